Context: an optimization exercise on an open-source flow, tuned for small area. The choices shown serve that exercise and are no tape-out recipe. At most, simulation tests tie the RTL to the original design; equivalence was not proved. Order is by start time. A run may have started before the one above it ended, and the first run may already hold edits. Not every run is shown, and edits may drop behaviour that the tests do not exercise. Function not checked in runs 2 to 4, 11 and 21: the RTL went through the layout flow alone. Power and IR drop assume default switching activity.

**design/flow/design.v**
```verilog
module wblsm_core (
    input  wire        clk,
    input  wire        rst,
    input  wire [31:0] prog_len,
    output wire [31:0] prog_addr,
    input  wire [31:0] prog_data,
    output wire [1:0]  status,
    output wire [2:0]  cause,
    output wire [31:0] result,
    output wire [4:0]  depth
);
    localparam MEM_SIZE  = 64;
    localparam STACK_CAP = 16;
    localparam FRAME_CAP = 8;
    localparam ST_RUN   = 2'd0;
    localparam ST_END   = 2'd1;
    localparam ST_PANIC = 2'd2;
    localparam ST_FAULT = 2'd3;
    localparam C_NONE      = 3'd0;
    localparam C_DIV_ZERO  = 3'd1;
    localparam C_MEM_RANGE = 3'd2;
    localparam C_STACK_OVF = 3'd3;
    localparam C_FRAME_OVF = 3'd4;
    localparam OP_LOAD  = 5'd0;
    localparam OP_WRITE = 5'd1;
    localparam OP_LC0   = 5'd2;
    localparam OP_LC1   = 5'd3;
    localparam OP_DUP   = 5'd4;
    localparam OP_POP   = 5'd5;
    localparam OP_JUMP  = 5'd6;
    localparam OP_CALL  = 5'd7;
    localparam OP_RET   = 5'd8;
    localparam OP_PANIC = 5'd9;
    localparam OP_ADD   = 5'd10;
    localparam OP_SUB   = 5'd11;
    localparam OP_MUL   = 5'd12;
    localparam OP_DIV   = 5'd13;
    localparam OP_MOD   = 5'd14;
    localparam S_FETCH = 2'd0;
    localparam S_EXEC  = 2'd1;
    localparam S_DIV   = 2'd2;
    localparam S_HALT  = 2'd3;
    reg [1:0]  state;
    reg [31:0] ip;
    reg [1:0]  status_q;
    reg [2:0]  cause_q;
    reg [31:0] stk [0:STACK_CAP-1];
    reg [4:0]  sp;                       
    reg [4:0]  frm_bound  [0:FRAME_CAP-1];
    reg [31:0] frm_resume [0:FRAME_CAP-1];
    reg [3:0]  fp;                       
    reg [8*MEM_SIZE-1:0] mem;
    reg [5:0]  div_cnt;
    reg [31:0] div_q;
    reg [31:0] div_r;
    reg [31:0] div_b;
    reg        div_is_mod;
    assign prog_addr = ip;
    assign status    = status_q;
    assign cause     = cause_q;
    assign depth     = sp;
    assign result    = (sp == 5'd0) ? 32'd0 : stk[sp - 5'd1];
    wire        is_op = (prog_data[31:5] == 27'd0) && (prog_data[4:0] <= OP_MOD);
    wire [4:0]  op    = prog_data[4:0];
    wire [31:0] top    = stk[sp - 5'd1];
    wire [31:0] second = stk[sp - 5'd2];
    wire        has1   = (sp >= 5'd1);
    wire        has2   = (sp >= 5'd2);
    wire [31:0] dup_n   = top;
    wire [4:0]  dup_d   = sp - 5'd1;
    wire        dup_ok  = (dup_n < {27'd0, dup_d});
    wire [4:0]  dup_idx = dup_d - 5'd1 - dup_n[4:0];
    wire [31:0] dup_val = dup_ok ? stk[dup_idx] : 32'd0;
    wire        load_ok  = (top    <= MEM_SIZE - 4);
    wire        write_ok = (second <= MEM_SIZE - 4);
    wire [5:0]  load_a   = top[5:0];
    wire [5:0]  write_a  = second[5:0];
    wire [31:0] load_val = { mem[(load_a + 6'd3) * 8 +: 8],
                             mem[(load_a + 6'd2) * 8 +: 8],
                             mem[(load_a + 6'd1) * 8 +: 8],
                             mem[ load_a         * 8 +: 8] };
    wire [31:0] add_val = second + top;
    wire [31:0] sub_val = second - top;
    wire [31:0] mul_val = second * top;
    wire [4:0]  ret_bound  = frm_bound [fp - 4'd1];
    wire [31:0] ret_resume = frm_resume[fp - 4'd1];
    wire [31:0] ip_next = ip + 32'd1;
    wire [32:0] div_shift = {div_r, div_q[31]};
    wire [32:0] div_diff  = div_shift - {1'b0, div_b};
    wire        div_ge    = ~div_diff[32];
    integer k;
    always @(posedge clk) begin
        if (rst) begin
            state      <= S_FETCH;
            ip         <= 32'd0;
            status_q   <= ST_RUN;
            cause_q    <= C_NONE;
            sp         <= 5'd0;
            fp         <= 4'd0;
            mem        <= {8*MEM_SIZE{1'b0}};
            div_cnt    <= 6'd0;
            div_q      <= 32'd0;
            div_r      <= 32'd0;
            div_b      <= 32'd0;
            div_is_mod <= 1'b0;
        end else begin
            case (state)
            S_FETCH: begin
                if (ip >= prog_len) begin
                    status_q <= ST_END;
                    state    <= S_HALT;
                end else begin
                    state <= S_EXEC;
                end
            end
            S_EXEC: begin
                state <= S_FETCH;
                ip    <= ip_next;
                if (is_op) begin
                    case (op)
                    OP_LOAD: if (has1) begin
                        if (!load_ok) begin
                            status_q <= ST_FAULT; cause_q <= C_MEM_RANGE;
                            ip <= ip; state <= S_HALT;
                        end else begin
                            stk[sp - 5'd1] <= load_val;
                        end
                    end
                    OP_WRITE: if (has2) begin
                        if (!write_ok) begin
                            status_q <= ST_FAULT; cause_q <= C_MEM_RANGE;
                            ip <= ip; state <= S_HALT;
                        end else begin
                            for (k = 0; k < 4; k = k + 1)
                                mem[(write_a + k[5:0]) * 8 +: 8] <= top[8*k +: 8];
                            sp <= sp - 5'd2;
                        end
                    end
                    OP_LC0, OP_LC1: begin
                        if (sp == STACK_CAP) begin
                            status_q <= ST_FAULT; cause_q <= C_STACK_OVF;
                            ip <= ip; state <= S_HALT;
                        end else begin
                            stk[sp] <= (op == OP_LC1) ? 32'd1 : 32'd0;
                            sp      <= sp + 5'd1;
                        end
                    end
                    OP_DUP: if (has1) begin
                        stk[sp - 5'd1] <= dup_val;
                    end
                    OP_POP: if (has1) begin
                        sp <= sp - 5'd1;
                    end
                    OP_JUMP: if (has1) begin
                        sp <= sp - 5'd1;
                        if (top != ip) ip <= top;
                    end
                    OP_CALL: if (has1) begin
                        if (fp == FRAME_CAP) begin
                            status_q <= ST_FAULT; cause_q <= C_FRAME_OVF;
                            ip <= ip; state <= S_HALT;
                        end else begin
                            sp             <= sp - 5'd1;
                            frm_bound[fp]  <= sp - 5'd1;
                            frm_resume[fp] <= ip_next;
                            fp             <= fp + 4'd1;
                            if (top != ip) ip <= top;
                        end
                    end
                    OP_RET: if (fp != 4'd0) begin
                        fp <= fp - 4'd1;
                        if (sp > ret_bound) sp <= ret_bound;
                        if (ret_resume != ip) ip <= ret_resume;
                    end
                    OP_PANIC: begin
                        status_q <= ST_PANIC;
                        ip <= ip; state <= S_HALT;
                    end
                    OP_ADD: if (has2) begin
                        stk[sp - 5'd2] <= add_val; sp <= sp - 5'd1;
                    end
                    OP_SUB: if (has2) begin
                        stk[sp - 5'd2] <= sub_val; sp <= sp - 5'd1;
                    end
                    OP_MUL: if (has2) begin
                        stk[sp - 5'd2] <= mul_val; sp <= sp - 5'd1;
                    end
                    OP_DIV, OP_MOD: if (has2) begin
                        if (top == 32'd0) begin
                            status_q <= ST_FAULT; cause_q <= C_DIV_ZERO;
                            ip <= ip; state <= S_HALT;
                        end else begin
                            div_q      <= second;
                            div_r      <= 32'd0;
                            div_b      <= top;
                            div_is_mod <= (op == OP_MOD);
                            div_cnt    <= 6'd0;
                            ip         <= ip;
                            state      <= S_DIV;
                        end
                    end
                    default: ;
                    endcase
                end
            end
            S_DIV: begin
                if (div_cnt == 6'd32) begin
                    stk[sp - 5'd2] <= div_is_mod ? div_r : div_q;
                    sp    <= sp - 5'd1;
                    ip    <= ip_next;
                    state <= S_FETCH;
                end else begin
                    div_r   <= div_ge ? div_diff[31:0] : div_shift[31:0];
                    div_q   <= {div_q[30:0], div_ge};
                    div_cnt <= div_cnt + 6'd1;
                end
            end
            default: ;  
            endcase
        end
    end
endmodule
```
**design/flow/run.sh**
```bash
#!/bin/bash
# synth_recipe.tcl (not shown) runs the flow's synth.tcl, then flattens the netlist and writes it again
# the make line also repeats each setting of config.mk as NAME=value (left out here)
make -C /OpenROAD-flow-scripts/flow DESIGN_CONFIG=/design/flow/config.mk WORK_HOME=/design/flow/orfs CLKGATE_MAP_FILE= SYNTH_SCRIPT=/design/flow/synth_recipe.tcl finish
```
**design/flow/config.mk**
```make
export PLATFORM = sky130hd
export DESIGN_NAME = wblsm_core
export DESIGN_NICKNAME = wblsm_core
export VERILOG_FILES = /design/flow/design.v
export SDC_FILE = /design/flow/constraint.sdc
export NUM_CORES = 8
export LEC_CHECK = 0
export CAP_MARGIN = 20
export CORE_MARGIN = 2
export CORE_UTILIZATION = 30
export PLACE_DENSITY = 0.5
export SLEW_MARGIN = 20
```
**design/flow/constraint.sdc**
```tcl
create_clock -name core_clock -period 12.0 [get_ports {clk}]
set_input_delay 2.4000 -clock core_clock [delete_from_list [all_inputs] [get_ports {clk}]]
set_output_delay 2.4000 -clock core_clock [all_outputs]
set_load 0.01 [all_outputs]
```
==> impl_metrics.tcl, run 1 <==
set metrics [dict create \
    outcome "finished clean" \
    syn-mean-instance-area_um2 8.74 \
    synth_flop_cell "edfxtp_1" \
    startpoint_type "flip-flop" \
    coreArea_mm2 0.412 \
    die_area_mm2 0.418 \
    hp-class "flip-flop to flip-flop" \
    wl_per_cell_um 35.6 \
    yosysSeqAreaShare 0.303 \
    dp_hpwl_mm 477 \
    place_congestion 1.06 \
    slowest_delay_ns 0.68 \
    pin_count 140 \
    cpMaxStageDelayCell "a22o_1" \
    totalNegativeSetupSlack_ns 0 \
    drtPass1Iterations 9 \
    drt_iter0_markers 20600 \
    clkTransAtPathRegs_ns 0.06 \
    start_util 0.301 \
    synth_top_area_share 0.196 \
    worst_pin_slew_ns 1.39 \
    netlist_area_mm2 0.124 \
    synthCells 14200 \
    grtUsageTotal 0.318 \
    worstPathArrival_ns 12.07 \
    setup.worst_path.class "flip-flop to flip-flop" \
    postCtsSetupRepairBufs 0 \
    syn_nets 14900 \
    rows 236 \
    min_from "div_b[5]" \
    final_cell_mix "nand2_1 (2434), nor2_1 (1057), a21oi_1 (873)" \
    root_buffer "clkbuf_16" \
    crit_required_ns 12.61 \
    synth_cell_type_count 107 \
    yosysWarnings 1 \
    postRouteAntennaNets 0 \
    syn_to_final_growth_pct 11.4 \
    hold_slack_ns 0.453 \
    utilization 0.335 \
    maxSlewViolCount 0 \
    maxCapViolCount 0 \
    clk_latency_ns 0.95 \
    endpoint_kind "flip-flop" \
    finalHoldViolCount 0 \
    cts_buffer_depth 4 \
    final_layout_size_suffix_gt1_frac 0.120 \
    cts_tree "done" \
    yosysTopAreaCell "edfxtp_1" \
    cts_made_buffers 183 \
    synth_edf_count 808 \
    detail_route.vias_per_cell 6.40 \
    die_w_um 647 \
    cts_sinks 1471 \
    vias 124000 \
    grt_max_degree 139 \
    grt_first_pass_wirelength_mm 942 \
    rsz0062_at_grt "no" \
    setup_viol 0 \
    synth_area_leaders "edfxtp_1 (20%), dfxtp_1 (11%), mux4_2 (8.8%)" \
    crit_path_start "sp[1]" \
    cts_hold_buf 0 \
    h-tree-depth 4 \
    synth-seq-cells 1471 \
    die_y_um 647 \
    fmax_mhz 87.2 \
    cp_max_fo 20 \
    final_nets 14500 \
    async_reset_ff_frac 0 \
    fillCellCount 42900 \
    max_slew_margin 0.0713 \
    wirelength_mm 690 \
    period_needed_ns 11.46 \
    drc_errors 0 \
    post_cts_resized 0 \
    first_global_vias 112000 \
    final_common_cell "nand2_1" \
    clock_skew_ns 0.0719 \
    period_share 0.955 \
    r2r_start "sp[1]" \
    gr-total-overflow 0 \
    antenna_found_initial 82 \
    io_buffers 139 \
]
[path summary, 6_finish.rpt]
path              cells after the start  slack (ns)           to
setup / recovery                     34        0.54  stk[12][30]
hold / removal                        2        0.45     div_b[5]
setup reg to reg                     34        0.54  stk[12][30]
hold reg to reg                       2        0.45     div_b[5]
[registers in the layout (all words and copies together) (netlist names), 3 cells and up]
name and count:
ip 32, stk 512, cause_q 3, mem 512
sp 5, div_cnt 6, div_b 32, div_q 32
div_r 32, frm_bound 40, fp 4, frm_resume 256
[cell usage after synthesis, drive strengths merged, types with 11 or more instances]
library cell,number
a2111oi,74
a211o,17
a211oi,754
a21o,78
a21oi,894
a221oi,59
a22o,96
a22oi,80
a311oi,204
a31oi,114
a32o,11
and2,143
and3,229
buf,489
clkbuf,809
dfxtp,663
edfxtp,808
fa,411
ha,260
inv,593
mux2,84
mux2i,713
mux4,486
nand2,2443
nand2b,40
nand3,443
nand4,43
nor2,1129
nor2b,67
nor3,280
nor4,63
o211ai,98
o21a,34
o21ai,631
o21bai,14
o221ai,22
o22ai,309
o31ai,21
o32ai,15
or2,14
or3,25
or4,12
xnor2,227
xor2,74
[kinds of logic after synthesis]
logic type,after synthesis,synth area share
fa+ha+maj,671,0.0927
buf+inv,1896,0.0639
compound gates,3608,0.192
mux,1283,0.154
flops,1471,0.303
simple gates,4954,0.173
xor+xnor,302,0.0218
[critical path: cells and delay by family (launching register included)]
family | cells | cell delay [ns]
AOI/OAI and AO/OA | 10 | 3.33
xor gates and xnor gates | 1 | 0.13
adders and majority gates | 10 | 4.39
buffers and inverters | 8 | 1.13
DFF | 1 | 0.53
muxes | 1 | 0.54
and+or+nand+nor | 4 | 0.99
[routing by layer]
layer,part of all wire,global-route usage,wire (um)
met5,0.00067,0.00208,459
met3,0.14,0.124,99800
met1,0.39,0.422,270000
met2,0.39,0.427,269000
met4,0.074,0.199,51400
[cell type report]
class,count,area [um2],area share
Inverter,598,2270,0.0165
Timing Repair Buffer,642,5490,0.0398
Multi-Input combinational cell,10800,79700,0.577
Sequential cell,1471,37500,0.272
Antenna cell,76,190,0.00138
Tap cell,5474,6850,0.0496
Clock buffer,250,5130,0.0372
Clock inverter,81,910,0.00659
[stage by stage]
| stage | instance area (um2) | instances | setup WS (ns) |
|---|---|---|---|
| floorplan | 124000 | 14200 | 0.483 |
| global placement | 132000 | 19000 | 0.381 |
| detailed placement | 132000 | 19000 | 0.394 |
| CTS | 138000 | 19300 | 0.340 |
| global route | 138000 | 19300 | 0.125 |
| finish | 138000 | 19400 | 0.536 |
Power of run 1 is left out: the tool's default activity adds up to more than one toggle a clock period on the data nets, which glitch-free logic cannot reach.
==> run 2, diff against run 1 <==
==> design/flow/design.v (replaced) <==
module wblsm_core (
    input  wire        clk,
    input  wire        rst,
    input  wire [31:0] prog_len,
    output wire [31:0] prog_addr,
    input  wire [31:0] prog_data,
    output wire [1:0]  status,
    output wire [2:0]  cause,
    output wire [31:0] result,
    output wire [4:0]  depth
);
    reg [4:0] ph;
    reg       init, halted;
    reg [1:0] status_q;
    reg [2:0] cause_q;
    reg [4:0] sp;
    reg [3:0] fp;
    reg [1:0] stage;
    reg [4:0] cur;           
    reg [4:0] nx;
    reg       eqT, eqR;
    reg [3:0] bt;            
    reg       c_q, ic_q;
    reg [31:0] D, Q, IP, R, B;
    reg        Rs;
    reg [32*14-1:0] L;       
    reg [32*8-1:0]  F;       
    reg [8*64-1:0]  M;       
    wire ph0 = (ph == 5'd0);
    wire ph1 = (ph == 5'd1);
    wire ph31 = (ph == 5'd31);
    wire run = ~init & ~halted;
    wire D0 = D[0];
    wire Q0 = Q[0];
    wire IP0 = IP[0];
    wire R0 = R[0];
    wire B0 = B[0];
    wire [13:0] Lo;
    wire [7:0]  Fo;
    wire [63:0] Mo;
    genvar g;
    generate
        for (g = 0; g < 14; g = g + 1) begin : lo
            assign Lo[g] = L[32*g];
        end
        for (g = 0; g < 8; g = g + 1) begin : fo
            assign Fo[g] = F[32*g];
        end
        for (g = 0; g < 64; g = g + 1) begin : mo
            assign Mo[g] = M[8*g];
        end
    endgenerate
    wire       V  = cur[4];
    wire [3:0] OP = cur[3:0];
    wire opLOAD  = V & (OP == 4'd0);
    wire opWRITE = V & (OP == 4'd1);
    wire opLC0   = V & (OP == 4'd2);
    wire opLC1   = V & (OP == 4'd3);
    wire opDUP   = V & (OP == 4'd4);
    wire opPOP   = V & (OP == 4'd5);
    wire opJMP   = V & (OP == 4'd6);
    wire opCALL  = V & (OP == 4'd7);
    wire opRET   = V & (OP == 4'd8);
    wire opPANIC = V & (OP == 4'd9);
    wire opADD   = V & (OP == 4'd10);
    wire opSUB   = V & (OP == 4'd11);
    wire opMUL   = V & (OP == 4'd12);
    wire opDIV   = V & (OP == 4'd13);
    wire opMOD   = V & (OP == 4'd14);
    wire isEND   = V & (OP == 4'd15);
    wire s0 = (stage == 2'd0);
    wire s1 = (stage == 2'd1);
    wire s2 = (stage == 2'd2);
    wire has1 = (sp != 5'd0);
    wire has2 = (sp[4:1] != 4'd0);
    wire sp1  = (sp == 5'd1);
    wire aLOAD  = opLOAD  & (~s0 | has1);
    wire aWRITE = opWRITE & (~s0 | has2);
    wire aLC    = opLC0 | opLC1;
    wire aDUP   = opDUP   & (~s0 | has1);
    wire aPOP   = opPOP   & has1;
    wire aJMP   = opJMP   & (~s0 | has1);
    wire aCALL  = opCALL  & (~s0 | has1);
    wire aRET   = opRET   & (~s0 | (fp != 4'd0));
    wire aADD   = opADD   & has2;
    wire aSUB   = opSUB   & has2;
    wire aMUL   = opMUL   & (~s0 | has2);
    wire aDIV   = opDIV   & (~s0 | has2);
    wire aMOD   = opMOD   & (~s0 | has2);
    wire aMD    = aMUL | aDIV | aMOD;
    wire isdiv  = aDIV | aMOD;
    wire [4:0] spn = s1 ? sp - 5'd1 : sp;
    wire spgtb = (spn > {1'b0, bt});
    wire iter  = s0 & aMD;
    wire wb    = s1 & aMD;
    wire ldP1  = s0 & aLOAD;
    wire ldP2  = s1 & aLOAD;
    wire dpP1  = s0 & aDUP;
    wire dpP2  = s1 & aDUP;
    wire w1    = s0 & aWRITE;
    wire w2    = s1 & aWRITE;
    wire w3    = s2 & aWRITE;
    wire jE    = s0 & aJMP;
    wire cE    = s0 & aCALL;
    wire rE    = s0 & aRET;
    wire rPop  = s1 & aRET;
    wire ctlF  = (s1 & (aJMP | aCALL)) | (s2 & aRET);
    wire lc    = aLC;
    wire popx  = aPOP | jE | cE | rPop | w3;
    wire arith = aADD | aSUB;
    wire lpop  = popx | arith | w2 | wb;
    wire single = s0 & ~(aLOAD | aWRITE | aDUP | aJMP | aCALL | aRET | aMD);
    wire fetch  = run & (single | ldP2 | dpP2 | wb | w3 | ctlF);
    wire Dhi0   = (D[31:6] == 26'd0);
    wire Qhi0   = (Q[31:6] == 26'd0);
    wire Dle60  = Dhi0 & (D[5:0] <= 6'd60);
    wire Qle60  = Qhi0 & (Q[5:0] <= 6'd60);
    wire Dzero  = Dhi0 & (D[5:0] == 6'd0);
    wire fMEM = (ldP1 & ~Dle60) | (w1 & ~Qle60);
    wire fSTK = lc & (sp == 5'd16);
    wire fFRM = cE & (fp == 4'd8);
    wire fDZ  = iter & isdiv & Dzero;
    wire fault = fMEM | fSTK | fFRM | fDZ;
    wire haltnow = run & ph0 & s0 & (isEND | opPANIC | fault);
    wire dshift = ~halted & ~haltnow & ~(ldP1 | dpP1 | w2 | iter);
    wire selQ = (popx & ~sp1) | arith | w1 | (wb & aDIV);
    wire selR = ldP2 | dpP2 | (wb & ~aDIV);
    wire enB  = ~(init | lc | popx | w1 | ldP2 | dpP2 | wb) | (wb & aMOD & Rs);
    wire sub  = aSUB;
    wire cin0 = aSUB | (lc & opLC1);
    wire sA = (selQ & Q0) | (selR & R0);
    wire sB = (D0 & enB) ^ sub;
    wire cu = ph0 ? cin0 : c_q;
    wire sum = sA ^ sB ^ cu;
    wire cnext = (sA & sB) | (sA & cu) | (sB & cu);
    wire        bq   = Q[31];
    wire        abit = isdiv & bq;
    wire        m    = isdiv | bq;
    wire        dsub = isdiv & (ph0 | ~Rs);
    wire [32:0] Xop  = {R, abit};
    wire [32:0] Yop  = {dsub, (D & {32{m}}) ^ {32{dsub}}};
    wire [32:0] S33  = Xop + Yop + {32'd0, dsub};
    wire        qbit = ~S33[32];
    wire [5:0]  maddr = D[5:0] + {4'd0, ph[4:3]};
    wire [63:0] msel;
    generate
        for (g = 0; g < 64; g = g + 1) begin : ms
            assign msel[g] = (maddr == g);
        end
    endgenerate
    wire membit = |(msel & Mo);
    wire [15:0] ent = {1'b0, Lo, Q0};
    wire [4:0]  spm1 = sp - 5'd1;
    wire dupok  = (D[31:4] == 28'd0) & ({1'b0, D[3:0]} < spm1);
    wire dupbit = dupok & ent[D[3:0]];
    wire icu = ph0 | ic_q;
    wire incbit = IP0 ^ icu;
    wire ip_in = init ? 1'b0 :
                 fetch ? incbit :
                 (jE | cE) ? (eqT ? IP0 : D0) :
                 rE ? (eqR ? IP0 : Fo[0]) :
                 IP0;
    wire endc = ~(IP < prog_len);
    wire isop = (prog_data[31:4] == 28'd0) & (prog_data[3:0] != 4'hF);
    wire [3:0] fpm1 = fp - 4'd1;
    wire bwrite = cE & (ph[4:2] == fp[2:0]);
    wire B_in = bwrite ? spm1[ph[1:0]] : B0;
    wire Qin = (lc | w1) ? D0 : lpop ? Lo[0] : Q0;
    wire rin = (ldP1 & membit) | (dpP1 & dupbit);
    always @(posedge clk) begin
        if (dshift) D <= {sum, D[31:1]};
        if (iter) Q <= {Q[30:0], qbit};
        else      Q <= {Qin, Q[31:1]};
        if (iter) begin
            R  <= S33[31:0];
            Rs <= S33[32];
        end else begin
            R  <= {rin, R[31:1]};
            Rs <= (wb & aMOD) ? Rs : 1'b0;
        end
        IP <= {ip_in, IP[31:1]};
        B  <= {B_in, B[31:1]};
        c_q  <= cnext;
        ic_q <= IP0 & icu;
    end
    generate
        for (g = 0; g < 14; g = g + 1) begin : lst
            wire prev = (g == 0) ? Q0 : Lo[(g == 0) ? 0 : g - 1];
            wire next = (g == 13) ? Lo[13] : Lo[(g == 13) ? 13 : g + 1];
            wire lin = lc ? prev : lpop ? next : Lo[g];
            always @(posedge clk) L[32*g +: 32] <= {lin, L[32*g+1 +: 31]};
        end
        for (g = 0; g < 8; g = g + 1) begin : fst
            wire prev = (g == 0) ? IP0 : Fo[(g == 0) ? 0 : g - 1];
            wire next = (g == 7) ? Fo[7] : Fo[(g == 7) ? 7 : g + 1];
            wire fin = cE ? prev : rE ? next : Fo[g];
            always @(posedge clk) F[32*g +: 32] <= {fin, F[32*g+1 +: 31]};
        end
        for (g = 0; g < 64; g = g + 1) begin : mst
            wire we  = init | (w2 & msel[g]);
            wire min = we ? (Q0 & ~init) : Mo[g];
            always @(posedge clk) M[8*g +: 8] <= {min, M[8*g+1 +: 7]};
        end
    endgenerate
    always @(posedge clk) begin
        if (rst) begin
            ph       <= 5'd0;
            init     <= 1'b1;
            halted   <= 1'b0;
            status_q <= 2'd0;
            cause_q  <= 3'd0;
            sp       <= 5'd0;
            fp       <= 4'd0;
            stage    <= 2'd0;
            cur      <= 5'd0;
        end else begin
            ph <= ph + 5'd1;
            if (haltnow) begin
                halted <= 1'b1;
                if (isEND) status_q <= 2'd1;
                else if (opPANIC) status_q <= 2'd2;
                else begin
                    status_q <= 2'd3;
                    cause_q  <= fDZ ? 3'd1 : fMEM ? 3'd2 : fSTK ? 3'd3 : 3'd4;
                end
            end
            if (init & ph31) init <= 1'b0;
            if (run & ph31) begin
                if (lc) sp <= sp + 5'd1;
                else if (lpop) sp <= sp - 5'd1;
                if (cE) fp <= fp + 4'd1;
                else if (rE) fp <= fp - 4'd1;
                if (fetch) begin
                    stage <= 2'd0;
                    cur   <= nx;
                end else if (aRET) begin
                    stage <= spgtb ? 2'd1 : 2'd2;
                end else begin
                    stage <= stage + 2'd1;
                end
            end
        end
    end
    always @(posedge clk) begin
        if (fetch) begin
            if (ph0) nx <= endc ? 5'b11111 : 5'b00000;
            else if (ph1 & (nx != 5'b11111)) nx <= {isop, prog_data[3:0]};
            eqT <= (ph0 | eqT) & (sum == IP0);
            eqR <= (ph0 | eqR) & (Fo[0] == IP0);
            if (ph[4:2] == fpm1[2:0]) bt <= {B0, bt[3:1]};
        end
    end
    assign prog_addr = IP;
    assign status    = status_q;
    assign cause     = cause_q;
    assign result    = D;
    assign depth     = sp;
endmodule
==> impl_metrics.tcl, run 2 <==
set metrics [dict create \
    wl_per_cell_um 14.1 \
    postCtsSetupRepairBufs 0 \
    synth_edf_count 44 \
    maxCapViolCount 0 \
    cts_made_buffers 140 \
    endpoint_kind "flip-flop" \
    period_share 0.440 \
    io_buffers 139 \
    h-tree-depth 4 \
    place_congestion 0.832 \
    setup_viol 0 \
    syn-mean-instance-area_um2 13.2 \
    start_util 0.302 \
    clkTransAtPathRegs_ns 0.06 \
    drtPass1Iterations 6 \
    outcome "finished clean" \
    rrSetupSlack_ns 6.72 \
    syn_to_final_growth_pct 21.7 \
    synthCells 2835 \
    synth_area_leaders "dfxtp_1 (74%), edfxtp_1 (3.5%), nand2_1 (3.4%)" \
    yosysTopAreaCell "dfxtp_1" \
    startpoint_type "flip-flop" \
    syn_nets 2990 \
    detail_route.vias_per_cell 4.11 \
    largest_reg_flops 512 \
    yosysMostFrequentCell "dfxtp_1" \
    clk_latency_ns 0.75 \
    yosysSeqAreaShare 0.773 \
    crit_family "compound AO/OA/AOI/OAI gates" \
    top_regs "M (512), L (448), F (256)" \
    hp-class "flip-flop to flip-flop" \
    cpMaxStageDelayCell "nand2_1" \
    rsz0062_at_grt "no" \
    wirelength_mm 67.7 \
    slowest_delay_ns 0.71 \
    path_depth 14 \
    finalHoldViolCount 0 \
    fmax_mhz 189 \
    maxSlewViolCount 0 \
    setup.worst_path.class "flip-flop to flip-flop" \
    max_slew_margin 0.346 \
    vias 19700 \
    drc_errors 0 \
    synth_cell_type_count 85 \
    worstSetupEndpoint "Rs" \
    synth-seq-cells 1418 \
    pin_count 140 \
    die_y_um 357 \
    cts_tree "done" \
    coreArea_mm2 0.123 \
    totalNegativeSetupSlack_ns 0 \
    fillCellCount 11900 \
    postRouteAntennaNets 0 \
    post_cts_resized 0 \
    worstPathArrival_ns 5.90 \
    cts_hold_buf 0 \
    hold_slack_ns 0.299 \
    cp_max_fo 32 \
    synthTopCellsByCount "dfxtp_1 (1374), nand2_1 (337), o21ai_0 (132)" \
    grt_max_degree 95 \
    critPathBufInv 0 \
    top_register "M" \
    rr_worst_depth 14 \
    antenna_found_initial 2 \
    r2r-end "Rs" \
    final_layout_size_suffix_gt1_frac 0.0913 \
    rows 129 \
    crit_path_start "cur[0]" \
    period_needed_ns 5.28 \
    drt_iter0_markers 969 \
    clock_skew_ns 0.0327 \
    gr-total-overflow 0 \
    first_global_vias 19100 \
    final_nets 3202 \
    final_common_cell "dfxtp_1" \
    cts_sinks 1418 \
    synth_top_area_share 0.737 \
    min_from "F[222]" \
    cts_buffer_depth 3 \
    cp_cell_sequence "xnor2_1 -> a211oi_4 -> nand2_1 -> o21ai_0 -> ha_1 -> o21ai_0 -> a21oi_1 -> o31ai_1 -> a21oi_1 -> a211oi_1 -> a21o_1 -> a21boi_0 -> or3_1 -> nand3_1" \
    die_area_mm2 0.127 \
    grtUsageTotal 0.108 \
    yosysWarnings 1 \
    die_w_um 357 \
    netlist_area_mm2 0.0373 \
    worst_pin_slew_ns 0.979 \
    root_buffer "clkbuf_16" \
    dp_hpwl_mm 42.9 \
    regArea_mm2 0.0288 \
    r2r_start "cur[0]" \
    grt_first_pass_wirelength_mm 107 \
    final_cell_mix "dfxtp_1 (1372), nand2_1 (336), clkbuf_16 (144)" \
    async_reset_ff_frac 0 \
    crit_required_ns 12.62 \
    synth_flop_cell "dfxtp_1" \
    multi_input_area_mm2 0.00787 \
]
[run 2: cell count changes in the layout (fill, tap and decap cells not counted), moves of 303 or more]
| cell | change |
|---|---|
| nand2_1 | -2098 |
| nor2_1 | -959 |
| a21oi_1 | -781 |
| edfxtp_1 | -764 |
| a211oi_1 | -721 |
| dfxtp_1 | +713 |
| mux2i_1 | -642 |
| inv_1 | -521 |
| mux4_2 | -478 |
| buf_4 | -443 |
| o21ai_0 | -408 |
| fa_1 | -407 |
| nand3_1 | -379 |
| o22ai_1 | -303 |
[run 2: stage by stage]
stage               cell area (um2)   util  std cells  setup slack (ns)
global placement              40600  0.329       4542              6.87
global route                  45400  0.368       4794              6.29
CTS                           45400  0.368       4793              6.77
floorplan                     37300      -       2835              7.84
finish                        45400  0.368       4794              6.72
detailed placement            40600  0.329       4542              6.76
[run 2: worst reg2reg max path, stage by stage (launching register included)]
cell and delay, ns:
dfxtp_1 0.64, xnor2_1 0.21, a211oi_4 0.52, nand2_1 0.71, o21ai_0 0.44, ha_1 0.30, o21ai_0 0.23, a21oi_1 0.11
o31ai_1 0.47, a21oi_1 0.16, a211oi_1 0.47, a21o_1 0.23, a21boi_0 0.20, or3_1 0.39, nand3_1 0.09
[run 2: cells by family after synthesis]
logic type / share of synthesized area
and+or+nand+nor: 0.0826
DFF: 0.773
muxes: 0.0199
xor gates and xnor gates: 0.0124
buffers and inverters: 0.0173
AOI/OAI and AO/OA: 0.0647
adders and majority gates: 0.0305
[run 2: per-layer routing]
metal,up-vias,global-route usage,wire [um]
li1,9943,-,-
met1,9245,0.146,33400
met2,355,0.159,28400
met3,144,0.0345,3920
met4,2,0.0438,1950
met5,-,0,11
[run 2: worst min-delay path by stage]
stage	to	slack, ns	depth (start not counted)
after floorplan	B[0]	0.31	0
after global placement	M[60]	0.31	0
after detailed placement	F[128]	0.31	0
after CTS	F[221]	0.30	0
after global routing	F[221]	0.30	0
final	F[221]	0.30	0
[run 2: area by class of cell]
cell class,instances,area share
multi-input cells,1257,0.173
clock buffers,193,0.0896
well taps,1637,0.0451
diodes,1,0.0000551
clock inverters,58,0.0163
repair buffers,166,0.0351
flip-flops and latches,1418,0.635
inverters,64,0.00529
Power of run 2 is not shown: the default activity estimate is doubtful for this run.
==> run 3, diff against run 2 <==
--- a/design/flow/design.v
+++ b/design/flow/design.v
@@ -141,3 +141,10 @@
     wire [32:0] Yop  = {dsub, (D & {32{m}}) ^ {32{dsub}}};
-    wire [32:0] S33  = Xop + Yop + {32'd0, dsub};
+    wire [33:0] cc;
+    assign cc[0] = dsub;
+    generate
+        for (g = 0; g < 33; g = g + 1) begin : rca
+            assign cc[g+1] = (Xop[g] & Yop[g]) | (cc[g] & (Xop[g] ^ Yop[g]));
+        end
+    endgenerate
+    wire [32:0] S33  = Xop ^ Yop ^ cc[32:0];
     wire        qbit = ~S33[32];
@@ -162,3 +169,6 @@
                  IP0;
-    wire endc = ~(IP < prog_len);
+    reg  ge_q;
+    wire plb  = prog_len[ph];
+    wire geu  = ph0 | ge_q;
+    wire gen  = (IP0 & ~plb) | (~(IP0 ^ plb) & geu);
     wire isop = (prog_data[31:4] == 28'd0) & (prog_data[3:0] != 4'hF);
@@ -234,3 +244,3 @@
                     stage <= 2'd0;
-                    cur   <= nx;
+                    cur   <= gen ? 5'b11111 : nx;
                 end else if (aRET) begin
@@ -245,4 +255,4 @@
         if (fetch) begin
-            if (ph0) nx <= endc ? 5'b11111 : 5'b00000;
-            else if (ph1 & (nx != 5'b11111)) nx <= {isop, prog_data[3:0]};
+            if (ph1) nx <= {isop, prog_data[3:0]};
+            ge_q <= gen;
             eqT <= (ph0 | eqT) & (sum == IP0);
--- a/design/flow/config.mk
+++ b/design/flow/config.mk
@@ -9,4 +9,7 @@
 export CORE_MARGIN = 2
-export CORE_UTILIZATION = 30
-export PLACE_DENSITY = 0.5
+export CORE_UTILIZATION = 50
+export CTS_BUF_LIST = sky130_fd_sc_hd__clkbuf_4
+export CTS_CLUSTER_DIAMETER = 30
+export CTS_CLUSTER_SIZE = 10
+export PLACE_DENSITY = 0.6
 export SLEW_MARGIN = 20
==> impl_metrics.tcl, run 3 <==
set metrics [dict create \
    worstPathArrival_ns 14.49 \
    synth_edf_count 45 \
    pin_count 140 \
    drt_iter0_markers 963 \
    regArea_mm2 0.0289 \
    die_w_um 272 \
    finalHoldViolCount 0 \
    holdPathEnd "M[252]" \
    async_reset_ff_frac 0 \
    synth_top_area_share 0.765 \
    final_nets 2957 \
    cts_buffer_depth 3 \
    maxCapViolCount 0 \
    first_global_vias 18300 \
    timing.final.ws_setup_ns -1.58 \
    synth_flop_cell "dfxtp_1" \
    final_layout_size_suffix_gt1_frac 0.152 \
    syn_nets 2658 \
    grt_first_pass_wirelength_mm 95.2 \
    wirelength_mm 58.6 \
    cts_hold_buf 0 \
    grtUsageTotal 0.163 \
    setup.worst_path.class "flip-flop to flip-flop" \
    cts_made_buffers 196 \
    stdcell_area_mm2 0.0411 \
    vias 18200 \
    wl_per_cell_um 15.0 \
    gr-total-overflow 0 \
    antenna_found_initial 3 \
    crit_required_ns 12.91 \
    outcome "complete, but fails checks" \
    clk_latency_ns 1.04 \
    worst_pin_slew_ns 1.05 \
    endpoint_kind "flip-flop" \
    startpoint_type "flip-flop" \
    hp-class "flip-flop to flip-flop" \
    critical_path.most_common_cell "fa_2" \
    final_common_cell "dfxtp_1" \
    syn_to_final_growth_pct 14.4 \
    start_util 0.504 \
    io_buffers 139 \
    cts_tree "done" \
    syn-mean-instance-area_um2 14.2 \
    r2r_start "sp[4]" \
    h-tree-depth 4 \
    yosysMostFrequentCell "dfxtp_1" \
    multi_input_area_mm2 0.00659 \
    so_faults "negative setup slack" \
    fmax_mhz 73.6 \
    rows 98 \
    min_path_cells 0 \
    post-place-ws_ns -1.91 \
    place_congestion 0.808 \
    setup_viol 6 \
    top_regs "M (512), L (448), F (256)" \
    synth_cell_type_count 82 \
    top_register "M" \
    drtPass1Iterations 5 \
    placed_area_mm2 0.0386 \
    cts_sinks 1419 \
    synthCells 2534 \
    yosysTopAreaCell "dfxtp_1" \
    cp_max_fo 4 \
    period_share 1.13 \
    min_from "M[253]" \
    fillCellCount 5743 \
    crit_path_start "sp[4]" \
    r2r-end "R[31]" \
    synthTopCellsByCount "dfxtp_1 (1374), nand2_1 (229), nor2_1 (129)" \
    rr_worst_depth 42 \
    rrSetupSlack_ns -1.58 \
    root_buffer "clkbuf_4" \
    coreArea_mm2 0.0714 \
    rsz0062_at_grt "yes" \
    drc_errors 0 \
    maxSlewViolCount 0 \
    yosysWarnings 1 \
    largest_reg_flops 512 \
    clkTransAtPathRegs_ns 0.10 \
    clock_skew_ns 0.0816 \
    detail_route.vias_per_cell 4.67 \
    dp_hpwl_mm 36.9 \
    final_cell_mix "dfxtp_1 (1369), nand2_1 (227), clkbuf_4 (222)" \
    period_needed_ns 13.58 \
    synth_area_leaders "dfxtp_1 (77%), edfxtp_1 (3.8%), nand2_1 (2.4%)" \
    slowest_delay_ns 0.53 \
    postRouteAntennaNets 0 \
    yosysSeqAreaShare 0.803 \
    cpMaxStageDelayCell "fa_2" \
    netlist_area_mm2 0.0359 \
    synth-seq-cells 1419 \
    grt_max_degree 92 \
    max_slew_margin 0.296 \
    die_y_um 272 \
    die_area_mm2 0.0740 \
]
-- run 3: cell count changes after synthesis, moves of 14 or more --
cell	delta
a21o_1	-16
xor2_1	-15
o21ai_0	-38
nor2_1	+31
inv_1	-14
ha_1	-61
nand2_1	-108
mux4_2	+14
fa_1	+30
nand3_1	-27
-- run 3: final cells by class --
type | instances | share of cell area
clock buffer | 222 | 0.0405
clock inverter | 87 | 0.0195
sequential | 1419 | 0.702
antenna | 7 | 0.000426
tap | 950 | 0.0289
inverter | 49 | 0.00447
timing repair buffer | 192 | 0.0435
multi-input combinational | 975 | 0.160
-- run 3: how the worst max path moves through the flow --
| stage | endpoint | depth (start not counted) | slack, ns |
|---|---|---|---|
| 2_1_floorplan | R[31] | 44 | -1.83 |
| 3_3_place_gp | R[31] | 43 | -1.72 |
| 3_5_place_dp | R[31] | 43 | -1.91 |
| 4_1_cts | R[31] | 42 | -1.71 |
| 5_1_grt | R[31] | 42 | -2.10 |
| 6_report | R[31] | 42 | -1.58 |
-- run 3: stage by stage --
stage	utilization	hold WS, ns	setup TNS (ns)	std cells
2_1_floorplan	-	0.310	-6.70	2534
3_3_place_gp	0.541	0.310	-5.93	3585
3_5_place_dp	0.541	0.312	-6.87	3585
4_1_cts	0.576	0.253	-6.41	3895
5_1_grt	0.576	0.260	-8.83	3901
6_report	0.576	0.270	-5.83	3901
-- run 3: cells by family after synthesis --
family	synth area share
flip-flops	0.803
AO/OA/AOI/OAI	0.0439
buffers and inverters	0.0166
AND/OR/NAND/NOR	0.0713
XOR/XNOR	0.00658
adder cells (fa/ha/maj)	0.0271
multiplexers	0.0314
-- run 3: worst max-delay path, delay by kind of cell, from the launching register on --
| kind | cells | cell delay, ns |
|---|---|---|
| AOI/OAI and AO/OA | 6 | 0.88 |
| buffers and inverters | 2 | 0.11 |
| adders and majority gates | 31 | 11.53 |
| DFF | 1 | 0.35 |
| and+or+nand+nor | 3 | 0.57 |
-- run 3: per-layer routing --
metal / up-vias / GRT usage / wire, um
met5: - / 0 / 7
met4: 2 / 0.0753 / 1540
met1: 8596 / 0.222 / 28200
li1: 9054 / - / -
met3: 129 / 0.0455 / 3040
met2: 427 / 0.242 / 25900
-- run 3: timing repair --
| item | CTS | global route |
|---|---|---|
| setup endpoints to repair | 6 | 7 |
| pin swaps | 4 | 2 |
| setup buffers | 1 | 0 |
| gates resized for setup | 5 | 2 |
| hold endpoints to repair | 0 | 0 |
Power of run 3 is not shown: the default activity estimate is doubtful for this run.
==> run 4, diff against run 3 <==
--- a/design/flow/config.mk
+++ b/design/flow/config.mk
@@ -10,5 +10,5 @@
 export CORE_UTILIZATION = 50
-export CTS_BUF_LIST = sky130_fd_sc_hd__clkbuf_4
-export CTS_CLUSTER_DIAMETER = 30
-export CTS_CLUSTER_SIZE = 10
+export CTS_BUF_LIST = sky130_fd_sc_hd__clkbuf_8
+export CTS_CLUSTER_DIAMETER = 50
+export CTS_CLUSTER_SIZE = 20
 export PLACE_DENSITY = 0.6
==> impl_metrics.tcl, run 4 <==
set metrics [dict create \
    hp-class "flip-flop to flip-flop" \
    finalHoldViolCount 0 \
    so_faults "negative setup slack" \
    coreArea_mm2 0.0714 \
    max_slew_margin 0.297 \
    top_regs "M (512), L (448), F (256)" \
    worstPathArrival_ns 14.17 \
    critPathBufInv 2 \
    period_needed_ns 13.57 \
    place_congestion 0.808 \
    antenna_found_initial 2 \
    synth-seq-cells 1419 \
    synth_cell_type_count 82 \
    die_area_mm2 0.0740 \
    critical_path.most_common_cell "fa_2" \
    pin_count 140 \
    wl_met1_mm 28.0 \
    netlist_area_mm2 0.0359 \
    clk_latency_ns 0.73 \
    top_register "M" \
    rsz0062_at_grt "yes" \
    period_share 1.13 \
    dp_hpwl_mm 36.9 \
    cts_sinks 1419 \
    grt_first_pass_wirelength_mm 92.2 \
    synth_top_area_share 0.765 \
    slowest_delay_ns 0.53 \
    endpoint_kind "flip-flop" \
    highest_layer "met5" \
    crit_required_ns 12.60 \
    drc_errors 0 \
    h-tree-depth 3 \
    clkTransAtPathRegs_ns 0.11 \
    grt_max_degree 92 \
    drtPass1Iterations 7 \
    worst_pin_slew_ns 1.05 \
    yosysSeqAreaShare 0.803 \
    synthTopCellsByCount "dfxtp_1 (1374), nand2_1 (229), nor2_1 (129)" \
    rrSetupSlack_ns -1.57 \
    first_global_vias 17200 \
    rr_worst_depth 42 \
    rows 98 \
    crit_path_start "sp[3]" \
    wl_met2_mm 25.2 \
    wl_per_cell_um 15.3 \
    r2r_start "sp[3]" \
    yosysMostFrequentCell "dfxtp_1" \
    syn_nets 2658 \
    cts_tree "done" \
    gr-total-overflow 0 \
    startpoint_type "flip-flop" \
    root_buffer "clkbuf_8" \
    wirelength_mm 57.4 \
    synth_flop_cell "dfxtp_1" \
    r2r-end "R[31]" \
    yosysTopAreaCell "dfxtp_1" \
    async_reset_ff_frac 0 \
    drt_iter0_markers 969 \
    cts_hold_buf 0 \
    syn_to_final_growth_pct 13.0 \
    cp_max_fo 4 \
    die_w_um 272 \
    utilization 0.569 \
    largest_reg_flops 512 \
    postRouteAntennaNets 0 \
    maxSlewViolCount 0 \
    setup_viol 6 \
    cpMaxStageDelayCell "fa_2" \
    vias 17500 \
    grtUsageTotal 0.156 \
    outcome "complete, but fails checks" \
    synth_area_leaders "dfxtp_1 (77%), edfxtp_1 (3.8%), nand2_1 (2.4%)" \
    wl_met3_mm 2.67 \
    final_layout_size_suffix_gt1_frac 0.112 \
    start_util 0.504 \
    worstSetupEndpoint "R[31]" \
    clock_skew_ns 0.0359 \
    cts_made_buffers 97 \
    final_cell_mix "dfxtp_1 (1368), nand2_1 (227), clkdlybuf4s50_1 (138)" \
    final_nets 2859 \
    final_common_cell "dfxtp_1" \
    detail_route.vias_per_cell 4.66 \
    timing.final.ws_setup_ns -1.57 \
    syn-mean-instance-area_um2 14.2 \
    path_depth 42 \
    fmax_mhz 73.7 \
    die_y_um 272 \
    crit_family "adder cells" \
    io_buffers 139 \
    synth_edf_count 45 \
    synthCells 2534 \
    maxCapViolCount 0 \
    setup.worst_path.class "flip-flop to flip-flop" \
    cts_buffer_depth 3 \
    yosysWarnings 1 \
]
## run 4: cell families (layout without fill, tap and decap cells)
family	Yosys count	after routing	share of synthesized area
adders and majority gates	58	58	0.0271
buffers and inverters	140	399	0.0166
DFF	1419	1419	0.803
xor gates and xnor gates	27	27	0.00658
other	0	1	0
AOI/OAI and AO/OA	259	259	0.0439
and+or+nand+nor	542	542	0.0713
muxes	89	89	0.0314
## run 4: metal layers
layer	global-route usage	vias to the layer above
met5	0	-
met1	0.223	8271
met4	0.0513	2
met2	0.238	343
met3	0.0333	120
li1	-	8723
## run 4: through the flow
| step | hold WS (ns) | area (um2) | TNS (ns) | instances | worst slack (ns) |
|---|---|---|---|---|---|
| 3_3_place_gp | 0.310 | 38600 | -5.93 | 3585 | -1.72 |
| 5_1_grt | 0.313 | 40600 | -8.65 | 3744 | -2.09 |
| 2_1_floorplan | 0.310 | 36000 | -6.70 | 2534 | -1.83 |
| 3_5_place_dp | 0.312 | 38600 | -6.87 | 3585 | -1.91 |
| 4_1_cts | 0.299 | 40600 | -6.26 | 3743 | -1.70 |
| 6_report | 0.300 | 40600 | -5.61 | 3744 | -1.57 |
## run 4: final cells by class
class	instances	area, um2
Inverter	49	184
Timing Repair Buffer	193	1800
Tap cell	950	1190
Clock buffer	107	1470
Multi-Input combinational cell	975	6610
Sequential cell	1419	28900
Antenna cell	1	2.50
Clock inverter	50	470
Fill cell	5660	30800
## run 4: what timing repair did
item                       CTS  global route
pin swaps                    4             1
setup endpoints to repair    6             7
setup buffers                1             0
hold endpoints to repair     0             0
resized for setup           10             1
## run 4: worst min path at each step
stage / from / end / cells past startpoint
finish: M[173] / M[172] / 0
global route: M[39] / M[38] / 0
CTS: M[173] / M[172] / 0
detailed placement: B[8] / B[7] / 0
global placement: M[389] / M[388] / 0
floorplan: B[1] / B[0] / 0
Power of run 4 is not shown: the default activity estimate is doubtful for this run.
==> run 5, diff against run 4 <==
--- a/design/flow/design.v
+++ b/design/flow/design.v
@@ -23,2 +23,3 @@
     reg       c_q, ic_q;
+    reg       dirty;
     reg [31:0] D, Q, IP, R, B;
@@ -27,3 +28,4 @@
     reg [32*8-1:0]  F;       
-    reg [8*64-1:0]  M;       
+    reg [32*16-1:0] M;       
+    reg [5:0]       A;       
     wire ph0 = (ph == 5'd0);
@@ -39,3 +41,3 @@
     wire [7:0]  Fo;
-    wire [63:0] Mo;
+    wire [15:0] Mo;
     genvar g;
@@ -48,4 +50,4 @@
         end
-        for (g = 0; g < 64; g = g + 1) begin : mo
-            assign Mo[g] = M[8*g];
+        for (g = 0; g < 16; g = g + 1) begin : mo
+            assign Mo[g] = M[32*g];
         end
@@ -93,3 +95,4 @@
     wire spgtb = (spn > {1'b0, bt});
-    wire iter  = s0 & aMD;
+    wire iter  = s0 & aMD & ~dirty;
+    wire clrp  = s0 & aMD & dirty;      
     wire wb    = s1 & aMD;
@@ -121,12 +124,14 @@
     wire fFRM = cE & (fp == 4'd8);
-    wire fDZ  = iter & isdiv & Dzero;
+    wire fDZ  = s0 & isdiv & Dzero;
     wire fault = fMEM | fSTK | fFRM | fDZ;
     wire haltnow = run & ph0 & s0 & (isEND | opPANIC | fault);
-    wire dshift = ~halted & ~haltnow & ~(ldP1 | dpP1 | w2 | iter);
-    wire selQ = (popx & ~sp1) | arith | w1 | (wb & aDIV);
-    wire selR = ldP2 | dpP2 | (wb & ~aDIV);
-    wire enB  = ~(init | lc | popx | w1 | ldP2 | dpP2 | wb) | (wb & aMOD & Rs);
+    wire dshift = ~halted & ~haltnow & ~(dpP1 | iter | (w1 & early));
+    wire selQ = (popx & ~sp1) | arith | (wb & aDIV);
+    wire selT = ldP2;
+    wire rtap = R[{A[1:0], 3'b000}];
+    wire selR = dpP2 | (wb & ~aDIV);
+    wire enB  = ~(init | lc | popx | ldP2 | dpP2 | wb) | (wb & aMOD & Rs);
     wire sub  = aSUB;
     wire cin0 = aSUB | (lc & opLC1);
-    wire sA = (selQ & Q0) | (selR & R0);
+    wire sA = (selQ & Q0) | (selR & R0) | (selT & rtap);
     wire sB = (D0 & enB) ^ sub;
@@ -135,25 +140,34 @@
     wire cnext = (sA & sB) | (sA & cu) | (sB & cu);
+    wire        dv   = opDIV | opMOD;
     wire        bq   = Q[31];
-    wire        abit = isdiv & bq;
-    wire        m    = isdiv | bq;
-    wire        dsub = isdiv & (ph0 | ~Rs);
+    wire        abit = dv & bq;
+    wire        m    = dv | bq;
+    wire        dsub = dv & (ph0 | ~Rs);
     wire [32:0] Xop  = {R, abit};
     wire [32:0] Yop  = {dsub, (D & {32{m}}) ^ {32{dsub}}};
-    wire [33:0] cc;
+    wire [20:0] cc;
+    wire [33:20] c0, c1;
     assign cc[0] = dsub;
-    generate
-        for (g = 0; g < 33; g = g + 1) begin : rca
+    assign c0[20] = 1'b0;
+    assign c1[20] = 1'b1;
+    generate
+        for (g = 0; g < 20; g = g + 1) begin : rca
             assign cc[g+1] = (Xop[g] & Yop[g]) | (cc[g] & (Xop[g] ^ Yop[g]));
         end
-    endgenerate
-    wire [32:0] S33  = Xop ^ Yop ^ cc[32:0];
+        for (g = 20; g < 33; g = g + 1) begin : csa
+            assign c0[g+1] = (Xop[g] & Yop[g]) | (c0[g] & (Xop[g] ^ Yop[g]));
+            assign c1[g+1] = (Xop[g] & Yop[g]) | (c1[g] & (Xop[g] ^ Yop[g]));
+        end
+    endgenerate
+    wire [32:0] S33  = Xop ^ Yop ^ {cc[20] ? c1[32:20] : c0[32:20], cc[19:0]};
     wire        qbit = ~S33[32];
-    wire [5:0]  maddr = D[5:0] + {4'd0, ph[4:3]};
-    wire [63:0] msel;
-    generate
-        for (g = 0; g < 64; g = g + 1) begin : ms
-            assign msel[g] = (maddr == g);
-        end
-    endgenerate
-    wire membit = |(msel & Mo);
+    wire        early = (ph[4:3] < A[1:0]);
+    wire [3:0]  midx  = A[5:2] + {3'd0, early};
+    wire [15:0] msel;
+    generate
+        for (g = 0; g < 16; g = g + 1) begin : ms
+            assign msel[g] = (midx == g);
+        end
+    endgenerate
+    wire membit = Mo[midx];
     wire [15:0] ent = {1'b0, Lo, Q0};
@@ -177,4 +191,4 @@
     wire B_in = bwrite ? spm1[ph[1:0]] : B0;
-    wire Qin = (lc | w1) ? D0 : lpop ? Lo[0] : Q0;
-    wire rin = (ldP1 & membit) | (dpP1 & dupbit);
+    wire Qin = lc ? D0 : lpop ? Lo[0] : Q0;
+    wire rin = (dpP1 & dupbit) | (ldP1 & membit) | (ldP2 & R0);
     always @(posedge clk) begin
@@ -208,6 +222,6 @@
         end
-        for (g = 0; g < 64; g = g + 1) begin : mst
+        for (g = 0; g < 16; g = g + 1) begin : mst
             wire we  = init | (w2 & msel[g]);
-            wire min = we ? (Q0 & ~init) : Mo[g];
-            always @(posedge clk) M[8*g +: 8] <= {min, M[8*g+1 +: 7]};
+            wire min = we ? (D0 & ~init) : Mo[g];
+            always @(posedge clk) M[32*g +: 32] <= {min, M[32*g+1 +: 31]};
         end
@@ -237,2 +251,3 @@
             if (init & ph31) init <= 1'b0;
+            if (ph31) dirty <= run & ldP2;
             if (run & ph31) begin
@@ -245,2 +260,4 @@
                     cur   <= gen ? 5'b11111 : nx;
+                end else if (clrp) begin
+                    stage <= 2'd0;
                 end else if (aRET) begin
@@ -256,2 +273,3 @@
             if (ph1) nx <= {isop, prog_data[3:0]};
+            if (ph31) A <= (nx == 5'b10001) ? Q[6:1] : D[6:1];
             ge_q <= gen;
==> impl_metrics.tcl, run 5 <==
set metrics [dict create \
    outcome "finished clean" \
    hold_slack_ns 0.310 \
    synthXorXnorAreaFrac 0.00856 \
    muxShareOfSynthArea 0.0244 \
    maxSlewViolCount 0 \
    clk_latency_ns 0.73 \
    coreArea_mm2 0.0687 \
    synth_compound_area_frac 0.0353 \
    yosysSeqAreaShare 0.835 \
    synth_cell_type_count 69 \
    totalNegativeSetupSlack_ns 0 \
    crit_required_ns 12.46 \
    fin_cells 3525 \
    h-tree-depth 3 \
    final_layout_size_suffix_gt1_frac 0.0853 \
    die_w_um 268 \
    rr_worst_depth 35 \
    final_cell_mix "dfxtp_1 (1374), nand2_1 (206), clkdlybuf4s50_1 (139)" \
    maxCapViolCount 0 \
    final_common_cell "dfxtp_1" \
    async_reset_ff_frac 0 \
    grt_max_degree 97 \
    detail_route.vias_per_cell 4.57 \
    gr-total-overflow 0 \
    holdPathEnd "L[132]" \
    postCtsSetupRepairBufs 0 \
    max_slew_margin 0.253 \
    place_congestion 0.792 \
    final_nets 2652 \
    yosysTopAreaCell "dfxtp_1" \
    synth_comb_area_leader "simple AND/OR/NAND/NOR gates" \
    rows 96 \
    period_needed_ns 11.45 \
    syn-mean-instance-area_um2 14.9 \
    synthTopCellsByCount "dfxtp_1 (1374), nand2_1 (206), nor2_1 (88)" \
    rsz0062_at_grt "no" \
    endpoint_kind "flip-flop" \
    period_share 0.954 \
    cts_tree "done" \
    vias 16100 \
    crit_path_start "cur[2]" \
    fmax_mhz 87.3 \
    startpoint_type "flip-flop" \
    syn_to_final_growth_pct 13.3 \
    min_from "L[133]" \
    rrSetupSlack_ns 0.55 \
    largest_reg_flops 512 \
    synth_edf_count 52 \
    grtUsageTotal 0.151 \
    finalHoldViolCount 0 \
    cpMaxStageDelayCell "dfxtp_1" \
    cts_hold_buf 0 \
    synthCells 2330 \
    r2r_start "cur[2]" \
    yosysWarnings 1 \
    hp-class "flip-flop to flip-flop" \
    min_path_cells 0 \
    cts_buffer_depth 3 \
    setup.worst_path.class "flip-flop to flip-flop" \
    drt_iter0_markers 761 \
    wl_per_cell_um 14.9 \
    cts_sinks 1426 \
    cts_made_buffers 101 \
    critical_path.most_common_cell "fa_1" \
    synth-seq-cells 1426 \
    slowest_delay_ns 0.62 \
    post_cts_resized 0 \
    yosysMostFrequentCell "dfxtp_1" \
    io_buffers 139 \
    wirelength_mm 52.5 \
    pin_count 140 \
    die_y_um 268 \
    grt_first_pass_wirelength_mm 85.0 \
    start_util 0.507 \
    cp_max_fo 15 \
    synth_flop_cell "dfxtp_1" \
    worstPathArrival_ns 11.91 \
    worst_pin_slew_ns 1.12 \
    drtPass1Iterations 5 \
    dp.cells 3355 \
    synth_simple_gate_area_frac 0.0581 \
    syn_nets 2455 \
    clkTransAtPathRegs_ns 0.11 \
    clock_skew_ns 0.0443 \
    root_buffer "clkbuf_8" \
    synth_top_area_share 0.790 \
    utilization 0.574 \
    top_regs "M (512), L (448), F (256)" \
    netlist_area_mm2 0.0348 \
    first_global_vias 15700 \
    setup_viol 0 \
    top_register "M" \
    postRouteAntennaNets 0 \
    synth_area_leaders "dfxtp_1 (79%), edfxtp_1 (4.5%), nand2_1 (2.2%)" \
    r2r-end "Rs" \
    synth_fa_ha_area_frac 0.0257 \
    die_area_mm2 0.0717 \
    dp_hpwl_mm 33.5 \
    drc_errors 0 \
    antenna_found_initial 1 \
]
[run 5: metrics by stage]
stage	area (um2)	setup WS [ns]
final	39400	0.550
after global routing	39400	0.0716
after CTS	39400	0.582
after detailed placement	37200	0.677
after global placement	37200	0.833
after floorplan	34800	0.339
[run 5: worst max-delay path, delay by kind of cell, from the launching register on]
kind / cells / cell delay [ns]
xor+xnor: 2 / 0.28
flops: 1 / 0.62
buf+inv: 1 / 0.08
simple gates: 7 / 1.21
fa+ha+maj: 20 / 7.87
compound gates: 5 / 1.13
[run 5: metal layers]
layer | GRT usage | part of all wire
met1 | 0.223 | 0.51
met2 | 0.216 | 0.41
met3 | 0.0328 | 0.047
met4 | 0.0560 | 0.031
met5 | 0 | 0
[run 5: cell type report]
class                           count  area, um2
Fill cell                        5515      29300
Sequential cell                  1426      29100
Multi-Input combinational cell    794       5310
Timing Repair Buffer              154       1500
Clock buffer                      108       1490
Tap cell                          931       1160
Clock inverter                     59        686
Inverter                           50        188
Antenna cell                        3       7.51
[run 5: how the worst max path moves through the flow]
| stage | depth (start not counted) | slack, ns | to |
|---|---|---|---|
| after floorplan | 39 | 0.34 | Rs |
| after global placement | 35 | 0.83 | Rs |
| after detailed placement | 35 | 0.68 | Rs |
| after CTS | 35 | 0.58 | Rs |
| after global routing | 36 | 0.07 | Rs |
| final | 35 | 0.55 | Rs |
[run 5: cells by family (layout without fill, tap and decap cells)]
family          count (synthesis)  after routing
xor+xnor                       34             34
fa+ha+maj                      59             59
buf+inv                       110            371
other cells                     0              3
flops                        1426           1426
simple gates                  436            436
mux                            61             61
compound gates                204            204
Power of run 5 is not shown: the default activity estimate is doubtful for this run.
==> run 6, diff against run 5 <==
--- a/design/flow/config.mk
+++ b/design/flow/config.mk
@@ -9,3 +9,3 @@
 export CORE_MARGIN = 2
-export CORE_UTILIZATION = 50
+export CORE_UTILIZATION = 65
 export CTS_BUF_LIST = sky130_fd_sc_hd__clkbuf_8
@@ -13,3 +13,3 @@
 export CTS_CLUSTER_SIZE = 20
-export PLACE_DENSITY = 0.6
+export PLACE_DENSITY = 0.75
 export SLEW_MARGIN = 20
==> impl_metrics.tcl, run 6 <==
set metrics [dict create \
    outcome "finished clean" \
    synth_edf_count 52 \
    final_common_cell "dfxtp_1" \
    largest_reg_flops 512 \
    place_congestion 0.827 \
    placed_area_mm2 0.0369 \
    finalHoldViolCount 0 \
    yosysSeqAreaShare 0.835 \
    period_needed_ns 11.20 \
    cts_tree "done" \
    final_nets 2640 \
    yosysWarnings 1 \
    die_area_mm2 0.0554 \
    stdcell_area_mm2 0.0386 \
    io_buffers 139 \
    synth_area_leaders "dfxtp_1 (79%), edfxtp_1 (4.5%), nand2_1 (2.2%)" \
    rows 84 \
    start_util 0.660 \
    cp_max_fo 7 \
    setup.worst_path.class "flip-flop to flip-flop" \
    vias 16000 \
    totalNegativeSetupSlack_ns 0 \
    clkTransAtPathRegs_ns 0.11 \
    final_layout_size_suffix_gt1_frac 0.0712 \
    postRouteAntennaNets 0 \
    drt_iter0_markers 973 \
    critical_path.most_common_cell "fa_1" \
    synth-seq-cells 1426 \
    first_global_vias 15900 \
    top_register "M" \
    grtUsageTotal 0.200 \
    dp.cells 3111 \
    cpMaxStageDelayCell "dfxtp_1" \
    coreArea_mm2 0.0528 \
    yosysMostFrequentCell "dfxtp_1" \
    maxCapViolCount 0 \
    drc_errors 0 \
    startpoint_type "flip-flop" \
    rsz0062_at_grt "no" \
    setup_viol 0 \
    gr-total-overflow 0 \
    netlist_area_mm2 0.0348 \
    cts_buffer_depth 3 \
    synth_top_area_share 0.790 \
    utilization 0.732 \
    drtPass1Iterations 5 \
    dp_hpwl_mm 35.0 \
    syn_to_final_growth_pct 11.0 \
    h-tree-depth 3 \
    pin_count 140 \
    cts_sinks 1426 \
    die_w_um 235 \
    synthTopCellsByCount "dfxtp_1 (1374), nand2_1 (206), nor2_1 (88)" \
    endpoint_kind "flip-flop" \
    detail_route.vias_per_cell 4.91 \
    cts_made_buffers 90 \
    r2r_start "ph[2]" \
    final_cell_mix "dfxtp_1 (1373), nand2_1 (206), clkdlybuf4s50_1 (139)" \
    top_regs "M (512), L (448), F (256)" \
    synth_cell_type_count 69 \
    synthCells 2330 \
    worst_pin_slew_ns 1.06 \
    root_buffer "clkbuf_8" \
    grt_max_degree 97 \
    fmax_mhz 89.3 \
    syn-mean-instance-area_um2 14.9 \
    crit_path_start "ph[2]" \
    die_y_um 235 \
    wirelength_mm 54.4 \
    crit_required_ns 12.47 \
    cts_hold_buf 0 \
    maxSlewViolCount 0 \
    yosysTopAreaCell "dfxtp_1" \
    worstPathArrival_ns 11.67 \
    fin_cells 3246 \
    slowest_delay_ns 0.54 \
    synth_flop_cell "dfxtp_1" \
    clk_latency_ns 0.72 \
    hp-class "flip-flop to flip-flop" \
    syn_nets 2455 \
    min_from "L[226]" \
    period_share 0.933 \
    async_reset_ff_frac 0 \
    grt_first_pass_wirelength_mm 86.9 \
    max_slew_margin 0.294 \
    antenna_found_initial 2 \
    wl_per_cell_um 16.8 \
    clock_skew_ns 0.0432 \
]
run 6: cell counts after synthesis:
No cell type changed its count.
run 6: worst paths after layout:
path,endpoint,slack (ns),cells past startpoint
worst max-delay path,Rs,0.80,36
worst min-delay path,L[225],0.30,0
worst max register to register,Rs,0.80,36
worst min register to register,L[225],0.30,0
run 6: worst max-delay path, delay by kind of cell, from the launching register on:
| family | cells | cell delay [ns] |
|---|---|---|
| AO/OA/AOI/OAI | 6 | 1.24 |
| XOR/XNOR | 2 | 0.30 |
| adder cells (fa/ha/maj) | 20 | 7.83 |
| buffers and inverters | 2 | 0.24 |
| flip-flops | 1 | 0.54 |
| AND/OR/NAND/NOR | 6 | 0.79 |
run 6: kinds of logic (layout without fill, tap and decap cells):
kind of cell / Yosys count / after routing / synth area share
XOR/XNOR: 34 / 34 / 0.00856
flip-flops: 1426 / 1426 / 0.835
buffers and inverters: 110 / 336 / 0.0125
multiplexers: 61 / 61 / 0.0244
adder cells (fa/ha/maj): 59 / 59 / 0.0257
AND/OR/NAND/NOR: 436 / 436 / 0.0581
AO/OA/AOI/OAI: 204 / 204 / 0.0353
other: 0 / 2 / 0
run 6: final cells by class:
type / instances / area (um2)
Inverter: 50 / 188
Clock inverter: 37 / 365
Sequential cell: 1426 / 29100
Clock buffer: 96 / 1320
Tap cell: 688 / 861
Multi-Input combinational cell: 794 / 5320
Antenna cell: 2 / 5.00
Fill cell: 3265 / 14100
Timing Repair Buffer: 153 / 1500
run 6: stage by stage:
stage | hold WS [ns] | setup slack (ns)
after global placement | 0.310 | 0.832
after detailed placement | 0.312 | 0.715
after floorplan | 0.310 | 0.339
after CTS | 0.318 | 0.653
after global routing | 0.313 | 0.204
final | 0.304 | 0.803
run 6: what timing repair did:
| action | 4_1_cts | 5_1_grt |
|---|---|---|
| setup buffers | 0 | 0 |
| resized for setup | 0 | 2 |
| endpoints found under the setup margin | 0 | 1 |
run 6: routing by layer:
layer / track usage / part of all wire
met1: 0.296 / 0.49
met2: 0.300 / 0.43
met3: 0.0372 / 0.043
met4: 0.0724 / 0.028
met5: 0 / 0
Power of run 6 is not shown: the default activity estimate is doubtful for this run.
==> run 7, diff against run 6 <==
==> design/flow/flow/run.sh (new file) <==
#!/bin/bash
# Standard layout, with buf_1 as the port buffers.
set -e
cp standard.sh standard_sh_copy.log
export BUFFER_PORTS_ARGS="-buffer_cell sky130_fd_sc_hd__buf_1"
bash standard.sh > standard.log 2>&1
==> design/flow/standard.sh (new file) <==
#!/bin/bash
# synth_recipe.tcl (not shown) runs the flow's synth.tcl, then flattens the netlist and writes it again
# the make line also repeats each setting of config.mk as NAME=value (left out here)
make -C /OpenROAD-flow-scripts/flow DESIGN_CONFIG=/design/flow/config.mk WORK_HOME=/design/flow/orfs CLKGATE_MAP_FILE= SYNTH_SCRIPT=/design/flow/synth_recipe.tcl "${@:-finish}"
removed: design/flow/run.sh
==> impl_metrics.tcl, run 7 <==
set metrics [dict create \
    stdcell_area_mm2 0.0377 \
    post-place-ws_ns 0.694 \
    drtPass1Iterations 4 \
    drc_errors 0 \
    synth-seq-cells 1426 \
    rsz0062_at_grt "no" \
    finalHoldViolCount 0 \
    synth_cell_type_count 69 \
    yosysSeqAreaShare 0.835 \
    syn_to_final_growth_pct 8.25 \
    final_cell_mix "dfxtp_1 (1374), nand2_1 (206), buf_1 (139)" \
    diodes 0 \
    top_register "M" \
    antenna_found_initial 1 \
    synthCells 2330 \
    final_nets 2639 \
    clkTransAtPathRegs_ns 0.11 \
    rows 84 \
    coreArea_mm2 0.0528 \
    hp-class "flip-flop to flip-flop" \
    cp_max_fo 8 \
    pin_count 140 \
    critical_path.most_common_cell "fa_1" \
    grt_max_degree 97 \
    wl_per_cell_um 16.2 \
    drt_iter0_markers 854 \
    endpoint_kind "flip-flop" \
    setup_viol 0 \
    postRouteAntennaNets 0 \
    synth_top_area_share 0.790 \
    period_share 0.936 \
    start_util 0.660 \
    gr-total-overflow 0 \
    outcome "finished clean" \
    post_cts_resized 0 \
    yosysTopAreaCell "dfxtp_1" \
    cts_tree "done" \
    slowest_delay_ns 0.54 \
    largest_reg_flops 512 \
    maxCapViolCount 0 \
    top_regs "M (512), L (448), F (256)" \
    async_reset_ff_frac 0 \
    die_area_mm2 0.0554 \
    place_congestion 0.838 \
    fmax_mhz 89.1 \
    clk_latency_ns 0.71 \
    die_w_um 235 \
    first_global_vias 15900 \
    period_needed_ns 11.23 \
    postCtsSetupRepairBufs 0 \
    setup.worst_path.class "flip-flop to flip-flop" \
    synth_area_leaders "dfxtp_1 (79%), edfxtp_1 (4.5%), nand2_1 (2.2%)" \
    yosysWarnings 1 \
    yosysMostFrequentCell "dfxtp_1" \
    startpoint_type "flip-flop" \
    totalNegativeSetupSlack_ns 0 \
    synth_edf_count 52 \
    cts_hold_buf 0 \
    syn_nets 2455 \
    clock_skew_ns 0.0405 \
    die_y_um 235 \
    worstPathArrival_ns 11.68 \
    dp_hpwl_mm 33.7 \
    synthTopCellsByCount "dfxtp_1 (1374), nand2_1 (206), nor2_1 (88)" \
    root_buffer "clkbuf_8" \
    syn-mean-instance-area_um2 14.9 \
    cts_buffer_depth 3 \
    vias 15900 \
    grtUsageTotal 0.193 \
    io_buffers 139 \
    final_common_cell "dfxtp_1" \
    crit_required_ns 12.46 \
    detail_route.vias_per_cell 4.92 \
    max_slew_margin 0.340 \
    worst_pin_slew_ns 0.990 \
    maxSlewViolCount 0 \
    final_layout_size_suffix_gt1_frac 0.0684 \
    wirelength_mm 52.4 \
    grt_first_pass_wirelength_mm 84.4 \
    timing.final.ws_setup_ns 0.773 \
    cpMaxStageDelayCell "dfxtp_1" \
    netlist_area_mm2 0.0348 \
    h-tree-depth 3 \
    cts_sinks 1426 \
    placed_area_mm2 0.0361 \
    fillCellCount 3400 \
    synth_flop_cell "dfxtp_1" \
    cts_made_buffers 89 \
]
==> run 7: cell counts after synthesis <==
No cell type changed its count.
==> run 7: per-stage QoR <==
step | util | instances | hold WS (ns)
floorplan | - | 2330 | 0.310
global placement | 0.683 | 3111 | 0.310
detailed placement | 0.683 | 3111 | 0.312
CTS | 0.714 | 3232 | 0.321
global route | 0.714 | 3232 | 0.319
finish | 0.714 | 3232 | 0.318
==> run 7: kinds of logic (layout without fill, tap and decap cells) <==
logic type                 Yosys count  after routing  synth area share
AOI/OAI and AO/OA                  204            204            0.0353
xor gates and xnor gates            34             34           0.00856
adders and majority gates           59             59            0.0257
buffers and inverters              110            324            0.0125
DFF                               1426           1426             0.835
muxes                               61             61            0.0244
and+or+nand+nor                    436            436            0.0581
==> run 7: metal layers <==
metal | vias to the layer above | track usage | wire [um]
met5 | - | 0 | 0
met4 | 0 | 0.0641 | 1260
met3 | 88 | 0.0342 | 2490
met2 | 386 | 0.285 | 22300
met1 | 7494 | 0.291 | 26300
li1 | 7938 | - | -
==> run 7: critical path: cells and delay by family (launching register included) <==
kind,cells,cell delay (ns)
adder cells (fa/ha/maj),20,7.87
AO/OA/AOI/OAI,6,1.25
XOR/XNOR,2,0.29
AND/OR/NAND/NOR,6,0.79
buffers and inverters,2,0.24
flip-flops,1,0.54
==> run 7: layout make-up <==
class	count	area, um2	share of cell area
Clock buffer	93	1280	0.0340
Clock inverter	28	324	0.00860
Inverter	50	188	0.00498
Multi-Input combinational cell	794	5320	0.141
Sequential cell	1426	29100	0.772
Tap cell	688	861	0.0229
Timing Repair Buffer	153	627	0.0166
==> run 7: final timing paths <==
kind	from	to	slack (ns)	cells past startpoint
worst max register to register	ph[3]	Rs	0.77	36
worst min register to register	L[30]	L[29]	0.32	0
worst min-delay path	L[30]	L[29]	0.32	0
worst max-delay path	ph[3]	Rs	0.77	36
Power of run 7 is not shown: the default activity estimate is doubtful for this run.
==> run 8, diff against run 7 <==
--- a/design/flow/design.v
+++ b/design/flow/design.v
@@ -12,3 +12,4 @@
     reg [4:0] ph;
-    reg       init, halted;
+    reg       init;
+    reg       zD, zQ;        
     reg [1:0] status_q;
@@ -33,2 +34,3 @@
     wire ph31 = (ph == 5'd31);
+    wire halted = (status_q != 2'd0);
     wire run = ~init & ~halted;
@@ -100,4 +102,3 @@
     wire ldP2  = s1 & aLOAD;
-    wire dpP1  = s0 & aDUP;
-    wire dpP2  = s1 & aDUP;
+    wire dup   = aDUP;
     wire w1    = s0 & aWRITE;
@@ -114,10 +115,7 @@
     wire lpop  = popx | arith | w2 | wb;
-    wire single = s0 & ~(aLOAD | aWRITE | aDUP | aJMP | aCALL | aRET | aMD);
-    wire fetch  = run & (single | ldP2 | dpP2 | wb | w3 | ctlF);
-    wire Dhi0   = (D[31:6] == 26'd0);
-    wire Qhi0   = (Q[31:6] == 26'd0);
-    wire Dle60  = Dhi0 & (D[5:0] <= 6'd60);
-    wire Qle60  = Qhi0 & (Q[5:0] <= 6'd60);
-    wire Dzero  = Dhi0 & (D[5:0] == 6'd0);
-    wire fMEM = (ldP1 & ~Dle60) | (w1 & ~Qle60);
+    wire single = s0 & ~(aLOAD | aWRITE | aJMP | aCALL | aRET | aMD);
+    wire fetch  = run & (single | ldP2 | wb | w3 | ctlF);
+    wire Ale60  = (A <= 6'd60);
+    wire Dzero  = zD & (A == 6'd0);
+    wire fMEM = (ldP1 & ~(zD & Ale60)) | (w1 & ~(zQ & Ale60));
     wire fSTK = lc & (sp == 5'd16);
@@ -127,3 +125,3 @@
     wire haltnow = run & ph0 & s0 & (isEND | opPANIC | fault);
-    wire dshift = ~halted & ~haltnow & ~(dpP1 | iter | (w1 & early));
+    wire dshift = ~halted & ~haltnow & ~(iter | (w1 & early));
     wire selQ = (popx & ~sp1) | arith | (wb & aDIV);
@@ -131,7 +129,7 @@
     wire rtap = R[{A[1:0], 3'b000}];
-    wire selR = dpP2 | (wb & ~aDIV);
-    wire enB  = ~(init | lc | popx | ldP2 | dpP2 | wb) | (wb & aMOD & Rs);
+    wire selR = wb & ~aDIV;
+    wire enB  = ~(init | lc | popx | ldP2 | dup | wb) | (wb & aMOD & Rs);
     wire sub  = aSUB;
     wire cin0 = aSUB | (lc & opLC1);
-    wire sA = (selQ & Q0) | (selR & R0) | (selT & rtap);
+    wire sA = (selQ & Q0) | (selR & R0) | (selT & rtap) | (dup & dupbit & (~ph0 | dupok));
     wire sB = (D0 & enB) ^ sub;
@@ -174,4 +172,4 @@
     wire [4:0]  spm1 = sp - 5'd1;
-    wire dupok  = (D[31:4] == 28'd0) & ({1'b0, D[3:0]} < spm1);
-    wire dupbit = dupok & ent[D[3:0]];
+    wire dupok  = zD & (A[5:4] == 2'd0) & ({1'b0, A[3:0]} < spm1);
+    wire dupbit = ent[A[3:0]];
     wire icu = ph0 | ic_q;
@@ -192,3 +190,3 @@
     wire Qin = lc ? D0 : lpop ? Lo[0] : Q0;
-    wire rin = (dpP1 & dupbit) | (ldP1 & membit) | (ldP2 & R0);
+    wire rin = (ldP1 & membit) | (ldP2 & R0);
     always @(posedge clk) begin
@@ -232,3 +230,2 @@
             init     <= 1'b1;
-            halted   <= 1'b0;
             status_q <= 2'd0;
@@ -242,3 +239,2 @@
             if (haltnow) begin
-                halted <= 1'b1;
                 if (isEND) status_q <= 2'd1;
@@ -274,2 +270,5 @@
             if (ph31) A <= (nx == 5'b10001) ? Q[6:1] : D[6:1];
+            else if (ph0 & dup & ~dupok) A[3:0] <= 4'hF;
+            zD <= (ph0 | zD) & ((ph < 5'd6) | ~sum);
+            zQ <= (ph0 | zQ) & ((ph < 5'd6) | ~Qin);
             ge_q <= gen;
==> design/flow/flow/run.sh (replaced) <==
#!/bin/bash
# The standard layout (standard.sh, unchanged synthesis), with
# sky130_fd_sc_hd__buf_1 as the cell that buffers the ports.
set -euo pipefail
export BUFFER_PORTS_ARGS="-buffer_cell sky130_fd_sc_hd__buf_1"
bash standard.sh > standard.log 2>&1
==> impl_metrics.tcl, run 8 <==
set metrics [dict create \
    outcome "finished clean" \
    period_needed_ns 11.26 \
    synth_comb_area_leader "simple AND/OR/NAND/NOR gates" \
    synth_area_leaders "dfxtp_1 (79%), edfxtp_1 (4.6%), nand2_1 (2.3%)" \
    hp-class "flip-flop to flip-flop" \
    postRouteAntennaNets 0 \
    antenna_found_initial 1 \
    synth-seq-cells 1427 \
    yosysMostFrequentCell "dfxtp_1" \
    final_common_cell "dfxtp_1" \
    top_regs "M (512), L (448), F (256)" \
    drt_iter0_markers 937 \
    period_share 0.939 \
    maxCapViolCount 0 \
    detail_route.vias_per_cell 4.89 \
    startpoint_type "flip-flop" \
    first_global_vias 15800 \
    clk_latency_ns 0.70 \
    cts_tree "done" \
    syn_nets 2442 \
    final_cell_mix "dfxtp_1 (1373), nand2_1 (212), buf_1 (139)" \
    cts_made_buffers 91 \
    drc_errors 0 \
    grt_first_pass_wirelength_mm 82.1 \
    synth_simple_gate_area_frac 0.0551 \
    maxSlewViolCount 0 \
    synth_top_area_share 0.787 \
    totalNegativeSetupSlack_ns 0 \
    finalHoldViolCount 0 \
    clkTransAtPathRegs_ns 0.11 \
    gr-total-overflow 0 \
    synth_edf_count 54 \
    fillCellCount 3410 \
    place_congestion 0.816 \
    netlist_area_mm2 0.0349 \
    synthXorXnorAreaFrac 0.00878 \
    root_buffer "clkbuf_8" \
    async_reset_ff_frac 0 \
    cts_hold_buf 0 \
    setup.worst_path.class "flip-flop to flip-flop" \
    synth_cell_type_count 77 \
    yosysSeqAreaShare 0.833 \
    h-tree-depth 3 \
    synth_flop_cell "dfxtp_1" \
    wl_per_cell_um 15.7 \
    vias 15800 \
    final_nets 2620 \
    endpoint_kind "flip-flop" \
    slowest_delay_ns 0.60 \
    cts_buffer_depth 3 \
    grtUsageTotal 0.186 \
    crit_required_ns 12.41 \
    pin_count 140 \
    wirelength_mm 50.5 \
    rows 84 \
    max_slew_margin 0.298 \
    synthTopCellsByCount "dfxtp_1 (1373), nand2_1 (212), o21ai_0 (79)" \
    worstPathArrival_ns 11.67 \
    cp_max_fo 21 \
    synth_compound_area_frac 0.0366 \
    min_path_cells 0 \
    syn-mean-instance-area_um2 15.1 \
    yosysWarnings 1 \
    die_area_mm2 0.0556 \
    coreArea_mm2 0.0529 \
    fmax_mhz 88.8 \
    cts_sinks 1427 \
    io_buffers 139 \
    die_y_um 236 \
    yosysTopAreaCell "dfxtp_1" \
    worst_pin_slew_ns 1.05 \
    final_layout_size_suffix_gt1_frac 0.0765 \
    rr_worst_depth 35 \
    largest_reg_flops 512 \
    rsz0062_at_grt "no" \
    grt_max_degree 97 \
    dp_hpwl_mm 31.9 \
    synthCells 2317 \
    drtPass1Iterations 5 \
    top_register "M" \
    start_util 0.661 \
    clock_skew_ns 0.0254 \
    die_w_um 236 \
    syn_to_final_growth_pct 8.71 \
    synth_fa_ha_area_frac 0.0256 \
    muxShareOfSynthArea 0.0269 \
    setup_viol 0 \
    critical_path.most_common_cell "fa_1" \
    cpMaxStageDelayCell "dfxtp_1" \
]
==> run 8: cell types whose count changed in the layout (fill, tap and decap cells not counted), sizes merged, moves of 7 or more <==
cell and delta:
nor2 -21, mux2i +8, a21oi -13, o21ai +17
clkbuf +7, nor4 -11
==> run 8: critical path, delay by kind of cell (launching register included) <==
| kind | cells | cell delay, ns |
|---|---|---|
| flops | 1 | 0.60 |
| buf+inv | 2 | 0.31 |
| xor+xnor | 2 | 0.35 |
| fa+ha+maj | 20 | 7.47 |
| compound gates | 7 | 1.71 |
| simple gates | 4 | 0.53 |
==> run 8: path summary, 6_finish.rpt <==
| path | to | from | slack (ns) |
|---|---|---|---|
| setup reg to reg | Rs | cur[2] | 0.74 |
| hold reg to reg | M[509] | M[510] | 0.32 |
| setup / recovery | Rs | cur[2] | 0.74 |
| hold / removal | M[509] | M[510] | 0.32 |
==> run 8: logic make-up (layout without fill, tap and decap cells) <==
| family | after synthesis | count (layout) |
|---|---|---|
| DFF | 1427 | 1427 |
| and+or+nand+nor | 407 | 407 |
| AOI/OAI and AO/OA | 207 | 207 |
| buffers and inverters | 114 | 334 |
| muxes | 68 | 68 |
| adders and majority gates | 59 | 59 |
| xor gates and xnor gates | 35 | 35 |
| other | 0 | 2 |
==> run 8: repair_timing <==
action                                  in CTS  in global routing
endpoints found under the setup margin       0                  3
setup buffers                                0                  0
resized for setup                            0                  3
==> run 8: area by class of cell <==
| class | instances | area (um2) | area share |
|---|---|---|---|
| clock buffers | 100 | 1380 | 0.0362 |
| clock inverters | 35 | 437 | 0.0115 |
| flip-flops and latches | 1427 | 29100 | 0.767 |
| inverters | 47 | 176 | 0.00465 |
| repair buffers | 152 | 619 | 0.0163 |
| diodes | 2 | 5.00 | 0.000132 |
| multi-input cells | 776 | 5390 | 0.142 |
| well taps | 688 | 861 | 0.0227 |
==> run 8: metrics by stage <==
step / hold WS [ns] / worst slack (ns) / area [um2] / util / instances
after floorplan: 0.310 / 0.504 / 34900 / - / 2317
after global placement: 0.310 / 0.639 / 36100 / 0.684 / 3090
after detailed placement: 0.312 / 0.405 / 36100 / 0.684 / 3090
after CTS: 0.319 / 0.357 / 38000 / 0.718 / 3225
after global routing: 0.320 / 0.0813 / 38000 / 0.718 / 3226
final: 0.322 / 0.736 / 38000 / 0.718 / 3227
==> run 8: per-layer routing <==
layer | track usage | up-vias | part of all wire
li1 | - | 7903 | -
met2 | 0.287 | 276 | 0.44
met5 | 0 | - | 0
met3 | 0.0393 | 105 | 0.040
met4 | 0.0757 | 0 | 0.034
met1 | 0.261 | 7497 | 0.48
Power of run 8 is not shown: the default activity estimate is doubtful for this run.
==> run 9, diff against run 8 <==
--- a/design/flow/config.mk
+++ b/design/flow/config.mk
@@ -11,4 +11,4 @@
 export CTS_BUF_LIST = sky130_fd_sc_hd__clkbuf_8
-export CTS_CLUSTER_DIAMETER = 50
-export CTS_CLUSTER_SIZE = 20
+export CTS_CLUSTER_DIAMETER = 35
+export CTS_CLUSTER_SIZE = 24
 export PLACE_DENSITY = 0.75
==> impl_metrics.tcl, run 9 <==
set metrics [dict create \
    outcome "finished clean" \
    io_buffers 139 \
    setup_viol 0 \
    min_from "M[82]" \
    min_path_cells 0 \
    grt_busiest_layer "met2" \
    top_register "M" \
    use_met2 0.302 \
    drc_errors 0 \
    worst_pin_slew_ns 1.08 \
    timing.final.ws_setup_ns 0.692 \
    postRouteAntennaNets 0 \
    cpMaxStageDelayCell "dfxtp_1" \
    h-tree-depth 4 \
    period_needed_ns 11.31 \
    clock_skew_ns 0.0398 \
    syn-mean-instance-area_um2 15.1 \
    yosysSeqAreaShare 0.833 \
    clkTransAtPathRegs_ns 0.11 \
    synth_top_area_share 0.787 \
    wirelength_mm 52.8 \
    grt_max_degree 97 \
    fmax_mhz 88.4 \
    rr_worst_depth 35 \
    holdPathEnd "M[81]" \
    yosysMostFrequentCell "dfxtp_1" \
    utilization 0.744 \
    clk_latency_ns 0.79 \
    postCtsSetupRepairBufs 0 \
    hp-class "flip-flop to flip-flop" \
    finalHoldViolCount 0 \
    r2r-end "Rs" \
    critical_path.most_common_cell "fa_1" \
    die_area_mm2 0.0556 \
    die_y_um 236 \
    final_cell_mix "dfxtp_1 (1372), nand2_1 (212), clkbuf_8 (148)" \
    final_nets 2661 \
    maxSlewViolCount 0 \
    pin_count 140 \
    syn_to_final_growth_pct 12.6 \
    synth_cell_type_count 77 \
    largest_reg_flops 512 \
    synthCells 2317 \
    period_share 0.942 \
    root_buffer "clkbuf_8" \
    final_layout_size_suffix_gt1_frac 0.113 \
    start_util 0.661 \
    grtUsageTotal 0.197 \
    rrSetupSlack_ns 0.69 \
    rows 84 \
    final_common_cell "dfxtp_1" \
    syn_nets 2442 \
    place_congestion 0.816 \
    async_reset_ff_frac 0 \
    cts_tree "done" \
    setup.worst_path.class "flip-flop to flip-flop" \
    slowest_delay_ns 0.60 \
    grt_use_met3 0.0524 \
    rsz0062_at_grt "no" \
    cp_max_fo 21 \
    yosysTopAreaCell "dfxtp_1" \
    startpoint_type "flip-flop" \
    maxCapViolCount 0 \
    cts_made_buffers 132 \
    die_w_um 236 \
    netlist_area_mm2 0.0349 \
    worstPathArrival_ns 11.81 \
    synth-seq-cells 1427 \
    first_global_vias 16400 \
    antenna_found_initial 0 \
    post-place-ws_ns 0.405 \
    synth_flop_cell "dfxtp_1" \
    coreArea_mm2 0.0529 \
    drtPass1Iterations 5 \
    totalNegativeSetupSlack_ns 0 \
    synth_edf_count 54 \
    grt_first_pass_wirelength_mm 85.7 \
    wl_per_cell_um 15.9 \
    yosysWarnings 1 \
    use_met1 0.264 \
    top_regs "M (512), L (448), F (256)" \
    endpoint_kind "flip-flop" \
    fillCellCount 3215 \
    drt_iter0_markers 880 \
    crit_required_ns 12.50 \
    detail_route.vias_per_cell 4.86 \
    vias 16200 \
    dp_hpwl_mm 31.9 \
    synthTopCellsByCount "dfxtp_1 (1373), nand2_1 (212), o21ai_0 (79)" \
    cts_sinks 1427 \
    r2r_start "cur[3]" \
    gr-total-overflow 0 \
    max_slew_margin 0.277 \
    synth_area_leaders "dfxtp_1 (79%), edfxtp_1 (4.6%), nand2_1 (2.3%)" \
    cts_buffer_depth 3 \
]
[run 9: cell type report]
type | instances | area (um2) | area share
tap | 688 | 861 | 0.0219
sequential | 1427 | 29100 | 0.740
clock buffer | 148 | 2040 | 0.0518
antenna | 3 | 7.51 | 0.000191
timing repair buffer | 152 | 619 | 0.0157
inverter | 47 | 176 | 0.00449
clock inverter | 90 | 1130 | 0.0288
multi-input combinational | 776 | 5390 | 0.137
[run 9: worst max-delay path by stage]
stage	depth (start not counted)	endpoint	startpoint
6_report	35	Rs	cur[3]
5_1_grt	35	Rs	cur[0]
4_1_cts	35	Rs	cur[0]
3_5_place_dp	35	Rs	cur[0]
3_3_place_gp	35	Rs	cur[2]
2_1_floorplan	38	Rs	ph[0]
[run 9: cell families after synthesis]
| family | count (synthesis) | synth area share |
|---|---|---|
| buffers and inverters | 114 | 0.0136 |
| adders and majority gates | 59 | 0.0256 |
| xor gates and xnor gates | 35 | 0.00878 |
| DFF | 1427 | 0.833 |
| and+or+nand+nor | 407 | 0.0551 |
| AOI/OAI and AO/OA | 207 | 0.0366 |
| muxes | 68 | 0.0269 |
[run 9: layer usage]
metal,vias to the layer above,wire [um],share of wire
met5,-,0,0
met1,7639,24600,0.47
met4,0,1620,0.031
met2,377,23800,0.45
met3,118,2800,0.053
li1,8062,-,-
[run 9: timing repair]
item	in CTS	in global routing
endpoints found under the hold margin	0	0
resized for setup	0	4
setup endpoints to repair	0	3
hold buffers	0	0
[run 9: worst max-delay path: cells and delay by family (launching register included)]
kind | cells | cell delay [ns]
adder cells (fa/ha/maj) | 20 | 7.52
AO/OA/AOI/OAI | 7 | 1.70
flip-flops | 1 | 0.60
AND/OR/NAND/NOR | 4 | 0.53
XOR/XNOR | 2 | 0.35
buffers and inverters | 2 | 0.31
[run 9: per-stage QoR]
stage          hold slack [ns]  area [um2]  instances
2_1_floorplan            0.310       34900       2317
3_3_place_gp             0.310       36100       3090
3_5_place_dp             0.312       36100       3090
4_1_cts                  0.297       39300       3328
5_1_grt                  0.308       39300       3328
6_report                 0.304       39300       3331
Power of run 9 is not shown: the default activity estimate is doubtful for this run.
==> run 10, diff against run 9 <==
--- a/design/flow/config.mk
+++ b/design/flow/config.mk
@@ -11,4 +11,4 @@
 export CTS_BUF_LIST = sky130_fd_sc_hd__clkbuf_8
-export CTS_CLUSTER_DIAMETER = 35
-export CTS_CLUSTER_SIZE = 24
+export CTS_CLUSTER_DIAMETER = 60
+export CTS_CLUSTER_SIZE = 22
 export PLACE_DENSITY = 0.75
==> impl_metrics.tcl, run 10 <==
set metrics [dict create \
    maxCapViolCount 0 \
    synth_simple_gate_area_frac 0.0551 \
    die_y_um 236 \
    synth_cell_type_count 77 \
    syn-mean-instance-area_um2 15.1 \
    final_layout_size_suffix_gt1_frac 0.0650 \
    crit_required_ns 12.43 \
    netlist_area_mm2 0.0349 \
    postRouteAntennaNets 0 \
    cts_made_buffers 79 \
    startpoint_type "flip-flop" \
    cp_max_fo 13 \
    cts_buffer_depth 3 \
    detail_route.vias_per_cell 4.92 \
    top_register "M" \
    muxShareOfSynthArea 0.0269 \
    cts_tree "done" \
    setup.worst_path.class "flip-flop to flip-flop" \
    largest_reg_flops 512 \
    pin_count 140 \
    async_reset_ff_frac 0 \
    max_slew_margin 0.305 \
    final_nets 2608 \
    root_buffer "clkbuf_8" \
    clkTransAtPathRegs_ns 0.13 \
    drtPass1Iterations 5 \
    wl_met3_mm 2.32 \
    setup_viol 0 \
    wl_per_cell_um 15.7 \
    gr-total-overflow 0 \
    syn_to_final_growth_pct 7.39 \
    io_buffers 139 \
    yosysWarnings 1 \
    synth_top_area_share 0.787 \
    totalNegativeSetupSlack_ns 0 \
    synth-seq-cells 1427 \
    wl_met1_mm 24.2 \
    slowest_delay_ns 0.60 \
    fillCellCount 3499 \
    die_w_um 236 \
    start_util 0.661 \
    coreArea_mm2 0.0529 \
    outcome "finished clean" \
    grtUsageTotal 0.185 \
    final_cell_mix "dfxtp_1 (1373), nand2_1 (212), buf_1 (139)" \
    critical_path.most_common_cell "fa_1" \
    highest_layer "met4" \
    synth_compound_area_frac 0.0366 \
    wirelength_mm 50.3 \
    synth_comb_area_leader "simple AND/OR/NAND/NOR gates" \
    maxSlewViolCount 0 \
    fmax_mhz 88.3 \
    first_global_vias 15600 \
    synthTopCellsByCount "dfxtp_1 (1373), nand2_1 (212), o21ai_0 (79)" \
    final_common_cell "dfxtp_1" \
    top_regs "M (512), L (448), F (256)" \
    drt_iter0_markers 891 \
    h-tree-depth 3 \
    synthCells 2317 \
    rows 84 \
    hp-class "flip-flop to flip-flop" \
    endpoint_kind "flip-flop" \
    place_congestion 0.816 \
    yosysTopAreaCell "dfxtp_1" \
    wl_met2_mm 22.6 \
    cts_sinks 1427 \
    cpMaxStageDelayCell "dfxtp_1" \
    clock_skew_ns 0.0376 \
    period_share 0.944 \
    antenna_found_initial 1 \
    synthXorXnorAreaFrac 0.00878 \
    dp.cells 3090 \
    worst_pin_slew_ns 1.03 \
    worstPathArrival_ns 11.75 \
    grt_max_degree 97 \
    yosysSeqAreaShare 0.833 \
    vias 15700 \
    grt_first_pass_wirelength_mm 81.4 \
    die_area_mm2 0.0556 \
    finalHoldViolCount 0 \
    synth_edf_count 54 \
    synth_fa_ha_area_frac 0.0256 \
    syn_nets 2442 \
    fin_cells 3198 \
    synth_area_leaders "dfxtp_1 (79%), edfxtp_1 (4.6%), nand2_1 (2.3%)" \
    postCtsSetupRepairBufs 0 \
    period_needed_ns 11.32 \
    drc_errors 0 \
    yosysMostFrequentCell "dfxtp_1" \
    dp_hpwl_mm 31.9 \
    synth_flop_cell "dfxtp_1" \
    clk_latency_ns 0.71 \
]
## run 10: worst paths after layout
kind	startpoint	end	slack [ns]	cells past startpoint
worst max-delay path	cur[2]	Rs	0.68	35
worst min-delay path	F[37]	F[36]	0.32	0
worst max register to register	cur[2]	Rs	0.68	35
worst min register to register	F[37]	F[36]	0.32	0
## run 10: kinds of logic (layout without fill, tap and decap cells)
logic type,after synthesis,count (layout)
other,0,1
XOR/XNOR,35,35
AND/OR/NAND/NOR,407,407
AO/OA/AOI/OAI,207,207
adder cells (fa/ha/maj),59,59
multiplexers,68,68
flip-flops,1427,1427
buffers and inverters,114,306
## run 10: what timing repair did
action | in CTS | in global routing
hold buffers | 0 | 0
resized for setup | 0 | 2
setup endpoints to repair | 0 | 3
## run 10: final cells by class
type | count | area [um2] | share of cell area
flip-flops and latches | 1427 | 29100 | 0.776
multi-input cells | 776 | 5390 | 0.144
clock buffers | 83 | 1140 | 0.0305
well taps | 688 | 861 | 0.0229
repair buffers | 152 | 619 | 0.0165
clock inverters | 24 | 214 | 0.00570
inverters | 47 | 176 | 0.00470
diodes | 1 | 2.50 | 0.0000667
## run 10: routing by layer
metal  vias to the layer above  GRT usage
met5                         -          0
met1                      7516      0.260
met3                        90     0.0427
li1                       7856          -
met4                         0     0.0602
met2                       272      0.288
## run 10: worst max-delay path: cells and delay by family, from the launching register on
kind,cells,cell delay (ns)
xor gates and xnor gates,2,0.35
AOI/OAI and AO/OA,7,1.79
adders and majority gates,20,7.48
buffers and inverters,2,0.28
and+or+nand+nor,4,0.54
DFF,1,0.60
## run 10: metrics by stage
stage          hold WS [ns]  instance area [um2]  utilization  setup slack (ns)
2_1_floorplan         0.310                34900            -             0.504
3_3_place_gp          0.310                36100        0.684             0.639
3_5_place_dp          0.312                36100        0.684             0.405
4_1_cts               0.303                37500        0.709             0.397
5_1_grt               0.316                37500        0.710         -0.000646
6_report              0.323                37500        0.710             0.676
Power of run 10 is not shown: the default activity estimate is doubtful for this run.
==> run 11, diff against run 10 <==
--- a/design/flow/design.v
+++ b/design/flow/design.v
@@ -13,3 +13,3 @@
     reg       init;
-    reg       zD, zQ;        
+    reg       zA;            
     reg [1:0] status_q;
@@ -118,4 +118,4 @@
     wire Ale60  = (A <= 6'd60);
-    wire Dzero  = zD & (A == 6'd0);
-    wire fMEM = (ldP1 & ~(zD & Ale60)) | (w1 & ~(zQ & Ale60));
+    wire Dzero  = zA & (A == 6'd0);
+    wire fMEM = (ldP1 | w1) & ~(zA & Ale60);
     wire fSTK = lc & (sp == 5'd16);
@@ -144,3 +144,3 @@
     wire [32:0] Xop  = {R, abit};
-    wire [32:0] Yop  = {dsub, (D & {32{m}}) ^ {32{dsub}}};
+    wire [32:0] Yop  = {dsub, (D | {32{dsub}}) & ~({32{dsub}} & D) & ({32{m}} | {32{dsub}})};
     wire [20:0] cc;
@@ -172,3 +172,3 @@
     wire [4:0]  spm1 = sp - 5'd1;
-    wire dupok  = zD & (A[5:4] == 2'd0) & ({1'b0, A[3:0]} < spm1);
+    wire dupok  = zA & (A[5:4] == 2'd0) & ({1'b0, A[3:0]} < spm1);
     wire dupbit = ent[A[3:0]];
@@ -271,4 +271,3 @@
             else if (ph0 & dup & ~dupok) A[3:0] <= 4'hF;
-            zD <= (ph0 | zD) & ((ph < 5'd6) | ~sum);
-            zQ <= (ph0 | zQ) & ((ph < 5'd6) | ~Qin);
+            zA <= (ph0 | zA) & ((ph < 5'd6) | ~((nx == 5'b10001) ? Qin : sum));
             ge_q <= gen;
--- a/design/flow/config.mk
+++ b/design/flow/config.mk
@@ -11,4 +11,4 @@
 export CTS_BUF_LIST = sky130_fd_sc_hd__clkbuf_8
-export CTS_CLUSTER_DIAMETER = 60
-export CTS_CLUSTER_SIZE = 22
+export CTS_CLUSTER_DIAMETER = 50
+export CTS_CLUSTER_SIZE = 20
 export PLACE_DENSITY = 0.75
==> impl_metrics.tcl, run 11 <==
set metrics [dict create \
    r2r_start "ph[1]" \
    die_y_um 236 \
    detail_route.vias_per_cell 4.92 \
    final_common_cell "dfxtp_1" \
    yosysSeqAreaShare 0.835 \
    muxShareOfSynthArea 0.0268 \
    startpoint_type "flip-flop" \
    crit_path_start "ph[1]" \
    drt_iter0_markers 861 \
    rrSetupSlack_ns 0.42 \
    utilization 0.719 \
    die_w_um 236 \
    synthTopCellsByCount "dfxtp_1 (1373), nand2_1 (206), nor2_1 (79)" \
    crit_family "adder cells" \
    largest_reg_flops 512 \
    synth_simple_gate_area_frac 0.0569 \
    period_needed_ns 11.58 \
    grtUsageTotal 0.188 \
    synth_cell_type_count 72 \
    syn_to_final_growth_pct 8.87 \
    r2r-end "Rs" \
    cts_buffer_depth 3 \
    clkTransAtPathRegs_ns 0.11 \
    crit_required_ns 12.42 \
    outcome "finished clean" \
    synth_top_area_share 0.789 \
    synth-seq-cells 1426 \
    path_depth 39 \
    synth_fa_ha_area_frac 0.0263 \
    postRouteAntennaNets 0 \
    io_buffers 139 \
    final_cell_mix "dfxtp_1 (1373), nand2_1 (205), buf_1 (139)" \
    synth_edf_count 53 \
    critPathBufInv 3 \
    start_util 0.660 \
    rr_worst_depth 39 \
    gr-total-overflow 0 \
    setup.worst_path.class "flip-flop to flip-flop" \
    vias 15900 \
    critical_path.most_common_cell "fa_1" \
    min_path_cells 0 \
    slowest_delay_ns 0.43 \
    top_register "M" \
    top_regs "M (512), L (448), F (256)" \
    synth_flop_cell "dfxtp_1" \
    placed_area_mm2 0.0361 \
    place_congestion 0.809 \
    root_buffer "clkbuf_8" \
    drtPass1Iterations 5 \
    pin_count 140 \
    cts_made_buffers 92 \
    synth_comb_area_leader "simple AND/OR/NAND/NOR gates" \
    totalNegativeSetupSlack_ns 0 \
    cts_tree "done" \
    final_nets 2632 \
    grt_max_degree 95 \
    first_global_vias 15800 \
    h-tree-depth 3 \
    drc_errors 0 \
    period_share 0.965 \
    rsz0062_at_grt "no" \
    clock_skew_ns 0.0360 \
    synth_area_leaders "dfxtp_1 (79%), edfxtp_1 (4.6%), nand2_1 (2.2%)" \
    worstPathArrival_ns 12.00 \
    yosysWarnings 1 \
    stdcell_area_mm2 0.0379 \
    setup_viol 0 \
    maxCapViolCount 0 \
    max_slew_margin 0.389 \
    wl_per_cell_um 15.9 \
    fmax_mhz 86.4 \
    yosysMostFrequentCell "dfxtp_1" \
    dp_hpwl_mm 32.5 \
    maxSlewViolCount 0 \
    endpoint_kind "flip-flop" \
    coreArea_mm2 0.0528 \
    syn_nets 2444 \
    synthCells 2318 \
    synth_compound_area_frac 0.0338 \
    cts_sinks 1426 \
    finalHoldViolCount 0 \
    antenna_found_initial 2 \
    hp-class "flip-flop to flip-flop" \
    synthXorXnorAreaFrac 0.00830 \
    syn-mean-instance-area_um2 15.0 \
    netlist_area_mm2 0.0348 \
    cp_max_fo 6 \
    clk_latency_ns 0.71 \
    worstSetupEndpoint "Rs" \
    final_layout_size_suffix_gt1_frac 0.0777 \
    cpMaxStageDelayCell "fa_1" \
    async_reset_ff_frac 0 \
    grt_first_pass_wirelength_mm 82.7 \
    wirelength_mm 51.5 \
    yosysTopAreaCell "dfxtp_1" \
    die_area_mm2 0.0555 \
    worst_pin_slew_ns 0.904 \
    hold_slack_ns 0.307 \
    rows 84 \
]
==> run 11: per-stage QoR <==
step	setup WS, ns	std cells
floorplan	0.196	2318
global placement	0.321	3099
detailed placement	0.0522	3099
CTS	0.000520	3234
global route	0.0438	3236
finish	0.424	3236
==> run 11: metal layers <==
metal / global-route usage / routed length, um / vias to the layer above
li1: - / - / 7892
met1: 0.276 / 25800 / 7561
met2: 0.280 / 21900 / 388
met3: 0.0403 / 2470 / 94
met4: 0.0683 / 1390 / 0
met5: 0 / 0 / -
==> run 11: how the worst min path moves through the flow <==
stage | from | slack [ns] | endpoint
after floorplan | B[1] | 0.31 | B[0]
after global placement | L[193] | 0.31 | L[192]
after detailed placement | F[95] | 0.31 | F[94]
after CTS | L[371] | 0.31 | L[370]
after global routing | L[376] | 0.31 | L[375]
final | L[371] | 0.31 | L[370]
==> run 11: kinds of logic after synthesis <==
logic type	Yosys count
adder cells (fa/ha/maj)	60
flip-flops	1426
AND/OR/NAND/NOR	421
AO/OA/AOI/OAI	198
XOR/XNOR	33
buffers and inverters	114
multiplexers	66
==> run 11: repair_timing <==
item,4_1_cts,5_1_grt
hold buffers,0,0
endpoints found under the setup margin,0,3
setup buffers,0,1
gates resized for setup,0,4
==> run 11: layout make-up <==
class                           instances  area, um2
Clock inverter                         37        422
Tap cell                              688        861
Fill cell                            3482      14800
Clock buffer                           98       1350
Multi-Input combinational cell        778       5360
Timing Repair Buffer                  160        679
Antenna cell                            1       2.50
Sequential cell                      1426      29100
Inverter                               48        180
==> run 11: worst reg2reg max path: cells and delay by family, from the launching register on <==
family / cells / cell delay [ns]
AO/OA/AOI/OAI: 3 / 0.63
adder cells (fa/ha/maj): 22 / 8.43
XOR/XNOR: 3 / 0.51
AND/OR/NAND/NOR: 8 / 1.04
buffers and inverters: 3 / 0.34
flip-flops: 1 / 0.35
Power of run 11 is not shown: the default activity estimate is doubtful for this run.
==> run 12, diff against run 11 <==
--- a/design/flow/design.v
+++ b/design/flow/design.v
@@ -186,5 +186,4 @@
     wire isop = (prog_data[31:4] == 28'd0) & (prog_data[3:0] != 4'hF);
-    wire [3:0] fpm1 = fp - 4'd1;
-    wire bwrite = cE & (ph[4:2] == fp[2:0]);
-    wire B_in = bwrite ? spm1[ph[1:0]] : B0;
+    wire ph03 = (ph[4:2] == 3'd0);
+    wire B_in = cE ? (ph03 ? spm1[ph[1:0]] : bt[0]) : rE ? B[4] : B0;
     wire Qin = lc ? D0 : lpop ? Lo[0] : Q0;
@@ -204,2 +203,3 @@
         B  <= {B_in, B[31:1]};
+        if (cE | (rE & ph03)) bt <= {B0, bt[3:1]};
         c_q  <= cnext;
@@ -275,3 +275,2 @@
             eqR <= (ph0 | eqR) & (Fo[0] == IP0);
-            if (ph[4:2] == fpm1[2:0]) bt <= {B0, bt[3:1]};
         end
==> impl_metrics.tcl, run 12 <==
set metrics [dict create \
    outcome "finished clean" \
    rows 84 \
    cts_sinks 1426 \
    grt_busiest_layer "met2" \
    die_w_um 235 \
    fillCellCount 3377 \
    path_depth 38 \
    max_slew_margin 0.441 \
    crit_required_ns 12.41 \
    rrSetupSlack_ns 0.62 \
    clkTransAtPathRegs_ns 0.11 \
    place_congestion 0.835 \
    h-tree-depth 3 \
    vias 15700 \
    coreArea_mm2 0.0528 \
    worst_pin_slew_ns 0.838 \
    synth_flop_cell "dfxtp_1" \
    period_share 0.948 \
    top_regs "M (512), L (448), F (256)" \
    die_y_um 235 \
    worstPathArrival_ns 11.79 \
    worstSetupEndpoint "Rs" \
    timing.final.ws_setup_ns 0.624 \
    largest_reg_flops 512 \
    grt_use_met3 0.0477 \
    final_nets 2633 \
    first_global_vias 15700 \
    final_cell_mix "dfxtp_1 (1373), nand2_1 (217), buf_1 (139)" \
    utilization 0.717 \
    dp_hpwl_mm 33.2 \
    cts_hold_buf 0 \
    rsz0062_at_grt "no" \
    totalNegativeSetupSlack_ns 0 \
    grtUsageTotal 0.190 \
    regArea_mm2 0.0291 \
    setup_viol 0 \
    postRouteAntennaNets 0 \
    drc_errors 0 \
    wl_per_cell_um 15.9 \
    cpMaxStageDelayCell "fa_1" \
    crit_family "adder cells" \
    synth_area_leaders "dfxtp_1 (79%), edfxtp_1 (4.6%), nand2_1 (2.3%)" \
    grt_max_degree 96 \
    pin_count 140 \
    cts_tree "done" \
    rr_worst_depth 38 \
    cp_max_fo 5 \
    synth_cell_type_count 76 \
    grt_first_pass_wirelength_mm 82.9 \
    synth_top_area_share 0.790 \
    drt_iter0_markers 808 \
    setup.worst_path.class "flip-flop to flip-flop" \
    io_buffers 139 \
    root_buffer "clkbuf_8" \
    yosysSeqAreaShare 0.836 \
    startpoint_type "flip-flop" \
    cts_made_buffers 89 \
    critical_path.most_common_cell "fa_1" \
    async_reset_ff_frac 0 \
    maxSlewViolCount 0 \
    start_util 0.660 \
    multi_input_area_mm2 0.00531 \
    post-place-ws_ns 0.0931 \
    r2r-end "Rs" \
    endpoint_kind "flip-flop" \
    final_layout_size_suffix_gt1_frac 0.0801 \
    antenna_found_initial 1 \
    clock_skew_ns 0.0322 \
    clk_latency_ns 0.71 \
    yosysMostFrequentCell "dfxtp_1" \
    netlist_area_mm2 0.0348 \
    hp-class "flip-flop to flip-flop" \
    die_area_mm2 0.0554 \
    use_met1 0.274 \
    use_met2 0.286 \
    r2r_start "ph[4]" \
    period_needed_ns 11.38 \
    slowest_delay_ns 0.43 \
    detail_route.vias_per_cell 4.86 \
    gr-total-overflow 0 \
    final_common_cell "dfxtp_1" \
    synthCells 2313 \
    syn_to_final_growth_pct 8.65 \
    finalHoldViolCount 0 \
    maxCapViolCount 0 \
    yosysWarnings 1 \
    syn-mean-instance-area_um2 15.0 \
    syn_nets 2439 \
    drtPass1Iterations 5 \
    synth-seq-cells 1426 \
    crit_path_start "ph[4]" \
    fmax_mhz 87.9 \
    wirelength_mm 51.4 \
    yosysTopAreaCell "dfxtp_1" \
    synthTopCellsByCount "dfxtp_1 (1373), nand2_1 (217), nor2_1 (82)" \
    critPathBufInv 2 \
    cts_buffer_depth 3 \
    synth_edf_count 53 \
    top_register "M" \
]
-- run 12: cell count changes after synthesis, moves of 5 or more --
cell	previous run	this run
nand4_1	13	6
nor3_1	14	22
clkbuf_1	53	37
nand2_1	206	217
buf_2	3	17
o21ai_0	74	80
nand3_1	26	19
o21ai_1	10	1
nand2b_1	15	7
a211oi_1	7	12
-- run 12: repair_timing --
item,CTS,global route
resized for setup,0,7
setup endpoints to repair,0,3
endpoints found under the hold margin,0,0
setup buffers,0,1
-- run 12: per-stage QoR --
step                      instance area (um2)  std cells  hold slack, ns
after detailed placement                36100       3103           0.312
after global routing                    37800       3234           0.314
final                                   37800       3235           0.319
after global placement                  36100       3103           0.310
after floorplan                         34800       2313           0.310
after CTS                               37800       3233           0.324
-- run 12: how the worst min path moves through the flow --
stage,start,endpoint,depth (start not counted)
after floorplan,B[1],B[0],0
after global placement,M[429],M[428],0
after detailed placement,F[136],F[135],0
after CTS,L[189],L[188],0
after global routing,L[85],L[84],0
final,L[77],L[76],0
-- run 12: final cells by class --
type	count	area share
tap	688	0.0228
antenna	1	0.0000662
inverter	46	0.00457
clock inverter	36	0.0102
clock buffer	94	0.0342
sequential	1426	0.769
multi-input combinational	780	0.140
timing repair buffer	164	0.0188
-- run 12: kinds of logic after synthesis --
group,count (synthesis),synth area share
compound gates,202,0.0360
mux,64,0.0258
fa+ha+maj,60,0.0265
buf+inv,107,0.0128
xor+xnor,31,0.00780
simple gates,423,0.0555
flops,1426,0.836
-- run 12: per-layer routing --
metal	part of all wire	routed length (um)
met3	0.051	2620
met1	0.49	25300
met2	0.44	22400
met5	0.00023	12
met4	0.021	1070
Power of run 12 is not shown: the default activity estimate is doubtful for this run.
==> run 13, diff against run 12 <==
--- a/design/flow/config.mk
+++ b/design/flow/config.mk
@@ -13,2 +13,3 @@
 export CTS_CLUSTER_SIZE = 20
+export GPL_TIMING_DRIVEN = 0
 export PLACE_DENSITY = 0.75
==> impl_metrics.tcl, run 13 <==
set metrics [dict create \
    die_area_mm2 0.0554 \
    setup_viol 0 \
    fmax_mhz 86.5 \
    fin_cells 3266 \
    max_slew_margin 0.271 \
    synth_flop_cell "dfxtp_1" \
    antenna_found_initial 0 \
    synthCells 2313 \
    clk_latency_ns 0.71 \
    synth_area_leaders "dfxtp_1 (79%), edfxtp_1 (4.6%), nand2_1 (2.3%)" \
    top_regs "M (512), L (448), F (256)" \
    drc_errors 0 \
    synth-seq-cells 1426 \
    h-tree-depth 3 \
    hp-class "flip-flop to flip-flop" \
    final_common_cell "dfxtp_1" \
    root_buffer "clkbuf_8" \
    totalNegativeSetupSlack_ns 0 \
    cpMaxStageDelayCell "fa_1" \
    wirelength_mm 53.0 \
    io_buffers 139 \
    drt_iter0_markers 800 \
    die_y_um 235 \
    grt_max_degree 33 \
    period_needed_ns 11.55 \
    detail_route.vias_per_cell 4.90 \
    die_w_um 235 \
    cts_buffer_depth 3 \
    fillCellCount 3410 \
    cts_made_buffers 88 \
    slowest_delay_ns 0.42 \
    vias 16000 \
    dp_hpwl_mm 35.1 \
    outcome "finished clean" \
    async_reset_ff_frac 0 \
    maxSlewViolCount 0 \
    worstPathArrival_ns 12.00 \
    yosysSeqAreaShare 0.836 \
    first_global_vias 15900 \
    regArea_mm2 0.0291 \
    start_util 0.660 \
    grt_first_pass_wirelength_mm 85.5 \
    cts_tree "done" \
    gr-total-overflow 0 \
    crit_family "adder cells" \
    maxCapViolCount 0 \
    multi_input_area_mm2 0.00537 \
    endpoint_kind "flip-flop" \
    rows 84 \
    syn_to_final_growth_pct 9.13 \
    yosysMostFrequentCell "dfxtp_1" \
    drtPass1Iterations 5 \
    critPathBufInv 4 \
    finalHoldViolCount 0 \
    synth_edf_count 53 \
    critical_path.most_common_cell "fa_1" \
    pin_count 140 \
    dp.cells 3140 \
    timing.final.ws_setup_ns 0.445 \
    final_cell_mix "dfxtp_1 (1371), nand2_1 (215), buf_1 (140)" \
    wl_per_cell_um 16.2 \
    synthTopCellsByCount "dfxtp_1 (1373), nand2_1 (217), nor2_1 (82)" \
    coreArea_mm2 0.0528 \
    cts_hold_buf 0 \
    yosysTopAreaCell "dfxtp_1" \
    rsz0062_at_grt "no" \
    syn-mean-instance-area_um2 15.0 \
    netlist_area_mm2 0.0348 \
    startpoint_type "flip-flop" \
    final_layout_size_suffix_gt1_frac 0.0815 \
    postRouteAntennaNets 0 \
    clock_skew_ns 0.0261 \
    clkTransAtPathRegs_ns 0.11 \
    largest_reg_flops 512 \
    period_share 0.963 \
    yosysWarnings 1 \
    post-place-ws_ns -1.67 \
    synth_top_area_share 0.790 \
    synth_cell_type_count 76 \
    cts_sinks 1426 \
    worst_pin_slew_ns 1.08 \
    place_congestion 0.833 \
    grtUsageTotal 0.198 \
    syn_nets 2439 \
    setup.worst_path.class "flip-flop to flip-flop" \
    cp_max_fo 10 \
    utilization 0.720 \
    final_nets 2669 \
    top_register "M" \
    crit_required_ns 12.45 \
]
run 13: changes by cell type in the layout (fill, tap and decap cells not counted), moves of 3 or more:
cell	previous run	this run
inv_6	3	8
fa_2	0	4
clkbuf_1	0	32
clkinvlp_4	8	2
clkbuf_8	94	91
buf_2	0	17
buf_4	25	7
fa_1	23	19
run 13: final timing paths:
path | from | endpoint | slack, ns | cells past startpoint
setup reg to reg | ph[1] | Rs | 0.45 | 40
hold / removal | L[287] | L[286] | 0.32 | 0
hold reg to reg | L[287] | L[286] | 0.32 | 0
setup / recovery | ph[1] | Rs | 0.45 | 40
run 13: what timing repair did:
| item | CTS | global route |
|---|---|---|
| endpoints found under the setup margin | 11 | 3 |
| gates resized for setup | 34 | 16 |
| setup buffers | 1 | 3 |
| pin swaps | 2 | 2 |
run 13: final cells by class:
| class | count | share of cell area |
|---|---|---|
| multi-input cells | 780 | 0.141 |
| repair buffers | 143 | 0.0145 |
| plain buffers | 58 | 0.00774 |
| clock inverters | 32 | 0.00998 |
| well taps | 688 | 0.0227 |
| flip-flops and latches | 1426 | 0.766 |
| diodes | 2 | 0.000132 |
| clock buffers | 91 | 0.0330 |
| inverters | 46 | 0.00468 |
run 13: per-layer routing:
metal  vias up  GRT usage  share of wire
li1       7982          -              -
met1      7605      0.282           0.48
met2       317      0.308           0.44
met3       106     0.0394          0.046
met4         0     0.0635          0.024
met5         -          0              0
run 13: logic make-up after synthesis:
family,share of synthesized area
muxes,0.0258
and+or+nand+nor,0.0555
xor gates and xnor gates,0.00780
buffers and inverters,0.0128
adders and majority gates,0.0265
DFF,0.836
AOI/OAI and AO/OA,0.0360
run 13: through the flow:
stage / hold slack [ns] / instance area, um2
4_1_cts: 0.316 / 37900
3_3_place_gp: 0.310 / 36200
6_report: 0.321 / 38000
5_1_grt: 0.316 / 38000
3_5_place_dp: 0.312 / 36200
2_1_floorplan: 0.310 / 34800
Power of run 13 is not shown: the default activity estimate is doubtful for this run.
==> run 14, diff against run 13 <==
==> design/flow/flow/run.sh (replaced) <==
#!/bin/bash
# The standard layout (standard.sh, unchanged synthesis), with
# sky130_fd_sc_hd__buf_1 as the port buffers and no dummy clock loads.
set -euo pipefail
export BUFFER_PORTS_ARGS="-buffer_cell sky130_fd_sc_hd__buf_1"
export CTS_ARGS="-sink_clustering_enable -repair_clock_nets -sink_clustering_size 20 -sink_clustering_max_diameter 50 -buf_list sky130_fd_sc_hd__clkbuf_8 -dont_use_dummy_load"
bash standard.sh > standard.log 2>&1
--- a/design/flow/config.mk
+++ b/design/flow/config.mk
@@ -13,3 +13,2 @@
 export CTS_CLUSTER_SIZE = 20
-export GPL_TIMING_DRIVEN = 0
 export PLACE_DENSITY = 0.75
==> impl_metrics.tcl, run 14 <==
set metrics [dict create \
    outcome "finished clean" \
    final_layout_size_suffix_gt1_frac 0.0659 \
    endpoint_kind "flip-flop" \
    synth_edf_count 53 \
    cts_made_buffers 89 \
    coreArea_mm2 0.0528 \
    hp-class "flip-flop to flip-flop" \
    worst_pin_slew_ns 0.842 \
    cts_sinks 1426 \
    synth_flop_cell "dfxtp_1" \
    setup.worst_path.class "flip-flop to flip-flop" \
    drt_iter0_markers 755 \
    netlist_area_mm2 0.0348 \
    yosysWarnings 1 \
    cpMaxStageDelayCell "fa_1" \
    syn_nets 2439 \
    gr-total-overflow 0 \
    grt_max_degree 96 \
    critPathBufInv 2 \
    die_y_um 235 \
    async_reset_ff_frac 0 \
    h-tree-depth 3 \
    syn-mean-instance-area_um2 15.0 \
    largest_reg_flops 512 \
    maxSlewViolCount 0 \
    yosysTopAreaCell "dfxtp_1" \
    clock_skew_ns 0.0832 \
    detail_route.vias_per_cell 4.89 \
    synthCells 2313 \
    final_cell_mix "dfxtp_1 (1373), nand2_1 (217), buf_1 (139)" \
    top_register "M" \
    yosysSeqAreaShare 0.836 \
    cts_buffer_depth 3 \
    pin_count 140 \
    drc_errors 0 \
    slowest_delay_ns 0.44 \
    period_needed_ns 11.45 \
    crit_family "adder cells" \
    clk_latency_ns 0.71 \
    antenna_found_initial 2 \
    grt_first_pass_wirelength_mm 82.5 \
    synth-seq-cells 1426 \
    root_buffer "clkbuf_8" \
    rrSetupSlack_ns 0.55 \
    stdcell_area_mm2 0.0374 \
    utilization 0.708 \
    top_regs "M (512), L (448), F (256)" \
    synthTopCellsByCount "dfxtp_1 (1373), nand2_1 (217), nor2_1 (82)" \
    grtUsageTotal 0.189 \
    synth_area_leaders "dfxtp_1 (79%), edfxtp_1 (4.6%), nand2_1 (2.3%)" \
    final_common_cell "dfxtp_1" \
    place_congestion 0.835 \
    critical_path.most_common_cell "fa_1" \
    cp_max_fo 5 \
    yosysMostFrequentCell "dfxtp_1" \
    max_slew_margin 0.439 \
    wirelength_mm 51.0 \
    period_share 0.954 \
    clkTransAtPathRegs_ns 0.11 \
    wl_per_cell_um 16.0 \
    placed_area_mm2 0.0361 \
    rows 84 \
    cts_tree "done" \
    crit_required_ns 12.37 \
    finalHoldViolCount 0 \
    final_nets 2633 \
    setup_viol 0 \
    vias 15600 \
    worstPathArrival_ns 11.82 \
    rsz0062_at_grt "no" \
    io_buffers 139 \
    die_area_mm2 0.0554 \
    dp_hpwl_mm 33.2 \
    start_util 0.660 \
    postRouteAntennaNets 0 \
    fmax_mhz 87.3 \
    first_global_vias 15600 \
    syn_to_final_growth_pct 7.34 \
    startpoint_type "flip-flop" \
    die_w_um 235 \
    fillCellCount 3430 \
    synth_top_area_share 0.790 \
    maxCapViolCount 0 \
    totalNegativeSetupSlack_ns 0 \
    synth_cell_type_count 76 \
    drtPass1Iterations 5 \
]
[run 14: cell counts after synthesis]
No cell type changed its count.
[run 14: cell type report]
class / count / area [um2] / share of cell area
multi-input cells: 780 / 5310 / 0.142
inverters: 46 / 173 / 0.00462
repair buffers: 164 / 709 / 0.0190
well taps: 688 / 861 / 0.0230
clock buffers: 89 / 1220 / 0.0328
diodes: 1 / 2.50 / 0.0000670
flip-flops and latches: 1426 / 29100 / 0.778
[run 14: routing by layer]
| layer | GRT usage | up-vias | wire (um) |
|---|---|---|---|
| met5 | 0 | - | 12 |
| met3 | 0.0463 | 77 | 2390 |
| met1 | 0.274 | 7429 | 25400 |
| li1 | - | 7852 | - |
| met2 | 0.282 | 266 | 22000 |
| met4 | 0.0591 | 2 | 1180 |
[run 14: metrics by stage]
| stage | instances | hold slack (ns) | setup WS [ns] |
|---|---|---|---|
| final | 3194 | 0.279 | 0.548 |
| after global routing | 3194 | 0.274 | 0.0310 |
| after CTS | 3192 | 0.283 | 0.128 |
| after detailed placement | 3103 | 0.312 | 0.0931 |
| after global placement | 3103 | 0.310 | 0.305 |
| after floorplan | 2313 | 0.310 | 0.173 |
[run 14: repair_timing]
item,CTS,global route
gates resized for setup,0,6
setup endpoints to repair,0,3
setup buffers,0,1
hold buffers,0,0
endpoints found under the hold margin,0,0
[run 14: worst paths after layout]
check	from	endpoint	cells after the start
min reg2reg	L[77]	L[76]	0
max	ph[4]	Rs	38
min	L[77]	L[76]	0
max reg2reg	ph[4]	Rs	38
[run 14: worst reg2reg max path, delay by kind of cell (launching register included)]
family | cells | cell delay (ns)
AOI/OAI and AO/OA | 5 | 1.09
adders and majority gates | 21 | 8.11
buffers and inverters | 2 | 0.13
DFF | 1 | 0.38
xor gates and xnor gates | 2 | 0.30
and+or+nand+nor | 8 | 1.13
[run 14: kinds of logic (layout without fill, tap and decap cells)]
logic type,count (synthesis),count (layout),share of synthesized area
flip-flops,1426,1426,0.836
AO/OA/AOI/OAI,202,202,0.0360
XOR/XNOR,31,31,0.00780
other,0,1,0
multiplexers,64,64,0.0258
buffers and inverters,107,299,0.0128
adder cells (fa/ha/maj),60,60,0.0265
AND/OR/NAND/NOR,423,423,0.0555
Power of run 14 is not shown: the default activity estimate is doubtful for this run.
==> run 15, diff against run 14 <==
==> design/flow/flow/run.sh (replaced) <==
#!/bin/bash
# The standard layout (standard.sh, unchanged synthesis), with
# sky130_fd_sc_hd__buf_1 as the port buffers and no dummy clock loads.
set -euo pipefail
export BUFFER_PORTS_ARGS="-buffer_cell sky130_fd_sc_hd__buf_1"
export CTS_ARGS="-sink_clustering_enable -repair_clock_nets -sink_clustering_size 20 -sink_clustering_max_diameter 50 -buf_list {sky130_fd_sc_hd__clkbuf_4 sky130_fd_sc_hd__clkbuf_8} -dont_use_dummy_load"
bash standard.sh > standard.log 2>&1
==> impl_metrics.tcl, run 15 <==
set metrics [dict create \
    cp_max_fo 5 \
    max_slew_margin 0.439 \
    yosysTopAreaCell "dfxtp_1" \
    post-place-ws_ns 0.0931 \
    h-tree-depth 3 \
    synth_cell_type_count 76 \
    worstPathArrival_ns 11.82 \
    detail_route.vias_per_cell 4.89 \
    wl_per_cell_um 16.0 \
    final_cell_mix "dfxtp_1 (1373), nand2_1 (217), buf_1 (139)" \
    synth_edf_count 53 \
    top_register "M" \
    synth_flop_cell "dfxtp_1" \
    cts_hold_buf 0 \
    period_share 0.954 \
    die_y_um 235 \
    cts_buffer_depth 3 \
    synth_top_area_share 0.790 \
    die_area_mm2 0.0554 \
    syn_nets 2439 \
    synthCells 2313 \
    cpMaxStageDelayCell "fa_1" \
    yosysWarnings 1 \
    final_nets 2633 \
    place_congestion 0.835 \
    endpoint_kind "flip-flop" \
    synthTopCellsByCount "dfxtp_1 (1373), nand2_1 (217), nor2_1 (82)" \
    setup.worst_path.class "flip-flop to flip-flop" \
    die_w_um 235 \
    synth-seq-cells 1426 \
    final_common_cell "dfxtp_1" \
    clock_skew_ns 0.0832 \
    totalNegativeSetupSlack_ns 0 \
    root_buffer "clkbuf_8" \
    maxSlewViolCount 0 \
    fillCellCount 3430 \
    drtPass1Iterations 5 \
    cts_tree "done" \
    maxCapViolCount 0 \
    postRouteAntennaNets 0 \
    critical_path.most_common_cell "fa_1" \
    largest_reg_flops 512 \
    io_buffers 139 \
    wirelength_mm 51.0 \
    pin_count 140 \
    top_regs "M (512), L (448), F (256)" \
    grt_first_pass_wirelength_mm 82.5 \
    critPathBufInv 2 \
    async_reset_ff_frac 0 \
    syn_to_final_growth_pct 7.34 \
    startpoint_type "flip-flop" \
    dp_hpwl_mm 33.2 \
    netlist_area_mm2 0.0348 \
    outcome "finished clean" \
    synth_area_leaders "dfxtp_1 (79%), edfxtp_1 (4.6%), nand2_1 (2.3%)" \
    clk_latency_ns 0.71 \
    cts_made_buffers 89 \
    yosysMostFrequentCell "dfxtp_1" \
    first_global_vias 15600 \
    yosysSeqAreaShare 0.836 \
    grt_max_degree 96 \
    period_needed_ns 11.45 \
    utilization 0.708 \
    coreArea_mm2 0.0528 \
    hp-class "flip-flop to flip-flop" \
    grtUsageTotal 0.189 \
    slowest_delay_ns 0.44 \
    start_util 0.660 \
    vias 15600 \
    drt_iter0_markers 755 \
    setup_viol 0 \
    clkTransAtPathRegs_ns 0.11 \
    syn-mean-instance-area_um2 15.0 \
    drc_errors 0 \
    fmax_mhz 87.3 \
    rsz0062_at_grt "no" \
    crit_family "adder cells" \
    finalHoldViolCount 0 \
    worst_pin_slew_ns 0.842 \
    cts_sinks 1426 \
    timing.final.ws_setup_ns 0.548 \
    crit_required_ns 12.37 \
    final_layout_size_suffix_gt1_frac 0.0659 \
    gr-total-overflow 0 \
    rows 84 \
    antenna_found_initial 2 \
]
[run 15: cell counts in the layout (fill, tap and decap cells not counted)]
No cell type changed its count.
[run 15: final cells by class]
class,count,area [um2],share of cell area
flip-flops and latches,1426,29100,0.778
multi-input cells,780,5310,0.142
clock buffers,89,1220,0.0328
well taps,688,861,0.0230
repair buffers,164,709,0.0190
inverters,46,173,0.00462
diodes,1,2.50,0.0000670
[run 15: final timing paths]
path | to | depth (start not counted) | slack, ns | from
setup / recovery | Rs | 38 | 0.55 | ph[4]
hold / removal | L[76] | 0 | 0.28 | L[77]
setup reg to reg | Rs | 38 | 0.55 | ph[4]
hold reg to reg | L[76] | 0 | 0.28 | L[77]
[run 15: cell families (layout without fill, tap and decap cells)]
group / Yosys count / after routing / synth area share
DFF: 1426 / 1426 / 0.836
and+or+nand+nor: 423 / 423 / 0.0555
AOI/OAI and AO/OA: 202 / 202 / 0.0360
buffers and inverters: 107 / 299 / 0.0128
muxes: 64 / 64 / 0.0258
adders and majority gates: 60 / 60 / 0.0265
xor gates and xnor gates: 31 / 31 / 0.00780
other: 0 / 1 / 0
[run 15: per-stage QoR]
stage,hold WS (ns),cell area [um2],instances
after CTS,0.283,37300,3192
after global placement,0.310,36100,3103
after floorplan,0.310,34800,2313
after detailed placement,0.312,36100,3103
final,0.279,37400,3194
after global routing,0.274,37400,3194
[run 15: what timing repair did]
action / 4_1_cts / 5_1_grt
setup buffers: 0 / 1
endpoints found under the setup margin: 0 / 3
resized for setup: 0 / 6
[run 15: per-layer routing]
metal,track usage,vias to the layer above,routed length (um)
met5,0,-,12
met4,0.0591,2,1180
met3,0.0463,77,2390
met2,0.282,266,22000
met1,0.274,7429,25400
li1,-,7852,-
Power of run 15 is not shown: the default activity estimate is doubtful for this run.
==> run 16, diff against run 15 <==
==> design/flow/flow/run.sh (replaced) <==
#!/bin/bash
# The standard layout (standard.sh, unchanged synthesis), with
# sky130_fd_sc_hd__buf_1 as the port buffers and no dummy clock loads.
set -euo pipefail
export BUFFER_PORTS_ARGS="-buffer_cell sky130_fd_sc_hd__buf_1"
export CTS_ARGS="-sink_clustering_enable -repair_clock_nets -sink_clustering_size 22 -sink_clustering_max_diameter 45 -buf_list sky130_fd_sc_hd__clkbuf_8 -dont_use_dummy_load"
bash standard.sh > standard.log 2>&1
==> impl_metrics.tcl, run 16 <==
set metrics [dict create \
    outcome "finished clean" \
    wl_per_cell_um 16.0 \
    yosysTopAreaCell "dfxtp_1" \
    cpMaxStageDelayCell "fa_1" \
    first_global_vias 15600 \
    period_needed_ns 11.49 \
    antenna_found_initial 1 \
    io_buffers 139 \
    yosysMostFrequentCell "dfxtp_1" \
    netlist_area_mm2 0.0348 \
    synth_flop_cell "dfxtp_1" \
    h-tree-depth 3 \
    fillCellCount 3418 \
    dp_hpwl_mm 33.2 \
    cts_sinks 1426 \
    final_cell_mix "dfxtp_1 (1373), nand2_1 (217), buf_1 (139)" \
    crit_required_ns 12.32 \
    yosysSeqAreaShare 0.836 \
    stdcell_area_mm2 0.0375 \
    synth-seq-cells 1426 \
    post-place-ws_ns 0.0931 \
    holdPathEnd "M[158]" \
    yosysWarnings 1 \
    maxCapViolCount 0 \
    drtPass1Iterations 6 \
    timing.final.ws_setup_ns 0.510 \
    synth_top_area_share 0.790 \
    final_common_cell "dfxtp_1" \
    coreArea_mm2 0.0528 \
    clock_skew_ns 0.133 \
    worst_pin_slew_ns 0.850 \
    top_regs "M (512), L (448), F (256)" \
    rows 84 \
    worstPathArrival_ns 11.81 \
    crit_family "adder cells" \
    drt_iter0_markers 769 \
    syn_to_final_growth_pct 7.68 \
    vias 15600 \
    setup_viol 0 \
    totalNegativeSetupSlack_ns 0 \
    multi_input_area_mm2 0.00532 \
    place_congestion 0.835 \
    cts_buffer_depth 3 \
    die_w_um 235 \
    syn_nets 2439 \
    detail_route.vias_per_cell 4.88 \
    synth_cell_type_count 76 \
    maxSlewViolCount 0 \
    drc_errors 0 \
    synth_area_leaders "dfxtp_1 (79%), edfxtp_1 (4.6%), nand2_1 (2.3%)" \
    rsz0062_at_grt "no" \
    grtUsageTotal 0.189 \
    fmax_mhz 87.0 \
    async_reset_ff_frac 0 \
    critical_path.most_common_cell "fa_1" \
    final_layout_size_suffix_gt1_frac 0.0696 \
    clkTransAtPathRegs_ns 0.12 \
    critPathBufInv 2 \
    endpoint_kind "flip-flop" \
    syn-mean-instance-area_um2 15.0 \
    period_share 0.957 \
    largest_reg_flops 512 \
    start_util 0.660 \
    die_area_mm2 0.0554 \
    min_path_cells 0 \
    cp_max_fo 5 \
    utilization 0.710 \
    startpoint_type "flip-flop" \
    synth_edf_count 53 \
    postRouteAntennaNets 0 \
    grt_first_pass_wirelength_mm 82.7 \
    rr_worst_depth 38 \
    root_buffer "clkbuf_8" \
    wirelength_mm 51.2 \
    crit_path_start "ph[4]" \
    cts_tree "done" \
    cts_hold_buf 0 \
    clk_latency_ns 0.73 \
    top_register "M" \
    cts_made_buffers 97 \
    regArea_mm2 0.0291 \
    max_slew_margin 0.433 \
    synthTopCellsByCount "dfxtp_1 (1373), nand2_1 (217), nor2_1 (82)" \
    die_y_um 235 \
    setup.worst_path.class "flip-flop to flip-flop" \
    grt_max_degree 96 \
    r2r_start "ph[4]" \
    synthCells 2313 \
    placed_area_mm2 0.0361 \
    final_nets 2641 \
    r2r-end "Rs" \
    finalHoldViolCount 0 \
    gr-total-overflow 0 \
    rrSetupSlack_ns 0.51 \
    min_from "M[159]" \
    hp-class "flip-flop to flip-flop" \
    pin_count 140 \
    slowest_delay_ns 0.44 \
]
==> run 16: cell counts after synthesis <==
No cell type changed its count.
==> run 16: layout make-up <==
class | instances | share of cell area
timing repair buffer | 164 | 0.0189
sequential | 1426 | 0.776
multi-input combinational | 780 | 0.142
clock buffer | 97 | 0.0356
inverter | 46 | 0.00461
tap | 688 | 0.0230
antenna | 1 | 0.0000668
==> run 16: kinds of logic after synthesis <==
logic type	synth area share
xor+xnor	0.00780
mux	0.0258
compound gates	0.0360
flops	0.836
fa+ha+maj	0.0265
simple gates	0.0555
buf+inv	0.0128
==> run 16: how the worst max path moves through the flow <==
stage	to	slack, ns	depth (start not counted)
2_1_floorplan	Rs	0.17	39
3_3_place_gp	Rs	0.31	38
3_5_place_dp	Rs	0.09	37
4_1_cts	Rs	0.005	38
5_1_grt	Rs	0.01	38
6_report	Rs	0.51	38
==> run 16: layer usage <==
| metal | GRT usage | vias up | share of wire |
|---|---|---|---|
| met5 | 0 | - | 0.00023 |
| met4 | 0.0567 | 2 | 0.022 |
| met3 | 0.0464 | 81 | 0.053 |
| met2 | 0.285 | 300 | 0.43 |
| met1 | 0.273 | 7385 | 0.49 |
| li1 | - | 7865 | - |
==> run 16: through the flow <==
stage                     std cells  hold WS (ns)
final                          3202         0.207
after global routing           3201         0.192
after CTS                      3200         0.188
after detailed placement       3103         0.312
after global placement         3103         0.310
after floorplan                2313         0.310
==> run 16: repair_timing <==
item                       4_1_cts  5_1_grt
setup buffers                    0        1
gates resized for setup          0        8
setup endpoints to repair        0        3
Power of run 16 is not shown: the default activity estimate is doubtful for this run.
==> run 17, diff against run 16 <==
==> design/flow/flow/run.sh (replaced) <==
#!/bin/bash
# The standard layout (standard.sh, unchanged synthesis), with
# sky130_fd_sc_hd__buf_1 as the port buffers and no dummy clock loads.
set -euo pipefail
export BUFFER_PORTS_ARGS="-buffer_cell sky130_fd_sc_hd__buf_1"
export CTS_ARGS="-sink_clustering_enable -repair_clock_nets -sink_clustering_size 20 -sink_clustering_max_diameter 50 -buf_list sky130_fd_sc_hd__clkbuf_8 -dont_use_dummy_load"
bash standard.sh > standard.log 2>&1
--- a/design/flow/config.mk
+++ b/design/flow/config.mk
@@ -9,3 +9,3 @@
 export CORE_MARGIN = 2
-export CORE_UTILIZATION = 65
+export CORE_UTILIZATION = 70
 export CTS_BUF_LIST = sky130_fd_sc_hd__clkbuf_8
@@ -13,3 +13,3 @@
 export CTS_CLUSTER_SIZE = 20
-export PLACE_DENSITY = 0.75
+export PLACE_DENSITY = 0.8
 export SLEW_MARGIN = 20
==> impl_metrics.tcl, run 17 <==
set metrics [dict create \
    wl_per_cell_um 16.9 \
    drtPass1Iterations 5 \
    detail_route.vias_per_cell 4.99 \
    final_layout_size_suffix_gt1_frac 0.0636 \
    outcome "finished clean" \
    syn_to_final_growth_pct 7.06 \
    grt_max_degree 96 \
    totalNegativeSetupSlack_ns 0 \
    wirelength_mm 53.4 \
    rows 81 \
    final_common_cell "dfxtp_1" \
    final_nets 2627 \
    syn_nets 2439 \
    vias 15800 \
    wl_met1_mm 25.0 \
    yosysMostFrequentCell "dfxtp_1" \
    pin_count 140 \
    antenna_found_initial 1 \
    die_area_mm2 0.0515 \
    wl_met2_mm 24.5 \
    synth-seq-cells 1426 \
    cts_buffer_depth 3 \
    syn-mean-instance-area_um2 15.0 \
    maxCapViolCount 0 \
    async_reset_ff_frac 0 \
    cp_max_fo 5 \
    worstPathArrival_ns 11.93 \
    postRouteAntennaNets 0 \
    place_congestion 0.846 \
    cpMaxStageDelayCell "fa_1" \
    setup.worst_path.class "flip-flop to flip-flop" \
    io_buffers 139 \
    hp-class "flip-flop to flip-flop" \
    wl_met3_mm 2.70 \
    regArea_mm2 0.0291 \
    cts_made_buffers 85 \
    dp_hpwl_mm 34.9 \
    coreArea_mm2 0.0491 \
    grt_first_pass_wirelength_mm 84.2 \
    critical_path.most_common_cell "fa_1" \
    clkTransAtPathRegs_ns 0.11 \
    clk_latency_ns 0.72 \
    yosysSeqAreaShare 0.836 \
    drt_iter0_markers 934 \
    finalHoldViolCount 0 \
    period_share 0.961 \
    yosysWarnings 1 \
    postCtsSetupRepairBufs 0 \
    crit_required_ns 12.39 \
    synth_edf_count 53 \
    yosysTopAreaCell "dfxtp_1" \
    synth_area_leaders "dfxtp_1 (79%), edfxtp_1 (4.6%), nand2_1 (2.3%)" \
    fmax_mhz 86.7 \
    synthTopCellsByCount "dfxtp_1 (1373), nand2_1 (217), nor2_1 (82)" \
    cts_sinks 1426 \
    endpoint_kind "flip-flop" \
    synth_cell_type_count 76 \
    cts_hold_buf 0 \
    synth_top_area_share 0.790 \
    largest_reg_flops 512 \
    period_needed_ns 11.54 \
    final_cell_mix "dfxtp_1 (1373), nand2_1 (217), buf_1 (139)" \
    top_register "M" \
    maxSlewViolCount 0 \
    cts_tree "done" \
    post_cts_resized 0 \
    start_util 0.709 \
    gr-total-overflow 0 \
    die_w_um 227 \
    clock_skew_ns 0.0682 \
    top_regs "M (512), L (448), F (256)" \
    netlist_area_mm2 0.0348 \
    drc_errors 0 \
    root_buffer "clkbuf_8" \
    critPathBufInv 2 \
    synthCells 2313 \
    rsz0062_at_grt "no" \
    die_y_um 227 \
    multi_input_area_mm2 0.00531 \
    highest_layer "met4" \
    worst_pin_slew_ns 1.02 \
    startpoint_type "flip-flop" \
    max_slew_margin 0.311 \
    fillCellCount 2867 \
    h-tree-depth 3 \
    crit_family "adder cells" \
    synth_flop_cell "dfxtp_1" \
    setup_viol 0 \
    grtUsageTotal 0.213 \
    slowest_delay_ns 0.43 \
    first_global_vias 15900 \
]
==> run 17: layout make-up <==
class | instances | area share
Tap cell | 664 | 0.0223
Timing Repair Buffer | 162 | 0.0186
Multi-Input combinational cell | 780 | 0.142
Sequential cell | 1426 | 0.780
Inverter | 46 | 0.00463
Antenna cell | 3 | 0.000201
Clock buffer | 85 | 0.0314
==> run 17: final timing paths <==
check	start	slack (ns)	cells after the start	endpoint
setup / recovery	ph[4]	0.46	38	Rs
hold / removal	L[423]	0.29	0	L[422]
setup reg to reg	ph[4]	0.46	38	Rs
hold reg to reg	L[423]	0.29	0	L[422]
==> run 17: through the flow <==
stage,instances,setup WS (ns),cell area [um2],utilization,hold slack (ns)
finish,3166,0.463,37300,0.760,0.285
global route,3164,0.0175,37300,0.759,0.288
CTS,3163,0.0679,37200,0.759,0.277
detailed placement,3078,0.0780,36100,0.735,0.312
global placement,3078,0.351,36100,0.735,0.310
floorplan,2313,0.173,34800,-,0.310
==> run 17: logic make-up (layout without fill, tap and decap cells) <==
group	count (synthesis)	count (layout)	share of synthesized area
DFF	1426	1426	0.836
and+or+nand+nor	423	423	0.0555
AOI/OAI and AO/OA	202	202	0.0360
buffers and inverters	107	293	0.0128
muxes	64	64	0.0258
adders and majority gates	60	60	0.0265
xor gates and xnor gates	31	31	0.00780
other	0	3	0
==> run 17: metal layers <==
| metal | global-route usage | vias to the layer above |
|---|---|---|
| li1 | - | 7855 |
| met1 | 0.298 | 7541 |
| met2 | 0.338 | 325 |
| met3 | 0.0485 | 90 |
| met4 | 0.0649 | 0 |
| met5 | 0 | - |
Power of run 17 is not shown: the default activity estimate is doubtful for this run.
==> run 18, diff against run 17 <==
--- a/design/flow/config.mk
+++ b/design/flow/config.mk
@@ -7,5 +7,5 @@
 export LEC_CHECK = 0
-export CAP_MARGIN = 20
+export CAP_MARGIN = 5
 export CORE_MARGIN = 2
-export CORE_UTILIZATION = 70
+export CORE_UTILIZATION = 65
 export CTS_BUF_LIST = sky130_fd_sc_hd__clkbuf_8
@@ -13,3 +13,3 @@
 export CTS_CLUSTER_SIZE = 20
-export PLACE_DENSITY = 0.8
-export SLEW_MARGIN = 20
+export PLACE_DENSITY = 0.75
+export SLEW_MARGIN = 5
==> impl_metrics.tcl, run 18 <==
set metrics [dict create \
    r2r_start "ph[4]" \
    yosysTopAreaCell "dfxtp_1" \
    drt_iter0_markers 755 \
    yosysSeqAreaShare 0.836 \
    finalHoldViolCount 0 \
    outcome "finished clean" \
    final_nets 2633 \
    detail_route.vias_per_cell 4.89 \
    clock_skew_ns 0.0832 \
    totalNegativeSetupSlack_ns 0 \
    die_w_um 235 \
    netlist_area_mm2 0.0348 \
    cts_tree "done" \
    synth_top_area_share 0.790 \
    grtUsageTotal 0.189 \
    first_global_vias 15600 \
    setup.worst_path.class "flip-flop to flip-flop" \
    min_path_cells 0 \
    top_register "M" \
    fillCellCount 3430 \
    maxCapViolCount 0 \
    antenna_found_initial 2 \
    wirelength_mm 51.0 \
    root_buffer "clkbuf_8" \
    dp_hpwl_mm 33.2 \
    rsz0062_at_grt "no" \
    start_util 0.660 \
    slowest_delay_ns 0.44 \
    gr-total-overflow 0 \
    clk_latency_ns 0.71 \
    fmax_mhz 87.3 \
    drc_errors 0 \
    crit_required_ns 12.37 \
    max_slew_margin 0.439 \
    stdcell_area_mm2 0.0374 \
    r2r-end "Rs" \
    die_y_um 235 \
    worstSetupEndpoint "Rs" \
    rrSetupSlack_ns 0.55 \
    fin_cells 3194 \
    place_congestion 0.835 \
    startpoint_type "flip-flop" \
    final_layout_size_suffix_gt1_frac 0.0659 \
    synth_edf_count 53 \
    syn_to_final_growth_pct 7.34 \
    vias 15600 \
    rr_worst_depth 38 \
    period_needed_ns 11.45 \
    pin_count 140 \
    placed_area_mm2 0.0361 \
    synth_area_leaders "dfxtp_1 (79%), edfxtp_1 (4.6%), nand2_1 (2.3%)" \
    yosysWarnings 1 \
    cts_sinks 1426 \
    die_area_mm2 0.0554 \
    cpMaxStageDelayCell "fa_1" \
    worstPathArrival_ns 11.82 \
    rows 84 \
    worst_pin_slew_ns 0.842 \
    synth-seq-cells 1426 \
    largest_reg_flops 512 \
    yosysMostFrequentCell "dfxtp_1" \
    synthCells 2313 \
    drtPass1Iterations 5 \
    period_share 0.954 \
    syn_nets 2439 \
    coreArea_mm2 0.0528 \
    synth_flop_cell "dfxtp_1" \
    setup_viol 0 \
    dp.cells 3103 \
    wl_per_cell_um 16.0 \
    maxSlewViolCount 0 \
    grt_first_pass_wirelength_mm 82.5 \
    hp-class "flip-flop to flip-flop" \
    endpoint_kind "flip-flop" \
    async_reset_ff_frac 0 \
    crit_path_start "ph[4]" \
    top_regs "M (512), L (448), F (256)" \
    final_common_cell "dfxtp_1" \
    hold_slack_ns 0.279 \
    synthTopCellsByCount "dfxtp_1 (1373), nand2_1 (217), nor2_1 (82)" \
    clkTransAtPathRegs_ns 0.11 \
    syn-mean-instance-area_um2 15.0 \
    postRouteAntennaNets 0 \
    h-tree-depth 3 \
    cp_max_fo 5 \
    critical_path.most_common_cell "fa_1" \
    cts_buffer_depth 3 \
    synth_cell_type_count 76 \
    cts_hold_buf 0 \
    final_cell_mix "dfxtp_1 (1373), nand2_1 (217), buf_1 (139)" \
    io_buffers 139 \
    cts_made_buffers 89 \
    grt_max_degree 96 \
]
-- run 18: kinds of logic (layout without fill, tap and decap cells) --
group / Yosys count / in the layout / share of synthesized area
AO/OA/AOI/OAI: 202 / 202 / 0.0360
XOR/XNOR: 31 / 31 / 0.00780
adder cells (fa/ha/maj): 60 / 60 / 0.0265
buffers and inverters: 107 / 299 / 0.0128
flip-flops: 1426 / 1426 / 0.836
multiplexers: 64 / 64 / 0.0258
other: 0 / 1 / 0
AND/OR/NAND/NOR: 423 / 423 / 0.0555
-- run 18: what timing repair did --
action | in CTS | in global routing
gates resized for setup | 0 | 6
endpoints found under the setup margin | 0 | 3
setup buffers | 0 | 1
-- run 18: how the worst min path moves through the flow --
stage                start  slack [ns]  endpoint
floorplan             B[1]        0.31      B[0]
global placement    M[429]        0.31    M[428]
detailed placement  F[136]        0.31    F[135]
CTS                 L[189]        0.28    L[188]
global route         L[85]        0.27     L[84]
finish               L[77]        0.28     L[76]
-- run 18: per-stage QoR --
step / setup WS (ns) / util
floorplan: 0.173 / -
global placement: 0.305 / 0.684
detailed placement: 0.0931 / 0.684
CTS: 0.128 / 0.707
global route: 0.0310 / 0.708
finish: 0.548 / 0.708
-- run 18: per-layer routing --
| metal | up-vias | track usage | wire length (um) |
|---|---|---|---|
| met5 | - | 0 | 12 |
| met4 | 2 | 0.0591 | 1180 |
| met3 | 77 | 0.0463 | 2390 |
| met2 | 266 | 0.282 | 22000 |
| met1 | 7429 | 0.274 | 25400 |
| li1 | 7852 | - | - |
-- run 18: final cells by class --
| cell class | count | area (um2) | share of cell area |
|---|---|---|---|
| tap | 688 | 861 | 0.0230 |
| timing repair buffer | 164 | 709 | 0.0190 |
| sequential | 1426 | 29100 | 0.778 |
| antenna | 1 | 2.50 | 0.0000670 |
| multi-input combinational | 780 | 5310 | 0.142 |
| inverter | 46 | 173 | 0.00462 |
| clock buffer | 89 | 1220 | 0.0328 |
-- run 18: worst max-delay path: cells and delay by family, from the launching register on --
family / cells / cell delay (ns)
buf+inv: 2 / 0.13
compound gates: 5 / 1.09
simple gates: 8 / 1.13
fa+ha+maj: 21 / 8.11
xor+xnor: 2 / 0.30
flops: 1 / 0.38
Power of run 18 is not shown: the default activity estimate is doubtful for this run.
==> run 19, diff against run 18 <==
--- a/design/flow/config.mk
+++ b/design/flow/config.mk
@@ -7,3 +7,3 @@
 export LEC_CHECK = 0
-export CAP_MARGIN = 5
+export CAP_MARGIN = 0
 export CORE_MARGIN = 2
@@ -14,2 +14,2 @@
 export PLACE_DENSITY = 0.75
-export SLEW_MARGIN = 5
+export SLEW_MARGIN = 0
==> impl_metrics.tcl, run 19 <==
set metrics [dict create \
    grt_first_pass_wirelength_mm 82.5 \
    final_common_cell "dfxtp_1" \
    syn_nets 2439 \
    yosysWarnings 1 \
    synthTopCellsByCount "dfxtp_1 (1373), nand2_1 (217), nor2_1 (82)" \
    clock_skew_ns 0.0832 \
    top_register "M" \
    hp-class "flip-flop to flip-flop" \
    top_regs "M (512), L (448), F (256)" \
    drc_errors 0 \
    wirelength_mm 51.0 \
    io_buffers 139 \
    pin_count 140 \
    synth_flop_cell "dfxtp_1" \
    setup_viol 0 \
    die_area_mm2 0.0554 \
    synth_area_leaders "dfxtp_1 (79%), edfxtp_1 (4.6%), nand2_1 (2.3%)" \
    rrSetupSlack_ns 0.55 \
    cts_hold_buf 0 \
    grt_max_degree 96 \
    max_slew_margin 0.439 \
    yosysTopAreaCell "dfxtp_1" \
    drt_iter0_markers 755 \
    crit_required_ns 12.37 \
    rr_worst_depth 38 \
    critical_path.most_common_cell "fa_1" \
    totalNegativeSetupSlack_ns 0 \
    r2r_start "ph[4]" \
    coreArea_mm2 0.0528 \
    hold_slack_ns 0.279 \
    syn-mean-instance-area_um2 15.0 \
    yosysSeqAreaShare 0.836 \
    first_global_vias 15600 \
    synth_top_area_share 0.790 \
    maxCapViolCount 0 \
    period_share 0.954 \
    endpoint_kind "flip-flop" \
    startpoint_type "flip-flop" \
    detail_route.vias_per_cell 4.89 \
    fmax_mhz 87.3 \
    cpMaxStageDelayCell "fa_1" \
    synth-seq-cells 1426 \
    netlist_area_mm2 0.0348 \
    die_y_um 235 \
    post-place-ws_ns 0.0931 \
    fillCellCount 3430 \
    start_util 0.660 \
    synthCells 2313 \
    vias 15600 \
    maxSlewViolCount 0 \
    utilization 0.708 \
    setup.worst_path.class "flip-flop to flip-flop" \
    gr-total-overflow 0 \
    clk_latency_ns 0.71 \
    finalHoldViolCount 0 \
    r2r-end "Rs" \
    min_from "L[77]" \
    yosysMostFrequentCell "dfxtp_1" \
    rsz0062_at_grt "no" \
    timing.final.ws_setup_ns 0.548 \
    rows 84 \
    h-tree-depth 3 \
    final_layout_size_suffix_gt1_frac 0.0659 \
    antenna_found_initial 2 \
    cts_buffer_depth 3 \
    outcome "finished clean" \
    grtUsageTotal 0.189 \
    root_buffer "clkbuf_8" \
    cp_max_fo 5 \
    place_congestion 0.835 \
    synth_cell_type_count 76 \
    holdPathEnd "L[76]" \
    cts_sinks 1426 \
    worst_pin_slew_ns 0.842 \
    cts_tree "done" \
    slowest_delay_ns 0.44 \
    drtPass1Iterations 5 \
    cts_made_buffers 89 \
    postRouteAntennaNets 0 \
    largest_reg_flops 512 \
    synth_edf_count 53 \
    final_cell_mix "dfxtp_1 (1373), nand2_1 (217), buf_1 (139)" \
    period_needed_ns 11.45 \
    final_nets 2633 \
    clkTransAtPathRegs_ns 0.11 \
    wl_per_cell_um 16.0 \
    die_w_um 235 \
    min_path_cells 0 \
    dp_hpwl_mm 33.2 \
    worstPathArrival_ns 11.82 \
    syn_to_final_growth_pct 7.34 \
    async_reset_ff_frac 0 \
]
[run 19: cell counts after synthesis]
No cell type changed its count.
[run 19: how the worst max path moves through the flow]
stage | start | endpoint | cells past startpoint
after floorplan | ph[0] | Rs | 39
after global placement | ph[4] | Rs | 38
after detailed placement | cur[0] | Rs | 37
after CTS | ph[4] | Rs | 38
after global routing | ph[4] | Rs | 38
final | ph[4] | Rs | 38
[run 19: logic make-up (layout without fill, tap and decap cells)]
logic type / count (synthesis) / after routing / share of synthesized area
adders and majority gates: 60 / 60 / 0.0265
buffers and inverters: 107 / 299 / 0.0128
muxes: 64 / 64 / 0.0258
DFF: 1426 / 1426 / 0.836
xor gates and xnor gates: 31 / 31 / 0.00780
and+or+nand+nor: 423 / 423 / 0.0555
AOI/OAI and AO/OA: 202 / 202 / 0.0360
other: 0 / 1 / 0
[run 19: repair_timing]
item,CTS,global route
endpoints found under the setup margin,0,3
setup buffers,0,1
resized for setup,0,6
[run 19: routing by layer]
layer	GRT usage	wire, um	part of all wire
met1	0.274	25400	0.50
met2	0.282	22000	0.43
met3	0.0463	2390	0.047
met4	0.0591	1180	0.023
met5	0	12	0.00024
[run 19: critical path: cells and delay by family, from the launching register on]
family                   cells  cell delay (ns)
adder cells (fa/ha/maj)     21             8.11
AND/OR/NAND/NOR              8             1.13
AO/OA/AOI/OAI                5             1.09
flip-flops                   1             0.38
XOR/XNOR                     2             0.30
buffers and inverters        2             0.13
[run 19: through the flow]
step	cells	cell area (um2)
floorplan	2313	34800
global placement	3103	36100
detailed placement	3103	36100
CTS	3192	37300
global route	3194	37400
finish	3194	37400
[run 19: final cells by class]
type                       instances  area [um2]  area share
sequential                      1426       29100       0.778
multi-input combinational        780        5310       0.142
clock buffer                      89        1220      0.0328
tap                              688         861      0.0230
timing repair buffer             164         709      0.0190
inverter                          46         173     0.00462
antenna                            1        2.50   0.0000670
Power of run 19 is not shown: the default activity estimate is doubtful for this run.
==> run 20, diff against run 19 <==
--- a/design/flow/design.v
+++ b/design/flow/design.v
@@ -22,3 +22,2 @@
     reg       eqT, eqR;
-    reg [3:0] bt;            
     reg       c_q, ic_q;
@@ -31,2 +30,3 @@
     reg [5:0]       A;       
+    wire [3:0]      bt = A[3:0];
     wire ph0 = (ph == 5'd0);
@@ -203,3 +203,2 @@
         B  <= {B_in, B[31:1]};
-        if (cE | (rE & ph03)) bt <= {B0, bt[3:1]};
         c_q  <= cnext;
@@ -267,2 +266,3 @@
     always @(posedge clk) begin
+        if (cE | (rE & ph03)) A[3:0] <= {B0, A[3:1]};
         if (fetch) begin
--- a/design/flow/config.mk
+++ b/design/flow/config.mk
@@ -7,3 +7,3 @@
 export LEC_CHECK = 0
-export CAP_MARGIN = 0
+export CAP_MARGIN = 20
 export CORE_MARGIN = 2
@@ -14,2 +14,2 @@
 export PLACE_DENSITY = 0.75
-export SLEW_MARGIN = 0
+export SLEW_MARGIN = 20
==> impl_metrics.tcl, run 20 <==
set metrics [dict create \
    outcome "finished clean" \
    muxShareOfSynthArea 0.0276 \
    synthCells 2280 \
    worstPathArrival_ns 11.73 \
    detail_route.vias_per_cell 4.88 \
    period_needed_ns 11.40 \
    rsz0062_at_grt "no" \
    rr_worst_depth 39 \
    place_congestion 0.860 \
    gr-total-overflow 0 \
    synth_area_leaders "dfxtp_1 (80%), edfxtp_1 (3.9%), nand2_1 (2.3%)" \
    dp_hpwl_mm 32.2 \
    syn_nets 2406 \
    cts_made_buffers 88 \
    die_area_mm2 0.0549 \
    synth_fa_ha_area_frac 0.0268 \
    final_layout_size_suffix_gt1_frac 0.0688 \
    cts_tree "done" \
    drt_iter0_markers 802 \
    clkTransAtPathRegs_ns 0.11 \
    coreArea_mm2 0.0526 \
    synth_flop_cell "dfxtp_1" \
    wirelength_mm 49.7 \
    startpoint_type "flip-flop" \
    cts_buffer_depth 3 \
    hp-class "flip-flop to flip-flop" \
    synth_simple_gate_area_frac 0.0499 \
    grtUsageTotal 0.182 \
    vias 15400 \
    top_register "M" \
    synth_edf_count 45 \
    root_buffer "clkbuf_8" \
    yosysTopAreaCell "dfxtp_1" \
    die_y_um 234 \
    min_from "L[9]" \
    final_cell_mix "dfxtp_1 (1375), nand2_1 (206), buf_1 (139)" \
    postRouteAntennaNets 0 \
    timing.final.ws_setup_ns 0.597 \
    pin_count 140 \
    endpoint_kind "flip-flop" \
    final_common_cell "dfxtp_1" \
    cpMaxStageDelayCell "fa_1" \
    max_slew_margin 0.403 \
    grt_first_pass_wirelength_mm 77.8 \
    die_w_um 234 \
    synth_comb_area_leader "simple AND/OR/NAND/NOR gates" \
    cp_max_fo 4 \
    drtPass1Iterations 5 \
    min_path_cells 0 \
    cts_hold_buf 0 \
    antenna_found_initial 4 \
    rrSetupSlack_ns 0.60 \
    yosysWarnings 1 \
    slowest_delay_ns 0.43 \
    async_reset_ff_frac 0 \
    first_global_vias 14900 \
    fmax_mhz 87.7 \
    synth_cell_type_count 67 \
    wl_per_cell_um 15.7 \
    clk_latency_ns 0.70 \
    critical_path.most_common_cell "fa_1" \
    totalNegativeSetupSlack_ns 0 \
    r2r-end "Rs" \
    setup_viol 0 \
    top_regs "M (512), L (448), F (256)" \
    start_util 0.656 \
    worst_pin_slew_ns 0.894 \
    io_buffers 139 \
    h-tree-depth 3 \
    syn-mean-instance-area_um2 15.1 \
    rows 84 \
    largest_reg_flops 512 \
    fillCellCount 3413 \
    grt_max_degree 78 \
    crit_required_ns 12.33 \
    period_share 0.950 \
    yosysSeqAreaShare 0.838 \
    synthXorXnorAreaFrac 0.00889 \
    drc_errors 0 \
    r2r_start "ph[1]" \
    final_nets 2599 \
    post-place-ws_ns 0.295 \
    regArea_mm2 0.0289 \
    maxCapViolCount 0 \
    cts_sinks 1422 \
    multi_input_area_mm2 0.00522 \
    netlist_area_mm2 0.0345 \
    syn_to_final_growth_pct 7.49 \
    synth-seq-cells 1422 \
    setup.worst_path.class "flip-flop to flip-flop" \
    maxSlewViolCount 0 \
    clock_skew_ns 0.0957 \
    synth_compound_area_frac 0.0358 \
    finalHoldViolCount 0 \
    synthTopCellsByCount "dfxtp_1 (1377), nand2_1 (207), nor2_1 (84)" \
    yosysMostFrequentCell "dfxtp_1" \
    crit_path_start "ph[1]" \
    synth_top_area_share 0.799 \
    holdPathEnd "L[8]" \
]
## run 20: cell types whose count changed in the layout (fill, tap and decap cells not counted), moves of 7 or more
cell,change
mux2i_1,+10
nor3_1,-12
nand3_1,-10
a211oi_1,-8
nand4_1,+7
nand2_1,-11
edfxtp_1,-8
## run 20: worst max-delay path by stage
stage | end | slack, ns | cells after the start
2_1_floorplan | Rs | 0.23 | 40
3_3_place_gp | Rs | 0.40 | 37
3_5_place_dp | Rs | 0.30 | 37
4_1_cts | Rs | 0.19 | 37
5_1_grt | Rs | 0.02 | 38
6_report | Rs | 0.60 | 39
## run 20: logic make-up after synthesis
| logic type | after synthesis |
|---|---|
| flip-flops | 1422 |
| AND/OR/NAND/NOR | 387 |
| AO/OA/AOI/OAI | 199 |
| buffers and inverters | 104 |
| multiplexers | 73 |
| adder cells (fa/ha/maj) | 60 |
| XOR/XNOR | 35 |
## run 20: layout make-up
class / count / share of cell area
Timing Repair Buffer: 163 / 0.0189
Multi-Input combinational cell: 754 / 0.141
Tap cell: 688 / 0.0232
Inverter: 44 / 0.00445
Sequential cell: 1422 / 0.780
Antenna cell: 1 / 0.0000675
Clock buffer: 88 / 0.0327
## run 20: worst max-delay path: cells and delay by family, from the launching register on
| kind | cells | cell delay [ns] |
|---|---|---|
| compound gates | 4 | 0.97 |
| xor+xnor | 3 | 0.46 |
| fa+ha+maj | 22 | 8.21 |
| buf+inv | 3 | 0.23 |
| flops | 1 | 0.35 |
| simple gates | 7 | 0.87 |
## run 20: stage by stage
| step | std cells | util | area [um2] | hold WS [ns] |
|---|---|---|---|---|
| after floorplan | 2280 | - | 34500 | 0.310 |
| after global placement | 3070 | 0.681 | 35800 | 0.310 |
| after detailed placement | 3070 | 0.681 | 35800 | 0.312 |
| after CTS | 3158 | 0.704 | 37000 | 0.254 |
| after global routing | 3159 | 0.706 | 37100 | 0.256 |
| final | 3160 | 0.706 | 37100 | 0.254 |
## run 20: what timing repair did
| item | in CTS | in global routing |
|---|---|---|
| endpoints found under the hold margin | 0 | 0 |
| setup buffers | 0 | 1 |
| gates resized for setup | 0 | 14 |
| endpoints found under the setup margin | 0 | 3 |
## run 20: layer usage
| layer | up-vias | track usage | part of all wire |
|---|---|---|---|
| met2 | 267 | 0.281 | 0.44 |
| li1 | 7716 | - | - |
| met5 | - | 0 | 0 |
| met4 | 0 | 0.0574 | 0.026 |
| met3 | 95 | 0.0349 | 0.040 |
| met1 | 7333 | 0.264 | 0.49 |
Power of run 20 is not shown: the default activity estimate is doubtful for this run.
==> run 21, diff against run 20 <==
--- a/design/flow/design.v
+++ b/design/flow/design.v
@@ -14,4 +14,3 @@
     reg       zA;            
-    reg [1:0] status_q;
-    reg [2:0] cause_q;
+    reg       halted;        
     reg [4:0] sp;
@@ -34,3 +33,2 @@
     wire ph31 = (ph == 5'd31);
-    wire halted = (status_q != 2'd0);
     wire run = ~init & ~halted;
@@ -229,4 +227,3 @@
             init     <= 1'b1;
-            status_q <= 2'd0;
-            cause_q  <= 3'd0;
+            halted   <= 1'b0;
             sp       <= 5'd0;
@@ -238,8 +235,3 @@
             if (haltnow) begin
-                if (isEND) status_q <= 2'd1;
-                else if (opPANIC) status_q <= 2'd2;
-                else begin
-                    status_q <= 2'd3;
-                    cause_q  <= fDZ ? 3'd1 : fMEM ? 3'd2 : fSTK ? 3'd3 : 3'd4;
-                end
+                halted <= 1'b1;
             end
@@ -278,4 +270,5 @@
     assign prog_addr = IP;
-    assign status    = status_q;
-    assign cause     = cause_q;
+    assign status    = ~halted ? 2'd0 : isEND ? 2'd1 : opPANIC ? 2'd2 : 2'd3;
+    assign cause     = ~halted ? 3'd0 : (opDIV | opMOD) ? 3'd1 : (opLOAD | opWRITE) ? 3'd2 :
+                       (opLC0 | opLC1) ? 3'd3 : opCALL ? 3'd4 : 3'd0;
     assign result    = D;
==> impl_metrics.tcl, run 21 <==
set metrics [dict create \
    netlist_area_mm2 0.0347 \
    die_w_um 235 \
    drc_errors 0 \
    detail_route.vias_per_cell 4.96 \
    cp_max_fo 5 \
    antenna_found_initial 0 \
    muxShareOfSynthArea 0.0258 \
    synth_area_leaders "dfxtp_1 (79%), edfxtp_1 (3.9%), nand2_1 (2.1%)" \
    coreArea_mm2 0.0527 \
    p_leak_nw 14.6 \
    io_buffers 139 \
    synth_compound_area_frac 0.0350 \
    synth_comb_area_leader "simple AND/OR/NAND/NOR gates" \
    synth_edf_count 45 \
    cts_hold_buf 0 \
    irDropWorstVdd_uv 171 \
    yosysWarnings 1 \
    startpoint_type "flip-flop" \
    fmax_mhz 86.8 \
    maxSlewViolCount 0 \
    async_reset_ff_frac 0 \
    rows 84 \
    endpoint_kind "flip-flop" \
    synth-seq-cells 1418 \
    pin_count 140 \
    start_util 0.659 \
    syn-mean-instance-area_um2 15.2 \
    synth_top_area_share 0.792 \
    setup.worst_path.class "flip-flop to flip-flop" \
    synth_simple_gate_area_frac 0.0532 \
    top_register "M" \
    cpMaxStageDelayCell "fa_1" \
    drtPass1Iterations 8 \
    place_congestion 0.859 \
    stdcell_area_mm2 0.0374 \
    finalHoldViolCount 0 \
    utilization 0.710 \
    setup_viol 0 \
    synthCells 2281 \
    clk_latency_ns 0.71 \
    gr-total-overflow 0 \
    hp-class "flip-flop to flip-flop" \
    yosysTopAreaCell "dfxtp_1" \
    syn_nets 2407 \
    crit_required_ns 12.36 \
    final_common_cell "dfxtp_1" \
    synthTopCellsByCount "dfxtp_1 (1373), nand2_1 (192), o21ai_0 (78)" \
    cts_buffer_depth 3 \
    wirelength_mm 52.4 \
    synth_fa_ha_area_frac 0.0266 \
    drt_iter0_markers 858 \
    grt_max_degree 97 \
    postRouteAntennaNets 0 \
    grtUsageTotal 0.193 \
    cts_made_buffers 91 \
    largest_reg_flops 512 \
    dp.cells 3072 \
    cts_sinks 1418 \
    syn_to_final_growth_pct 7.71 \
    worstPathArrival_ns 11.89 \
    die_y_um 235 \
    synthXorXnorAreaFrac 0.0161 \
    critical_path.most_common_cell "fa_1" \
    synth_flop_cell "dfxtp_1" \
    wl_per_cell_um 16.5 \
    yosysSeqAreaShare 0.831 \
    rrSetupSlack_ns 0.47 \
    placed_area_mm2 0.0360 \
    worst_pin_slew_ns 1.08 \
    first_global_vias 15800 \
    die_area_mm2 0.0553 \
    grt_first_pass_wirelength_mm 84.1 \
    period_share 0.961 \
    clock_skew_ns 0.0919 \
    final_layout_size_suffix_gt1_frac 0.0710 \
    top_regs "M (512), L (448), F (256)" \
    final_nets 2606 \
    cts_tree "done" \
    yosysMostFrequentCell "dfxtp_1" \
    synth_cell_type_count 77 \
    outcome "finished clean" \
    dp_hpwl_mm 33.9 \
    final_cell_mix "dfxtp_1 (1373), nand2_1 (191), buf_1 (139)" \
    fin_cells 3170 \
    slowest_delay_ns 0.42 \
    h-tree-depth 3 \
    root_buffer "clkbuf_8" \
    vias 15700 \
    maxCapViolCount 0 \
    powerDensity_mw_per_mm2 180 \
    p_total_mw 6.73 \
    period_needed_ns 11.53 \
    clkTransAtPathRegs_ns 0.11 \
    max_slew_margin 0.274 \
]
-- run 21: worst paths after layout --
kind / startpoint / end / cells past startpoint
setup / recovery: ph[3] / Rs / 35
hold reg to reg: B[20] / B[19] / 0
hold / removal: B[20] / B[19] / 0
setup reg to reg: ph[3] / Rs / 35
-- run 21: metrics by stage --
stage / setup TNS, ns / setup slack [ns] / hold slack, ns
2_1_floorplan: 0 / 0.200 / 0.310
3_3_place_gp: 0 / 0.350 / 0.310
3_5_place_dp: 0 / 0.165 / 0.312
4_1_cts: 0 / 0.0454 / 0.271
5_1_grt: -0.0190 / -0.0190 / 0.269
6_report: 0 / 0.474 / 0.269
-- run 21: final cells by class --
cell class	count	area, um2
Sequential cell	1418	28800
Fill cell	3353	15300
Multi-Input combinational cell	759	5510
Clock buffer	91	1250
Tap cell	688	861
Timing Repair Buffer	166	754
Inverter	44	165
Antenna cell	4	10.0
-- run 21: metal layers --
metal  GRT usage  vias to the layer above  wire length, um
li1            -                     7751                -
met1       0.281                     7551            25700
met2       0.295                      328            23000
met3      0.0375                       98             2390
met4      0.0623                        0             1290
met5           0                        -                0
-- run 21: power by group --
group          total, mW  switching (mW)  internal [mW]  leakage [nW]
clock               1.95            1.27          0.683         0.654
sequential          4.73         0.00338           4.73          11.6
combinational     0.0538          0.0305         0.0233          2.39
-- run 21: cells by family after synthesis --
| kind of cell | count (synthesis) |
|---|---|
| multiplexers | 63 |
| buffers and inverters | 104 |
| AND/OR/NAND/NOR | 389 |
| XOR/XNOR | 64 |
| adder cells (fa/ha/maj) | 60 |
| flip-flops | 1418 |
| AO/OA/AOI/OAI | 183 |
-- run 21: what timing repair did --
item,CTS,global route
setup buffers,0,2
endpoints found under the setup margin,0,3
gates resized for setup,0,10
-- run 21: critical path: cells and delay by family (launching register included) --
kind | cells | cell delay [ns]
compound gates | 4 | 1.10
xor+xnor | 3 | 0.47
fa+ha+maj | 21 | 8.42
flops | 1 | 0.34
simple gates | 7 | 0.85
==> run 22, diff against run 21 <==
--- a/design/flow/design.v
+++ b/design/flow/design.v
@@ -14,3 +14,4 @@
     reg       zA;            
-    reg       halted;        
+    reg [1:0] status_q;
+    reg [2:0] cause_q;
     reg [4:0] sp;
@@ -33,2 +34,3 @@
     wire ph31 = (ph == 5'd31);
+    wire halted = (status_q != 2'd0);
     wire run = ~init & ~halted;
@@ -227,3 +229,4 @@
             init     <= 1'b1;
-            halted   <= 1'b0;
+            status_q <= 2'd0;
+            cause_q  <= 3'd0;
             sp       <= 5'd0;
@@ -235,3 +238,8 @@
             if (haltnow) begin
-                halted <= 1'b1;
+                if (isEND) status_q <= 2'd1;
+                else if (opPANIC) status_q <= 2'd2;
+                else begin
+                    status_q <= 2'd3;
+                    cause_q  <= fDZ ? 3'd1 : fMEM ? 3'd2 : fSTK ? 3'd3 : 3'd4;
+                end
             end
@@ -270,5 +278,4 @@
     assign prog_addr = IP;
-    assign status    = ~halted ? 2'd0 : isEND ? 2'd1 : opPANIC ? 2'd2 : 2'd3;
-    assign cause     = ~halted ? 3'd0 : (opDIV | opMOD) ? 3'd1 : (opLOAD | opWRITE) ? 3'd2 :
-                       (opLC0 | opLC1) ? 3'd3 : opCALL ? 3'd4 : 3'd0;
+    assign status    = status_q;
+    assign cause     = cause_q;
     assign result    = D;
--- a/design/flow/config.mk
+++ b/design/flow/config.mk
@@ -9,3 +9,3 @@
 export CORE_MARGIN = 2
-export CORE_UTILIZATION = 65
+export CORE_UTILIZATION = 60
 export CTS_BUF_LIST = sky130_fd_sc_hd__clkbuf_8
@@ -13,3 +13,3 @@
 export CTS_CLUSTER_SIZE = 20
-export PLACE_DENSITY = 0.75
+export PLACE_DENSITY = 0.7
 export SLEW_MARGIN = 20
==> impl_metrics.tcl, run 22 <==
set metrics [dict create \
    outcome "finished clean" \
    cts_made_buffers 91 \
    drtPass1Iterations 5 \
    first_global_vias 15000 \
    critPathBufInv 3 \
    synth_area_leaders "dfxtp_1 (80%), edfxtp_1 (3.9%), nand2_1 (2.3%)" \
    yosysWarnings 1 \
    place_congestion 0.865 \
    cp_max_fo 4 \
    synth_cell_type_count 67 \
    final_nets 2602 \
    root_buffer "clkbuf_8" \
    rsz0062_at_grt "no" \
    cts_sinks 1422 \
    grt_first_pass_wirelength_mm 78.7 \
    setup_viol 0 \
    vias 15400 \
    setup.worst_path.class "flip-flop to flip-flop" \
    cpMaxStageDelayCell "fa_1" \
    h-tree-depth 3 \
    yosysMostFrequentCell "dfxtp_1" \
    grtUsageTotal 0.167 \
    netlist_area_mm2 0.0345 \
    worst_pin_slew_ns 0.876 \
    slowest_delay_ns 0.43 \
    wl_per_cell_um 15.2 \
    async_reset_ff_frac 0 \
    wirelength_mm 49.1 \
    die_y_um 244 \
    syn_nets 2406 \
    drt_iter0_markers 733 \
    final_common_cell "dfxtp_1" \
    maxSlewViolCount 0 \
    syn_to_final_growth_pct 7.82 \
    antenna_found_initial 1 \
    endpoint_kind "flip-flop" \
    start_util 0.609 \
    clock_skew_ns 0.117 \
    startpoint_type "flip-flop" \
    utilization 0.657 \
    post-place-ws_ns 0.212 \
    period_needed_ns 11.45 \
    cts_buffer_depth 3 \
    dp_hpwl_mm 31.6 \
    rows 87 \
    totalNegativeSetupSlack_ns 0 \
    yosysSeqAreaShare 0.838 \
    crit_required_ns 12.38 \
    coreArea_mm2 0.0566 \
    fmax_mhz 87.3 \
    pin_count 140 \
    yosysTopAreaCell "dfxtp_1" \
    period_share 0.954 \
    syn-mean-instance-area_um2 15.1 \
    min_from "M[398]" \
    final_layout_size_suffix_gt1_frac 0.0687 \
    maxCapViolCount 0 \
    clk_latency_ns 0.72 \
    synth-seq-cells 1422 \
    timing.final.ws_setup_ns 0.550 \
    die_area_mm2 0.0594 \
    clkTransAtPathRegs_ns 0.10 \
    crit_family "adder cells" \
    drc_errors 0 \
    gr-total-overflow 0 \
    finalHoldViolCount 0 \
    die_w_um 244 \
    postRouteAntennaNets 0 \
    synthTopCellsByCount "dfxtp_1 (1377), nand2_1 (207), nor2_1 (84)" \
    worstPathArrival_ns 11.83 \
    crit_path_start "ph[1]" \
    synth_edf_count 45 \
    synthCells 2280 \
    largest_reg_flops 512 \
    top_register "M" \
    cts_tree "done" \
    max_slew_margin 0.416 \
    critical_path.most_common_cell "fa_1" \
    r2r_start "ph[1]" \
    top_regs "M (512), L (448), F (256)" \
    fillCellCount 3981 \
    synth_flop_cell "dfxtp_1" \
    detail_route.vias_per_cell 4.77 \
    synth_top_area_share 0.799 \
    io_buffers 139 \
    final_cell_mix "dfxtp_1 (1376), nand2_1 (206), buf_1 (139)" \
    hp-class "flip-flop to flip-flop" \
    grt_max_degree 93 \
]
## run 22: cell count changes after synthesis, moves of 6 or more
cell	previous run	this run
a211oi_1	10	4
a21oi_1	37	53
buf_2	15	5
clkbuf_1	34	47
mux2i_1	36	48
nand2_1	192	207
nand2b_1	11	5
nand3_1	21	10
nor2_1	66	84
or3_1	15	3
xnor2_1	32	24
xor2_1	32	11
## run 22: final timing paths
check	end	slack [ns]	depth (start not counted)
min	M[397]	0.25	0
max	Rs	0.55	39
min reg2reg	M[397]	0.25	0
max reg2reg	Rs	0.55	39
## run 22: per-stage QoR
step / hold slack [ns] / area (um2) / cells
after floorplan: 0.310 / 34500 / 2280
after global placement: 0.310 / 35900 / 3138
after detailed placement: 0.312 / 35900 / 3138
after CTS: 0.246 / 37100 / 3229
after global routing: 0.241 / 37200 / 3231
final: 0.250 / 37200 / 3232
## run 22: cell families (layout without fill, tap and decap cells)
kind of cell    count (synthesis)  count (layout)  share of synthesized area
flops                        1422            1422                      0.838
simple gates                  387             387                     0.0499
compound gates                199             199                     0.0358
buf+inv                       104             298                     0.0126
mux                            73              73                     0.0276
fa+ha+maj                      60              60                     0.0268
xor+xnor                       35              35                    0.00889
other cells                     0               2                          0
## run 22: timing repair
item / 4_1_cts / 5_1_grt
setup buffers: 0 / 1
hold buffers: 0 / 0
resized for setup: 0 / 9
endpoints found under the setup margin: 0 / 2
## run 22: per-layer routing
layer,global-route usage,share of wire,vias up
met1,0.241,0.49,7343
met4,0.0603,0.028,0
met2,0.250,0.43,243
met5,0,0,-
met3,0.0386,0.044,97
li1,-,-,7719
## run 22: area by class of cell
type	instances	area [um2]	area share
multi-input combinational	754	5200	0.140
antenna	2	5.00	0.000135
tap	756	946	0.0254
timing repair buffer	163	702	0.0189
inverter	44	165	0.00444
sequential	1422	28900	0.778
clock buffer	91	1250	0.0337
Power of run 22 is not shown: the default activity estimate is doubtful for this run.
==> run 23, diff against run 22 <==
--- a/design/flow/config.mk
+++ b/design/flow/config.mk
@@ -9,3 +9,3 @@
 export CORE_MARGIN = 2
-export CORE_UTILIZATION = 60
+export CORE_UTILIZATION = 70
 export CTS_BUF_LIST = sky130_fd_sc_hd__clkbuf_8
@@ -13,3 +13,3 @@
 export CTS_CLUSTER_SIZE = 20
-export PLACE_DENSITY = 0.7
+export PLACE_DENSITY = 0.8
 export SLEW_MARGIN = 20
==> impl_metrics.tcl, run 23 <==
set metrics [dict create \
    outcome "finished clean" \
    min_from "B[1]" \
    postRouteAntennaNets 0 \
    die_area_mm2 0.0511 \
    cts_tree "done" \
    syn-mean-instance-area_um2 15.1 \
    final_layout_size_suffix_gt1_frac 0.0696 \
    syn_nets 2406 \
    rr_worst_depth 40 \
    totalNegativeSetupSlack_ns 0 \
    fmax_mhz 87.0 \
    critical_path.most_common_cell "fa_1" \
    drt_iter0_markers 904 \
    cp_max_fo 4 \
    cts_sinks 1422 \
    top_register "M" \
    synth-seq-cells 1422 \
    clk_latency_ns 0.71 \
    fin_cells 3135 \
    placed_area_mm2 0.0358 \
    min_path_cells 0 \
    synthCells 2280 \
    fillCellCount 2861 \
    wl_per_cell_um 17.0 \
    setup_viol 0 \
    die_w_um 226 \
    synth_top_area_share 0.799 \
    crit_required_ns 12.33 \
    yosysTopAreaCell "dfxtp_1" \
    grt_max_degree 93 \
    antenna_found_initial 1 \
    synth_cell_type_count 67 \
    r2r-end "Rs" \
    final_nets 2598 \
    first_global_vias 15800 \
    wirelength_mm 53.2 \
    syn_to_final_growth_pct 7.46 \
    cts_buffer_depth 3 \
    worstPathArrival_ns 11.83 \
    endpoint_kind "flip-flop" \
    final_cell_mix "dfxtp_1 (1374), nand2_1 (206), buf_1 (139)" \
    maxSlewViolCount 0 \
    cts_made_buffers 89 \
    grt_first_pass_wirelength_mm 83.7 \
    worst_pin_slew_ns 0.825 \
    final_common_cell "dfxtp_1" \
    async_reset_ff_frac 0 \
    dp_hpwl_mm 34.1 \
    cpMaxStageDelayCell "fa_1" \
    rows 81 \
    dp.cells 3044 \
    yosysSeqAreaShare 0.838 \
    period_share 0.958 \
    largest_reg_flops 512 \
    io_buffers 139 \
    max_slew_margin 0.449 \
    top_regs "M (512), L (448), F (256)" \
    synth_flop_cell "dfxtp_1" \
    period_needed_ns 11.50 \
    slowest_delay_ns 0.43 \
    start_util 0.708 \
    hold_slack_ns 0.277 \
    rsz0062_at_grt "no" \
    h-tree-depth 3 \
    gr-total-overflow 0 \
    grtUsageTotal 0.214 \
    yosysMostFrequentCell "dfxtp_1" \
    setup.worst_path.class "flip-flop to flip-flop" \
    detail_route.vias_per_cell 4.99 \
    finalHoldViolCount 0 \
    yosysWarnings 1 \
    r2r_start "ph[0]" \
    drc_errors 0 \
    stdcell_area_mm2 0.0371 \
    maxCapViolCount 0 \
    synth_edf_count 45 \
    pin_count 140 \
    drtPass1Iterations 5 \
    hp-class "flip-flop to flip-flop" \
    rrSetupSlack_ns 0.50 \
    synthTopCellsByCount "dfxtp_1 (1377), nand2_1 (207), nor2_1 (84)" \
    root_buffer "clkbuf_8" \
    holdPathEnd "B[0]" \
    place_congestion 0.828 \
    clock_skew_ns 0.0831 \
    startpoint_type "flip-flop" \
    clkTransAtPathRegs_ns 0.10 \
    netlist_area_mm2 0.0345 \
    synth_area_leaders "dfxtp_1 (80%), edfxtp_1 (3.9%), nand2_1 (2.3%)" \
    vias 15700 \
    coreArea_mm2 0.0487 \
    die_y_um 226 \
]
[run 23: area by class of cell]
cell class                      instances  area, um2  share of cell area
Sequential cell                      1422      28900               0.780
Multi-Input combinational cell        754       5230               0.141
Clock buffer                           89       1220              0.0330
Tap cell                              664        831              0.0224
Timing Repair Buffer                  161        687              0.0185
Inverter                               44        165             0.00446
Antenna cell                            1       2.50           0.0000675
[run 23: kinds of logic after synthesis]
family,synth area share
AOI/OAI and AO/OA,0.0358
xor gates and xnor gates,0.00889
adders and majority gates,0.0268
buffers and inverters,0.0126
DFF,0.838
muxes,0.0276
and+or+nand+nor,0.0499
[run 23: per-stage QoR]
step | worst slack [ns] | util
detailed placement | 0.117 | 0.734
finish | 0.503 | 0.760
CTS | 0.0275 | 0.759
global placement | 0.379 | 0.734
floorplan | 0.226 | -
global route | 0.0252 | 0.760
[run 23: per-layer routing]
layer / vias up / GRT usage / part of all wire
li1: 7717 / - / -
met1: 7483 / 0.296 / 0.46
met2: 365 / 0.344 / 0.47
met3: 88 / 0.0386 / 0.049
met4: 0 / 0.0765 / 0.024
met5: - / 0 / 0
[run 23: worst max path at each step]
stage | from | endpoint | slack, ns | cells after the start
2_1_floorplan | ph[0] | Rs | 0.23 | 40
3_3_place_gp | cur[3] | Rs | 0.38 | 38
3_5_place_dp | cur[3] | Rs | 0.12 | 38
4_1_cts | ph[3] | Rs | 0.03 | 39
5_1_grt | ph[0] | Rs | 0.03 | 40
6_report | ph[0] | Rs | 0.50 | 40
[run 23: worst max-delay path: cells and delay by family (launching register included)]
kind                       cells  cell delay (ns)
DFF                            1             0.37
and+or+nand+nor                7             0.79
adders and majority gates     22             8.46
AOI/OAI and AO/OA              4             0.75
xor gates and xnor gates       3             0.43
buffers and inverters          4             0.36
[run 23: timing repair]
item	4_1_cts	5_1_grt
setup endpoints to repair	0	3
resized for setup	0	17
endpoints found under the hold margin	0	0
setup buffers	0	1
hold buffers	0	0
Power of run 23 is not shown: the default activity estimate is doubtful for this run.
==> run 24, diff against run 23 <==
==> design/flow/flow/run.sh (replaced) <==
#!/bin/bash
# The standard layout (standard.sh, unchanged synthesis), with
# sky130_fd_sc_hd__buf_1 as the port buffers and no dummy clock loads.
set -euo pipefail
export BUFFER_PORTS_ARGS="-buffer_cell sky130_fd_sc_hd__buf_1"
export CTS_ARGS="-sink_clustering_enable -repair_clock_nets -sink_clustering_size 32 -sink_clustering_max_diameter 50 -buf_list sky130_fd_sc_hd__clkbuf_16 -dont_use_dummy_load"
bash standard.sh > standard.log 2>&1
--- a/design/flow/config.mk
+++ b/design/flow/config.mk
@@ -9,3 +9,3 @@
 export CORE_MARGIN = 2
-export CORE_UTILIZATION = 70
+export CORE_UTILIZATION = 65
 export CTS_BUF_LIST = sky130_fd_sc_hd__clkbuf_8
@@ -13,3 +13,3 @@
 export CTS_CLUSTER_SIZE = 20
-export PLACE_DENSITY = 0.8
+export PLACE_DENSITY = 0.75
 export SLEW_MARGIN = 20
==> impl_metrics.tcl, run 24 <==
set metrics [dict create \
    outcome "finished clean" \
    synthCells 2280 \
    cpMaxStageDelayCell "fa_1" \
    setup_viol 0 \
    top_register "M" \
    worstPathArrival_ns 11.68 \
    worst_pin_slew_ns 0.904 \
    hp-class "flip-flop to flip-flop" \
    die_w_um 234 \
    syn_to_final_growth_pct 9.32 \
    yosysWarnings 1 \
    first_global_vias 15100 \
    place_congestion 0.860 \
    finalHoldViolCount 0 \
    min_from "M[251]" \
    drtPass1Iterations 5 \
    gr-total-overflow 0 \
    fillCellCount 3279 \
    wirelength_mm 52.4 \
    clock_skew_ns 0.0782 \
    die_area_mm2 0.0549 \
    clkTransAtPathRegs_ns 0.11 \
    synth_flop_cell "dfxtp_1" \
    setup.worst_path.class "flip-flop to flip-flop" \
    yosysSeqAreaShare 0.838 \
    period_share 0.949 \
    final_common_cell "dfxtp_1" \
    maxSlewViolCount 0 \
    cts_made_buffers 74 \
    drc_errors 0 \
    root_buffer "clkbuf_16" \
    drt_iter0_markers 896 \
    rows 84 \
    vias 15400 \
    max_slew_margin 0.397 \
    crit_required_ns 12.29 \
    crit_family "adder cells" \
    synth_edf_count 45 \
    synthTopCellsByCount "dfxtp_1 (1377), nand2_1 (207), nor2_1 (84)" \
    clk_latency_ns 0.63 \
    yosysTopAreaCell "dfxtp_1" \
    endpoint_kind "flip-flop" \
    yosysMostFrequentCell "dfxtp_1" \
    synth_cell_type_count 67 \
    cts_sinks 1422 \
    dp_hpwl_mm 32.2 \
    pin_count 140 \
    detail_route.vias_per_cell 4.90 \
    period_needed_ns 11.39 \
    slowest_delay_ns 0.43 \
    diodes 0 \
    grt_first_pass_wirelength_mm 81.4 \
    r2r_start "ph[1]" \
    postRouteAntennaNets 0 \
    start_util 0.656 \
    antenna_found_initial 3 \
    syn-mean-instance-area_um2 15.1 \
    synth-seq-cells 1422 \
    final_nets 2585 \
    synth_top_area_share 0.799 \
    syn_nets 2406 \
    h-tree-depth 3 \
    async_reset_ff_frac 0 \
    final_layout_size_suffix_gt1_frac 0.0631 \
    maxCapViolCount 0 \
    die_y_um 234 \
    grtUsageTotal 0.193 \
    synth_area_leaders "dfxtp_1 (80%), edfxtp_1 (3.9%), nand2_1 (2.3%)" \
    cts_buffer_depth 3 \
    rsz0062_at_grt "no" \
    critical_path.most_common_cell "fa_1" \
    netlist_area_mm2 0.0345 \
    crit_path_start "ph[1]" \
    startpoint_type "flip-flop" \
    critPathBufInv 3 \
    largest_reg_flops 512 \
    final_cell_mix "dfxtp_1 (1376), nand2_1 (206), buf_1 (139)" \
    grt_max_degree 78 \
    coreArea_mm2 0.0526 \
    io_buffers 139 \
    cp_max_fo 4 \
    top_regs "M (512), L (448), F (256)" \
    wl_per_cell_um 16.7 \
    cts_tree "done" \
    totalNegativeSetupSlack_ns 0 \
    fmax_mhz 87.8 \
]
run 24: cell counts after synthesis:
Identical to the previous run, type by type.
run 24: logic make-up after synthesis:
group,Yosys count,share of synthesized area
DFF,1422,0.838
and+or+nand+nor,387,0.0499
muxes,73,0.0276
AOI/OAI and AO/OA,199,0.0358
xor gates and xnor gates,35,0.00889
adders and majority gates,60,0.0268
buffers and inverters,104,0.0126
run 24: routing by layer:
layer,track usage,vias to the layer above,share of wire,wire (um)
met2,0.308,279,0.46,23900
met1,0.270,7332,0.48,25100
met3,0.0362,97,0.040,2080
met5,0,-,0.00025,13
met4,0.0584,2,0.024,1280
li1,-,7708,-,-
run 24: stage by stage:
step / worst slack, ns / instance area (um2) / hold WS [ns] / util / std cells
5_1_grt: 0.00833 / 37700 / 0.274 / 0.718 / 3145
4_1_cts: 0.211 / 37700 / 0.276 / 0.717 / 3144
6_report: 0.612 / 37700 / 0.271 / 0.718 / 3145
2_1_floorplan: 0.226 / 34500 / 0.310 / - / 2280
3_5_place_dp: 0.295 / 35800 / 0.312 / 0.681 / 3070
3_3_place_gp: 0.395 / 35800 / 0.310 / 0.681 / 3070
run 24: what timing repair did:
action | 4_1_cts | 5_1_grt
setup endpoints to repair | 0 | 3
resized for setup | 0 | 12
hold buffers | 0 | 0
setup buffers | 0 | 1
run 24: cell type report:
class,instances,area (um2),share of cell area
inverters,44,165,0.00438
flip-flops and latches,1422,28900,0.767
well taps,688,861,0.0228
clock buffers,74,1850,0.0491
multi-input cells,754,5210,0.138
repair buffers,163,702,0.0186
run 24: final timing paths:
path,endpoint,slack (ns),cells past startpoint
worst max-delay path,Rs,0.61,39
worst max register to register,Rs,0.61,39
worst min-delay path,M[250],0.27,0
worst min register to register,M[250],0.27,0
Power of run 24 is not shown: the default activity estimate is doubtful for this run.
==> run 25, diff against run 24 <==
==> design/flow/flow/run.sh (replaced) <==
#!/bin/bash
# The standard layout (standard.sh, unchanged synthesis), with
# sky130_fd_sc_hd__buf_1 as the port buffers and no dummy clock loads.
set -euo pipefail
export BUFFER_PORTS_ARGS="-buffer_cell sky130_fd_sc_hd__buf_1"
export CTS_ARGS="-sink_clustering_enable -repair_clock_nets -sink_clustering_size 28 -sink_clustering_max_diameter 40 -buf_list {sky130_fd_sc_hd__clkbuf_8 sky130_fd_sc_hd__clkbuf_16} -dont_use_dummy_load"
bash standard.sh > standard.log 2>&1
==> impl_metrics.tcl, run 25 <==
set metrics [dict create \
    detail_route.vias_per_cell 4.98 \
    synthCells 2280 \
    maxSlewViolCount 0 \
    cts_made_buffers 108 \
    use_met1 0.275 \
    max_slew_margin 0.408 \
    cts_sinks 1422 \
    r2r-end "Rs" \
    fmax_mhz 87.5 \
    dp_hpwl_mm 32.2 \
    crit_required_ns 12.32 \
    utilization 0.734 \
    synth_flop_cell "dfxtp_1" \
    grt_use_met3 0.0389 \
    final_common_cell "dfxtp_1" \
    yosysMostFrequentCell "dfxtp_1" \
    drt_iter0_markers 839 \
    rows 84 \
    io_buffers 139 \
    critical_path.most_common_cell "fa_1" \
    pin_count 140 \
    cts_buffer_depth 3 \
    antenna_found_initial 5 \
    final_layout_size_suffix_gt1_frac 0.0763 \
    synth_area_leaders "dfxtp_1 (80%), edfxtp_1 (3.9%), nand2_1 (2.3%)" \
    wl_per_cell_um 17.2 \
    root_buffer "clkbuf_16" \
    first_global_vias 15900 \
    vias 15800 \
    final_cell_mix "dfxtp_1 (1375), nand2_1 (206), buf_1 (139)" \
    startpoint_type "flip-flop" \
    die_y_um 234 \
    start_util 0.656 \
    rsz0062_at_grt "no" \
    clock_skew_ns 0.0724 \
    slowest_delay_ns 0.43 \
    cpMaxStageDelayCell "fa_1" \
    netlist_area_mm2 0.0345 \
    endpoint_kind "flip-flop" \
    fillCellCount 3158 \
    totalNegativeSetupSlack_ns 0 \
    clkTransAtPathRegs_ns 0.09 \
    synthTopCellsByCount "dfxtp_1 (1377), nand2_1 (207), nor2_1 (84)" \
    cts_hold_buf 0 \
    top_regs "M (512), L (448), F (256)" \
    yosysSeqAreaShare 0.838 \
    final_nets 2619 \
    syn_to_final_growth_pct 11.8 \
    syn-mean-instance-area_um2 15.1 \
    grt_first_pass_wirelength_mm 85.5 \
    yosysWarnings 1 \
    stdcell_area_mm2 0.0386 \
    syn_nets 2406 \
    h-tree-depth 3 \
    r2r_start "ph[1]" \
    hp-class "flip-flop to flip-flop" \
    outcome "finished clean" \
    synth_edf_count 45 \
    worst_pin_slew_ns 0.886 \
    top_register "M" \
    coreArea_mm2 0.0526 \
    drc_errors 0 \
    place_congestion 0.860 \
    grt_max_degree 78 \
    largest_reg_flops 512 \
    cts_tree "done" \
    worstSetupEndpoint "Rs" \
    grt_busiest_layer "met2" \
    die_w_um 234 \
    gr-total-overflow 0 \
    die_area_mm2 0.0549 \
    setup.worst_path.class "flip-flop to flip-flop" \
    period_needed_ns 11.43 \
    rrSetupSlack_ns 0.57 \
    postRouteAntennaNets 0 \
    grtUsageTotal 0.203 \
    worstPathArrival_ns 11.75 \
    rr_worst_depth 39 \
    maxCapViolCount 0 \
    wirelength_mm 54.8 \
    period_share 0.952 \
    cp_max_fo 4 \
    async_reset_ff_frac 0 \
    finalHoldViolCount 0 \
    synth-seq-cells 1422 \
    drtPass1Iterations 5 \
    setup_viol 0 \
    use_met2 0.330 \
    crit_path_start "ph[1]" \
    yosysTopAreaCell "dfxtp_1" \
    clk_latency_ns 0.67 \
    placed_area_mm2 0.0358 \
    synth_cell_type_count 67 \
    synth_top_area_share 0.799 \
]
[run 25: cell counts after synthesis]
No cell type changed its count.
[run 25: layer usage]
layer | part of all wire | vias up
met5 | 0.00026 | -
met1 | 0.46 | 7621
li1 | - | 7774
met2 | 0.47 | 318
met3 | 0.042 | 108
met4 | 0.025 | 2
[run 25: what timing repair did]
item | 4_1_cts | 5_1_grt
hold endpoints to repair | 0 | 0
setup buffers | 0 | 1
endpoints found under the setup margin | 0 | 3
resized for setup | 0 | 14
[run 25: area by class of cell]
class                      count  area [um2]  share of cell area
clock buffer                 108        2700              0.0701
inverter                      44         165             0.00428
antenna                        1        2.50           0.0000649
tap                          688         861              0.0223
sequential                  1422       28900               0.750
timing repair buffer         163         702              0.0182
multi-input combinational    754        5220               0.135
[run 25: worst max-delay path: cells and delay by family (launching register included)]
family | cells | cell delay (ns)
compound gates | 4 | 0.96
fa+ha+maj | 22 | 8.26
simple gates | 7 | 0.86
xor+xnor | 3 | 0.46
buf+inv | 3 | 0.22
flops | 1 | 0.34
[run 25: cell families (layout without fill, tap and decap cells)]
family | after synthesis | count (layout) | share of synthesized area
DFF | 1422 | 1422 | 0.838
and+or+nand+nor | 387 | 387 | 0.0499
AOI/OAI and AO/OA | 199 | 199 | 0.0358
buffers and inverters | 104 | 315 | 0.0126
muxes | 73 | 73 | 0.0276
adders and majority gates | 60 | 60 | 0.0268
xor gates and xnor gates | 35 | 35 | 0.00889
other | 0 | 1 | 0
[run 25: how the worst min path moves through the flow]
stage                start     end  slack [ns]  cells after the start
global placement    L[182]  L[181]        0.31                      0
finish              L[245]  L[244]        0.28                      0
floorplan             B[1]    B[0]        0.31                      0
CTS                 L[245]  L[244]        0.28                      0
detailed placement  L[148]  L[147]        0.31                      0
global route        F[220]  F[219]        0.28                      0
[run 25: per-stage QoR]
| step | setup slack, ns | hold slack, ns | instances |
|---|---|---|---|
| after floorplan | 0.226 | 0.310 | 2280 |
| after global placement | 0.395 | 0.310 | 3070 |
| after detailed placement | 0.295 | 0.312 | 3070 |
| after CTS | 0.155 | 0.275 | 3178 |
| after global routing | 0.0136 | 0.283 | 3179 |
| final | 0.571 | 0.277 | 3180 |
Power of run 25 is not shown: the default activity estimate is doubtful for this run.

## separate check: timing with driven ports
In the flow no input, the clock included, has a driving cell. The finished layouts below were timed again as built, in two steps. Step 1: set_driving_cell puts a clkbuf_16 on clk and a buf_2 on each other input, an assumption about the parent block. Step 2, shift: input delay + t, output delay - t, t = (earliest + latest rising clock arrival at the registers) / 2. This alone moves slack from input paths to output paths. Three values: no drivers, after step 1, after step 2; two values: the first two.
run | shift t [ns] | setup WS [ns] | worst register clock-pin slew, ns | pins driven straight from the clock port
run 1 | 1.037 | 0.536 / 0.536 / 0.536 | 0.07 / 0.07 | 1
run 2 | 0.799 | 6.720 / 6.720 / 6.720 | 0.07 / 0.07 | 1
run 3 | 1.058 | -1.584 / -1.584 / -1.584 | 0.11 / 0.11 | 1
run 4 | 0.766 | -1.572 / -1.572 / -1.572 | 0.11 / 0.11 | 1
run 5 | 0.768 | 0.550 / 0.550 / 0.550 | 0.12 / 0.12 | 1
run 6 | 0.756 | 0.803 / 0.803 / 0.803 | 0.12 / 0.12 | 1
run 7 | 0.736 | 0.773 / 0.773 / 0.773 | 0.11 / 0.11 | 1
run 8 | 0.738 | 0.736 / 0.736 / 0.736 | 0.12 / 0.12 | 1
run 9 | 0.830 | 0.692 / 0.692 / 0.692 | 0.12 / 0.12 | 1
run 10 | 0.750 | 0.676 / 0.676 / 0.676 | 0.13 / 0.13 | 1
run 11 | 0.756 | 0.424 / 0.424 / 0.424 | 0.11 / 0.11 | 1
run 12 | 0.750 | 0.624 / 0.624 / 0.624 | 0.11 / 0.11 | 1
run 13 | 0.759 | 0.445 / 0.445 / 0.445 | 0.12 / 0.12 | 1
run 14 | 0.726 | 0.548 / 0.548 / 0.548 | 0.11 / 0.11 | 1
run 15 | 0.726 | 0.548 / 0.548 / 0.548 | 0.11 / 0.11 | 1
run 16 | 0.721 | 0.510 / 0.510 / 0.510 | 0.12 / 0.12 | 1
run 17 | 0.742 | 0.463 / 0.463 / 0.463 | 0.12 / 0.12 | 1
run 18 | 0.726 | 0.548 / 0.548 / 0.548 | 0.11 / 0.11 | 1
run 19 | 0.726 | 0.548 / 0.548 / 0.548 | 0.11 / 0.11 | 1
run 20 | 0.704 | 0.597 / 0.597 / 0.597 | 0.11 / 0.11 | 1
run 21 | 0.724 | 0.474 / 0.474 / 0.474 | 0.11 / 0.11 | 1
run 22 | 0.719 | 0.550 / 0.550 / 0.550 | 0.11 / 0.11 | 1
run 23 | 0.719 | 0.503 / 0.503 / 0.503 | 0.12 / 0.12 | 1
run 24 | 0.644 | 0.612 / 0.612 / 0.612 | 0.11 / 0.11 | 1
run 25 | 0.693 | 0.571 / 0.571 / 0.571 | 0.09 / 0.09 | 1
